This is an optimization exercise on Yosys and OpenROAD, whose aim is small area, not a production implementation.
Where RTL was checked, it was by simulation tests only, not by an equivalence proof against the original.
Runs are listed by start time; runs that overlapped did not see each other's results, and the first one shown may already differ from the original design.
Some runs may be left out. An edit can pass the tests and still lose a function that they never use.
The RTL of runs 2 to 6, 15 and 17 was laid out without a check of its function.
Power figures rest on the tool's default switching activity, not on a simulated workload.

==> run.sh <==
#!/bin/bash
# synth_recipe.tcl (not shown) runs the flow's synth.tcl, then flattens the netlist and writes it again
# the make line also repeats each setting of config.mk as NAME=value (left out here)
make -C /OpenROAD-flow-scripts/flow DESIGN_CONFIG=/design/flow/config.mk WORK_HOME=/design/flow/orfs CLKGATE_MAP_FILE= SYNTH_SCRIPT=/design/flow/synth_recipe.tcl finish
==> config.mk <==
export PLATFORM = sky130hd
export DESIGN_NAME = fli_dec
export DESIGN_NICKNAME = fli_dec
export VERILOG_FILES = /design/flow/design.v
export SDC_FILE = /design/flow/constraint.sdc
export NUM_CORES = 4
export LEC_CHECK = 0
export CAP_MARGIN = 20
export CORE_MARGIN = 2
export CORE_UTILIZATION = 40
export SLEW_MARGIN = 20
==> constraint.sdc <==
create_clock -name core_clock -period 11.0 [get_ports {clk}]
set_input_delay 2.2000 -clock core_clock [delete_from_list [all_inputs] [get_ports {clk}]]
set_output_delay 2.2000 -clock core_clock [all_outputs]
set_load 0.01 [all_outputs]
==> design.v <==
module fli_dec (
    input  wire        clk,
    input  wire        rst,           
    input  wire        host_we,
    input  wire [2:0]  host_addr,     
    input  wire [31:0] host_wdata,
    output wire [5:0]  status,        
    output wire [1:0]  ctrl,          
    output wire [31:0] ip,
    output wire [31:0] errcode,
    input  wire        s_valid,
    input  wire [7:0]  s_data,
    input  wire        s_err,         
    input  wire [31:0] s_errcode,
    output wire        s_ready,
    output reg         fb_we,
    output wire        fb_wbank,
    output wire [15:0] fb_waddr,
    output reg  [7:0]  fb_wdata,
    output wire        fb_re,
    output wire        fb_rbank,
    output wire [15:0] fb_raddr,
    input  wire [7:0]  fb_rdata,
    output reg         pal_we,
    output wire        pal_wbank,
    output wire [9:0]  pal_waddr,
    output reg  [7:0]  pal_wdata,
    output wire        pal_re,
    output wire        pal_rbank,
    output wire [9:0]  pal_raddr,
    input  wire [7:0]  pal_rdata
);
    localparam [15:0] M_COLOR2 = 16'd4;
    localparam [15:0] M_LC2    = 16'd7;
    localparam [15:0] M_COLOR  = 16'd11;
    localparam [15:0] M_LC     = 16'd12;
    localparam [15:0] M_BRUN   = 16'd15;
    localparam [5:0]
        S_IDLE     = 6'd0,
        S_DONE     = 6'd1,
        S_FAULT    = 6'd2,
        S_CPF_RD   = 6'd3,
        S_CPF_WR   = 6'd4,
        S_CPP_RD   = 6'd5,
        S_CPP_WR   = 6'd6,
        S_PAL_H0   = 6'd7,
        S_PAL_H1   = 6'd8,
        S_PAL_PKT  = 6'd9,
        S_PAL_CNT  = 6'd10,
        S_PAL_SK1  = 6'd11,
        S_PAL_SK2  = 6'd12,
        S_PAL_R    = 6'd13,
        S_PAL_G    = 6'd14,
        S_PAL_B    = 6'd15,
        S_PAL_WG   = 6'd16,
        S_PAL_WB   = 6'd17,
        S_PAL_FULL = 6'd18,
        S_PAL_FW   = 6'd19,
        S_BR_LINE  = 6'd20,
        S_BR_PKT   = 6'd21,
        S_LC_H0    = 6'd22,
        S_LC_H1    = 6'd23,
        S_LC_ROWS  = 6'd24,
        S_LC_H2    = 6'd25,
        S_LC_H3    = 6'd26,
        S_LC_LINE  = 6'd27,
        S_L2_H0    = 6'd28,
        S_L2_H1    = 6'd29,
        S_L2_LINE  = 6'd30,
        S_L2_W1    = 6'd31,
        S_L2_VSK   = 6'd32,
        S_L2_EOL   = 6'd33,
        S_L2_LP1   = 6'd34,
        S_L2_LP2   = 6'd35,
        S_PKT      = 6'd36,   
        S_C        = 6'd37,   
        S_L2_B0    = 6'd38,
        S_L2_B1    = 6'd39,
        S_LIT_RD   = 6'd40,
        S_LIT_WR   = 6'd41,
        S_REP_V    = 6'd42,
        S_REP_WR   = 6'd43;
    localparam [1:0] O_BRUN = 2'd0, O_LC = 2'd1, O_LC2 = 2'd2, O_COLOR = 2'd3;
    reg [15:0] width, height;
    reg        fbank, pbank;
    reg        f_ioerr, f_ovf, f_pclamp, f_badop;
    reg [31:0] ip_r;
    reg [31:0] errcode_r;
    reg [5:0]  state;
    reg [1:0]  op;
    reg [15:0] lines, pkts;
    reg [16:0] base, addr;
    reg [8:0]  len;
    reg [7:0]  dat, dat1, lastpix;
    reg        lastv;
    wire busy = (state != S_IDLE) && (state != S_DONE) && (state != S_FAULT);
    wire idle = (state == S_IDLE) || (state == S_DONE);
    assign status    = {f_badop, f_pclamp, f_ovf, f_ioerr, (state == S_DONE), busy};
    assign ctrl      = {pbank, fbank};
    assign ip        = ip_r;
    assign errcode   = errcode_r;
    assign fb_wbank  = fbank;
    assign fb_rbank  = ~fbank;
    assign pal_wbank = pbank;
    assign pal_rbank = ~pbank;
    assign fb_waddr  = addr[15:0];
    assign fb_raddr  = addr[15:0];
    assign pal_waddr = addr[9:0];
    assign pal_raddr = addr[9:0];
    wire w_big = (width[15:9] != 7'd0) || (width[8] && width[7:0] != 8'd0);
    wire h_big = (height[15:9] != 7'd0) || (height[8] && height[7:0] != 8'd0);
    wire [8:0]  fa = w_big ? height[8:0] : width[8:0];
    wire [15:0] fb = w_big ? width : height;
    wire [16:0] fbx = {1'b0, fb};
    wire [16:0] p0 = fa[0] ? fbx : 17'd0;
    wire [16:0] p1 = fa[1] ? {fbx[15:0], 1'b0} : 17'd0;
    wire [16:0] p2 = fa[2] ? {fbx[14:0], 2'b0} : 17'd0;
    wire [16:0] p3 = fa[3] ? {fbx[13:0], 3'b0} : 17'd0;
    wire [16:0] p4 = fa[4] ? {fbx[12:0], 4'b0} : 17'd0;
    wire [16:0] p5 = fa[5] ? {fbx[11:0], 5'b0} : 17'd0;
    wire [16:0] p6 = fa[6] ? {fbx[10:0], 6'b0} : 17'd0;
    wire [16:0] p7 = fa[7] ? {fbx[9:0], 7'b0} : 17'd0;
    wire [16:0] p8 = fa[8] ? {fbx[8:0], 8'b0} : 17'd0;
    wire ov = (fa[1] & fb[15]) | (fa[2] & (|fb[15:14])) | (fa[3] & (|fb[15:13])) |
              (fa[4] & (|fb[15:12])) | (fa[5] & (|fb[15:11])) | (fa[6] & (|fb[15:10])) |
              (fa[7] & (|fb[15:9])) | (fa[8] & (|fb[15:8]));
    wire [19:0] psum = p0 + p1 + p2 + p3 + p4 + p5 + p6 + p7 + p8;
    wire fits = !(w_big && h_big) && !ov && (psum <= 20'd65536);
    wire [16:0] wh = psum[16:0];
    wire in_frame = (addr < wh);         
    wire row_in   = (base < wh);         
    wire [16:0] base_w = base + {1'b0, width};
    wire pal_in   = !(addr[9] && addr[8]);    
    wire at767    = (addr[9:0] == 10'd767);
    wire lc2   = (op == O_LC2);
    wire scale = (op == O_COLOR);
    wire [7:0]  neg  = ~s_data + 8'd1;                      
    wire [15:0] word = {s_data, dat};
    reg        rd;                  
    reg        ip_lo, ip_hi;        
    reg [5:0]  nxt;                 
    reg        a_en;  reg [1:0] a_src;  reg [1:0] a_b;
    reg        b_en;
    reg        p_en;  reg [1:0] p_src;
    reg        l_en;  reg       l_src;
    reg        n_en;  reg [2:0] n_src;
    reg        d_en, d1_en, lp_en, d_sc;
    reg        set_ovf, set_pclamp, lv_set, lv_clr;
    wire [7:0]  sc   = (scale && d_sc) ? {s_data[5:0], 2'b00} : s_data;
    localparam [1:0] A_SUM = 2'd0, A_BASE = 2'd1, A_BASEW = 2'd2, A_WORD = 2'd3;
    localparam [1:0] B_ZERO = 2'd0, B_ONE = 2'd1, B_DAT = 2'd2, B_MONE = 2'd3;
    localparam [1:0] P_WORD = 2'd0, P_BYTE = 2'd1, P_DEC = 2'd2;
    localparam [2:0] N_BYTE = 3'd0, N_NEG = 3'd1, N_NEG2 = 3'd2, N_BYTE2 = 3'd3, N_DEC = 3'd4;
    wire run_last = (len == 9'd1);
    wire [5:0] pkt_state = (op == O_BRUN) ? S_BR_PKT : S_PKT;
    always @(*) begin
        rd = 1'b0; ip_lo = 1'b0; ip_hi = 1'b0;
        nxt = state;
        a_en = 1'b0; a_src = A_SUM; a_b = B_ONE;
        b_en = 1'b0;
        p_en = 1'b0; p_src = P_DEC;
        l_en = 1'b0; l_src = 1'b0;
        n_en = 1'b0; n_src = N_DEC;
        d_en = 1'b0; d1_en = 1'b0; lp_en = 1'b0; d_sc = 1'b0;
        set_ovf = 1'b0; set_pclamp = 1'b0; lv_set = 1'b0; lv_clr = 1'b0;
        case (state)
            S_CPF_RD: nxt = !in_frame ? (lc2 ? S_L2_H0 : S_LC_H0) : S_CPF_WR;
            S_CPF_WR: begin a_en = 1'b1; nxt = S_CPF_RD; end
            S_CPP_RD: nxt = S_CPP_WR;
            S_CPP_WR: begin a_en = 1'b1; nxt = at767 ? S_PAL_H0 : S_CPP_RD; end
            S_PAL_H0: begin rd = 1'b1; ip_lo = 1'b1; d_en = 1'b1; nxt = S_PAL_H1; end
            S_PAL_H1: begin
                rd = 1'b1; ip_hi = 1'b1;
                p_en = 1'b1; p_src = P_WORD;
                a_en = 1'b1; a_b = B_ZERO; a_src = A_BASE;    
                nxt = S_PAL_PKT;
            end
            S_PAL_PKT: begin
                if (pkts == 16'd0) nxt = S_DONE;
                else begin rd = 1'b1; d_en = 1'b1; nxt = S_PAL_CNT; end
            end
            S_PAL_CNT: begin
                rd = 1'b1; n_en = 1'b1; n_src = N_BYTE;
                if (s_data == 8'd0) begin
                    a_en = 1'b1; a_src = A_BASE;              
                    nxt = S_PAL_FULL;
                end else begin
                    a_en = pal_in; a_b = B_DAT;
                    nxt = S_PAL_SK1;
                end
            end
            S_PAL_SK1: begin a_en = pal_in; a_b = B_DAT; nxt = S_PAL_SK2; end
            S_PAL_SK2: begin a_en = pal_in; a_b = B_DAT; nxt = S_PAL_R; end
            S_PAL_R:   begin rd = 1'b1; d_en = 1'b1; d_sc = 1'b1; nxt = S_PAL_G; end
            S_PAL_G:   begin rd = 1'b1; d1_en = 1'b1; d_sc = 1'b1; nxt = S_PAL_B; end
            S_PAL_B: begin
                rd = 1'b1; d_en = 1'b1; d_sc = 1'b1;
                if (pal_in) begin
                    a_en = 1'b1;
                    nxt = S_PAL_WG;
                end else begin
                    set_pclamp = 1'b1;
                    n_en = 1'b1;
                    p_en = run_last;
                    nxt = run_last ? S_PAL_PKT : S_PAL_R;
                end
            end
            S_PAL_WG: begin a_en = 1'b1; nxt = S_PAL_WB; end
            S_PAL_WB: begin
                a_en = 1'b1; n_en = 1'b1; p_en = run_last;
                nxt = run_last ? S_PAL_PKT : S_PAL_R;
            end
            S_PAL_FULL: begin rd = 1'b1; d_en = 1'b1; d_sc = 1'b1; nxt = S_PAL_FW; end
            S_PAL_FW:   begin a_en = 1'b1; nxt = at767 ? S_DONE : S_PAL_FULL; end
            S_BR_LINE: begin
                if (lines == 16'd0) nxt = S_DONE;
                else begin
                    rd = 1'b1; p_en = 1'b1; p_src = P_BYTE;
                    a_en = 1'b1; a_src = A_BASE;
                    nxt = S_BR_PKT;
                end
            end
            S_BR_PKT: begin
                if (pkts == 16'd0) begin
                    b_en = row_in; l_en = 1'b1;
                    nxt = S_BR_LINE;
                end else begin
                    rd = 1'b1; n_en = 1'b1;
                    n_src = s_data[7] ? N_NEG : N_BYTE;
                    nxt = s_data[7] ? S_LIT_RD : S_REP_V;
                end
            end
            S_LC_H0: begin rd = 1'b1; ip_lo = 1'b1; d_en = 1'b1; nxt = S_LC_H1; end
            S_LC_H1: begin
                rd = 1'b1; ip_hi = 1'b1; p_en = 1'b1; p_src = P_WORD;    
                nxt = S_LC_ROWS;
            end
            S_LC_ROWS: begin
                if (pkts == 16'd0 || !row_in) nxt = S_LC_H2;
                else begin b_en = 1'b1; p_en = 1'b1; end
            end
            S_LC_H2: begin rd = 1'b1; ip_lo = 1'b1; d_en = 1'b1; nxt = S_LC_H3; end
            S_LC_H3: begin
                rd = 1'b1; ip_hi = 1'b1; l_en = 1'b1; l_src = 1'b1;
                nxt = S_LC_LINE;
            end
            S_LC_LINE: begin
                if (lines == 16'd0) nxt = S_DONE;
                else begin
                    rd = 1'b1; p_en = 1'b1; p_src = P_BYTE;
                    a_en = 1'b1; a_src = A_BASE;
                    nxt = S_PKT;
                end
            end
            S_PKT: begin
                if (pkts == 16'd0) begin
                    if (lc2) nxt = S_L2_EOL;
                    else begin
                        b_en = row_in; l_en = 1'b1;
                        nxt = S_LC_LINE;
                    end
                end else begin
                    rd = 1'b1; d_en = 1'b1; nxt = S_C;
                end
            end
            S_C: begin
                rd = 1'b1;
                a_en = in_frame; a_b = B_DAT;
                if (s_data[7]) begin
                    n_en = 1'b1; n_src = lc2 ? N_NEG2 : N_NEG;
                    nxt = lc2 ? S_L2_B0 : S_REP_V;
                end else if (s_data == 8'd0) begin
                    p_en = 1'b1;
                    nxt = S_PKT;
                end else begin
                    n_en = 1'b1; n_src = lc2 ? N_BYTE2 : N_BYTE;
                    nxt = S_LIT_RD;
                end
            end
            S_L2_H0: begin rd = 1'b1; ip_lo = 1'b1; d_en = 1'b1; nxt = S_L2_H1; end
            S_L2_H1: begin
                rd = 1'b1; ip_hi = 1'b1; l_en = 1'b1; l_src = 1'b1;
                nxt = S_L2_LINE;
            end
            S_L2_LINE: begin
                if (lines == 16'd0) nxt = S_DONE;
                else begin rd = 1'b1; ip_lo = 1'b1; d_en = 1'b1; nxt = S_L2_W1; end
            end
            S_L2_W1: begin
                rd = 1'b1; ip_hi = 1'b1;
                if (s_data[7] && s_data[6]) begin
                    a_en = 1'b1; a_src = A_WORD;
                    nxt = S_L2_VSK;
                end else if (s_data[7]) begin
                    lp_en = 1'b1; lv_set = 1'b1;
                    nxt = S_L2_LINE;
                end else begin
                    p_en = 1'b1; p_src = P_WORD;
                    a_en = 1'b1; a_src = A_BASE;
                    nxt = S_PKT;
                end
            end
            S_L2_VSK: begin
                if (addr[16] || !row_in) nxt = S_L2_LINE;
                else begin b_en = 1'b1; a_en = 1'b1; end
            end
            S_L2_EOL: begin
                set_ovf = lastv && !row_in;
                lv_clr = 1'b1;
                a_en = 1'b1; a_src = A_BASEW;
                b_en = row_in; l_en = 1'b1;
                nxt = (lastv && row_in) ? S_L2_LP1 : S_L2_LINE;
            end
            S_L2_LP1: begin a_en = 1'b1; a_b = B_MONE; nxt = S_L2_LP2; end
            S_L2_LP2: nxt = S_L2_LINE;
            S_L2_B0:  begin rd = 1'b1; d_en = 1'b1; nxt = S_L2_B1; end
            S_L2_B1:  begin rd = 1'b1; d1_en = 1'b1; nxt = S_REP_WR; end
            S_LIT_RD: begin rd = 1'b1; d_en = 1'b1; nxt = S_LIT_WR; end
            S_LIT_WR: begin
                a_en = in_frame; set_ovf = !in_frame;
                n_en = 1'b1; p_en = run_last;
                nxt = run_last ? pkt_state : S_LIT_RD;
            end
            S_REP_V: begin
                rd = 1'b1; d_en = 1'b1;
                p_en = (len == 9'd0);
                nxt = (len == 9'd0) ? pkt_state : S_REP_WR;
            end
            S_REP_WR: begin
                a_en = in_frame; set_ovf = !in_frame;
                n_en = 1'b1; p_en = run_last;
                if (run_last) nxt = pkt_state;
            end
            default: ;
        endcase
    end
    assign s_ready = rd;
    wire rd_fail = rd && !s_valid && s_err;
    wire stall   = rd && !s_valid;            
    wire go      = !stall;                    
    assign fb_re  = (state == S_CPF_RD);
    assign pal_re = (state == S_CPP_RD);
    always @(*) begin
        fb_we     = 1'b0;
        fb_wdata  = dat;
        pal_we    = 1'b0;
        pal_wdata = dat;
        case (state)
            S_CPF_WR: begin fb_we = 1'b1; fb_wdata = fb_rdata; end
            S_CPP_WR: begin pal_we = 1'b1; pal_wdata = pal_rdata; end
            S_PAL_B:  pal_we = s_valid && pal_in;
            S_PAL_WG: begin pal_we = 1'b1; pal_wdata = dat1; end
            S_PAL_WB: pal_we = 1'b1;
            S_PAL_FW: pal_we = 1'b1;
            S_LIT_WR: fb_we = in_frame;
            S_REP_WR: begin
                fb_we    = in_frame;
                fb_wdata = (lc2 && len[0]) ? dat1 : dat;
            end
            S_L2_LP2: begin fb_we = 1'b1; fb_wdata = lastpix; end
            default: ;
        endcase
    end
    reg [16:0] a_add;
    always @(*) begin
        case (a_b)
            B_ZERO:  a_add = 17'd0;
            B_ONE:   a_add = 17'd1;
            B_DAT:   a_add = {9'd0, dat};
            default: a_add = 17'h1ffff;
        endcase
    end
    wire [16:0] a_sum = addr + a_add;
    reg  [16:0] a_nxt;
    always @(*) begin
        case (a_src)
            A_SUM:   a_nxt = a_sum;
            A_BASE:  a_nxt = base;
            A_BASEW: a_nxt = base_w;
            default: a_nxt = {1'b0, word};
        endcase
    end
    reg [15:0] p_nxt;
    always @(*) begin
        case (p_src)
            P_WORD:  p_nxt = word;
            P_BYTE:  p_nxt = {8'd0, s_data};
            default: p_nxt = pkts - 16'd1;
        endcase
    end
    reg [8:0] n_nxt;
    always @(*) begin
        case (n_src)
            N_BYTE:  n_nxt = {1'b0, s_data};
            N_NEG:   n_nxt = {1'b0, neg};
            N_NEG2:  n_nxt = {neg, 1'b0};
            N_BYTE2: n_nxt = {s_data, 1'b0};
            default: n_nxt = len - 9'd1;
        endcase
    end
    wire host_reg = host_we && (host_addr <= 3'd4);
    wire host_ok  = host_reg && idle;
    wire [15:0] cmd = host_wdata[15:0];
    wire cmd_pix = (cmd == M_BRUN) || (cmd == M_LC) || (cmd == M_LC2);
    wire cmd_pal = (cmd == M_COLOR) || (cmd == M_COLOR2);
    wire start   = host_ok && (host_addr == 3'd2) && (cmd_pal || (cmd_pix && fits));
    always @(posedge clk) begin
        if (host_ok && host_addr == 3'd0) width  <= host_wdata[15:0];
        if (host_ok && host_addr == 3'd1) height <= host_wdata[15:0];
    end
    always @(posedge clk) begin
        if (start) begin
            addr  <= 17'd0;
            base  <= 17'd0;
            lastv <= 1'b0;
            lines <= height;
            op    <= (cmd == M_BRUN || cmd == M_COLOR2) ? O_BRUN :
                     (cmd == M_LC) ? O_LC : (cmd == M_LC2) ? O_LC2 : O_COLOR;
        end else if (go) begin
            if (a_en)  addr    <= a_nxt;
            if (b_en)  base    <= base_w;
            if (p_en)  pkts    <= p_nxt;
            if (l_en)  lines   <= l_src ? word : lines - 16'd1;
            if (n_en)  len     <= n_nxt;
            if (d_en)  dat     <= sc;
            if (d1_en) dat1    <= sc;
            if (lp_en) lastpix <= dat;
            if (lv_set) lastv  <= 1'b1;
            if (lv_clr) lastv  <= 1'b0;
        end
    end
    always @(posedge clk) begin
        if (rst) begin
            state     <= S_IDLE;
            fbank     <= 1'b0;
            pbank     <= 1'b0;
            f_ioerr   <= 1'b0;
            f_ovf     <= 1'b0;
            f_pclamp  <= 1'b0;
            f_badop   <= 1'b0;
            ip_r      <= 32'd0;
            errcode_r <= 32'd0;
        end else begin
            if (host_reg && !idle) begin
                f_badop <= 1'b1;
            end else if (host_ok) begin
                case (host_addr)
                    3'd2: begin
                        if (start) begin
                            ip_r  <= 32'd0;
                            state <= (cmd == M_BRUN) ? S_BR_LINE :
                                     cmd_pix ? S_CPF_RD : S_CPP_RD;
                        end else begin
                            f_badop <= 1'b1;
                        end
                    end
                    3'd3: begin
                        if (host_wdata[3]) f_ovf    <= 1'b0;
                        if (host_wdata[4]) f_pclamp <= 1'b0;
                        if (host_wdata[5]) f_badop  <= 1'b0;
                    end
                    3'd4: begin
                        fbank <= host_wdata[0];
                        pbank <= host_wdata[1];
                    end
                    default: ;
                endcase
            end
            if (rd_fail) begin
                f_ioerr   <= 1'b1;
                errcode_r <= s_errcode;
                state     <= S_FAULT;
            end else if (go) begin
                if (rd && !ip_lo)
                    ip_r <= ip_hi ? {ip_r[31:1] + 31'd1, ip_r[0]} : ip_r + 32'd1;
                if (set_ovf)    f_ovf    <= 1'b1;
                if (set_pclamp) f_pclamp <= 1'b1;
                if (busy) state <= nxt;
            end
        end
    end
endmodule
==> metrics.md, run 1 <==
| Metric | Value |
|---|---|
| All-Layer GR Usage | `27.3%` |
| Cells after Synth | `2,346` |
| Max Slew Vio Count | `0` |
| Routed wire length | `66.9 mm` |
| Top layer in use | `met4` |
| Met3 WL | `4.79 mm` |
| Die ar. | `48,600 um2` |
| Crit Path Max Fanout | `14` |
| Final instance area | `22,400 um2` |
| Most frequent cells in the layout | `nand2_1, nor2_1, clkdlybuf4s50_1` |
| Register share of total power | `24.0%` |
| Max_slew headroom | `31.3%` |
| Hpwl dp | `51.0 mm` |
| Net switching power figure | `2.15 mW` |
| Post-synth EDFFs | `99` |
| H-tree depth | `1` |
| Core Rows | `79` |
| Routability cong. | `0.964` |
| Final setup fails | `0` |
| Nets@finish | `2,772` |
| Part of the cycle the worst path needs | `94.6%` |
| Chip width | `221 um` |
| PwrDens | `210 nW/um2` |
| Pin count of the biggest net entering global routing | `47` |
| Met1 WL | `30.4 mm` |
| Share of the yosys chip area belonging to registers | `27.7%` |
| Die height | `221 um` |
| Via count | `18,438` |
| Crit path max-delay family | `adder cells` |
| Clk slew on worst S/H paths | `70 ps` |
| Synth Flop Type | `dfxtp_1` |
| Initial antenna violation count | `1` |
| Syn Nets | `2,618` |
| Worst Path Arrival | `8210 ps` |
| Post-synthesis register bit count | `210` |
| Tightest Pin Transition | `1030 ps` |
| Portion of total power attributed to the clock network | `18.7%` |
| Sw Share | `45.7%` |
| Synthesized area per cell | `8.00 um2` |
| Longest Clk Path Bufs | `3` |
| Starting density of the core | `40.4%` |
| RSZ-0062 raised after global routing | `no` |
| First-pass GRT wire length | `103 mm` |
| Io pins | `245` |
| Startpoint types | `register` |
| Run status | `no timing/DRC/antenna violations` |
| Detailed-route wire length per cell | `21.4 um` |
| Worst Path Buf+Inv | `6` |
| Post-synth ARST share | `0%` |
| Placed instance area | `21,400 um2` |
| Peak supply drop | `114 uV` |
| CP max stage cell | `or4_4` |
| Wire length on met2 | `29.4 mm` |
| Layout cell share with drive strength beyond 1 | `7.54%` |
| IO Port Bufs | `228` |
| DRC violations left | `0` |
| Remaining Overflow, GRT | `0` |
| Ys Warns | `1` |
| Fin Clk Skew | `15.7 ps` |
| Worst min-delay path class | `reg -> reg` |
| Post-Syn Area | `18,800 um2` |
| Crit end category | `output port` |
| Final ANT Viol Nets | `0` |
| Non-Filler Instances | `3,128` |
| CTS tree | `done` |
| Minimum clock period | `10,410 ps` |
| Setup TNS | `0 ps` |
| Crit-path most repeated cell | `fa_1` |
| Core Region | `46,500 um2` |
| Worst-skew pair later-pin latency | `550 ps` |
| Worst path max stage delay | `580 ps` |
| Commonest non-fill, non-tap cell in the layout | `nand2_1` |
| DRT iter0 DRCs | `1,586` |
| Area grow syn2layout | `19.6%` |
| Cell taking the most area after synthesis | `edfxtp_1` |
| Vias in the first global route | `17,728` |
| Clock Sinks | `210` |
| Fin. Hold Viols | `0` |
| Via-per-instance ratio | `5.89` |
| Critical path class | `reg -> out` |
| Achievable Freq | `96.1 MHz` |
| Placed Cells | `3,077` |
| MaxCap Viol Count | `0` |
| CTS Buf Count | `26` |
| Clk root buf | `clkbuf_16` |
| Critical path required time | `8800 ps` |
| Comb power frac | `57.4%` |
| Int Power | `2.56 mW` |
| Synth top area share | `15.8%` |
| Synth unique cells | `91` |
| Pleak | `8.68 nW` |
| First-pass DRT Iterations | `5` |
| Top post-synthesis cells by area | `edfxtp_1, dfxtp_1, fa_1` |
-- cells by family after synthesis --
| family | Yosys count | share of synthesized area, % |
|---|---|---|
| AND/OR/NAND/NOR | 941 | 24.1 |
| AO/OA/AOI/OAI | 589 | 19.8 |
| buffers and inverters | 316 | 7.63 |
| flip-flops | 210 | 27.7 |
| adder cells (fa/ha/maj) | 177 | 15.2 |
| XOR/XNOR | 73 | 3.41 |
| multiplexers | 40 | 2.17 |
-- synthesized netlist by cell type, types with 8 or more instances --
cell and number:
buf_2 16, buf_1 11, o22ai_1 9, o21a_1 22
xnor2_1 47, nand2_1 293, nor4_1 20, or2_2 32
o211ai_1 20, and3_1 23, nor3b_1 10, and2_1 19
buf_4 60, or4_1 14, o21ai_0 130, mux2i_1 34
a22oi_1 22, a31oi_1 32, nand3_1 62, a21oi_1 189
inv_1 149, nor2_1 259, xor2_1 26, o31ai_1 9
a211oi_1 21, clkbuf_1 78, nor2b_1 24, nand2b_1 26
o221ai_1 8, dfxtp_1 111, nor3_1 65, a21o_1 19
or3_1 32, a2111oi_0 10, edfxtp_1 99, nand4_1 20
ha_1 91, fa_1 85, a221oi_1 10, a21boi_0 9
-- per-layer routing --
metal / vias up / track usage, %
met3: 128 / 4.03
met4: 0 / 8.73
met1: 8907 / 38.6
met2: 791 / 42.9
met5: - / 0
li1: 8612 / -
-- metrics by stage --
stage / power (mW) / util [%] / worst slack, ps / hold slack [ps]
2_1_floorplan: 2.90 / - / 1140 / 437
4_1_cts: 4.67 / 48.1 / 10.4 / 455
3_3_place_gp: 3.73 / 46.1 / 310 / 441
6_report: 4.71 / 48.3 / 589 / 452
3_5_place_dp: 3.77 / 46.1 / 238 / 448
5_1_grt: 5.03 / 48.3 / 170 / 469
-- worst paths after layout --
| kind | cells past startpoint | from | slack [ps] | to |
|---|---|---|---|---|
| worst min register to register | 2 | errcode_r[19]$_SDFFE_PP0P_ | 450 | errcode_r[19]$_SDFFE_PP0P_ |
| worst min-delay path | 2 | errcode_r[19]$_SDFFE_PP0P_ | 450 | errcode_r[19]$_SDFFE_PP0P_ |
| worst max register to register | 26 | width[5]$_DFFE_PP_ | 2290 | dat[2]$_DFFE_PP_ |
| worst max-delay path | 29 | width[9]$_DFFE_PP_ | 590 | fb_we |
-- registers in the layout, summed over array words and instances (netlist names) --
signal     flops
addr          17
base          17
dat            8
dat1           8
errcode_r     32
f_badop        1
f_ioerr        1
f_ovf          1
f_pclamp       1
fbank          1
height        16
ip_r          32
lastpix        8
lastv          1
len            9
lines         16
op             2
pbank          1
pkts          16
state          6
width         16
-- power groups by stage --
stage                     Clock, mW  Combinational (mW)  Sequential (mW)
final                         0.878                2.70             1.13
after global routing          0.916                2.97             1.14
after CTS                     0.889                2.65             1.13
after detailed placement          0                2.63             1.14
after global placement            0                2.59             1.14
after floorplan                   0                1.85             1.05
-- worst register-to-register path, stage by stage, from the launching register on --
cell      delay [ps]
edfxtp_1         580
nor4_4           360
a21bo_1          320
nand2_2          290
mux2i_1          570
buf_4            270
nor2_1            70
fa_1             470
inv_1             50
fa_1             480
inv_1             60
fa_1             560
inv_1             80
fa_1             540
inv_1             40
ha_1             390
a21oi_1          220
nor2b_1           70
nor2_1           360
and4b_1          270
nor3b_1           50
buf_4            160
a41oi_1          460
o31ai_4          120
buf_4            260
or2_2            430
a21oi_1          820
-- area by class of cell --
type                       count  area, um2
antenna                        1       2.50
clock buffer                  39        791
clock inverter                 9       80.1
fill                        4551      24000
inverter                     151        567
multi-input combinational   1820      12300
sequential                   210       5190
tap                          607        759
timing repair buffer         291       2760
-- repair_timing --
item / 4_1_cts / 5_1_grt
endpoints found under the setup margin: 1 / 1
pin swaps: 1 / 2
resized for setup: 9 / 15
hold buffers: 0 / 0
setup buffers: 2 / 0
==> run 2, diff against run 1 <==
--- a/design.v
+++ b/design.v
@@ -69,7 +69,7 @@
         S_L2_LINE  = 6'd30,
         S_L2_W1    = 6'd31,
         S_L2_VSK   = 6'd32,
-        S_L2_EOL   = 6'd33,
+        S_EOL      = 6'd33,   
         S_L2_LP1   = 6'd34,
         S_L2_LP2   = 6'd35,
         S_PKT      = 6'd36,   
@@ -127,9 +127,7 @@
     wire [19:0] psum = p0 + p1 + p2 + p3 + p4 + p5 + p6 + p7 + p8;
     wire fits = !(w_big && h_big) && !ov && (psum <= 20'd65536);
     wire [16:0] wh = psum[16:0];
-    wire in_frame = (addr < wh);         
-    wire row_in   = (base < wh);         
-    wire [16:0] base_w = base + {1'b0, width};
+    wire in_frame = (addr < wh);
     wire pal_in   = !(addr[9] && addr[8]);    
     wire at767    = (addr[9:0] == 10'd767);
     wire lc2   = (op == O_LC2);
@@ -139,24 +137,24 @@
     reg        rd;                  
     reg        ip_lo, ip_hi;        
     reg [5:0]  nxt;                 
-    reg        a_en;  reg [1:0] a_src;  reg [1:0] a_b;
-    reg        b_en;
+    reg        a_en, a_base;        
+    reg [1:0]  a_b;                 
+    reg        b_en;                
     reg        p_en;  reg [1:0] p_src;
     reg        l_en;  reg       l_src;
     reg        n_en;  reg [2:0] n_src;
     reg        d_en, d1_en, lp_en, d_sc;
     reg        set_ovf, set_pclamp, lv_set, lv_clr;
-    wire [7:0]  sc   = (scale && d_sc) ? {s_data[5:0], 2'b00} : s_data;
-    localparam [1:0] A_SUM = 2'd0, A_BASE = 2'd1, A_BASEW = 2'd2, A_WORD = 2'd3;
-    localparam [1:0] B_ZERO = 2'd0, B_ONE = 2'd1, B_DAT = 2'd2, B_MONE = 2'd3;
-    localparam [1:0] P_WORD = 2'd0, P_BYTE = 2'd1, P_DEC = 2'd2;
+    localparam [1:0] B_ONE = 2'd0, B_DAT = 2'd1, B_MONE = 2'd2, B_W = 2'd3;
+    localparam [1:0] P_WORD = 2'd0, P_BYTE = 2'd1, P_NWORD = 2'd2, P_DEC = 2'd3;
     localparam [2:0] N_BYTE = 3'd0, N_NEG = 3'd1, N_NEG2 = 3'd2, N_BYTE2 = 3'd3, N_DEC = 3'd4;
+    wire [7:0]  sc   = (scale && d_sc) ? {s_data[5:0], 2'b00} : s_data;
     wire run_last = (len == 9'd1);
     wire [5:0] pkt_state = (op == O_BRUN) ? S_BR_PKT : S_PKT;
     always @(*) begin
         rd = 1'b0; ip_lo = 1'b0; ip_hi = 1'b0;
         nxt = state;
-        a_en = 1'b0; a_src = A_SUM; a_b = B_ONE;
+        a_en = 1'b0; a_base = 1'b0; a_b = B_ONE;
         b_en = 1'b0;
         p_en = 1'b0; p_src = P_DEC;
         l_en = 1'b0; l_src = 1'b0;
@@ -172,7 +170,7 @@
             S_PAL_H1: begin
                 rd = 1'b1; ip_hi = 1'b1;
                 p_en = 1'b1; p_src = P_WORD;
-                a_en = 1'b1; a_b = B_ZERO; a_src = A_BASE;    
+                a_en = 1'b1; a_base = 1'b1;                  
                 nxt = S_PAL_PKT;
             end
             S_PAL_PKT: begin
@@ -182,7 +180,7 @@
             S_PAL_CNT: begin
                 rd = 1'b1; n_en = 1'b1; n_src = N_BYTE;
                 if (s_data == 8'd0) begin
-                    a_en = 1'b1; a_src = A_BASE;              
+                    a_en = 1'b1; a_base = 1'b1;              
                     nxt = S_PAL_FULL;
                 end else begin
                     a_en = pal_in; a_b = B_DAT;
@@ -216,14 +214,13 @@
                 if (lines == 16'd0) nxt = S_DONE;
                 else begin
                     rd = 1'b1; p_en = 1'b1; p_src = P_BYTE;
-                    a_en = 1'b1; a_src = A_BASE;
                     nxt = S_BR_PKT;
                 end
             end
             S_BR_PKT: begin
                 if (pkts == 16'd0) begin
-                    b_en = row_in; l_en = 1'b1;
-                    nxt = S_BR_LINE;
+                    a_en = 1'b1; a_base = 1'b1;
+                    nxt = S_EOL;
                 end else begin
                     rd = 1'b1; n_en = 1'b1;
                     n_src = s_data[7] ? N_NEG : N_BYTE;
@@ -233,11 +230,12 @@
             S_LC_H0: begin rd = 1'b1; ip_lo = 1'b1; d_en = 1'b1; nxt = S_LC_H1; end
             S_LC_H1: begin
                 rd = 1'b1; ip_hi = 1'b1; p_en = 1'b1; p_src = P_WORD;    
+                a_en = 1'b1; a_base = 1'b1;
                 nxt = S_LC_ROWS;
             end
             S_LC_ROWS: begin
-                if (pkts == 16'd0 || !row_in) nxt = S_LC_H2;
-                else begin b_en = 1'b1; p_en = 1'b1; end
+                if (pkts == 16'd0 || !in_frame) nxt = S_LC_H2;
+                else begin a_en = 1'b1; a_b = B_W; b_en = 1'b1; p_en = 1'b1; end
             end
             S_LC_H2: begin rd = 1'b1; ip_lo = 1'b1; d_en = 1'b1; nxt = S_LC_H3; end
             S_LC_H3: begin
@@ -248,17 +246,13 @@
                 if (lines == 16'd0) nxt = S_DONE;
                 else begin
                     rd = 1'b1; p_en = 1'b1; p_src = P_BYTE;
-                    a_en = 1'b1; a_src = A_BASE;
                     nxt = S_PKT;
                 end
             end
             S_PKT: begin
                 if (pkts == 16'd0) begin
-                    if (lc2) nxt = S_L2_EOL;
-                    else begin
-                        b_en = row_in; l_en = 1'b1;
-                        nxt = S_LC_LINE;
-                    end
+                    a_en = 1'b1; a_base = 1'b1;
+                    nxt = S_EOL;
                 end else begin
                     rd = 1'b1; d_en = 1'b1; nxt = S_C;
                 end
@@ -277,6 +271,17 @@
                     nxt = S_LIT_RD;
                 end
             end
+            S_EOL: begin
+                set_ovf = lastv && !in_frame;
+                lv_clr = 1'b1;
+                a_en = in_frame; a_b = B_W; b_en = in_frame;
+                l_en = 1'b1;
+                nxt = (op == O_BRUN) ? S_BR_LINE :
+                      (op == O_LC) ? S_LC_LINE :
+                      (lastv && in_frame) ? S_L2_LP1 : S_L2_LINE;
+            end
+            S_L2_LP1: begin a_en = 1'b1; a_b = B_MONE; nxt = S_L2_LP2; end
+            S_L2_LP2: nxt = S_L2_LINE;
             S_L2_H0: begin rd = 1'b1; ip_lo = 1'b1; d_en = 1'b1; nxt = S_L2_H1; end
             S_L2_H1: begin
                 rd = 1'b1; ip_hi = 1'b1; l_en = 1'b1; l_src = 1'b1;
@@ -288,31 +293,23 @@
             end
             S_L2_W1: begin
                 rd = 1'b1; ip_hi = 1'b1;
+                a_en = 1'b1; a_base = 1'b1;
                 if (s_data[7] && s_data[6]) begin
-                    a_en = 1'b1; a_src = A_WORD;
+                    p_en = 1'b1; p_src = P_NWORD;
                     nxt = S_L2_VSK;
                 end else if (s_data[7]) begin
                     lp_en = 1'b1; lv_set = 1'b1;
                     nxt = S_L2_LINE;
                 end else begin
                     p_en = 1'b1; p_src = P_WORD;
-                    a_en = 1'b1; a_src = A_BASE;
                     nxt = S_PKT;
                 end
             end
             S_L2_VSK: begin
-                if (addr[16] || !row_in) nxt = S_L2_LINE;
-                else begin b_en = 1'b1; a_en = 1'b1; end
-            end
-            S_L2_EOL: begin
-                set_ovf = lastv && !row_in;
-                lv_clr = 1'b1;
-                a_en = 1'b1; a_src = A_BASEW;
-                b_en = row_in; l_en = 1'b1;
-                nxt = (lastv && row_in) ? S_L2_LP1 : S_L2_LINE;
+                a_en = in_frame; a_b = B_W; b_en = in_frame;
+                p_en = 1'b1;
+                if (pkts == 16'd0 || !in_frame) nxt = S_L2_LINE;
             end
-            S_L2_LP1: begin a_en = 1'b1; a_b = B_MONE; nxt = S_L2_LP2; end
-            S_L2_LP2: nxt = S_L2_LINE;
             S_L2_B0:  begin rd = 1'b1; d_en = 1'b1; nxt = S_L2_B1; end
             S_L2_B1:  begin rd = 1'b1; d1_en = 1'b1; nxt = S_REP_WR; end
             S_LIT_RD: begin rd = 1'b1; d_en = 1'b1; nxt = S_LIT_WR; end
@@ -336,8 +333,7 @@
     end
     assign s_ready = rd;
     wire rd_fail = rd && !s_valid && s_err;
-    wire stall   = rd && !s_valid;            
-    wire go      = !stall;                    
+    wire go      = !(rd && !s_valid);         
     assign fb_re  = (state == S_CPF_RD);
     assign pal_re = (state == S_CPP_RD);
     always @(*) begin
@@ -364,27 +360,19 @@
     reg [16:0] a_add;
     always @(*) begin
         case (a_b)
-            B_ZERO:  a_add = 17'd0;
             B_ONE:   a_add = 17'd1;
             B_DAT:   a_add = {9'd0, dat};
-            default: a_add = 17'h1ffff;
+            B_MONE:  a_add = 17'h1ffff;
+            default: a_add = {1'b0, width};
         endcase
     end
     wire [16:0] a_sum = addr + a_add;
-    reg  [16:0] a_nxt;
-    always @(*) begin
-        case (a_src)
-            A_SUM:   a_nxt = a_sum;
-            A_BASE:  a_nxt = base;
-            A_BASEW: a_nxt = base_w;
-            default: a_nxt = {1'b0, word};
-        endcase
-    end
     reg [15:0] p_nxt;
     always @(*) begin
         case (p_src)
             P_WORD:  p_nxt = word;
             P_BYTE:  p_nxt = {8'd0, s_data};
+            P_NWORD: p_nxt = ~word;
             default: p_nxt = pkts - 16'd1;
         endcase
     end
@@ -412,22 +400,25 @@
         if (start) begin
             addr  <= 17'd0;
             base  <= 17'd0;
-            lastv <= 1'b0;
             lines <= height;
             op    <= (cmd == M_BRUN || cmd == M_COLOR2) ? O_BRUN :
                      (cmd == M_LC) ? O_LC : (cmd == M_LC2) ? O_LC2 : O_COLOR;
         end else if (go) begin
-            if (a_en)  addr    <= a_nxt;
-            if (b_en)  base    <= base_w;
+            if (a_en)  addr  <= a_base ? base : a_sum;
+            if (b_en)  base  <= a_sum;
+            if (l_en)  lines <= l_src ? word : lines - 16'd1;
+        end
+    end
+    always @(posedge clk) begin
+        if (go) begin
             if (p_en)  pkts    <= p_nxt;
-            if (l_en)  lines   <= l_src ? word : lines - 16'd1;
             if (n_en)  len     <= n_nxt;
             if (d_en)  dat     <= sc;
             if (d1_en) dat1    <= sc;
             if (lp_en) lastpix <= dat;
-            if (lv_set) lastv  <= 1'b1;
-            if (lv_clr) lastv  <= 1'b0;
         end
+        if (start || (go && lv_clr)) lastv <= 1'b0;
+        else if (go && lv_set)       lastv <= 1'b1;
     end
     always @(posedge clk) begin
         if (rst) begin
--- a/config.mk
+++ b/config.mk
@@ -5,7 +5,9 @@
 export SDC_FILE = /design/flow/constraint.sdc
 export NUM_CORES = 4
 export LEC_CHECK = 0
-export CAP_MARGIN = 20
+export CAP_MARGIN = 0
 export CORE_MARGIN = 2
 export CORE_UTILIZATION = 40
-export SLEW_MARGIN = 20
+export CTS_BUF_LIST = sky130_fd_sc_hd__clkbuf_2
+export GPL_TIMING_DRIVEN = 0
+export SLEW_MARGIN = 0
==> run 2 against run 1 <==
Net effect:
- area after synthesis down 5.7%
- power up 1.6%
- synthesized cell count decreased by 8.2%
- global-route usage is 0.87 points higher
- critical path type is now reg -> reg
- still clean
- register-to-register slack worse by 1700 ps
- routed wire length down 0.48%
==> metrics.md, run 2 <==
| Metric | Value |
|---|---|
| Run status | `no timing/DRC/antenna violations` |
| First-pass DRT Iterations | `5` |
| Tightest Pin Transition | `1210 ps` |
| Critical path depth | `40` |
| DRT iter0 DRCs | `1,920` |
| Syn Nets | `2,401` |
| Starting density of the core | `40.3%` |
| Max_slew headroom | `19.0%` |
| Clk root buf | `clkbuf_2` |
| Worst Path Arrival | `11,370 ps` |
| Chip width | `214 um` |
| Via count | `17,834` |
| Final ANT Viol Nets | `0` |
| Share of the yosys chip area belonging to registers | `29.4%` |
| Remaining Overflow, GRT | `0` |
| Cells after Synth | `2,154` |
| Area grow syn2layout | `23.8%` |
| Hpwl dp | `51.4 mm` |
| Post-synth top cells | `nand2_1, nor2_1, inv_1, a21oi_1, dfxtp_1` |
| Synth Flop Type | `dfxtp_1` |
| Placed instance area | `20,800 um2` |
| Initial antenna violation count | `7` |
| R2R depth | `40` |
| Achievable Freq | `95.8 MHz` |
| Commonest non-fill, non-tap cell in the layout | `nand2_1` |
| Crit path max-delay family | `compound AO/OA/AOI/OAI gates` |
| Register Area | `5190 um2` |
| Hold Path Depth | `2` |
| Critical path required time | `11,930 ps` |
| PwrDens | `218 nW/um2` |
| Via-per-instance ratio | `5.72` |
| Crit end category | `register` |
| Pleak | `8.81 nW` |
| Worst Path Buf+Inv | `7` |
| Reg2reg setup slack | `560 ps` |
| Top post-synthesis cells by area | `edfxtp_1, dfxtp_1, fa_1` |
| Post-Syn Area | `17,700 um2` |
| Most frequent cells in the layout | `nand2_1, nor2_1, clkdlybuf4s50_1` |
| Synth unique cells | `85` |
| Die ar. | `45,900 um2` |
| CTS tree | `done` |
| Worst path max stage delay | `580 ps` |
| Synth top area share | `16.8%` |
| Crit Path Max Fanout | `10` |
| DRC violations left | `0` |
| Final instance area | `21,900 um2` |
| Worst-skew pair later-pin latency | `1060 ps` |
| Clock Sinks | `210` |
| Max Slew Vio Count | `0` |
| Fin Clk Skew | `169 ps` |
| Synthesized area per cell | `8.21 um2` |
| Post-synth ARST share | `0%` |
| Routability cong. | `0.992` |
| Vias in the first global route | `17,346` |
| Post-synth EDFFs | `99` |
| Worst min-delay path class | `reg -> reg` |
| Part of the cycle the worst path needs | `94.9%` |
| Critical path class | `reg -> reg` |
| Die height | `214 um` |
| Minimum clock period | `10,440 ps` |
| Cell taking the most area after synthesis | `edfxtp_1` |
| Clk slew on worst S/H paths | `100 ps` |
| Longest Clk Path Bufs | `3` |
| MaxCap Viol Count | `0` |
| Io pins | `245` |
| Startpoint types | `register` |
| Core Region | `43,900 um2` |
| CTS Buf Count | `58` |
| Final hold slack | `461 ps` |
| H-tree depth | `2` |
| Nets@finish | `2,721` |
| All-Layer GR Usage | `28.2%` |
| Fillers | `4,360` |
| Hold_buf cts | `0` |
| Layout cell share with drive strength beyond 1 | `12.3%` |
| CP max stage cell | `fa_1` |
| Core Rows | `77` |
| Fin. Hold Viols | `0` |
| Post-synthesis register bit count | `210` |
| Pin count of the biggest net entering global routing | `18` |
| Routed wire length | `66.5 mm` |
| First-pass GRT wire length | `102 mm` |
| IO Port Bufs | `224` |
| Biggest regs | `errcode_r: 32 flops, ip_r: 32 flops` |
| RSZ-0062 raised after global routing | `no` |
| Ys Warns | `1` |
| Final setup fails | `0` |
| Count leader, synth | `nand2_1` |
| Peak supply drop | `121 uV` |
| Multi-input logic area | `11,400 um2` |
| Crit-path most repeated cell | `fa_1` |
| Detailed-route wire length per cell | `21.3 um` |
## run 2: cell count changes in the layout (fill, tap and decap cells not counted), moves of 19 or more
cell,delta
clkbuf_1,+64
clkbuf_16,-26
ha_1,-25
buf_4,+34
a21oi_1,-55
nand3_1,-19
clkbuf_2,+87
o21ai_0,-31
nand2_1,-20
## run 2: worst paths after layout
path                        startpoint                   endpoint
max                 width[9]$_DFFE_PP_      addr[15]$_SDFFE_PP0P_
min          errcode_r[9]$_SDFFE_PP0P_  errcode_r[9]$_SDFFE_PP0P_
max reg2reg         width[9]$_DFFE_PP_      addr[15]$_SDFFE_PP0P_
min reg2reg  errcode_r[9]$_SDFFE_PP0P_  errcode_r[9]$_SDFFE_PP0P_
## run 2: layout make-up
| class | instances | share of cell area [%] |
|---|---|---|
| plain buffers | 162 | 4.33 |
| multi-input cells | 1636 | 51.9 |
| clock inverters | 22 | 0.486 |
| inverters | 145 | 2.49 |
| clock buffers | 86 | 1.97 |
| flip-flops and latches | 210 | 23.7 |
| diodes | 3 | 0.0343 |
| repair buffers | 261 | 11.7 |
| well taps | 592 | 3.38 |
## run 2: logic make-up after synthesis
group	after synthesis	share of synthesized area, %
simple gates	883	24.0
xor+xnor	74	3.66
buf+inv	308	8.03
compound gates	460	16.8
flops	210	29.4
fa+ha+maj	151	14.2
mux	68	3.90
## run 2: timing repair
action,CTS,global route
setup buffers,19,11
pin swaps,5,13
setup endpoints to repair,33,14
cloned,0,1
gates resized for setup,52,29
## run 2: through the flow
stage	setup WS (ps)	cells	power, mW	util, %	TNS (ps)
finish	562	3117	4.78	49.8	0
global route	2.66	3115	5.12	49.8	0
CTS	4.42	3102	4.75	49.3	0
detailed placement	-1350	2976	4.08	47.2	-27400
global placement	-1300	2970	4.03	47.1	-25720
floorplan	1400	2154	3.04	-	0
## run 2: power breakdown
group          total [mW]  internal (mW)  switching, mW
Clock               0.587          0.216          0.371
Combinational        3.02           1.30           1.72
Sequential           1.17          0.987          0.186
Total                4.78           2.50           2.28
## run 2: per-layer routing
metal,vias up,global-route usage (%),routed length [um]
met1,8624,37.1,28400
met2,800,46.0,30300
met4,10,9.47,2260
met5,-,0,70
li1,8238,-,-
met3,162,6.14,5530
## run 2: worst min-delay path, delay by kind of cell, from the launching register on
family | cells | cell delay, ps
simple gates | 1 | 50
flops | 1 | 320
compound gates | 1 | 50
==> run 3, diff against run 2 <==
==> config.mk (replaced) <==
export PLATFORM = sky130hd
export DESIGN_NAME = fli_dec
export DESIGN_NICKNAME = fli_dec
export VERILOG_FILES = /design/flow/design.v
export SDC_FILE = /design/flow/constraint.sdc
export NUM_CORES = 4
export LEC_CHECK = 0
export CAP_MARGIN = 20
export CORE_MARGIN = 2
export CORE_UTILIZATION = 40
export CTS_BUF_LIST = sky130_fd_sc_hd__clkbuf_4
export GPL_TIMING_DRIVEN = 0
export SLEW_MARGIN = 20
==> run 3 against run 2 <==
Net effect:
- still clean
- die area stayed put
- clock skew down 99 ps
- register-to-register slack got worse by 30 ps
- highest routed layer unchanged
- critical path depth shrank 12
==> metrics.md, run 3 <==
| Metric | Value |
|---|---|
| Run status | `no timing/DRC/antenna violations` |
| Worst Path Buf+Inv | `7` |
| Starting density of the core | `40.3%` |
| Clock Sinks | `210` |
| First-pass GRT wire length | `102 mm` |
| First-pass DRT Iterations | `8` |
| Share of the yosys chip area belonging to registers | `29.4%` |
| Synth top area share | `16.8%` |
| Worst Path Arrival | `8490 ps` |
| Final instance area | `22,100 um2` |
| Routability cong. | `0.992` |
| Crit end category | `output port` |
| Worst R2R Start | `width[9]$_DFFE_PP_` |
| Vias in the first global route | `17,578` |
| Final core occ | `50.3%` |
| Hpwl dp | `51.8 mm` |
| Post-Syn Area | `17,700 um2` |
| Final setup fails | `0` |
| Hold Path Depth | `2` |
| Commonest non-fill, non-tap cell in the layout | `nand2_1` |
| R2R depth | `41` |
| Synth unique cells | `85` |
| Core Region | `43,900 um2` |
| Max Slew Vio Count | `0` |
| Worst-skew pair later-pin latency | `820 ps` |
| Max_slew headroom | `20.7%` |
| Startpoint types | `register` |
| Crit path max-delay family | `adder cells` |
| Crit-path most repeated cell | `fa_1` |
| Crit path from | `width[9]$_DFFE_PP_` |
| MaxCap Viol Count | `0` |
| Layout cell share with drive strength beyond 1 | `12.6%` |
| Routed wire length | `67.2 mm` |
| Synthesized area per cell | `8.21 um2` |
| DRC violations left | `0` |
| Via-per-instance ratio | `5.74` |
| Minimum clock period | `10,690 ps` |
| Pin count of the biggest net entering global routing | `18` |
| H-tree depth | `2` |
| Detailed-route wire length per cell | `21.5 um` |
| Cells after Synth | `2,154` |
| Die ar. | `45,900 um2` |
| Crit Path Max Fanout | `10` |
| Chip width | `214 um` |
| CTS Buf Count | `59` |
| Part of the cycle the worst path needs | `97.2%` |
| Final worst setup slack | `313 ps` |
| Clk root buf | `clkbuf_4` |
| IO Port Bufs | `224` |
| Most frequent cells in the layout | `nand2_1, nor2_1, clkdlybuf4s50_1` |
| Nets@finish | `2,727` |
| Tightest Pin Transition | `1170 ps` |
| CP max stage cell | `fa_1` |
| Pleak | `8.87 nW` |
| Critical path class | `reg -> out` |
| Achievable Freq | `93.6 MHz` |
| Cell taking the most area after synthesis | `edfxtp_1` |
| Ys Warns | `1` |
| Placed instance area | `20,700 um2` |
| Die height | `214 um` |
| Syn Nets | `2,401` |
| Worst min-delay path class | `reg -> reg` |
| Final hold slack | `453 ps` |
| Worst hold start | `errcode_r[24]$_SDFFE_PP0P_` |
| Clk slew on worst S/H paths | `70 ps` |
| All-Layer GR Usage | `28.4%` |
| Via count | `17,945` |
| Post-synth top cells | `nand2_1, nor2_1, inv_1, a21oi_1, dfxtp_1` |
| Worst path max stage delay | `570 ps` |
| Biggest regs | `errcode_r: 32 flops, ip_r: 32 flops` |
| Longest Clk Path Bufs | `3` |
| Peak supply drop | `115 uV` |
| CTS tree | `done` |
| Hold_buf cts | `0` |
| Remaining Overflow, GRT | `0` |
| Area grow syn2layout | `25.0%` |
| Post-synth EDFFs | `99` |
| Io pins | `245` |
| DRT iter0 DRCs | `1,455` |
| Final ANT Viol Nets | `0` |
| Core Rows | `77` |
| Count leader, synth | `nand2_1` |
| Critical path depth | `28` |
| Post-synthesis register bit count | `210` |
| Post-synth ARST share | `0%` |
| Top post-synthesis cells by area | `edfxtp_1, dfxtp_1, fa_1` |
| Pre-CTS setup slack | `-1360 ps` |
| Fin. Hold Viols | `0` |
| Fin Clk Skew | `69.4 ps` |
| Initial antenna violation count | `5` |
| Synth Flop Type | `dfxtp_1` |
| Critical path required time | `8800 ps` |
| PwrDens | `227 nW/um2` |
==> run 3: changes by cell type in the layout (fill, tap and decap cells not counted), moves of 2 or more <==
cell      previous run  this run
buf_12               2         0
buf_4               96       101
clkinv_1            13        16
clkbuf_2            87         4
mux2i_4              9         7
clkbuf_4             1        91
clkinv_2             8         3
buf_6                5         3
buf_2               10        14
==> run 3: cell type report <==
| cell class | count | area, um2 |
|---|---|---|
| fillers | 4282 | 21800 |
| multi-input cells | 1636 | 11300 |
| flip-flops and latches | 210 | 5190 |
| repair buffers | 266 | 2560 |
| plain buffers | 162 | 923 |
| well taps | 592 | 741 |
| clock buffers | 91 | 683 |
| inverters | 145 | 544 |
| clock inverters | 20 | 114 |
| diodes | 3 | 7.51 |
==> run 3: timing repair <==
item | 4_1_cts | 5_1_grt
setup endpoints to repair | 33 | 19
resized for setup | 41 | 29
setup buffers | 16 | 21
pin swaps | 4 | 9
==> run 3: through the flow <==
stage / std cells / TNS, ps / power, mW
floorplan: 2154 / 0 / 3.04
finish: 3125 / 0 / 5.01
global placement: 2970 / -25720 / 4.03
detailed placement: 2975 / -27510 / 4.09
CTS: 3101 / 0 / 4.95
global route: 3124 / -18.0 / 5.36
==> run 3: where the power goes <==
group | switching, mW | total, mW | internal (mW)
Combinational | 1.73 | 3.06 | 1.32
Sequential | 0.192 | 1.18 | 0.988
Clock | 0.372 | 0.773 | 0.400
Total | 2.30 | 5.01 | 2.71
==> run 3: cells by family after synthesis <==
kind of cell    synth area share (%)
compound gates                  16.8
mux                             3.90
simple gates                    24.0
fa+ha+maj                       14.2
xor+xnor                        3.66
buf+inv                         8.03
flops                           29.4
==> run 3: routing by layer <==
layer  part of all wire [%]  wire (um)  up-vias  track usage, %
li1                       -          -     8254               -
met1                     43      28600     8721            37.2
met2                     46      30600      792            46.0
met3                    8.2       5500      172            6.13
met4                    3.6       2450        6            10.7
met5                  0.048         32        -               0
==> run 3: tightest hold or removal path: cells and delay by family (launching register included) <==
family / cells / cell delay (ps)
AND/OR/NAND/NOR: 1 / 50
AO/OA/AOI/OAI: 1 / 50
flip-flops: 1 / 310
==> run 3: worst paths after layout <==
kind	endpoint	slack [ps]
worst min-delay path	errcode_r[24]$_SDFFE_PP0P_	450
worst min register to register	errcode_r[24]$_SDFFE_PP0P_	450
worst max register to register	addr[15]$_SDFFE_PP0P_	530
worst max-delay path	fb_we	310
==> run 4, diff against run 3 <==
--- a/design.v
+++ b/design.v
@@ -144,6 +144,7 @@
     reg        l_en;  reg       l_src;
     reg        n_en;  reg [2:0] n_src;
     reg        d_en, d1_en, lp_en, d_sc;
+    reg [1:0]  d_src;  reg d1_src;      
     reg        set_ovf, set_pclamp, lv_set, lv_clr;
     localparam [1:0] B_ONE = 2'd0, B_DAT = 2'd1, B_MONE = 2'd2, B_W = 2'd3;
     localparam [1:0] P_WORD = 2'd0, P_BYTE = 2'd1, P_NWORD = 2'd2, P_DEC = 2'd3;
@@ -159,7 +160,7 @@
         p_en = 1'b0; p_src = P_DEC;
         l_en = 1'b0; l_src = 1'b0;
         n_en = 1'b0; n_src = N_DEC;
-        d_en = 1'b0; d1_en = 1'b0; lp_en = 1'b0; d_sc = 1'b0;
+        d_en = 1'b0; d1_en = 1'b0; lp_en = 1'b0; d_sc = 1'b0; d_src = 2'd0; d1_src = 1'b0;
         set_ovf = 1'b0; set_pclamp = 1'b0; lv_set = 1'b0; lv_clr = 1'b0;
         case (state)
             S_CPF_RD: nxt = !in_frame ? (lc2 ? S_L2_H0 : S_LC_H0) : S_CPF_WR;
@@ -192,7 +193,7 @@
             S_PAL_R:   begin rd = 1'b1; d_en = 1'b1; d_sc = 1'b1; nxt = S_PAL_G; end
             S_PAL_G:   begin rd = 1'b1; d1_en = 1'b1; d_sc = 1'b1; nxt = S_PAL_B; end
             S_PAL_B: begin
-                rd = 1'b1; d_en = 1'b1; d_sc = 1'b1;
+                rd = 1'b1; d_en = 1'b1; d_src = 2'd1; d1_en = 1'b1; d_sc = 1'b1;
                 if (pal_in) begin
                     a_en = 1'b1;
                     nxt = S_PAL_WG;
@@ -203,7 +204,7 @@
                     nxt = run_last ? S_PAL_PKT : S_PAL_R;
                 end
             end
-            S_PAL_WG: begin a_en = 1'b1; nxt = S_PAL_WB; end
+            S_PAL_WG: begin a_en = 1'b1; d_en = 1'b1; d_src = 2'd1; nxt = S_PAL_WB; end
             S_PAL_WB: begin
                 a_en = 1'b1; n_en = 1'b1; p_en = run_last;
                 nxt = run_last ? S_PAL_PKT : S_PAL_R;
@@ -280,7 +281,7 @@
                       (op == O_LC) ? S_LC_LINE :
                       (lastv && in_frame) ? S_L2_LP1 : S_L2_LINE;
             end
-            S_L2_LP1: begin a_en = 1'b1; a_b = B_MONE; nxt = S_L2_LP2; end
+            S_L2_LP1: begin a_en = 1'b1; a_b = B_MONE; d_en = 1'b1; d_src = 2'd2; nxt = S_L2_LP2; end
             S_L2_LP2: nxt = S_L2_LINE;
             S_L2_H0: begin rd = 1'b1; ip_lo = 1'b1; d_en = 1'b1; nxt = S_L2_H1; end
             S_L2_H1: begin
@@ -324,6 +325,7 @@
                 nxt = (len == 9'd0) ? pkt_state : S_REP_WR;
             end
             S_REP_WR: begin
+                d_en = lc2; d_src = 2'd1; d1_en = lc2; d1_src = 1'b1;
                 a_en = in_frame; set_ovf = !in_frame;
                 n_en = 1'b1; p_en = run_last;
                 if (run_last) nxt = pkt_state;
@@ -336,24 +338,22 @@
     wire go      = !(rd && !s_valid);         
     assign fb_re  = (state == S_CPF_RD);
     assign pal_re = (state == S_CPP_RD);
+    wire cp_wr = (state == S_CPF_WR) || (state == S_CPP_WR);
     always @(*) begin
+        fb_wdata  = cp_wr ? fb_rdata : dat;
+        pal_wdata = cp_wr ? pal_rdata : dat;
         fb_we     = 1'b0;
-        fb_wdata  = dat;
         pal_we    = 1'b0;
-        pal_wdata = dat;
         case (state)
-            S_CPF_WR: begin fb_we = 1'b1; fb_wdata = fb_rdata; end
-            S_CPP_WR: begin pal_we = 1'b1; pal_wdata = pal_rdata; end
+            S_CPF_WR: fb_we = 1'b1;
+            S_CPP_WR: pal_we = 1'b1;
             S_PAL_B:  pal_we = s_valid && pal_in;
-            S_PAL_WG: begin pal_we = 1'b1; pal_wdata = dat1; end
+            S_PAL_WG: pal_we = 1'b1;
             S_PAL_WB: pal_we = 1'b1;
             S_PAL_FW: pal_we = 1'b1;
             S_LIT_WR: fb_we = in_frame;
-            S_REP_WR: begin
-                fb_we    = in_frame;
-                fb_wdata = (lc2 && len[0]) ? dat1 : dat;
-            end
-            S_L2_LP2: begin fb_we = 1'b1; fb_wdata = lastpix; end
+            S_REP_WR: fb_we = in_frame;
+            S_L2_LP2: fb_we = 1'b1;
             default: ;
         endcase
     end
@@ -413,8 +413,8 @@
         if (go) begin
             if (p_en)  pkts    <= p_nxt;
             if (n_en)  len     <= n_nxt;
-            if (d_en)  dat     <= sc;
-            if (d1_en) dat1    <= sc;
+            if (d_en)  dat     <= (d_src == 2'd1) ? dat1 : (d_src == 2'd2) ? lastpix : sc;
+            if (d1_en) dat1    <= d1_src ? dat : sc;
             if (lp_en) lastpix <= dat;
         end
         if (start || (go && lv_clr)) lastv <= 1'b0;
@@ -463,7 +463,7 @@
                 state     <= S_FAULT;
             end else if (go) begin
                 if (rd && !ip_lo)
-                    ip_r <= ip_hi ? {ip_r[31:1] + 31'd1, ip_r[0]} : ip_r + 32'd1;
+                    ip_r <= {ip_r[31:1] + {30'd0, ip_hi | ip_r[0]}, ip_r[0] ^ !ip_hi};
                 if (set_ovf)    f_ovf    <= 1'b1;
                 if (set_pclamp) f_pclamp <= 1'b1;
                 if (busy) state <= nxt;
==> flow/run.sh (new file) <==
#!/bin/bash
# Layout flow: the standard flow (standard.sh), with two changes.
#  1. Synthesis is the standard synthesis script (synth_recipe.tcl) with
#     one change: ABC maps the logic with an area-oriented script
#     (abc_area.script beside this file).  ABC maps only the logic between
#     the registers, so the registers (names, count, cells) are the standard
#     synthesis's.
#  2. The port buffers that placement inserts are sky130_fd_sc_hd__buf_1.
# Each step's full output is in synth.log / layout.log here, and ORFS's own
# logs under orfs/logs/.
set -euo pipefail
flow_dir=$(cd "$(dirname "${BASH_SOURCE[0]}")" && pwd)
export FLOW_ABC_SCRIPT="$flow_dir/abc_area.script"
export FLOW_STD_SYNTH="$PWD/synth_recipe.tcl"
knobs=("SYNTH_SCRIPT=$flow_dir/synth.tcl"
       "BUFFER_PORTS_ARGS=-buffer_cell sky130_fd_sc_hd__buf_1")
bash standard.sh "${knobs[@]}" synth > synth.log 2>&1
bash standard.sh "${knobs[@]}" finish > layout.log 2>&1
==> flow/abc_area.script (new file) <==
&get -n
&st
&deepsyn -T 30
&dch
&nf -a
&put
topo
==> flow/synth.tcl (new file) <==
# The standard synthesis (synth_recipe.tcl), with ABC's technology mapping
# run with an area-oriented script; nothing else changes
proc abc {args} {
  set i [lsearch -exact $args -script]
  if { $i >= 0 } { lset args [expr {$i + 1}] $::env(FLOW_ABC_SCRIPT) }
  puts "abc with area script: $args"
  yosys abc {*}$args
}
source $::env(FLOW_STD_SYNTH)
==> standard.sh (new file) <==
#!/bin/bash
# synth_recipe.tcl (not shown) runs the flow's synth.tcl, then flattens the netlist and writes it again
# the make line also repeats each setting of config.mk as NAME=value (left out here)
make -C /OpenROAD-flow-scripts/flow DESIGN_CONFIG=/design/flow/config.mk WORK_HOME=/design/flow/orfs CLKGATE_MAP_FILE= SYNTH_SCRIPT=/design/flow/synth_recipe.tcl "${@:-finish}"
--- a/config.mk
+++ b/config.mk
@@ -9,5 +9,4 @@
 export CORE_MARGIN = 2
 export CORE_UTILIZATION = 40
 export CTS_BUF_LIST = sky130_fd_sc_hd__clkbuf_4
-export GPL_TIMING_DRIVEN = 0
 export SLEW_MARGIN = 20
removed: run.sh
==> run 4 against run 3 <==
Net effect:
- highest routed layer is now met4
- critical path depth rose by 20
- first-iteration DRC count decreased by 38%
- worst hold slack gained 2.5 ps
- power decreased by 27%
==> metrics.md, run 4 <==
| Metric | Value |
|---|---|
| Remaining Overflow, GRT | `0` |
| Pre-CTS setup slack | `123 ps` |
| Starting density of the core | `40.7%` |
| Run status | `no timing/DRC/antenna violations` |
| Nets@finish | `2,193` |
| Peak supply drop | `89.7 uV` |
| Via count | `14,202` |
| Clk root buf | `clkbuf_4` |
| Multi-input logic area | `9310 um2` |
| Pleak | `6.98 nW` |
| Post-synth ARST share | `0%` |
| Minimum clock period | `10,360 ps` |
| Total Power | `3.68 mW` |
| Final setup fails | `0` |
| Layout cell share with drive strength beyond 1 | `10.3%` |
| Hpwl dp | `38.0 mm` |
| Critical path required time | `11,670 ps` |
| Placed Cells | `2,393` |
| Post-Syn Area | `15,300 um2` |
| Worst path max stage delay | `520 ps` |
| Routability cong. | `0.929` |
| Most frequent cells in the layout | `buf_1, nor2_1, clkinv_1` |
| Max_slew headroom | `25.3%` |
| DRT iter0 DRCs | `907` |
| Final instance area | `18,000 um2` |
| MaxCap Viol Count | `0` |
| Count leader, synth | `nor2_1` |
| Die height | `200 um` |
| Setup TNS | `0 ps` |
| Sw Share | `42.9%` |
| Portion of total power attributed to the clock network | `20.6%` |
| Crit Path Max Fanout | `9` |
| Commonest non-fill, non-tap cell in the layout | `buf_1` |
| Die ar. | `39,900 um2` |
| Share of the yosys chip area belonging to registers | `33.9%` |
| Final hold slack | `455 ps` |
| First-pass GRT wire length | `77.1 mm` |
| Reg2reg setup slack | `640 ps` |
| Post-synth top cells | `nor2_1, clkinv_1, a22o_1, dfxtp_1, a21oi_1` |
| Fin Clk Skew | `87.9 ps` |
| Achievable Freq | `96.5 MHz` |
| Crit-path most repeated cell | `a21o_1` |
| CP max stage cell | `fa_1` |
| Synthesized area per cell | `9.40 um2` |
| Post-synth EDFFs | `99` |
| Detailed-route wire length per cell | `20.1 um` |
| Worst min-delay path class | `reg -> reg` |
| Final worst setup slack | `638 ps` |
| CTS Buf Count | `56` |
| Vias in the first global route | `13,571` |
| Core Rows | `71` |
| Comb power frac | `49.0%` |
| CTS tree | `done` |
| Synth unique cells | `62` |
| Int Power | `2.10 mW` |
| All-Layer GR Usage | `25.1%` |
| First-pass DRT Iterations | `6` |
| Biggest regs | `errcode_r: 32 flops, ip_r: 32 flops` |
| RSZ-0062 raised after global routing | `no` |
| Routed wire length | `50.3 mm` |
| Crit end category | `register` |
| IO Port Bufs | `228` |
| Part of the cycle the worst path needs | `94.2%` |
| PwrDens | `205 nW/um2` |
| Cell taking the most area after synthesis | `edfxtp_1` |
| Non-Filler Instances | `2,506` |
| Ys Warns | `1` |
| Final ANT Viol Nets | `0` |
| Syn Nets | `1,877` |
| Register share of total power | `30.4%` |
| Clk slew on worst S/H paths | `70 ps` |
| Worst-skew pair later-pin latency | `780 ps` |
| Tightest Pin Transition | `1120 ps` |
| Post-synthesis register bit count | `210` |
| Via-per-instance ratio | `5.67` |
| Top post-synthesis cells by area | `edfxtp_1, dfxtp_1, fa_1` |
| H-tree depth | `2` |
| Longest Clk Path Bufs | `3` |
| Pin count of the biggest net entering global routing | `33` |
| Fillers | `3,670` |
| Area grow syn2layout | `17.3%` |
| Synth Flop Type | `dfxtp_1` |
| Register Area | `5190 um2` |
| Clock Sinks | `210` |
| Core Region | `37,700 um2` |
| Final core occ | `47.7%` |
| Net switching power figure | `1.58 mW` |
| Synth top area share | `19.4%` |
| Initial antenna violation count | `2` |
| Worst Path Arrival | `11,040 ps` |
| Startpoint types | `register` |
| Critical path class | `reg -> reg` |
| Chip width | `200 um` |
| Io pins | `245` |
| Cells after Synth | `1,629` |
| Fin. Hold Viols | `0` |
| Placed instance area | `17,000 um2` |
| DRC violations left | `0` |
| Max Slew Vio Count | `0` |
run 4: cell count changes in the layout (fill, tap and decap cells not counted), moves of 42 or more:
cell / delta
a22o_1: +116
buf_1: +219
clkbuf_1: -68
clkdlybuf4s50_1: -224
clkinv_1: +135
inv_1: -143
mux2i_1: -42
nand2_1: -189
nor2_1: -91
run 4: power groups by stage:
stage | sequential (mW) | combinational [mW] | clock [mW]
final | 1.12 | 1.80 | 0.756
after global routing | 1.14 | 1.99 | 0.819
after CTS | 1.12 | 1.75 | 0.776
after detailed placement | 1.13 | 1.74 | 0
after global placement | 1.13 | 1.71 | 0
after floorplan | 1.10 | 1.21 | 0
run 4: what timing repair did:
action                                  CTS  global route
gates resized for setup                   0            34
endpoints found under the setup margin    0            11
hold buffers                              0             0
setup buffers                             0             4
run 4: layer usage:
metal / global-route usage, % / routed length [um]
met1: 32.4 / 21800
met2: 41.8 / 23600
met3: 5.03 / 3580
met4: 8.56 / 1420
met5: 0 / 0
run 4: cells by family after synthesis:
| kind of cell | synth area share [%] |
|---|---|
| compound gates | 23.5 |
| xor+xnor | 3.32 |
| fa+ha+maj | 16.5 |
| buf+inv | 6.25 |
| flops | 33.9 |
| mux | 0.531 |
| simple gates | 15.9 |
run 4: layout make-up:
| class | count | share of cell area (%) |
|---|---|---|
| diodes | 2 | 0.0279 |
| clock buffers | 78 | 3.26 |
| clock inverters | 28 | 1.13 |
| inverters | 137 | 2.86 |
| multi-input cells | 1224 | 51.8 |
| flip-flops and latches | 210 | 28.9 |
| well taps | 511 | 3.56 |
| repair buffers | 316 | 8.44 |
run 4: critical path, delay by kind of cell (launching register included):
family	cells	cell delay (ps)
DFF	1	400
AOI/OAI and AO/OA	30	5430
xor gates and xnor gates	1	110
and+or+nand+nor	4	710
adders and majority gates	8	2970
buffers and inverters	5	680
run 4: final timing paths:
path                          from                     to  cells past startpoint
min          base[14]$_SDFFE_PP0P_  addr[14]$_SDFFE_PP0P_                      1
max             width[6]$_DFFE_PP_  addr[15]$_SDFFE_PP0P_                     48
max reg2reg     width[6]$_DFFE_PP_  addr[15]$_SDFFE_PP0P_                     48
min reg2reg  base[14]$_SDFFE_PP0P_  addr[14]$_SDFFE_PP0P_                      1
==> run 5, diff against run 4 <==
--- a/design.v
+++ b/design.v
@@ -119,14 +119,25 @@
     wire [16:0] p4 = fa[4] ? {fbx[12:0], 4'b0} : 17'd0;
     wire [16:0] p5 = fa[5] ? {fbx[11:0], 5'b0} : 17'd0;
     wire [16:0] p6 = fa[6] ? {fbx[10:0], 6'b0} : 17'd0;
-    wire [16:0] p7 = fa[7] ? {fbx[9:0], 7'b0} : 17'd0;
-    wire [16:0] p8 = fa[8] ? {fbx[8:0], 8'b0} : 17'd0;
+    wire [16:0] p7 = (fa[7] ? {fbx[9:0], 7'b0} : 17'd0) | (fa[8] ? {fbx[8:0], 8'b0} : 17'd0);
     wire ov = (fa[1] & fb[15]) | (fa[2] & (|fb[15:14])) | (fa[3] & (|fb[15:13])) |
               (fa[4] & (|fb[15:12])) | (fa[5] & (|fb[15:11])) | (fa[6] & (|fb[15:10])) |
               (fa[7] & (|fb[15:9])) | (fa[8] & (|fb[15:8]));
-    wire [19:0] psum = p0 + p1 + p2 + p3 + p4 + p5 + p6 + p7 + p8;
-    wire fits = !(w_big && h_big) && !ov && (psum <= 20'd65536);
-    wire [16:0] wh = psum[16:0];
+    wire [16:0] s1 = p0 ^ p1 ^ p2, m1 = (p0 & p1) | (p0 & p2) | (p1 & p2);
+    wire [16:0] s2 = p3 ^ p4 ^ p5, m2 = (p3 & p4) | (p3 & p5) | (p4 & p5);
+    wire [16:0] c1 = {m1[15:0], 1'b0}, c2 = {m2[15:0], 1'b0};
+    wire [16:0] s3 = s1 ^ c1 ^ s2, m3 = (s1 & c1) | (s1 & s2) | (c1 & s2);
+    wire [16:0] c3 = {m3[15:0], 1'b0};
+    wire [16:0] s4 = c2 ^ p6 ^ p7, m4 = (c2 & p6) | (c2 & p7) | (p6 & p7);
+    wire [16:0] c4 = {m4[15:0], 1'b0};
+    wire [16:0] s5 = s3 ^ c3 ^ s4, m5 = (s3 & c3) | (s3 & s4) | (c3 & s4);
+    wire [16:0] c5 = {m5[15:0], 1'b0};
+    wire [16:0] s6 = s5 ^ c5 ^ c4, m6 = (s5 & c5) | (s5 & c4) | (c5 & c4);
+    wire [16:0] c6 = {m6[15:0], 1'b0};
+    wire [17:0] psum = {1'b0, s6} + {1'b0, c6};
+    wire ovc = m1[16] | m2[16] | m3[16] | m4[16] | m5[16] | m6[16] | psum[17];
+    wire fits = !(w_big && h_big) && !ov && !ovc && (!psum[16] || psum[15:0] == 16'd0);
+    reg  [16:0] wh;
     wire in_frame = (addr < wh);
     wire pal_in   = !(addr[9] && addr[8]);    
     wire at767    = (addr[9:0] == 10'd767);
@@ -398,6 +409,7 @@
     end
     always @(posedge clk) begin
         if (start) begin
+            wh    <= psum[16:0];
             addr  <= 17'd0;
             base  <= 17'd0;
             lines <= height;
==> flow/run.sh (replaced) <==
#!/bin/bash
# Layout flow: the standard flow (standard.sh), with these changes.
#  1. Synthesis is the standard synthesis script (synth_recipe.tcl) with
#     two changes for area: ABC maps the logic with an area-oriented script
#     (abc_area.script), and Yosys builds carry chains as ripple chains
#     (lcu_ripple.v) instead of Kogge-Stone trees.  Neither touches the
#     registers: names, count and cells are the standard synthesis's.
#  2. The port buffers that placement inserts are sky130_fd_sc_hd__buf_1.
#  3. Clock tree synthesis uses clkbuf_4 buffers and no dummy loads.
# Each step's full output is in synth.log / layout.log here, and ORFS's own
# logs are under orfs/logs/.
set -euo pipefail
flow_dir=$(cd "$(dirname "${BASH_SOURCE[0]}")" && pwd)
export FLOW_ABC_SCRIPT="$flow_dir/abc_area.script"
export FLOW_STD_SYNTH="$PWD/synth_recipe.tcl"
knobs=("SYNTH_SCRIPT=$flow_dir/synth.tcl"
       "SYNTH_OPERATIONS_ARGS=-extra-map $flow_dir/lcu_ripple.v"
       "BUFFER_PORTS_ARGS=-buffer_cell sky130_fd_sc_hd__buf_1"
       "CTS_ARGS=-sink_clustering_enable -repair_clock_nets -dont_use_dummy_load -buf_list sky130_fd_sc_hd__clkbuf_4")
bash standard.sh "${knobs[@]}" synth > synth.log 2>&1
bash standard.sh "${knobs[@]}" finish > layout.log 2>&1
==> flow/abc_area.script (replaced) <==
&get -n
&st
&deepsyn -T 30
&dch
&nf -a -R 1000
&put
topo
==> flow/lcu_ripple.v (new file) <==
// Ripple carry chain for Yosys's $lcu (carry lookahead unit): the smallest
// form, for an area-oriented synthesis
(* techmap_celltype = "$lcu" *)
module _70_lcu_ripple (P, G, CI, CO);
	parameter WIDTH = 2;

	(* force_downto *)
	input [WIDTH-1:0] P, G;
	input CI;

	(* force_downto *)
	output [WIDTH-1:0] CO;

	integer i;
	(* force_downto *)
	reg [WIDTH-1:0] g;

	wire [1023:0] _TECHMAP_DO_ = "proc; opt -fast";

	always @* begin
		g = G;
		g[0] = g[0] | (P[0] & CI);
		for (i = 1; i < WIDTH; i = i + 1)
			g[i] = g[i] | P[i] & g[i - 1];
	end

	assign CO = g;
endmodule
==> run 5 against run 4 <==
Net effect:
- routed wire length increased by 1.8%
- worst setup slack got worse by 140 ps
- register-to-register slack got worse by 140 ps
- core utilization increased by 1.2 points
- largest cell class unchanged
- first-iteration DRC count increased by 24%
==> metrics.md, run 5 <==
| Metric | Value |
|---|---|
| Run status | `no timing/DRC/antenna violations` |
| Placed instance area | `17,700 um2` |
| Int Power | `2.01 mW` |
| Non-Filler Instances | `2,499` |
| Synth top area share | `22.9%` |
| Biggest regs | `errcode_r: 32 flops, ip_r: 32 flops` |
| Core Region | `37,600 um2` |
| Worst-skew pair later-pin latency | `800 ps` |
| Synth unique cells | `50` |
| Crit end category | `register` |
| Crit-path most repeated cell | `fa_2` |
| Multi-input logic area | `8820 um2` |
| First-pass DRT Iterations | `5` |
| MaxCap Viol Count | `0` |
| Routability cong. | `0.985` |
| Fin Clk Skew | `85.1 ps` |
| Detailed-route wire length per cell | `20.5 um` |
| Count leader, synth | `nor2_1` |
| Synth Flop Type | `edfxtp_1` |
| Final ANT Viol Nets | `0` |
| Net switching power figure | `1.49 mW` |
| Register Area | `5710 um2` |
| DRT iter0 DRCs | `1,122` |
| Via count | `13,932` |
| Critical path required time | `11,660 ps` |
| Max Slew Vio Count | `0` |
| Share of the yosys chip area belonging to registers | `37.5%` |
| Nets@finish | `2,284` |
| IO Port Bufs | `228` |
| PwrDens | `191 nW/um2` |
| Hold_buf cts | `0` |
| Achievable Freq | `95.2 MHz` |
| Die ar. | `39,700 um2` |
| Post-synthesis register bit count | `227` |
| Core Rows | `71` |
| CP max stage cell | `fa_1` |
| Portion of total power attributed to the clock network | `16.2%` |
| Final setup fails | `0` |
| Max_slew headroom | `24.8%` |
| Clk root buf | `clkbuf_4` |
| Critical path class | `reg -> reg` |
| Ys Warns | `1` |
| Io pins | `245` |
| Top post-synthesis cells by area | `edfxtp_1, dfxtp_1, fa_1` |
| Sw Share | `42.5%` |
| Post-synth EDFFs | `116` |
| RSZ-0062 raised after global routing | `no` |
| Most frequent cells in the layout | `buf_1, nor2_1, buf_4` |
| Pleak | `7.12 nW` |
| Startpoint types | `register` |
| Longest Clk Path Bufs | `3` |
| First-pass GRT wire length | `78.7 mm` |
| Cell taking the most area after synthesis | `edfxtp_1` |
| Layout cell share with drive strength beyond 1 | `15.0%` |
| Fin. Hold Viols | `0` |
| All-Layer GR Usage | `26.3%` |
| Register share of total power | `34.8%` |
| Post-synth top cells | `nor2_1, clkinv_1, nand2_1, edfxtp_1, dfxtp_1` |
| H-tree depth | `2` |
| Cells after Synth | `1,593` |
| Fillers | `3,618` |
| Worst path max stage delay | `570 ps` |
| Routed wire length | `51.3 mm` |
| CTS Buf Count | `60` |
| Synthesized area per cell | `9.56 um2` |
| Initial antenna violation count | `2` |
| Hpwl dp | `39.3 mm` |
| DRC violations left | `0` |
| Die height | `199 um` |
| Syn Nets | `1,890` |
| Commonest non-fill, non-tap cell in the layout | `buf_1` |
| Via-per-instance ratio | `5.58` |
| Final worst setup slack | `498 ps` |
| Minimum clock period | `10,500 ps` |
| Tightest Pin Transition | `1130 ps` |
| Peak supply drop | `108 uV` |
| Clk slew on worst S/H paths | `70 ps` |
| Final instance area | `18,400 um2` |
| Placed Cells | `2,425` |
| Clock Sinks | `227` |
| Crit Path Max Fanout | `32` |
| Vias in the first global route | `13,655` |
| Chip width | `199 um` |
| Post-synth ARST share | `0%` |
| CTS tree | `done` |
| Area grow syn2layout | `20.5%` |
| Remaining Overflow, GRT | `0` |
| Worst Path Arrival | `11,160 ps` |
| Post-Syn Area | `15,200 um2` |
| Pre-CTS setup slack | `-288 ps` |
| Part of the cycle the worst path needs | `95.5%` |
| Comb power frac | `49.0%` |
| Final core occ | `48.8%` |
| Pin count of the biggest net entering global routing | `36` |
| Worst min-delay path class | `reg -> reg` |
| Starting density of the core | `40.5%` |
==> run 5: changes by cell type after synthesis, moves of 16 or more <==
cell	delta
and2_0	-16
nor3_1	-25
xnor2_1	-37
o21ai_0	+36
nor2_1	+44
o21bai_1	-19
nand2_1	+50
edfxtp_1	+17
a21o_1	-23
a22oi_1	-23
ha_1	+35
and3_1	-17
a22o_1	-26
==> run 5: final timing paths <==
path / cells after the start / to / startpoint / slack [ps]
hold reg to reg: 2 / base[3]$_SDFFE_PP0P_ / base[3]$_SDFFE_PP0P_ / 450
setup / recovery: 39 / ip_r[17]$_SDFF_PP0_ / width[2]$_DFFE_PP_ / 500
hold / removal: 2 / base[3]$_SDFFE_PP0P_ / base[3]$_SDFFE_PP0P_ / 450
setup reg to reg: 39 / ip_r[17]$_SDFF_PP0_ / width[2]$_DFFE_PP_ / 500
==> run 5: routing by layer <==
| metal | vias to the layer above | GRT usage, % | part of all wire, % | wire length [um] |
|---|---|---|---|---|
| met5 | - | 0 | 0 | 0 |
| met4 | 0 | 8.26 | 2.5 | 1260 |
| met3 | 72 | 5.23 | 8.2 | 4200 |
| met2 | 651 | 42.5 | 45 | 23300 |
| met1 | 6737 | 35.5 | 44 | 22500 |
| li1 | 6472 | - | - | - |
==> run 5: cell type report <==
cell class | count | share of cell area, %
sequential | 227 | 31.1
tap | 511 | 3.48
clock buffer | 60 | 2.45
antenna | 3 | 0.0409
timing repair buffer | 391 | 11.8
multi-input combinational | 1156 | 48.1
inverter | 151 | 3.09
==> run 5: cell families (layout without fill, tap and decap cells) <==
family	Yosys count	in the layout	share of synthesized area, %
AO/OA/AOI/OAI	422	422	18.4
XOR/XNOR	7	7	0.403
adder cells (fa/ha/maj)	201	201	21.3
buffers and inverters	210	602	6.63
flip-flops	227	227	37.5
multiplexers	3	3	0.197
other	0	3	0
AND/OR/NAND/NOR	523	523	15.5
==> run 5: per-stage QoR <==
stage | power (mW) | hold WS, ps | setup TNS [ps]
floorplan | 2.32 | 425 | 0
global placement | 2.87 | 434 | -178
detailed placement | 2.90 | 442 | -491
CTS | 3.49 | 454 | 0
global route | 3.79 | 483 | 0
finish | 3.50 | 454 | 0
==> run 5: power groups by stage <==
stage	clock network (mW)	registers, mW	logic [mW]
2_1_floorplan	0	1.22	1.10
3_3_place_gp	0	1.23	1.64
3_5_place_dp	0	1.23	1.67
4_1_cts	0.593	1.22	1.69
5_1_grt	0.627	1.23	1.93
6_report	0.567	1.22	1.72
==> run 5: repair_timing <==
| action | CTS | global route |
|---|---|---|
| pin swaps | 6 | 21 |
| setup endpoints to repair | 24 | 122 |
| setup buffers | 1 | 10 |
| gates resized for setup | 9 | 40 |
| cloned | 0 | 0 |
==> run 5: worst max-delay path: cells and delay by family, from the launching register on <==
kind                       cells  cell delay (ps)
AOI/OAI and AO/OA              6             1620
buffers and inverters          6              770
adders and majority gates     15             5500
and+or+nand+nor               12             2020
DFF                            1              430
==> run 6, diff against run 5 <==
--- a/design.v
+++ b/design.v
@@ -79,7 +79,9 @@
         S_LIT_RD   = 6'd40,
         S_LIT_WR   = 6'd41,
         S_REP_V    = 6'd42,
-        S_REP_WR   = 6'd43;
+        S_REP_WR   = 6'd43,
+        S_INIT     = 6'd44,   
+        S_INITP    = 6'd45;   
     localparam [1:0] O_BRUN = 2'd0, O_LC = 2'd1, O_LC2 = 2'd2, O_COLOR = 2'd3;
     reg [15:0] width, height;
     reg        fbank, pbank;
@@ -93,6 +95,7 @@
     reg [8:0]  len;
     reg [7:0]  dat, dat1, lastpix;
     reg        lastv;
+    wire init = (state == S_INIT) || (state == S_INITP);
     wire busy = (state != S_IDLE) && (state != S_DONE) && (state != S_FAULT);
     wire idle = (state == S_IDLE) || (state == S_DONE);
     assign status    = {f_badop, f_pclamp, f_ovf, f_ioerr, (state == S_DONE), busy};
@@ -138,6 +141,7 @@
     wire ovc = m1[16] | m2[16] | m3[16] | m4[16] | m5[16] | m6[16] | psum[17];
     wire fits = !(w_big && h_big) && !ov && !ovc && (!psum[16] || psum[15:0] == 16'd0);
     reg  [16:0] wh;
+    always @(posedge clk) wh <= psum[16:0];
     wire in_frame = (addr < wh);
     wire pal_in   = !(addr[9] && addr[8]);    
     wire at767    = (addr[9:0] == 10'd767);
@@ -174,6 +178,8 @@
         d_en = 1'b0; d1_en = 1'b0; lp_en = 1'b0; d_sc = 1'b0; d_src = 2'd0; d1_src = 1'b0;
         set_ovf = 1'b0; set_pclamp = 1'b0; lv_set = 1'b0; lv_clr = 1'b0;
         case (state)
+            S_INIT:  nxt = (op == O_BRUN) ? S_BR_LINE : S_CPF_RD;
+            S_INITP: nxt = S_CPP_RD;
             S_CPF_RD: nxt = !in_frame ? (lc2 ? S_L2_H0 : S_LC_H0) : S_CPF_WR;
             S_CPF_WR: begin a_en = 1'b1; nxt = S_CPF_RD; end
             S_CPP_RD: nxt = S_CPP_WR;
@@ -409,12 +415,13 @@
     end
     always @(posedge clk) begin
         if (start) begin
-            wh    <= psum[16:0];
+            op    <= (cmd == M_BRUN || cmd == M_COLOR2) ? O_BRUN :
+                     (cmd == M_LC) ? O_LC : (cmd == M_LC2) ? O_LC2 : O_COLOR;
+        end
+        if (init) begin
             addr  <= 17'd0;
             base  <= 17'd0;
             lines <= height;
-            op    <= (cmd == M_BRUN || cmd == M_COLOR2) ? O_BRUN :
-                     (cmd == M_LC) ? O_LC : (cmd == M_LC2) ? O_LC2 : O_COLOR;
         end else if (go) begin
             if (a_en)  addr  <= a_base ? base : a_sum;
             if (b_en)  base  <= a_sum;
@@ -429,7 +436,7 @@
             if (d1_en) dat1    <= d1_src ? dat : sc;
             if (lp_en) lastpix <= dat;
         end
-        if (start || (go && lv_clr)) lastv <= 1'b0;
+        if (init || (go && lv_clr)) lastv <= 1'b0;
         else if (go && lv_set)       lastv <= 1'b1;
     end
     always @(posedge clk) begin
@@ -450,9 +457,7 @@
                 case (host_addr)
                     3'd2: begin
                         if (start) begin
-                            ip_r  <= 32'd0;
-                            state <= (cmd == M_BRUN) ? S_BR_LINE :
-                                     cmd_pix ? S_CPF_RD : S_CPP_RD;
+                            state <= cmd_pal ? S_INITP : S_INIT;
                         end else begin
                             f_badop <= 1'b1;
                         end
@@ -473,6 +478,9 @@
                 f_ioerr   <= 1'b1;
                 errcode_r <= s_errcode;
                 state     <= S_FAULT;
+            end else if (init) begin
+                ip_r  <= 32'd0;
+                state <= nxt;
             end else if (go) begin
                 if (rd && !ip_lo)
                     ip_r <= {ip_r[31:1] + {30'd0, ip_hi | ip_r[0]}, ip_r[0] ^ !ip_hi};
==> run 6 against run 5 <==
Net effect:
- combinational power decreased by 6%
- largest cell class unchanged
- sequential power about the same
- critical endpoint is now f_badop$_SDFFE_PP0P_
- area after synthesis decreased by 2.4%
- largest power group unchanged
- clock skew increased by 13 ps
- still clean
- worst setup slack improved by 26 ps
==> metrics.md, run 6 <==
| Metric | Value |
|---|---|
| Setup bufs post-CTS | `0` |
| Portion of total power attributed to the clock network | `17.1%` |
| Pin count of the biggest net entering global routing | `38` |
| Routed wire length | `51.1 mm` |
| DRT iter0 DRCs | `1,048` |
| Nets@finish | `2,194` |
| Critical path required time | `11,570 ps` |
| IO Port Bufs | `228` |
| DRC violations left | `0` |
| Starting density of the core | `40.6%` |
| CP max stage cell | `fa_1` |
| Most frequent cells in the layout | `buf_1, nand2_1, nor2_1` |
| Biggest regs | `errcode_r: 32 flops, ip_r: 32 flops` |
| All-Layer GR Usage | `26.5%` |
| Crit-path most repeated cell | `fa_1` |
| Remaining Overflow, GRT | `0` |
| Post-synth EDFFs | `99` |
| Crit Path Max Fanout | `6` |
| Final instance area | `17,400 um2` |
| Worst-skew pair later-pin latency | `730 ps` |
| Post-synthesis register bit count | `227` |
| Tightest Pin Transition | `1090 ps` |
| Syn Nets | `1,851` |
| Routability cong. | `1.01` |
| Commonest non-fill, non-tap cell in the layout | `buf_1` |
| Clk slew on worst S/H paths | `60 ps` |
| Part of the cycle the worst path needs | `95.2%` |
| Chip width | `197 um` |
| Total Power | `3.45 mW` |
| Achievable Freq | `95.5 MHz` |
| Peak supply drop | `111 uV` |
| Wire length on met2 | `21.9 mm` |
| First-pass GRT wire length | `77.3 mm` |
| Max Slew Vio Count | `0` |
| Layout cell share with drive strength beyond 1 | `11.2%` |
| Share of the yosys chip area belonging to registers | `37.2%` |
| Final worst setup slack | `524 ps` |
| Core Region | `36,600 um2` |
| Via-per-instance ratio | `5.67` |
| Worst min-delay path class | `reg -> reg` |
| H-tree depth | `3` |
| Vias in the first global route | `13,168` |
| PwrDens | `199 nW/um2` |
| Met3 WL | `5.23 mm` |
| Hpwl dp | `39.0 mm` |
| First-pass DRT Iterations | `5` |
| Reg2reg setup slack | `520 ps` |
| Run status | `no timing/DRC/antenna violations` |
| Post-synth top cells | `nand2_1, nor2_1, clkinv_1, dfxtp_1, o21ai_0` |
| Fillers | `3,541` |
| Top layer in use | `met5` |
| Synthesized area per cell | `9.57 um2` |
| Synth Flop Type | `dfxtp_1` |
| Comb power frac | `47.0%` |
| Fin. Hold Viols | `0` |
| Fin Clk Skew | `98.2 ps` |
| Int Power | `1.98 mW` |
| Clk root buf | `clkbuf_4` |
| Final ANT Viol Nets | `0` |
| Pre-CTS setup slack | `-278 ps` |
| Placed instance area | `16,700 um2` |
| Post-synth ARST share | `0%` |
| CTS tree | `done` |
| Minimum clock period | `10,480 ps` |
| Detailed-route wire length per cell | `21.6 um` |
| Startpoint types | `register` |
| Register share of total power | `36.0%` |
| Core Rows | `70` |
| Die ar. | `38,700 um2` |
| Final setup fails | `0` |
| Longest Clk Path Bufs | `3` |
| Synth top area share | `20.0%` |
| Count leader, synth | `nand2_1` |
| Synth unique cells | `51` |
| Area grow syn2layout | `16.8%` |
| MaxCap Viol Count | `0` |
| Critical path class | `reg -> reg` |
| Ys Warns | `1` |
| Sw Share | `42.7%` |
| CTS Buf Count | `67` |
| Initial antenna violation count | `2` |
| Max_slew headroom | `27.5%` |
| Final hold slack | `455 ps` |
| Net switching power figure | `1.47 mW` |
| Io pins | `245` |
| Post-Syn Area | `14,900 um2` |
| Cells after Synth | `1,554` |
| Crit end category | `register` |
| Met1 WL | `22.4 mm` |
| Via count | `13,412` |
| Top post-synthesis cells by area | `edfxtp_1, dfxtp_1, fa_1` |
| Pleak | `6.72 nW` |
| Die height | `197 um` |
| Cell taking the most area after synthesis | `edfxtp_1` |
| Worst path max stage delay | `570 ps` |
| Clock Sinks | `227` |
| Worst Path Arrival | `11,050 ps` |
-- run 6: cell type report --
type,instances,area (um2),area share [%]
inverter,156,586,3.37
sequential,227,5540,31.9
tap,468,586,3.37
antenna,1,2.50,0.0144
multi-input combinational,1112,8490,48.9
timing repair buffer,333,1650,9.53
clock buffer,67,503,2.90
-- run 6: what timing repair did --
| item | in CTS | in global routing |
|---|---|---|
| pin swaps | 2 | 5 |
| cloned | 0 | 0 |
| resized for setup | 8 | 29 |
| hold buffers | 0 | 0 |
| endpoints found under the setup margin | 9 | 11 |
| endpoints found under the hold margin | 0 | 0 |
-- run 6: kinds of logic (layout without fill, tap and decap cells) --
kind of cell | count (synthesis) | in the layout | share of synthesized area (%)
AOI/OAI and AO/OA | 399 | 399 | 18.3
muxes | 4 | 4 | 0.269
DFF | 227 | 227 | 37.2
buffers and inverters | 215 | 556 | 6.92
other | 0 | 1 | 0
xor gates and xnor gates | 7 | 7 | 0.412
and+or+nand+nor | 501 | 501 | 15.0
adders and majority gates | 201 | 201 | 21.9
-- run 6: per-stage QoR --
stage / cells / setup TNS (ps) / util [%]
after floorplan: 1554 / 0 / -
after global placement: 2295 / -216 / 45.6
after detailed placement: 2295 / -1420 / 45.6
after CTS: 2362 / 0 / 47.1
after global routing: 2364 / -75.5 / 47.4
final: 2364 / 0 / 47.4
-- run 6: critical path, delay by kind of cell, from the launching register on --
kind	cells	cell delay, ps
adders and majority gates	16	6290
and+or+nand+nor	13	2340
AOI/OAI and AO/OA	3	800
buffers and inverters	4	490
DFF	1	410
-- run 6: final timing paths --
check | startpoint | end | cells after the start
hold reg to reg | base[0]$_SDFFE_PN0P_ | base[0]$_SDFFE_PN0P_ | 2
hold / removal | base[0]$_SDFFE_PN0P_ | base[0]$_SDFFE_PN0P_ | 2
setup / recovery | width[4]$_DFFE_PP_ | f_badop$_SDFFE_PP0P_ | 36
setup reg to reg | width[4]$_DFFE_PP_ | f_badop$_SDFFE_PP0P_ | 36
-- run 6: power groups by stage --
stage | combinational (mW) | clock, mW | sequential, mW
2_1_floorplan | 1.06 | 0 | 1.23
3_3_place_gp | 1.55 | 0 | 1.25
3_5_place_dp | 1.58 | 0 | 1.25
4_1_cts | 1.59 | 0.613 | 1.24
5_1_grt | 1.82 | 0.651 | 1.26
6_report | 1.62 | 0.588 | 1.24
-- run 6: metal layers --
layer  vias up  track usage (%)
met2       734             39.6
met4         2             10.1
met3        99             7.73
met1      6364             36.2
li1       6213                -
met5         -                0
==> run 7, diff against run 6 <==
--- a/design.v
+++ b/design.v
@@ -43,45 +43,45 @@
         S_CPF_WR   = 6'd4,
         S_CPP_RD   = 6'd5,
         S_CPP_WR   = 6'd6,
-        S_PAL_H0   = 6'd7,
-        S_PAL_H1   = 6'd8,
-        S_PAL_PKT  = 6'd9,
-        S_PAL_CNT  = 6'd10,
-        S_PAL_SK1  = 6'd11,
-        S_PAL_SK2  = 6'd12,
-        S_PAL_R    = 6'd13,
-        S_PAL_G    = 6'd14,
-        S_PAL_B    = 6'd15,
-        S_PAL_WG   = 6'd16,
-        S_PAL_WB   = 6'd17,
-        S_PAL_FULL = 6'd18,
-        S_PAL_FW   = 6'd19,
-        S_BR_LINE  = 6'd20,
-        S_BR_PKT   = 6'd21,
-        S_LC_H0    = 6'd22,
-        S_LC_H1    = 6'd23,
-        S_LC_ROWS  = 6'd24,
-        S_LC_H2    = 6'd25,
-        S_LC_H3    = 6'd26,
-        S_LC_LINE  = 6'd27,
-        S_L2_H0    = 6'd28,
-        S_L2_H1    = 6'd29,
-        S_L2_LINE  = 6'd30,
-        S_L2_W1    = 6'd31,
-        S_L2_VSK   = 6'd32,
-        S_EOL      = 6'd33,   
-        S_L2_LP1   = 6'd34,
-        S_L2_LP2   = 6'd35,
-        S_PKT      = 6'd36,   
+        S_PAL_H0   = 6'd40,
+        S_PAL_H1   = 6'd48,
+        S_PAL_PKT  = 6'd28,
+        S_PAL_CNT  = 6'd32,
+        S_PAL_SK1  = 6'd7,
+        S_PAL_SK2  = 6'd8,
+        S_PAL_R    = 6'd33,
+        S_PAL_G    = 6'd34,
+        S_PAL_B    = 6'd35,
+        S_PAL_WG   = 6'd9,
+        S_PAL_WB   = 6'd10,
+        S_PAL_FULL = 6'd36,
+        S_PAL_FW   = 6'd11,
+        S_BR_LINE  = 6'd24,
+        S_BR_PKT   = 6'd29,
+        S_LC_H0    = 6'd41,
+        S_LC_H1    = 6'd49,
+        S_LC_ROWS  = 6'd12,
+        S_LC_H2    = 6'd42,
+        S_LC_H3    = 6'd50,
+        S_LC_LINE  = 6'd25,
+        S_L2_H0    = 6'd43,
+        S_L2_H1    = 6'd51,
+        S_L2_LINE  = 6'd26,
+        S_L2_W1    = 6'd52,
+        S_L2_VSK   = 6'd13,
+        S_EOL      = 6'd14,   
+        S_L2_LP1   = 6'd15,
+        S_L2_LP2   = 6'd16,
+        S_PKT      = 6'd30,   
         S_C        = 6'd37,   
         S_L2_B0    = 6'd38,
         S_L2_B1    = 6'd39,
-        S_LIT_RD   = 6'd40,
-        S_LIT_WR   = 6'd41,
-        S_REP_V    = 6'd42,
-        S_REP_WR   = 6'd43,
-        S_INIT     = 6'd44,   
-        S_INITP    = 6'd45;   
+        S_LIT_RD   = 6'd56,
+        S_LIT_WR   = 6'd17,
+        S_REP_V    = 6'd57,
+        S_REP_WR   = 6'd18,
+        S_INIT     = 6'd19,   
+        S_INITP    = 6'd20;   
     localparam [1:0] O_BRUN = 2'd0, O_LC = 2'd1, O_LC2 = 2'd2, O_COLOR = 2'd3;
     reg [15:0] width, height;
     reg        fbank, pbank;
@@ -149,8 +149,10 @@
     wire scale = (op == O_COLOR);
     wire [7:0]  neg  = ~s_data + 8'd1;                      
     wire [15:0] word = {s_data, dat};
-    reg        rd;                  
-    reg        ip_lo, ip_hi;        
+    wire       rd = state[5] |
+                    (state[4] & state[3] & (state[2] ? (pkts != 16'd0) : (lines != 16'd0)));
+    wire       ip_lo = (state[5:3] == 3'b101) || (state == S_L2_LINE);   
+    wire       ip_hi = (state[5:3] == 3'b110);                           
     reg [5:0]  nxt;                 
     reg        a_en, a_base;        
     reg [1:0]  a_b;                 
@@ -168,7 +170,6 @@
     wire run_last = (len == 9'd1);
     wire [5:0] pkt_state = (op == O_BRUN) ? S_BR_PKT : S_PKT;
     always @(*) begin
-        rd = 1'b0; ip_lo = 1'b0; ip_hi = 1'b0;
         nxt = state;
         a_en = 1'b0; a_base = 1'b0; a_b = B_ONE;
         b_en = 1'b0;
@@ -184,19 +185,18 @@
             S_CPF_WR: begin a_en = 1'b1; nxt = S_CPF_RD; end
             S_CPP_RD: nxt = S_CPP_WR;
             S_CPP_WR: begin a_en = 1'b1; nxt = at767 ? S_PAL_H0 : S_CPP_RD; end
-            S_PAL_H0: begin rd = 1'b1; ip_lo = 1'b1; d_en = 1'b1; nxt = S_PAL_H1; end
+            S_PAL_H0: begin d_en = 1'b1; nxt = S_PAL_H1; end
             S_PAL_H1: begin
-                rd = 1'b1; ip_hi = 1'b1;
                 p_en = 1'b1; p_src = P_WORD;
                 a_en = 1'b1; a_base = 1'b1;                  
                 nxt = S_PAL_PKT;
             end
             S_PAL_PKT: begin
                 if (pkts == 16'd0) nxt = S_DONE;
-                else begin rd = 1'b1; d_en = 1'b1; nxt = S_PAL_CNT; end
+                else begin d_en = 1'b1; nxt = S_PAL_CNT; end
             end
             S_PAL_CNT: begin
-                rd = 1'b1; n_en = 1'b1; n_src = N_BYTE;
+                n_en = 1'b1; n_src = N_BYTE;
                 if (s_data == 8'd0) begin
                     a_en = 1'b1; a_base = 1'b1;              
                     nxt = S_PAL_FULL;
@@ -207,10 +207,10 @@
             end
             S_PAL_SK1: begin a_en = pal_in; a_b = B_DAT; nxt = S_PAL_SK2; end
             S_PAL_SK2: begin a_en = pal_in; a_b = B_DAT; nxt = S_PAL_R; end
-            S_PAL_R:   begin rd = 1'b1; d_en = 1'b1; d_sc = 1'b1; nxt = S_PAL_G; end
-            S_PAL_G:   begin rd = 1'b1; d1_en = 1'b1; d_sc = 1'b1; nxt = S_PAL_B; end
+            S_PAL_R:   begin d_en = 1'b1; d_sc = 1'b1; nxt = S_PAL_G; end
+            S_PAL_G:   begin d1_en = 1'b1; d_sc = 1'b1; nxt = S_PAL_B; end
             S_PAL_B: begin
-                rd = 1'b1; d_en = 1'b1; d_src = 2'd1; d1_en = 1'b1; d_sc = 1'b1;
+                d_en = 1'b1; d_src = 2'd1; d1_en = 1'b1; d_sc = 1'b1;
                 if (pal_in) begin
                     a_en = 1'b1;
                     nxt = S_PAL_WG;
@@ -226,12 +226,12 @@
                 a_en = 1'b1; n_en = 1'b1; p_en = run_last;
                 nxt = run_last ? S_PAL_PKT : S_PAL_R;
             end
-            S_PAL_FULL: begin rd = 1'b1; d_en = 1'b1; d_sc = 1'b1; nxt = S_PAL_FW; end
+            S_PAL_FULL: begin d_en = 1'b1; d_sc = 1'b1; nxt = S_PAL_FW; end
             S_PAL_FW:   begin a_en = 1'b1; nxt = at767 ? S_DONE : S_PAL_FULL; end
             S_BR_LINE: begin
                 if (lines == 16'd0) nxt = S_DONE;
                 else begin
-                    rd = 1'b1; p_en = 1'b1; p_src = P_BYTE;
+                    p_en = 1'b1; p_src = P_BYTE;
                     nxt = S_BR_PKT;
                 end
             end
@@ -240,14 +240,14 @@
                     a_en = 1'b1; a_base = 1'b1;
                     nxt = S_EOL;
                 end else begin
-                    rd = 1'b1; n_en = 1'b1;
+                    n_en = 1'b1;
                     n_src = s_data[7] ? N_NEG : N_BYTE;
                     nxt = s_data[7] ? S_LIT_RD : S_REP_V;
                 end
             end
-            S_LC_H0: begin rd = 1'b1; ip_lo = 1'b1; d_en = 1'b1; nxt = S_LC_H1; end
+            S_LC_H0: begin d_en = 1'b1; nxt = S_LC_H1; end
             S_LC_H1: begin
-                rd = 1'b1; ip_hi = 1'b1; p_en = 1'b1; p_src = P_WORD;    
+                p_en = 1'b1; p_src = P_WORD;    
                 a_en = 1'b1; a_base = 1'b1;
                 nxt = S_LC_ROWS;
             end
@@ -255,15 +255,15 @@
                 if (pkts == 16'd0 || !in_frame) nxt = S_LC_H2;
                 else begin a_en = 1'b1; a_b = B_W; b_en = 1'b1; p_en = 1'b1; end
             end
-            S_LC_H2: begin rd = 1'b1; ip_lo = 1'b1; d_en = 1'b1; nxt = S_LC_H3; end
+            S_LC_H2: begin d_en = 1'b1; nxt = S_LC_H3; end
             S_LC_H3: begin
-                rd = 1'b1; ip_hi = 1'b1; l_en = 1'b1; l_src = 1'b1;
+                l_en = 1'b1; l_src = 1'b1;
                 nxt = S_LC_LINE;
             end
             S_LC_LINE: begin
                 if (lines == 16'd0) nxt = S_DONE;
                 else begin
-                    rd = 1'b1; p_en = 1'b1; p_src = P_BYTE;
+                    p_en = 1'b1; p_src = P_BYTE;
                     nxt = S_PKT;
                 end
             end
@@ -272,11 +272,10 @@
                     a_en = 1'b1; a_base = 1'b1;
                     nxt = S_EOL;
                 end else begin
-                    rd = 1'b1; d_en = 1'b1; nxt = S_C;
+                    d_en = 1'b1; nxt = S_C;
                 end
             end
             S_C: begin
-                rd = 1'b1;
                 a_en = in_frame; a_b = B_DAT;
                 if (s_data[7]) begin
                     n_en = 1'b1; n_src = lc2 ? N_NEG2 : N_NEG;
@@ -300,17 +299,16 @@
             end
             S_L2_LP1: begin a_en = 1'b1; a_b = B_MONE; d_en = 1'b1; d_src = 2'd2; nxt = S_L2_LP2; end
             S_L2_LP2: nxt = S_L2_LINE;
-            S_L2_H0: begin rd = 1'b1; ip_lo = 1'b1; d_en = 1'b1; nxt = S_L2_H1; end
+            S_L2_H0: begin d_en = 1'b1; nxt = S_L2_H1; end
             S_L2_H1: begin
-                rd = 1'b1; ip_hi = 1'b1; l_en = 1'b1; l_src = 1'b1;
+                l_en = 1'b1; l_src = 1'b1;
                 nxt = S_L2_LINE;
             end
             S_L2_LINE: begin
                 if (lines == 16'd0) nxt = S_DONE;
-                else begin rd = 1'b1; ip_lo = 1'b1; d_en = 1'b1; nxt = S_L2_W1; end
+                else begin d_en = 1'b1; nxt = S_L2_W1; end
             end
             S_L2_W1: begin
-                rd = 1'b1; ip_hi = 1'b1;
                 a_en = 1'b1; a_base = 1'b1;
                 if (s_data[7] && s_data[6]) begin
                     p_en = 1'b1; p_src = P_NWORD;
@@ -328,16 +326,16 @@
                 p_en = 1'b1;
                 if (pkts == 16'd0 || !in_frame) nxt = S_L2_LINE;
             end
-            S_L2_B0:  begin rd = 1'b1; d_en = 1'b1; nxt = S_L2_B1; end
-            S_L2_B1:  begin rd = 1'b1; d1_en = 1'b1; nxt = S_REP_WR; end
-            S_LIT_RD: begin rd = 1'b1; d_en = 1'b1; nxt = S_LIT_WR; end
+            S_L2_B0:  begin d_en = 1'b1; nxt = S_L2_B1; end
+            S_L2_B1:  begin d1_en = 1'b1; nxt = S_REP_WR; end
+            S_LIT_RD: begin d_en = 1'b1; nxt = S_LIT_WR; end
             S_LIT_WR: begin
                 a_en = in_frame; set_ovf = !in_frame;
                 n_en = 1'b1; p_en = run_last;
                 nxt = run_last ? pkt_state : S_LIT_RD;
             end
             S_REP_V: begin
-                rd = 1'b1; d_en = 1'b1;
+                d_en = 1'b1;
                 p_en = (len == 9'd0);
                 nxt = (len == 9'd0) ? pkt_state : S_REP_WR;
             end
--- a/config.mk
+++ b/config.mk
@@ -7,6 +7,7 @@
 export LEC_CHECK = 0
 export CAP_MARGIN = 20
 export CORE_MARGIN = 2
-export CORE_UTILIZATION = 40
+export CORE_UTILIZATION = 65
 export CTS_BUF_LIST = sky130_fd_sc_hd__clkbuf_4
+export PLACE_DENSITY = 0.8
 export SLEW_MARGIN = 20
==> run 7 against run 6 <==
Net effect:
- clock skew down 21 ps
- clock power down 11%
- power fell by 10%
- final cell count down 10%
- worst setup slack got worse by 16 ps
- still clean on timing, DRC and antenna
- die area is 38% lower
==> metrics.md, run 7 <==
| Metric | Value |
|---|---|
| Run status | `no timing/DRC/antenna violations` |
| Core Region | `22,500 um2` |
| Critical path depth | `34` |
| Area grow syn2layout | `14.2%` |
| Pleak | `6.46 nW` |
| Worst Path Arrival | `11,020 ps` |
| Post-Syn Area | `14,800 um2` |
| CTS tree | `done` |
| Hold_buf cts | `0` |
| First-pass GRT wire length | `70.0 mm` |
| Via-per-instance ratio | `6.31` |
| Detailed-route wire length per cell | `21.3 um` |
| Ys Warns | `1` |
| R2R depth | `34` |
| Tightest Pin Transition | `1050 ps` |
| Clk root buf | `clkbuf_4` |
| Pin count of the biggest net entering global routing | `33` |
| Minimum clock period | `10,490 ps` |
| Fin. Hold Viols | `0` |
| Commonest non-fill, non-tap cell in the layout | `buf_1` |
| Placed Cells | `2,065` |
| Starting density of the core | `65.8%` |
| MaxCap Viol Count | `0` |
| Share of the yosys chip area belonging to registers | `37.4%` |
| IO Port Bufs | `228` |
| Synthesized area per cell | `9.71 um2` |
| Core Rows | `55` |
| Critical path class | `reg -> reg` |
| Longest Clk Path Bufs | `3` |
| Vias in the first global route | `13,219` |
| DRT iter0 DRCs | `1,569` |
| Cell taking the most area after synthesis | `edfxtp_1` |
| Part of the cycle the worst path needs | `95.4%` |
| Final setup fails | `0` |
| Die height | `155 um` |
| Cells after Synth | `1,524` |
| Crit Path Max Fanout | `9` |
| First-pass DRT Iterations | `7` |
| DRC violations left | `0` |
| Worst-skew pair later-pin latency | `670 ps` |
| PwrDens | `183 nW/um2` |
| Achievable Freq | `95.3 MHz` |
| Post-synth ARST share | `0%` |
| Clk slew on worst S/H paths | `70 ps` |
| Worst Path Buf+Inv | `4` |
| Chip width | `155 um` |
| Synth unique cells | `53` |
| Worst path max stage delay | `580 ps` |
| Fillers | `1,613` |
| Post-synth EDFFs | `99` |
| Fin Clk Skew | `77.6 ps` |
| Post-synthesis register bit count | `227` |
| Routability cong. | `1.03` |
| Synth top area share | `20.1%` |
| Critical path required time | `11,530 ps` |
| Worst min-delay path class | `reg -> reg` |
| Non-Filler Instances | `2,128` |
| Max Slew Vio Count | `0` |
| Final ANT Viol Nets | `0` |
| Max_slew headroom | `29.4%` |
| Final core occ | `75.2%` |
| Crit-path most repeated cell | `fa_1` |
| Startpoint types | `register` |
| H-tree depth | `2` |
| RSZ-0062 raised after global routing | `no` |
| Post-synth top cells | `nand2_1, clkinv_1, nor2_1, dfxtp_1, ha_1` |
| Top post-synthesis cells by area | `edfxtp_1, dfxtp_1, fa_1` |
| Remaining Overflow, GRT | `0` |
| Initial antenna violation count | `2` |
| Hpwl dp | `34.5 mm` |
| Most frequent cells in the layout | `buf_1, nand2_1, clkinv_1` |
| Io pins | `245` |
| Synth Flop Type | `dfxtp_1` |
| Layout cell share with drive strength beyond 1 | `10.3%` |
| Hold Path Depth | `2` |
| CP max stage cell | `or4_4` |
| Die ar. | `24,000 um2` |
| All-Layer GR Usage | `37.5%` |
| Syn Nets | `1,820` |
| Clock Sinks | `227` |
| Crit end category | `register` |
| Setup TNS | `0 ps` |
| CTS Buf Count | `57` |
| Count leader, synth | `nand2_1` |
| Via count | `13,430` |
| Nets@finish | `2,139` |
| Peak supply drop | `110 uV` |
| Routed wire length | `45.4 mm` |
| Biggest regs | `errcode_r: 32 flops, ip_r: 32 flops` |
| Crit path max-delay family | `adder cells` |
run 7: logic make-up after synthesis:
group / after synthesis / synth area share [%]
AOI/OAI and AO/OA: 358 / 16.3
xor gates and xnor gates: 6 / 0.355
adders and majority gates: 200 / 21.9
buffers and inverters: 212 / 6.87
DFF: 227 / 37.4
muxes: 27 / 1.89
and+or+nand+nor: 494 / 15.4
run 7: layout make-up:
cell class              instances  area (um2)  share of cell area (%)
multi-input cells            1085        8450                    50.0
repair buffers                319        1560                    9.24
diodes                          2        5.00                  0.0296
flip-flops and latches        227        5540                    32.7
inverters                     153         574                    3.40
well taps                     285         357                    2.11
clock buffers                  57         428                    2.53
run 7: repair_timing:
item / CTS / global route
gates resized for setup: 6 / 34
setup buffers: 0 / 4
pin swaps: 1 / 2
setup endpoints to repair: 5 / 10
run 7: report_power, final:
group          switching, mW  internal [mW]
Clock                  0.291          0.234
Sequential             0.119           1.04
Combinational          0.890          0.524
run 7: worst reg2reg max path: cells and delay by family (launching register included):
family	cells	cell delay (ps)
adders and majority gates	16	6250
buffers and inverters	4	500
and+or+nand+nor	6	1440
DFF	1	400
muxes	1	270
AOI/OAI and AO/OA	7	1490
run 7: per-stage QoR:
| step | hold slack (ps) | instance area [um2] | setup WS [ps] | power, mW |
|---|---|---|---|---|
| 2_1_floorplan | 420 | 14800 | -30.6 | 2.07 |
| 3_3_place_gp | 435 | 16300 | 141 | 2.47 |
| 3_5_place_dp | 448 | 16300 | -86.0 | 2.52 |
| 4_1_cts | 462 | 16700 | 5.35 | 3.05 |
| 5_1_grt | 478 | 16900 | 20.8 | 3.30 |
| 6_report | 462 | 16900 | 508 | 3.10 |
run 7: worst paths after layout:
path / endpoint / from / slack (ps)
hold reg to reg: base[10]$_SDFFE_PN0P_ / base[10]$_SDFFE_PN0P_ / 460
setup reg to reg: state[1]$_SDFF_PP0_ / width[11]$_DFFE_PP_ / 510
hold / removal: base[10]$_SDFFE_PN0P_ / base[10]$_SDFFE_PN0P_ / 460
setup / recovery: state[1]$_SDFF_PP0_ / width[11]$_DFFE_PP_ / 510
run 7: routing by layer:
metal	GRT usage [%]	share of wire [%]
met2	59.5	46
met1	49.9	39
met3	9.42	12
met4	14.8	3.7
met5	0	0
==> run 8, diff against run 7 <==
--- a/config.mk
+++ b/config.mk
@@ -7,7 +7,6 @@
 export LEC_CHECK = 0
 export CAP_MARGIN = 20
 export CORE_MARGIN = 2
-export CORE_UTILIZATION = 65
+export CORE_UTILIZATION = 40
 export CTS_BUF_LIST = sky130_fd_sc_hd__clkbuf_4
-export PLACE_DENSITY = 0.8
 export SLEW_MARGIN = 20
==> run 8 against run 7 <==
Net effect:
- worst hold slack worse by 8.8 ps
- synthesized cell count is the same
- sequential power about the same
- worst setup slack gained 82 ps
- die area up 61%
- register-to-register slack improved by 80 ps
- first-iteration DRC count shrank 22%
- core utilization decreased by 28 points
==> metrics.md, run 8 <==
| Metric | Value |
|---|---|
| Run status | `no timing/DRC/antenna violations` |
| CP max stage cell | `or4_4` |
| Crit path max-delay family | `adder cells` |
| Synth unique cells | `53` |
| Syn Nets | `1,820` |
| Xor/xnor share of the synthesized area | `0.355%` |
| Detailed-route wire length per cell | `20.1 um` |
| IO Port Bufs | `228` |
| Worst Path Buf+Inv | `5` |
| Crit Path Max Fanout | `5` |
| First-pass DRT Iterations | `5` |
| Synthesized area per cell | `9.71 um2` |
| Register Area | `5540 um2` |
| Commonest non-fill, non-tap cell in the layout | `buf_1` |
| Simple-gate portion of the synthesized area | `15.4%` |
| Top post-synthesis cells by area | `edfxtp_1, dfxtp_1, fa_1` |
| Total Power | `3.16 mW` |
| Post-synthesis register bit count | `227` |
| Remaining Overflow, GRT | `0` |
| Largest family of logic cells by synthesized area | `adder cells` |
| DRC violations left | `0` |
| Post-synth EDFFs | `99` |
| Minimum clock period | `10,410 ps` |
| Crit-path most repeated cell | `fa_1` |
| Worst path max stage delay | `560 ps` |
| Clk slew on worst S/H paths | `60 ps` |
| Startpoint types | `register` |
| Pleak | `6.60 nW` |
| Post-synth top cells | `nand2_1, clkinv_1, nor2_1, dfxtp_1, ha_1` |
| Longest Clk Path Bufs | `3` |
| Biggest regs | `errcode_r: 32 flops, ip_r: 32 flops` |
| Fin Clk Skew | `61.0 ps` |
| Cell taking the most area after synthesis | `edfxtp_1` |
| Most frequent cells in the layout | `buf_1, nand2_1, clkinv_1` |
| Part of the cycle the worst path needs | `94.6%` |
| Cells after Synth | `1,524` |
| Adder-cell share of the synthesized area | `21.9%` |
| MaxCap Viol Count | `0` |
| Max_slew headroom | `22.5%` |
| RSZ-0062 raised after global routing | `no` |
| Non-Filler Instances | `2,337` |
| Chip width | `196 um` |
| Fillers | `3,485` |
| Nets@finish | `2,166` |
| H-tree depth | `3` |
| Core Rows | `70` |
| Post-synthesis compound-gate area fraction | `16.3%` |
| Worst Path Arrival | `11,040 ps` |
| Routability cong. | `0.947` |
| Area grow syn2layout | `17.0%` |
| Post-Syn Area | `14,800 um2` |
| Share of the yosys chip area belonging to registers | `37.4%` |
| Critical path required time | `11,620 ps` |
| Setup TNS | `0 ps` |
| Starting density of the core | `40.5%` |
| Pin count of the biggest net entering global routing | `33` |
| Die ar. | `38,600 um2` |
| Max Slew Vio Count | `0` |
| PwrDens | `183 nW/um2` |
| All-Layer GR Usage | `24.2%` |
| Layout cell share with drive strength beyond 1 | `11.6%` |
| Clock Sinks | `227` |
| Tightest Pin Transition | `1150 ps` |
| Mux share of post-synthesis cell area | `1.89%` |
| Synth top area share | `20.1%` |
| Io pins | `245` |
| Achievable Freq | `96.1 MHz` |
| Routed wire length | `46.9 mm` |
| Synth Flop Type | `dfxtp_1` |
| Vias in the first global route | `12,794` |
| Critical path class | `reg -> reg` |
| DRT iter0 DRCs | `1,223` |
| Hpwl dp | `35.9 mm` |
| Peak supply drop | `90.6 uV` |
| CTS tree | `done` |
| Clk root buf | `clkbuf_4` |
| Final ANT Viol Nets | `0` |
| Initial antenna violation count | `1` |
| Placed Cells | `2,258` |
| Crit end category | `register` |
| Via-per-instance ratio | `5.63` |
| Die height | `196 um` |
| First-pass GRT wire length | `71.6 mm` |
| Via count | `13,157` |
| Ys Warns | `1` |
| Post-synth ARST share | `0%` |
| Pre-CTS setup slack | `-186 ps` |
| Worst min-delay path class | `reg -> reg` |
| Core Region | `36,500 um2` |
| Worst-skew pair later-pin latency | `720 ps` |
| Final setup fails | `0` |
| Final worst setup slack | `589 ps` |
| Count leader, synth | `nand2_1` |
| Fin. Hold Viols | `0` |
| CTS Buf Count | `68` |
| Multi-input logic area | `8440 um2` |
[run 8: cell counts after synthesis]
Identical to the previous run, type by type.
[run 8: area by class of cell]
class                           instances  share of cell area [%]
Multi-Input combinational cell       1085                    48.7
Antenna cell                            1                  0.0144
Tap cell                              468                    3.38
Inverter                              153                    3.32
Sequential cell                       227                    32.0
Timing Repair Buffer                  335                    9.64
Clock buffer                           68                    2.95
[run 8: timing repair]
item | in CTS | in global routing
gates cloned | 0 | 0
hold buffers | 0 | 0
pin swaps | 1 | 5
setup endpoints to repair | 1 | 10
endpoints found under the hold margin | 0 | 0
resized for setup | 4 | 36
setup buffers | 2 | 8
[run 8: worst paths after layout]
kind | from | to | slack [ps] | depth (start not counted)
worst max-delay path | width[11]$_DFFE_PP_ | state[1]$_SDFF_PP0_ | 590 | 34
worst min-delay path | base[5]$_SDFFE_PN0P_ | base[5]$_SDFFE_PN0P_ | 450 | 2
worst max register to register | width[11]$_DFFE_PP_ | state[1]$_SDFF_PP0_ | 590 | 34
worst min register to register | base[5]$_SDFFE_PN0P_ | base[5]$_SDFFE_PN0P_ | 450 | 2
[run 8: metrics by stage]
step           util [%]  hold WS [ps]  area [um2]
2_1_floorplan         -           420       14800
3_3_place_gp       45.4           435       16600
3_5_place_dp       45.4           443       16600
4_1_cts            46.9           455       17100
5_1_grt            47.4           471       17300
6_report           47.4           453       17300
[run 8: logic make-up (layout without fill, tap and decap cells)]
| kind of cell | Yosys count | count (layout) |
|---|---|---|
| AO/OA/AOI/OAI | 358 | 358 |
| XOR/XNOR | 6 | 6 |
| adder cells (fa/ha/maj) | 200 | 200 |
| buffers and inverters | 212 | 556 |
| flip-flops | 227 | 227 |
| multiplexers | 27 | 27 |
| other | 0 | 1 |
| AND/OR/NAND/NOR | 494 | 494 |
[run 8: metal layers]
layer	wire length (um)	global-route usage (%)	part of all wire (%)	vias up
li1	-	-	-	6090
met1	20400	32.2	43	6292
met2	21000	38.2	45	691
met3	4380	6.18	9.3	84
met4	1140	8.59	2.4	0
met5	0	0.255	0	-
[run 8: tightest hold or removal path, stage by stage (launching register included)]
cell,delay (ps)
dfxtp_1,320
nand2_1,50
o21ai_0,50
[run 8: report_power, final]
part	internal, mW	leakage (nW)	switching, mW
logic	0.520	4.34	0.872
clock network	0.280	0.313	0.331
registers	1.04	1.94	0.117
==> run 9, diff against run 8 <==
--- a/flow/run.sh
+++ b/flow/run.sh
@@ -15,6 +15,7 @@
 export FLOW_STD_SYNTH="$PWD/synth_recipe.tcl"
 knobs=("SYNTH_SCRIPT=$flow_dir/synth.tcl"
        "SYNTH_OPERATIONS_ARGS=-extra-map $flow_dir/lcu_ripple.v"
+       "SYNTH_INSBUF=0"
        "BUFFER_PORTS_ARGS=-buffer_cell sky130_fd_sc_hd__buf_1"
        "CTS_ARGS=-sink_clustering_enable -repair_clock_nets -dont_use_dummy_load -buf_list sky130_fd_sc_hd__clkbuf_4")
 bash standard.sh "${knobs[@]}" synth > synth.log 2>&1
--- a/config.mk
+++ b/config.mk
@@ -9,4 +9,5 @@
 export CORE_MARGIN = 2
 export CORE_UTILIZATION = 40
 export CTS_BUF_LIST = sky130_fd_sc_hd__clkbuf_4
+export GPL_TIMING_DRIVEN = 0
 export SLEW_MARGIN = 20
==> run 9 against run 8 <==
Net effect:
- combinational power shrank 5%
- clock power is 1% lower
- largest cell class unchanged
- power shrank 0.98%
- synthesized cell count is 3.9% lower
- first-iteration DRC count decreased by 9.4%
- area after synthesis fell by 3.0%
- critical endpoint unchanged
- routed wire length fell by 0.60%
- worst setup slack worse by 130 ps
- clock skew rose by 42 ps
- flip-flop and latch count unchanged
==> metrics.md, run 9 <==
| Metric | Value |
|---|---|
| Global route hottest layer | `met2` |
| PwrDens | `182 nW/um2` |
| Final setup fails | `0` |
| All-Layer GR Usage | `24.7%` |
| DRC violations left | `0` |
| Longest Clk Path Bufs | `3` |
| CTS Buf Count | `66` |
| M3 GR Usage | `5.82%` |
| Post-synth EDFFs | `99` |
| Startpoint types | `register` |
| Initial antenna violation count | `3` |
| Worst R2R Start | `width[6]$_DFFE_PP_` |
| Area grow syn2layout | `20.0%` |
| Most frequent cells in the layout | `buf_1, nand2_1, clkinv_1` |
| Post-synthesis compound-gate area fraction | `16.8%` |
| Run status | `no timing/DRC/antenna violations` |
| Post-synth top cells | `nand2_1, clkinv_1, nor2_1, dfxtp_1, ha_1` |
| Clock Sinks | `227` |
| Crit path from | `width[6]$_DFFE_PP_` |
| Largest family of logic cells by synthesized area | `adder cells` |
| Synth Flop Type | `dfxtp_1` |
| Fillers | `3,415` |
| Critical path required time | `11,560 ps` |
| Via count | `12,904` |
| Final ANT Viol Nets | `0` |
| Worst path max stage delay | `560 ps` |
| Max Slew Vio Count | `0` |
| Final core occ | `48.6%` |
| Crit-path most repeated cell | `fa_1` |
| Share of the yosys chip area belonging to registers | `38.5%` |
| Worst hold start | `base[15]$_SDFFE_PN0P_` |
| Crit path max-delay family | `adder cells` |
| Top post-synthesis cells by area | `edfxtp_1, dfxtp_1, fa_1` |
| Starting density of the core | `40.5%` |
| Fin Clk Skew | `103 ps` |
| Xor/xnor share of the synthesized area | `0.366%` |
| Biggest regs | `errcode_r: 32 flops, ip_r: 32 flops` |
| Cells after Synth | `1,465` |
| Crit Path Max Fanout | `5` |
| Die ar. | `37,400 um2` |
| Post-synth ARST share | `0%` |
| Peak supply drop | `100 uV` |
| Layout cell share with drive strength beyond 1 | `10.7%` |
| Hpwl dp | `34.3 mm` |
| First-pass DRT Iterations | `6` |
| Mux share of post-synthesis cell area | `1.95%` |
| Core Rows | `69` |
| Worst min-delay path class | `reg -> reg` |
| First-pass GRT wire length | `72.6 mm` |
| Adder-cell share of the synthesized area | `22.5%` |
| Grt met1 use | `33.4%` |
| Nets@finish | `2,109` |
| Post-Syn Area | `14,400 um2` |
| H-tree depth | `3` |
| CP max stage cell | `fa_1` |
| Critical path class | `reg -> reg` |
| Post-synthesis register bit count | `227` |
| Worst Path Arrival | `11,100 ps` |
| Synthesized area per cell | `9.80 um2` |
| Io pins | `245` |
| Register Area | `5540 um2` |
| Die height | `193 um` |
| Part of the cycle the worst path needs | `95.8%` |
| Chip width | `193 um` |
| Pleak | `6.38 nW` |
| Via-per-instance ratio | `5.68` |
| MaxCap Viol Count | `0` |
| Remaining Overflow, GRT | `0` |
| Vias in the first global route | `12,775` |
| Synth unique cells | `52` |
| Final worst setup slack | `458 ps` |
| Achievable Freq | `94.9 MHz` |
| Core Region | `35,500 um2` |
| Cell taking the most area after synthesis | `edfxtp_1` |
| GR Util met2 | `38.5%` |
| Multi-input logic area | `8700 um2` |
| Clk slew on worst S/H paths | `60 ps` |
| Worst Path Buf+Inv | `4` |
| Detailed-route wire length per cell | `20.5 um` |
| Pre-CTS setup slack | `-1780 ps` |
| Setup TNS | `0 ps` |
| Pin count of the biggest net entering global routing | `33` |
| IO Port Bufs | `228` |
| Synth top area share | `20.7%` |
| Commonest non-fill, non-tap cell in the layout | `buf_1` |
| Ys Warns | `1` |
| Count leader, synth | `nand2_1` |
| Crit end category | `register` |
| Final hold slack | `453 ps` |
| Total Power | `3.13 mW` |
| CTS tree | `done` |
| Simple-gate portion of the synthesized area | `15.8%` |
| Clk root buf | `clkbuf_4` |
| Max_slew headroom | `25.0%` |
| Tightest Pin Transition | `1120 ps` |
| Routability cong. | `0.945` |
| Minimum clock period | `10,540 ps` |
| DRT iter0 DRCs | `1,108` |
| Worst-skew pair later-pin latency | `730 ps` |
| Syn Nets | `1,761` |
| Routed wire length | `46.6 mm` |
| Fin. Hold Viols | `0` |
| Hold_buf cts | `0` |
-- run 9: cell count changes after synthesis --
cell	previous run	this run
buf_4	59	0
-- run 9: layout make-up --
cell class                      instances  share of cell area (%)
Inverter                              153                    3.33
Tap cell                              461                    3.35
Antenna cell                            1                  0.0145
Multi-Input combinational cell       1086                    50.5
Clock buffer                           66                    2.87
Timing Repair Buffer                  279                    7.80
Sequential cell                       227                    32.1
-- run 9: cells by family (layout without fill, tap and decap cells) --
kind of cell	after synthesis	count (layout)
flops	227	227
compound gates	358	358
xor+xnor	6	6
other cells	0	1
simple gates	494	495
fa+ha+maj	200	200
mux	27	27
buf+inv	153	498
-- run 9: tightest hold or removal path: stages (launching register included) --
cell,delay [ps]
dfxtp_1,320
nand2_1,40
o21ai_0,60
-- run 9: routing by layer --
metal	wire, um	vias to the layer above
met4	1320	4
met5	17	-
met3	4230	99
met2	20700	648
met1	20300	6162
li1	-	5991
-- run 9: timing repair --
action | 4_1_cts | 5_1_grt
setup buffers | 27 | 18
pin swaps | 5 | 7
gates resized for setup | 53 | 26
gates cloned | 1 | 0
endpoints found under the setup margin | 16 | 10
-- run 9: path summary, 6_finish.rpt --
kind	endpoint	cells after the start	slack [ps]
worst min register to register	base[15]$_SDFFE_PN0P_	2	450
worst max-delay path	state[1]$_SDFF_PP0_	35	460
worst min-delay path	base[15]$_SDFFE_PN0P_	2	450
worst max register to register	state[1]$_SDFF_PP0_	35	460
-- run 9: power by group --
part	switching, mW	total, mW	internal (mW)	leakage [nW]
Combinational	0.828	1.32	0.489	4.14
Clock	0.332	0.604	0.272	0.304
Sequential	0.166	1.21	1.04	1.94
-- run 9: stage by stage --
| step | instances | instance area, um2 |
|---|---|---|
| global route | 2273 | 17200 |
| floorplan | 1465 | 14400 |
| finish | 2273 | 17200 |
| global placement | 2154 | 15800 |
| CTS | 2254 | 17000 |
| detailed placement | 2160 | 16000 |
==> run 10, diff against run 9 <==
--- a/flow/run.sh
+++ b/flow/run.sh
@@ -15,8 +15,7 @@
 export FLOW_STD_SYNTH="$PWD/synth_recipe.tcl"
 knobs=("SYNTH_SCRIPT=$flow_dir/synth.tcl"
        "SYNTH_OPERATIONS_ARGS=-extra-map $flow_dir/lcu_ripple.v"
-       "SYNTH_INSBUF=0"
        "BUFFER_PORTS_ARGS=-buffer_cell sky130_fd_sc_hd__buf_1"
-       "CTS_ARGS=-sink_clustering_enable -repair_clock_nets -dont_use_dummy_load -buf_list sky130_fd_sc_hd__clkbuf_4")
+       "CTS_ARGS=-sink_clustering_enable -repair_clock_nets -dont_use_dummy_load -sink_clustering_size 8 -sink_clustering_max_diameter 80 -buf_list sky130_fd_sc_hd__clkbuf_4")
 bash standard.sh "${knobs[@]}" synth > synth.log 2>&1
 bash standard.sh "${knobs[@]}" finish > layout.log 2>&1
--- a/config.mk
+++ b/config.mk
@@ -9,5 +9,4 @@
 export CORE_MARGIN = 2
 export CORE_UTILIZATION = 40
 export CTS_BUF_LIST = sky130_fd_sc_hd__clkbuf_4
-export GPL_TIMING_DRIVEN = 0
 export SLEW_MARGIN = 20
==> run 10 against run 9 <==
Net effect:
- worst setup slack improved by 13 ps
- first-iteration DRC count up 3.5%
- clock skew decreased by 44 ps
- sequential power is 4% lower
- final area fell by 0.94%
- largest power group unchanged
- non-clock buffer count grew 57
- power shrank 4.4%
- die area rose by 3.0%
- highest routed layer is now met4
- core utilization is 1.8 points lower
- critical path depth fell by 1
- still clean
==> metrics.md, run 10 <==
| Metric | Value |
|---|---|
| Clk slew on worst S/H paths | `90 ps` |
| CTS Buf Count | `35` |
| Nets@finish | `2,134` |
| Core Region | `36,500 um2` |
| Hold_buf cts | `0` |
| Chip width | `196 um` |
| Run status | `no timing/DRC/antenna violations` |
| Via-per-instance ratio | `5.65` |
| Tightest Pin Transition | `1080 ps` |
| Starting density of the core | `40.5%` |
| Post-Syn Area | `14,800 um2` |
| Final setup fails | `0` |
| Max_slew headroom | `27.5%` |
| DRC violations left | `0` |
| Hpwl dp | `35.9 mm` |
| Commonest non-fill, non-tap cell in the layout | `buf_1` |
| Core Rows | `70` |
| Peak supply drop | `90.8 uV` |
| Max Slew Vio Count | `0` |
| Fillers | `3,485` |
| Synth unique cells | `53` |
| Crit end category | `register` |
| Placed Cells | `2,258` |
| Reg2reg setup slack | `470 ps` |
| Most frequent cells in the layout | `buf_1, nand2_1, clkinv_1` |
| Ys Warns | `1` |
| Die ar. | `38,600 um2` |
| Via count | `13,016` |
| Cell taking the most area after synthesis | `edfxtp_1` |
| Startpoint types | `register` |
| Area grow syn2layout | `15.3%` |
| Synthesized area per cell | `9.71 um2` |
| Worst path max stage delay | `570 ps` |
| Synth Flop Type | `dfxtp_1` |
| Syn Nets | `1,820` |
| Initial antenna violation count | `1` |
| Pleak | `6.45 nW` |
| Detailed-route wire length per cell | `20.2 um` |
| Routability cong. | `0.947` |
| Clock Sinks | `227` |
| Post-synthesis register bit count | `227` |
| Critical R2R Capture | `state[1]$_SDFF_PP0_` |
| Critical path required time | `11,610 ps` |
| CTS tree | `done` |
| Worst min-delay path class | `reg -> reg` |
| Worst-skew pair later-pin latency | `720 ps` |
| Post-synth ARST share | `0%` |
| CP max stage cell | `or4_4` |
| Crit path from | `width[11]$_DFFE_PP_` |
| Pin count of the biggest net entering global routing | `33` |
| Multi-input logic area | `8440 um2` |
| Longest Clk Path Bufs | `3` |
| Crit Path Max Fanout | `5` |
| Count leader, synth | `nand2_1` |
| Synth top area share | `20.1%` |
| Crit-path most repeated cell | `fa_1` |
| Fin. Hold Viols | `0` |
| Top post-synthesis cells by area | `edfxtp_1, dfxtp_1, fa_1` |
| DRT iter0 DRCs | `1,147` |
| All-Layer GR Usage | `24.0%` |
| Vias in the first global route | `12,490` |
| H-tree depth | `2` |
| Share of the yosys chip area belonging to registers | `37.4%` |
| Worst Path Arrival | `11,130 ps` |
| Critical path class | `reg -> reg` |
| Register Area | `5540 um2` |
| Die height | `196 um` |
| IO Port Bufs | `228` |
| Io pins | `245` |
| First-pass GRT wire length | `71.2 mm` |
| Post-synth EDFFs | `99` |
| Fin Clk Skew | `59.5 ps` |
| Cells after Synth | `1,524` |
| R2R depth | `34` |
| Routed wire length | `46.7 mm` |
| PwrDens | `175 nW/um2` |
| Worst R2R Start | `width[11]$_DFFE_PP_` |
| Biggest regs | `errcode_r: 32 flops, ip_r: 32 flops` |
| Remaining Overflow, GRT | `0` |
| First-pass DRT Iterations | `8` |
| Final core occ | `46.8%` |
| Achievable Freq | `95.0 MHz` |
| Total Power | `2.99 mW` |
| MaxCap Viol Count | `0` |
| Layout cell share with drive strength beyond 1 | `9.91%` |
| Final ANT Viol Nets | `0` |
| Minimum clock period | `10,530 ps` |
| Non-Filler Instances | `2,305` |
| Clk root buf | `clkbuf_4` |
| Part of the cycle the worst path needs | `95.7%` |
| CP endpoint | `state[1]$_SDFF_PP0_` |
| Post-synth top cells | `nand2_1, clkinv_1, nor2_1, dfxtp_1, ha_1` |
## run 10: layout make-up
cell class | instances | area share, %
tap | 468 | 3.43
timing repair buffer | 336 | 9.83
clock buffer | 35 | 1.54
multi-input combinational | 1085 | 49.4
inverter | 153 | 3.36
antenna | 1 | 0.0147
sequential | 227 | 32.4
## run 10: how the worst min path moves through the flow
stage | start | end | slack, ps | cells past startpoint
after floorplan | base[16]$_SDFFE_PN0P_ | base[16]$_SDFFE_PN0P_ | 420 | 2
after global placement | base[6]$_SDFFE_PN0P_ | base[6]$_SDFFE_PN0P_ | 440 | 2
after detailed placement | base[5]$_SDFFE_PN0P_ | base[5]$_SDFFE_PN0P_ | 440 | 2
after CTS | base[11]$_SDFFE_PN0P_ | base[11]$_SDFFE_PN0P_ | 460 | 2
after global routing | base[11]$_SDFFE_PN0P_ | base[11]$_SDFFE_PN0P_ | 480 | 2
final | base[6]$_SDFFE_PN0P_ | base[6]$_SDFFE_PN0P_ | 460 | 2
## run 10: stage by stage
stage               setup TNS (ps)  worst slack, ps  cell area (um2)  hold WS [ps]
finish                           0              471            17100           463
global route                 -22.7            -22.7            17100           479
CTS                              0             7.73            16900           464
detailed placement            -186             -186            16600           443
global placement             -24.7            -24.7            16600           435
floorplan                    -30.6            -30.6            14800           420
## run 10: timing repair
action	CTS	global route
setup endpoints to repair	2	10
setup buffers	2	9
gates resized for setup	4	34
pin swaps	1	5
## run 10: logic make-up (layout without fill, tap and decap cells)
family	Yosys count	in the layout	share of synthesized area [%]
fa+ha+maj	200	200	21.9
xor+xnor	6	6	0.355
buf+inv	212	524	6.87
simple gates	494	494	15.4
flops	227	227	37.4
other cells	0	1	0
mux	27	27	1.89
compound gates	358	358	16.3
## run 10: metal layers
| metal | vias to the layer above | part of all wire [%] | GRT usage, % |
|---|---|---|---|
| li1 | 6018 | - | - |
| met1 | 6243 | 44 | 32.8 |
| met2 | 677 | 45 | 38.0 |
| met3 | 78 | 9.5 | 5.41 |
| met4 | 0 | 2.3 | 7.86 |
| met5 | - | 0 | 0 |
## run 10: power breakdown
| part | switching [mW] | leakage [nW] | internal, mW |
|---|---|---|---|
| Clock | 0.299 | 0.161 | 0.147 |
| Combinational | 0.870 | 4.34 | 0.519 |
| Sequential | 0.117 | 1.94 | 1.04 |
| Total | 1.29 | 6.45 | 1.71 |
## run 10: worst max-delay path: cells and delay by family (launching register included)
| family | cells | cell delay [ps] |
|---|---|---|
| buffers and inverters | 5 | 450 |
| adders and majority gates | 15 | 6050 |
| AOI/OAI and AO/OA | 7 | 1500 |
| DFF | 1 | 410 |
| and+or+nand+nor | 6 | 1460 |
| muxes | 1 | 520 |
==> run 11, diff against run 10 <==
--- a/design.v
+++ b/design.v
@@ -90,7 +90,9 @@
     reg [31:0] errcode_r;
     reg [5:0]  state;
     reg [1:0]  op;
-    reg [15:0] lines, pkts;
+    reg [15:0] lines_n, pkts_n;     
+    wire       lines_z = (lines_n == 16'hffff);    
+    wire       pkts_z  = (pkts_n == 16'hffff);     
     reg [16:0] base, addr;
     reg [8:0]  len;
     reg [7:0]  dat, dat1, lastpix;
@@ -150,7 +152,7 @@
     wire [7:0]  neg  = ~s_data + 8'd1;                      
     wire [15:0] word = {s_data, dat};
     wire       rd = state[5] |
-                    (state[4] & state[3] & (state[2] ? (pkts != 16'd0) : (lines != 16'd0)));
+                    (state[4] & state[3] & (state[2] ? !pkts_z : !lines_z));
     wire       ip_lo = (state[5:3] == 3'b101) || (state == S_L2_LINE);   
     wire       ip_hi = (state[5:3] == 3'b110);                           
     reg [5:0]  nxt;                 
@@ -192,7 +194,7 @@
                 nxt = S_PAL_PKT;
             end
             S_PAL_PKT: begin
-                if (pkts == 16'd0) nxt = S_DONE;
+                if (pkts_z) nxt = S_DONE;
                 else begin d_en = 1'b1; nxt = S_PAL_CNT; end
             end
             S_PAL_CNT: begin
@@ -229,14 +231,14 @@
             S_PAL_FULL: begin d_en = 1'b1; d_sc = 1'b1; nxt = S_PAL_FW; end
             S_PAL_FW:   begin a_en = 1'b1; nxt = at767 ? S_DONE : S_PAL_FULL; end
             S_BR_LINE: begin
-                if (lines == 16'd0) nxt = S_DONE;
+                if (lines_z) nxt = S_DONE;
                 else begin
                     p_en = 1'b1; p_src = P_BYTE;
                     nxt = S_BR_PKT;
                 end
             end
             S_BR_PKT: begin
-                if (pkts == 16'd0) begin
+                if (pkts_z) begin
                     a_en = 1'b1; a_base = 1'b1;
                     nxt = S_EOL;
                 end else begin
@@ -252,7 +254,7 @@
                 nxt = S_LC_ROWS;
             end
             S_LC_ROWS: begin
-                if (pkts == 16'd0 || !in_frame) nxt = S_LC_H2;
+                if (pkts_z || !in_frame) nxt = S_LC_H2;
                 else begin a_en = 1'b1; a_b = B_W; b_en = 1'b1; p_en = 1'b1; end
             end
             S_LC_H2: begin d_en = 1'b1; nxt = S_LC_H3; end
@@ -261,14 +263,14 @@
                 nxt = S_LC_LINE;
             end
             S_LC_LINE: begin
-                if (lines == 16'd0) nxt = S_DONE;
+                if (lines_z) nxt = S_DONE;
                 else begin
                     p_en = 1'b1; p_src = P_BYTE;
                     nxt = S_PKT;
                 end
             end
             S_PKT: begin
-                if (pkts == 16'd0) begin
+                if (pkts_z) begin
                     a_en = 1'b1; a_base = 1'b1;
                     nxt = S_EOL;
                 end else begin
@@ -305,7 +307,7 @@
                 nxt = S_L2_LINE;
             end
             S_L2_LINE: begin
-                if (lines == 16'd0) nxt = S_DONE;
+                if (lines_z) nxt = S_DONE;
                 else begin d_en = 1'b1; nxt = S_L2_W1; end
             end
             S_L2_W1: begin
@@ -324,7 +326,7 @@
             S_L2_VSK: begin
                 a_en = in_frame; a_b = B_W; b_en = in_frame;
                 p_en = 1'b1;
-                if (pkts == 16'd0 || !in_frame) nxt = S_L2_LINE;
+                if (pkts_z || !in_frame) nxt = S_L2_LINE;
             end
             S_L2_B0:  begin d_en = 1'b1; nxt = S_L2_B1; end
             S_L2_B1:  begin d1_en = 1'b1; nxt = S_REP_WR; end
@@ -385,10 +387,10 @@
     reg [15:0] p_nxt;
     always @(*) begin
         case (p_src)
-            P_WORD:  p_nxt = word;
-            P_BYTE:  p_nxt = {8'd0, s_data};
-            P_NWORD: p_nxt = ~word;
-            default: p_nxt = pkts - 16'd1;
+            P_WORD:  p_nxt = ~word;
+            P_BYTE:  p_nxt = {8'hff, ~s_data};
+            P_NWORD: p_nxt = word;
+            default: p_nxt = pkts_n + 16'd1;
         endcase
     end
     reg [8:0] n_nxt;
@@ -419,16 +421,16 @@
         if (init) begin
             addr  <= 17'd0;
             base  <= 17'd0;
-            lines <= height;
+            lines_n <= ~height;
         end else if (go) begin
             if (a_en)  addr  <= a_base ? base : a_sum;
             if (b_en)  base  <= a_sum;
-            if (l_en)  lines <= l_src ? word : lines - 16'd1;
+            if (l_en)  lines_n <= l_src ? ~word : lines_n + 16'd1;
         end
     end
     always @(posedge clk) begin
         if (go) begin
-            if (p_en)  pkts    <= p_nxt;
+            if (p_en)  pkts_n  <= p_nxt;
             if (n_en)  len     <= n_nxt;
             if (d_en)  dat     <= (d_src == 2'd1) ? dat1 : (d_src == 2'd2) ? lastpix : sc;
             if (d1_en) dat1    <= d1_src ? dat : sc;
--- a/flow/run.sh
+++ b/flow/run.sh
@@ -6,7 +6,10 @@
 #     (lcu_ripple.v) instead of Kogge-Stone trees.  Neither touches the
 #     registers: names, count and cells are the standard synthesis's.
 #  2. The port buffers that placement inserts are sky130_fd_sc_hd__buf_1.
-#  3. Clock tree synthesis uses clkbuf_4 buffers and no dummy loads.
+#  3. Clock tree synthesis uses clkbuf_4 buffers, clusters of up to 6
+#     registers and no dummy loads.
+#  4. No buffers are added to pass-through wires in synthesis (placement
+#     buffers every port anyway).
 # Each step's full output is in synth.log / layout.log here, and ORFS's own
 # logs are under orfs/logs/.
 set -euo pipefail
@@ -15,7 +18,8 @@
 export FLOW_STD_SYNTH="$PWD/synth_recipe.tcl"
 knobs=("SYNTH_SCRIPT=$flow_dir/synth.tcl"
        "SYNTH_OPERATIONS_ARGS=-extra-map $flow_dir/lcu_ripple.v"
+       "SYNTH_INSBUF=0"
        "BUFFER_PORTS_ARGS=-buffer_cell sky130_fd_sc_hd__buf_1"
-       "CTS_ARGS=-sink_clustering_enable -repair_clock_nets -dont_use_dummy_load -sink_clustering_size 8 -sink_clustering_max_diameter 80 -buf_list sky130_fd_sc_hd__clkbuf_4")
+       "CTS_ARGS=-sink_clustering_enable -repair_clock_nets -dont_use_dummy_load -sink_clustering_size 6 -sink_clustering_max_diameter 80 -buf_list sky130_fd_sc_hd__clkbuf_4")
 bash standard.sh "${knobs[@]}" synth > synth.log 2>&1
 bash standard.sh "${knobs[@]}" finish > layout.log 2>&1
--- a/config.mk
+++ b/config.mk
@@ -7,6 +7,7 @@
 export LEC_CHECK = 0
 export CAP_MARGIN = 20
 export CORE_MARGIN = 2
-export CORE_UTILIZATION = 40
+export CORE_UTILIZATION = 65
 export CTS_BUF_LIST = sky130_fd_sc_hd__clkbuf_4
+export PLACE_DENSITY = 0.8
 export SLEW_MARGIN = 20
==> run 11 against run 10 <==
Net effect:
- via count is 5.1% higher
- worst setup slack worse by 37 ps
- sequential power hardly changed
- still clean
- largest power group unchanged
- die area fell by 40%
- largest cell class unchanged
- clock power grew 4.5%
- critical endpoint is now state[0]$_SDFF_PP0_
- worst hold slack better by 6.9 ps
==> metrics.md, run 11 <==
| Metric | Value |
|---|---|
| Nets@finish | `2,087` |
| Tightest Pin Transition | `1060 ps` |
| Die height | `152 um` |
| Critical path required time | `11,540 ps` |
| Core Rows | `54` |
| Cell taking the most area after synthesis | `edfxtp_1` |
| Comb power frac | `44.9%` |
| Hold Path Depth | `2` |
| R2R depth | `36` |
| Routability cong. | `1.04` |
| MaxCap Viol Count | `0` |
| All-Layer GR Usage | `39.4%` |
| Pin count of the biggest net entering global routing | `36` |
| Final setup fails | `0` |
| RSZ-0062 raised after global routing | `yes` |
| Peak supply drop | `194 uV` |
| CTS Buf Count | `43` |
| Int Power | `1.69 mW` |
| Crit end category | `register` |
| Post-Syn Area | `14,300 um2` |
| Synth top area share | `20.9%` |
| Minimum clock period | `10,570 ps` |
| PwrDens | `173 nW/um2` |
| CP max stage cell | `fa_1` |
| Worst hold start | `base[6]$_SDFFE_PN0P_` |
| Worst R2R Start | `width[9]$_DFFE_PP_` |
| Clk root buf | `clkbuf_4` |
| Commonest non-fill, non-tap cell in the layout | `buf_1` |
| Critical path class | `reg -> reg` |
| Met3 WL | `6.26 mm` |
| DRT iter0 DRCs | `1,543` |
| Top post-synthesis cells by area | `edfxtp_1, dfxtp_1, fa_1` |
| Final ANT Viol Nets | `0` |
| Run status | `no timing/DRC/antenna violations` |
| Cells after Synth | `1,430` |
| IO Port Bufs | `228` |
| Syn Nets | `1,726` |
| Detailed-route wire length per cell | `22.7 um` |
| Io pins | `245` |
| Post-synth EDFFs | `99` |
| Worst-skew pair later-pin latency | `640 ps` |
| Crit-path most repeated cell | `fa_1` |
| Worst path max stage delay | `570 ps` |
| Hpwl dp | `34.9 mm` |
| Part of the cycle the worst path needs | `96.1%` |
| Fin Clk Skew | `32.8 ps` |
| Net switching power figure | `1.22 mW` |
| Post-synth ARST share | `0%` |
| Via-per-instance ratio | `6.60` |
| Die ar. | `23,100 um2` |
| Max Slew Vio Count | `0` |
| Portion of total power attributed to the clock network | `16.0%` |
| Worst Path Arrival | `11,100 ps` |
| Fillers | `1,356` |
| H-tree depth | `2` |
| Chip width | `152 um` |
| Worst min-delay path class | `reg -> reg` |
| Crit Path Max Fanout | `8` |
| Pleak | `6.37 nW` |
| Synthesized area per cell | `9.97 um2` |
| Starting density of the core | `65.7%` |
| DRC violations left | `0` |
| Final instance area | `16,700 um2` |
| Biggest regs | `errcode_r: 32 flops, ip_r: 32 flops` |
| Vias in the first global route | `13,293` |
| First-pass GRT wire length | `72.0 mm` |
| Share of the yosys chip area belonging to registers | `38.8%` |
| Clock Sinks | `227` |
| Remaining Overflow, GRT | `0` |
| Count leader, synth | `nor2_1` |
| Core Region | `21,700 um2` |
| Most frequent cells in the layout | `buf_1, nor2_1, nand2_1` |
| Area grow syn2layout | `17.4%` |
| Post-synthesis register bit count | `227` |
| Layout cell share with drive strength beyond 1 | `10.1%` |
| Startpoint types | `register` |
| Longest Clk Path Bufs | `3` |
| First-pass DRT Iterations | `7` |
| Reg2reg setup slack | `430 ps` |
| Placed instance area | `16,000 um2` |
| Ys Warns | `1` |
| Placed Cells | `2,008` |
| Clk slew on worst S/H paths | `80 ps` |
| WHS Endpoint | `base[6]$_SDFFE_PN0P_` |
| Register share of total power | `39.0%` |
| Routed wire length | `47.1 mm` |
| Post-synth top cells | `nor2_1, nand2_1, dfxtp_1, clkinv_1, ha_1` |
| Via count | `13,677` |
| Sw Share | `41.9%` |
| Achievable Freq | `94.6 MHz` |
| Non-Filler Instances | `2,071` |
| Wire length on met2 | `21.8 mm` |
| Max_slew headroom | `28.8%` |
| Synth unique cells | `52` |
| Synth Flop Type | `dfxtp_1` |
| Met1 WL | `17.1 mm` |
| Initial antenna violation count | `1` |
| Top layer in use | `met4` |
| CTS tree | `done` |
| Critical R2R Capture | `state[0]$_SDFF_PP0_` |
| Fin. Hold Viols | `0` |
==> run 11: cell count changes after synthesis, moves of 11 or more <==
cell / change
buf_4: -59
nor2_1: +50
nand2_1: -29
clkinv_1: -28
a21oi_1: -24
o21ai_0: -16
a221oi_1: +15
o22ai_1: -15
a22oi_1: +11
==> run 11: layout make-up <==
| type | count | area (um2) | share of cell area [%] |
|---|---|---|---|
| multi-input cells | 1078 | 8460 | 50.6 |
| diodes | 2 | 5.00 | 0.0299 |
| clock buffers | 43 | 323 | 1.93 |
| inverters | 125 | 469 | 2.80 |
| well taps | 280 | 350 | 2.09 |
| repair buffers | 316 | 1590 | 9.49 |
| flip-flops and latches | 227 | 5540 | 33.1 |
==> run 11: timing repair <==
item	in CTS	in global routing
gates cloned	0	2
hold buffers	0	0
pin swaps	1	8
gates resized for setup	13	36
hold endpoints to repair	0	0
endpoints found under the setup margin	4	10
setup buffers	1	15
==> run 11: per-layer routing <==
layer  track usage, %  vias up
li1                 -     5938
met1             52.8     6432
met2             62.8     1099
met3             9.73      208
met4             14.6        0
met5                0        -
==> run 11: kinds of logic (layout without fill, tap and decap cells) <==
family / count (synthesis) / after routing / synth area share, %
and+or+nand+nor: 510 / 510 / 16.2
AOI/OAI and AO/OA: 334 / 334 / 16.5
DFF: 227 / 227 / 38.8
adders and majority gates: 200 / 200 / 22.7
buffers and inverters: 125 / 484 / 3.29
muxes: 27 / 27 / 1.97
xor gates and xnor gates: 7 / 7 / 0.430
other: 0 / 2 / 0
==> run 11: through the flow <==
| step | hold WS, ps | worst slack, ps | util, % | total power [mW] | setup TNS, ps |
|---|---|---|---|---|---|
| 6_report | 470 | 434 | 77.1 | 2.90 | 0 |
| 5_1_grt | 490 | -72.0 | 77.1 | 3.06 | -168 |
| 4_1_cts | 465 | 16.8 | 75.7 | 2.84 | 0 |
| 3_5_place_dp | 447 | -552 | 74.0 | 2.37 | -1360 |
| 3_3_place_gp | 434 | -22.6 | 74.0 | 2.31 | -22.6 |
| 2_1_floorplan | 420 | 23.8 | - | 1.85 | 0 |
==> run 11: critical path, delay by kind of cell, from the launching register on <==
kind,cells,cell delay [ps]
adders and majority gates,16,6380
and+or+nand+nor,10,1780
AOI/OAI and AO/OA,5,1020
DFF,1,510
buffers and inverters,4,490
muxes,1,330
==> run 11: worst max path at each step <==
stage / slack, ps / from / to / depth (start not counted)
2_1_floorplan: 20 / addr[2]$_SDFFE_PN0P_ / addr[16]$_SDFFE_PN0P_ / 47
3_3_place_gp: -20 / wh[1]$_DFF_P_ / addr[16]$_SDFFE_PN0P_ / 49
3_5_place_dp: -550 / wh[1]$_DFF_P_ / addr[16]$_SDFFE_PN0P_ / 49
4_1_cts: 20 / wh[1]$_DFF_P_ / addr[16]$_SDFFE_PN0P_ / 49
5_1_grt: -70 / width[9]$_DFFE_PP_ / state[0]$_SDFF_PP0_ / 36
6_report: 430 / width[9]$_DFFE_PP_ / state[0]$_SDFF_PP0_ / 36
==> run 11: power groups by stage <==
stage | clock (mW) | sequential, mW | combinational, mW
floorplan | 0 | 1.18 | 0.676
global placement | 0 | 1.14 | 1.17
detailed placement | 0 | 1.14 | 1.23
CTS | 0.465 | 1.13 | 1.25
global route | 0.503 | 1.14 | 1.42
finish | 0.466 | 1.13 | 1.30
==> run 12, diff against run 11 <==
--- a/flow/run.sh
+++ b/flow/run.sh
@@ -3,7 +3,7 @@
 #  1. Synthesis is the standard synthesis script (synth_recipe.tcl) with
 #     two changes for area: ABC maps the logic with an area-oriented script
 #     (abc_area.script), and Yosys builds carry chains as ripple chains
-#     (lcu_ripple.v) instead of Kogge-Stone trees.  Neither touches the
+#     (lcu_bk.v) instead of Kogge-Stone trees.  Neither touches the
 #     registers: names, count and cells are the standard synthesis's.
 #  2. The port buffers that placement inserts are sky130_fd_sc_hd__buf_1.
 #  3. Clock tree synthesis uses clkbuf_4 buffers, clusters of up to 6
@@ -17,7 +17,7 @@
 export FLOW_ABC_SCRIPT="$flow_dir/abc_area.script"
 export FLOW_STD_SYNTH="$PWD/synth_recipe.tcl"
 knobs=("SYNTH_SCRIPT=$flow_dir/synth.tcl"
-       "SYNTH_OPERATIONS_ARGS=-extra-map $flow_dir/lcu_ripple.v"
+       "SYNTH_OPERATIONS_ARGS=-extra-map $flow_dir/lcu_bk.v"
        "SYNTH_INSBUF=0"
        "BUFFER_PORTS_ARGS=-buffer_cell sky130_fd_sc_hd__buf_1"
        "CTS_ARGS=-sink_clustering_enable -repair_clock_nets -dont_use_dummy_load -sink_clustering_size 6 -sink_clustering_max_diameter 80 -buf_list sky130_fd_sc_hd__clkbuf_4")
==> flow/lcu_bk.v (new file) <==
(* techmap_celltype = "$lcu" *)
module _70_lcu_brent_kung (P, G, CI, CO);
	parameter WIDTH = 2;

	(* force_downto *)
	input [WIDTH-1:0] P, G;
	input CI;

	(* force_downto *)
	output [WIDTH-1:0] CO;

	integer i, j;
	(* force_downto *)
	reg [WIDTH-1:0] p, g;

	wire [1023:0] _TECHMAP_DO_ = "proc; opt -fast";

	always @* begin
		p = P;
		g = G;

		// in almost all cases CI will be constant zero
		g[0] = g[0] | (p[0] & CI);

		// [[CITE]] Brent Kung Adder
		// R. P. Brent and H. T. Kung, "A Regular Layout for Parallel Adders",
		// IEEE Transaction on Computers, Vol. C-31, No. 3, p. 260-264, March, 1982

		// Main tree
		for (i = 1; i <= $clog2(WIDTH); i = i+1) begin
			for (j = 2**i - 1; j < WIDTH; j = j + 2**i) begin
				g[j] = g[j] | p[j] & g[j - 2**(i-1)];
				p[j] = p[j] & p[j - 2**(i-1)];
			end
		end

		// Inverse tree
		for (i = $clog2(WIDTH); i > 0; i = i-1) begin
			for (j = 2**i + 2**(i-1) - 1; j < WIDTH; j = j + 2**i) begin
				g[j] = g[j] | p[j] & g[j - 2**(i-1)];
				p[j] = p[j] & p[j - 2**(i-1)];
			end
		end
	end

	assign CO = g;
endmodule
removed: flow/lcu_ripple.v
==> run 12 against run 11 <==
Net effect:
- power up 6.8%
- flip-flop and latch count unchanged
- worst setup slack better by 860 ps
- highest routed layer unchanged
- clock skew up 13 ps
==> metrics.md, run 12 <==
| Metric | Value |
|---|---|
| Adder-cell share of the synthesized area | `19.7%` |
| Share of the yosys chip area belonging to registers | `37.6%` |
| Die ar. | `23,900 um2` |
| Final ANT Viol Nets | `0` |
| Worst path max stage delay | `820 ps` |
| Worst R2R Start | `width[6]$_DFFE_PP_` |
| Simple-gate portion of the synthesized area | `18.1%` |
| First-pass DRT Iterations | `6` |
| Post-synth top cells | `nor2_1, nand2_1, clkinv_1, dfxtp_1, edfxtp_1` |
| Commonest non-fill, non-tap cell in the layout | `buf_1` |
| Tightest Pin Transition | `1120 ps` |
| Crit Path Max Fanout | `10` |
| Hold Path Depth | `2` |
| Pin count of the biggest net entering global routing | `38` |
| Achievable Freq | `103 MHz` |
| Max Slew Vio Count | `0` |
| Area grow syn2layout | `11.9%` |
| Peak supply drop | `109 uV` |
| Synthesized area per cell | `9.51 um2` |
| Biggest regs | `errcode_r: 32 flops, ip_r: 32 flops` |
| Layout cell share with drive strength beyond 1 | `4.12%` |
| CP max stage cell | `mux2i_1` |
| Post-Syn Area | `14,700 um2` |
| Pre-CTS setup slack | `1410 ps` |
| DRT iter0 DRCs | `1,707` |
| Nets@finish | `2,122` |
| Via-per-instance ratio | `6.40` |
| Most frequent cells in the layout | `buf_1, nand2_1, nor2_1` |
| Routed wire length | `44.1 mm` |
| Setup TNS | `0 ps` |
| Die height | `155 um` |
| Setup bufs post-CTS | `0` |
| Worst min-delay path class | `reg -> reg` |
| Remaining Overflow, GRT | `0` |
| Fin Clk Skew | `45.6 ps` |
| MaxCap Viol Count | `0` |
| Count leader, synth | `nor2_1` |
| Total Power | `3.10 mW` |
| Io pins | `245` |
| Post-synth ARST share | `0%` |
| Syn Nets | `1,824` |
| Final worst setup slack | `1300 ps` |
| PostCTS Resize Cnt | `0` |
| Worst Path Arrival | `10,300 ps` |
| Largest family of logic cells by synthesized area | `adder cells` |
| CTS tree | `done` |
| Fillers | `1,663` |
| Routability cong. | `1.03` |
| Synth top area share | `20.2%` |
| Post-synth EDFFs | `99` |
| WHS Endpoint | `base[16]$_SDFFE_PN0P_` |
| Worst-skew pair later-pin latency | `680 ps` |
| PwrDens | `188 nW/um2` |
| Chip width | `155 um` |
| Minimum clock period | `9700 ps` |
| All-Layer GR Usage | `37.4%` |
| Part of the cycle the worst path needs | `88.2%` |
| Final setup fails | `0` |
| R2R depth | `36` |
| Critical path class | `reg -> reg` |
| Post-synthesis register bit count | `227` |
| Fin. Hold Viols | `0` |
| Clk slew on worst S/H paths | `70 ps` |
| IO Port Bufs | `228` |
| Clock Sinks | `227` |
| Pleak | `6.44 nW` |
| Xor/xnor share of the synthesized area | `2.02%` |
| Hold_buf cts | `0` |
| Longest Clk Path Bufs | `3` |
| Startpoint types | `register` |
| Post-synthesis compound-gate area fraction | `16.5%` |
| Starting density of the core | `65.6%` |
| First-pass GRT wire length | `70.3 mm` |
| Cell taking the most area after synthesis | `edfxtp_1` |
| Vias in the first global route | `13,247` |
| Synth unique cells | `51` |
| Critical path required time | `11,590 ps` |
| Critical R2R Capture | `state[1]$_SDFF_PP0_` |
| Core Region | `22,400 um2` |
| Ys Warns | `1` |
| Hpwl dp | `33.7 mm` |
| Core Rows | `55` |
| Initial antenna violation count | `1` |
| Crit end category | `register` |
| RSZ-0062 raised after global routing | `no` |
| Cells after Synth | `1,548` |
| CTS Buf Count | `43` |
| H-tree depth | `2` |
| Reg2reg setup slack | `1300 ps` |
| Run status | `no timing/DRC/antenna violations` |
| Clk root buf | `clkbuf_4` |
| Max_slew headroom | `25.6%` |
| Mux share of post-synthesis cell area | `2.69%` |
| DRC violations left | `0` |
| Top post-synthesis cells by area | `edfxtp_1, dfxtp_1, fa_1` |
| Worst hold start | `base[16]$_SDFFE_PN0P_` |
| Via count | `13,638` |
| Detailed-route wire length per cell | `20.7 um` |
| Synth Flop Type | `dfxtp_1` |
run 12: power breakdown:
part / internal (mW) / total, mW / leakage (nW) / switching [mW]
clock network: 0.179 / 0.476 / 0.198 / 0.297
logic: 0.526 / 1.45 / 4.30 / 0.927
registers: 1.04 / 1.17 / 1.94 / 0.131
run 12: cell families after synthesis:
group	after synthesis
AO/OA/AOI/OAI	353
XOR/XNOR	34
adder cells (fa/ha/maj)	180
buffers and inverters	135
flip-flops	227
multiplexers	38
AND/OR/NAND/NOR	581
run 12: how the worst max path moves through the flow:
stage / from / end / slack, ps
floorplan: width[6]$_DFFE_PP_ / state[1]$_SDFF_PP0_ / 1020
global placement: width[3]$_DFFE_PP_ / state[1]$_SDFF_PP0_ / 1720
detailed placement: width[6]$_DFFE_PP_ / state[1]$_SDFF_PP0_ / 1410
CTS: width[6]$_DFFE_PP_ / state[1]$_SDFF_PP0_ / 1400
global route: width[6]$_DFFE_PP_ / state[1]$_SDFF_PP0_ / 540
finish: width[6]$_DFFE_PP_ / state[1]$_SDFF_PP0_ / 1300
run 12: final cells by class:
type / count / area, um2 / area share, %
Multi-Input combinational cell: 1186 / 8710 / 52.9
Timing Repair Buffer: 253 / 1040 / 6.33
Tap cell: 285 / 357 / 2.16
Antenna cell: 1 / 2.50 / 0.0152
Clock buffer: 43 / 323 / 1.96
Sequential cell: 227 / 5540 / 33.6
Inverter: 135 / 507 / 3.07
run 12: critical path, delay by kind of cell, from the launching register on:
family                   cells  cell delay, ps
AO/OA/AOI/OAI               12            2430
adder cells (fa/ha/maj)      7            3080
buffers and inverters        3             370
flip-flops                   1             560
multiplexers                 1             820
AND/OR/NAND/NOR             13            2380
run 12: per-layer routing:
| metal | routed length, um | up-vias | share of wire, % | global-route usage (%) |
|---|---|---|---|---|
| li1 | - | 6181 | - | - |
| met1 | 17700 | 6379 | 40 | 51.2 |
| met2 | 19700 | 930 | 45 | 58.4 |
| met3 | 5130 | 148 | 12 | 8.97 |
| met4 | 1560 | 0 | 3.5 | 13.4 |
| met5 | 0 | - | 0 | 0 |
run 12: stage by stage:
step           hold WS, ps  cells  utilization (%)  instance area [um2]
2_1_floorplan          425   1548                -                14700
3_3_place_gp           433   2086             72.0                16100
3_5_place_dp           443   2086             72.0                16100
4_1_cts                459   2129             73.4                16500
5_1_grt                487   2130             73.5                16500
6_report               458   2130             73.5                16500
==> run 13, diff against run 12 <==
==> flow/run.sh (replaced) <==
#!/bin/bash
# Layout flow: the standard flow (standard.sh), with these changes.
#  1. Synthesis is the standard synthesis script (synth_recipe.tcl) with
#     three changes for area: ABC maps the logic with an area-oriented script
#     (abc_area.script); adders are left as logic for ABC instead of being
#     mapped to full/half adder cells first (ADDER_MAP_FILE empty); and no
#     buffers are added to pass-through wires (placement buffers every port
#     anyway).  None of these touches the registers: names, count and cells
#     are the standard synthesis's.
#  2. The port buffers that placement inserts are sky130_fd_sc_hd__buf_1.
#  3. Clock tree synthesis uses clkbuf_4 buffers, clusters of up to 6
#     registers and no dummy loads.
# Each step's full output is in synth.log / layout.log here, and ORFS's own
# logs are under orfs/logs/.
set -euo pipefail
flow_dir=$(cd "$(dirname "${BASH_SOURCE[0]}")" && pwd)
export FLOW_ABC_SCRIPT="$flow_dir/abc_area.script"
export FLOW_STD_SYNTH="$PWD/synth_recipe.tcl"
knobs=("SYNTH_SCRIPT=$flow_dir/synth.tcl"
       "ADDER_MAP_FILE="
       "SYNTH_INSBUF=0"
       "BUFFER_PORTS_ARGS=-buffer_cell sky130_fd_sc_hd__buf_1"
       "CTS_ARGS=-sink_clustering_enable -repair_clock_nets -dont_use_dummy_load -sink_clustering_size 6 -sink_clustering_max_diameter 80 -buf_list sky130_fd_sc_hd__clkbuf_4")
bash standard.sh "${knobs[@]}" synth > synth.log 2>&1
bash standard.sh "${knobs[@]}" finish > layout.log 2>&1
removed: flow/lcu_bk.v
==> run 13 against run 12 <==
Net effect:
- still clean on timing, DRC and antenna
- via count up 8.4%
- non-clock buffer count up 5
- maximum frequency down 0.47%
- worst setup slack worse by 46 ps
- final cell count up 4.2%
- clock skew up 34 ps
- global-route usage up 2.2 points
- sequential share of layout area up 1.5 points
==> metrics.md, run 13 <==
| Metric | Value |
|---|---|
| Pleak | `5.73 nW` |
| Worst path max stage delay | `530 ps` |
| Simple-gate portion of the synthesized area | `21.3%` |
| Count leader, synth | `nor2_1` |
| Minimum clock period | `9750 ps` |
| DRC violations left | `0` |
| Final setup fails | `0` |
| Synth top area share | `21.2%` |
| Critical path depth | `30` |
| Post-synth ARST share | `0%` |
| Clk root buf | `clkbuf_4` |
| MaxCap Viol Count | `0` |
| Synth Flop Type | `dfxtp_1` |
| Synthesized area per cell | `8.53 um2` |
| Part of the cycle the worst path needs | `88.6%` |
| Int Power | `1.84 mW` |
| Vias in the first global route | `13,541` |
| First-pass DRT Iterations | `7` |
| Commonest non-fill, non-tap cell in the layout | `nor2_1` |
| Biggest regs | `errcode_r: 32 flops, ip_r: 32 flops` |
| CP max stage cell | `or3_1` |
| RSZ-0062 raised after global routing | `no` |
| Largest family of logic cells by synthesized area | `compound AO/OA/AOI/OAI gates` |
| Fin Clk Skew | `80.1 ps` |
| Crit end category | `register` |
| CTS Buf Count | `44` |
| Reg2reg setup slack | `1370 ps` |
| Max Slew Vio Count | `0` |
| Portion of total power attributed to the clock network | `14.4%` |
| Hold_buf cts | `0` |
| Final worst setup slack | `1250 ps` |
| Achievable Freq | `103 MHz` |
| Post-synthesis register bit count | `227` |
| Top post-synthesis cells by area | `edfxtp_1, dfxtp_1, xnor2_1` |
| Post-synth EDFFs | `99` |
| DRT iter0 DRCs | `1,830` |
| Max_slew headroom | `28.1%` |
| Detailed-route wire length per cell | `20.8 um` |
| Worst-skew pair later-pin latency | `680 ps` |
| Ys Warns | `1` |
| Sw Share | `44.3%` |
| CTS tree | `done` |
| Setup TNS | `0 ps` |
| Via-per-instance ratio | `6.66` |
| Crit path max-delay family | `adder cells` |
| Pre-CTS setup slack | `697 ps` |
| Most frequent cells in the layout | `nor2_1, buf_1, nand2_1` |
| PostCTS Resize Cnt | `0` |
| Tightest Pin Transition | `1060 ps` |
| Cell taking the most area after synthesis | `edfxtp_1` |
| Final core occ | `74.9%` |
| Syn Nets | `1,738` |
| Worst Path Arrival | `10,290 ps` |
| Crit-path most repeated cell | `maj3_1` |
| Mux share of post-synthesis cell area | `1.72%` |
| Worst Path Buf+Inv | `3` |
| Share of the yosys chip area belonging to registers | `39.5%` |
| Critical path class | `in -> reg` |
| Xor/xnor share of the synthesized area | `11.5%` |
| Longest Clk Path Bufs | `3` |
| Worst min-delay path class | `reg -> reg` |
| Cells after Synth | `1,642` |
| Clock Sinks | `227` |
| Io pins | `245` |
| Peak supply drop | `113 uV` |
| Non-Filler Instances | `2,220` |
| PwrDens | `209 nW/um2` |
| Remaining Overflow, GRT | `0` |
| Placed instance area | `15,400 um2` |
| Final instance area | `15,800 um2` |
| Crit Path Max Fanout | `12` |
| Starting density of the core | `66.4%` |
| Area grow syn2layout | `12.7%` |
| Synth unique cells | `60` |
| Pin count of the biggest net entering global routing | `38` |
| Critical path required time | `11,540 ps` |
| All-Layer GR Usage | `39.6%` |
| IO Port Bufs | `228` |
| Placed Cells | `2,175` |
| Final ANT Viol Nets | `0` |
| Die height | `151 um` |
| R2R depth | `34` |
| Run status | `no timing/DRC/antenna violations` |
| Initial antenna violation count | `1` |
| Comb power frac | `47.2%` |
| Hpwl dp | `34.4 mm` |
| Startpoint types | `input pin` |
| Routability cong. | `1.05` |
| Clk slew on worst S/H paths | `70 ps` |
| Die ar. | `22,700 um2` |
| Via count | `14,779` |
| Post-synthesis compound-gate area fraction | `21.8%` |
| Post-Syn Area | `14,000 um2` |
| Chip width | `151 um` |
| Register share of total power | `38.4%` |
| Nets@finish | `2,042` |
| Core Rows | `53` |
| Adder-cell share of the synthesized area | `2.79%` |
| Layout cell share with drive strength beyond 1 | `4.06%` |
| Post-synth top cells | `nor2_1, nand2_1, o21ai_0, dfxtp_1, xnor2_1` |
| Setup bufs post-CTS | `0` |
| Core Region | `21,100 um2` |
| Fin. Hold Viols | `0` |
| Routed wire length | `46.2 mm` |
| Net switching power figure | `1.46 mW` |
| Hold Path Depth | `2` |
| H-tree depth | `2` |
| First-pass GRT wire length | `70.8 mm` |
## run 13: changes by cell type in the layout (fill, tap and decap cells not counted), moves of 17 or more
cell	change
ha_1	-94
xnor2_1	+90
clkinv_1	-86
fa_1	-86
nor2_1	+64
o21ai_0	+50
xor2_1	+47
maj3_1	+39
a21oi_1	+31
o22ai_1	+25
and3_1	-18
or3_1	+18
a22o_1	-17
nand2_1	-17
## run 13: tightest hold or removal path: stages, from the launching register on
cell,delay (ps)
dfxtp_1,330
nand2_1,40
o21ai_0,50
## run 13: path summary, 6_finish.rpt
kind,to,from
worst max-delay path,addr[16]$_SDFFE_PN0P_,s_data[1]
worst min-delay path,base[13]$_SDFFE_PN0P_,base[13]$_SDFFE_PN0P_
worst max register to register,addr[16]$_SDFFE_PN0P_,pkts_n[0]$_DFFE_PP_
worst min register to register,base[13]$_SDFFE_PN0P_,base[13]$_SDFFE_PN0P_
## run 13: stage by stage
| step | total power [mW] | hold slack (ps) |
|---|---|---|
| floorplan | 2.26 | 425 |
| global route | 3.47 | 481 |
| finish | 3.30 | 461 |
| global placement | 2.74 | 434 |
| CTS | 3.24 | 459 |
| detailed placement | 2.77 | 443 |
## run 13: cell families after synthesis
| logic type | Yosys count |
|---|---|
| AO/OA/AOI/OAI | 474 |
| XOR/XNOR | 176 |
| adder cells (fa/ha/maj) | 39 |
| buffers and inverters | 49 |
| flip-flops | 227 |
| multiplexers | 24 |
| AND/OR/NAND/NOR | 653 |
## run 13: power by group through the flow
stage	Clock, mW	Sequential, mW	Combinational (mW)
final	0.476	1.27	1.56
after global routing	0.512	1.28	1.68
after CTS	0.475	1.25	1.51
after detailed placement	0	1.27	1.50
after global placement	0	1.26	1.48
after floorplan	0	1.28	0.982
## run 13: per-layer routing
layer / global-route usage [%] / share of wire (%) / vias up
met5: 0 / 0 / -
met4: 18.1 / 4.6 / 0
met3: 8.19 / 12 / 167
met2: 61.7 / 44 / 1065
met1: 53.3 / 39 / 6848
li1: - / - / 6699
## run 13: cell type report
type	count	area, um2
Clock buffer	44	330
Timing Repair Buffer	258	1080
Tap cell	275	344
Antenna cell	1	2.50
Sequential cell	227	5540
Inverter	49	184
Multi-Input combinational cell	1366	8310
Fill cell	1545	5300
==> run 14, diff against run 13 <==
--- a/flow/run.sh
+++ b/flow/run.sh
@@ -17,6 +17,7 @@
 export FLOW_ABC_SCRIPT="$flow_dir/abc_area.script"
 export FLOW_STD_SYNTH="$PWD/synth_recipe.tcl"
 knobs=("SYNTH_SCRIPT=$flow_dir/synth.tcl"
+       "SYNTH_OPERATIONS_ARGS=-extra-map $flow_dir/lcu_bk.v"
        "ADDER_MAP_FILE="
        "SYNTH_INSBUF=0"
        "BUFFER_PORTS_ARGS=-buffer_cell sky130_fd_sc_hd__buf_1"
==> flow/lcu_bk.v (new file) <==
(* techmap_celltype = "$lcu" *)
module _70_lcu_brent_kung (P, G, CI, CO);
	parameter WIDTH = 2;

	(* force_downto *)
	input [WIDTH-1:0] P, G;
	input CI;

	(* force_downto *)
	output [WIDTH-1:0] CO;

	integer i, j;
	(* force_downto *)
	reg [WIDTH-1:0] p, g;

	wire [1023:0] _TECHMAP_DO_ = "proc; opt -fast";

	always @* begin
		p = P;
		g = G;

		// in almost all cases CI will be constant zero
		g[0] = g[0] | (p[0] & CI);

		// [[CITE]] Brent Kung Adder
		// R. P. Brent and H. T. Kung, "A Regular Layout for Parallel Adders",
		// IEEE Transaction on Computers, Vol. C-31, No. 3, p. 260-264, March, 1982

		// Main tree
		for (i = 1; i <= $clog2(WIDTH); i = i+1) begin
			for (j = 2**i - 1; j < WIDTH; j = j + 2**i) begin
				g[j] = g[j] | p[j] & g[j - 2**(i-1)];
				p[j] = p[j] & p[j - 2**(i-1)];
			end
		end

		// Inverse tree
		for (i = $clog2(WIDTH); i > 0; i = i-1) begin
			for (j = 2**i + 2**(i-1) - 1; j < WIDTH; j = j + 2**i) begin
				g[j] = g[j] | p[j] & g[j - 2**(i-1)];
				p[j] = p[j] & p[j - 2**(i-1)];
			end
		end
	end

	assign CO = g;
endmodule
==> run 14 against run 13 <==
Net effect:
- register-to-register slack improved by 360 ps
- die area is 0.19% higher
- critical path type unchanged
- non-clock buffer count decreased by 3
- via count down 2.1%
- largest power group unchanged
- clock skew rose by 13 ps
- first-iteration DRC count decreased by 18%
- combinational power fell by 6%
- synthesized cell count grew 0.30%
- global-route usage decreased by 0.52 points
- maximum frequency grew 2.6%
- power shrank 4.8%
- worst hold slack got worse by 23 ps
==> metrics.md, run 14 <==
| Metric | Value |
|---|---|
| Via count | `14,471` |
| Routability cong. | `1.01` |
| Pleak | `5.53 nW` |
| Worst Path Arrival | `10,090 ps` |
| Synth top area share | `21.2%` |
| Biggest regs | `errcode_r: 32 flops, ip_r: 32 flops` |
| Core Region | `21,100 um2` |
| Post-synth EDFFs | `99` |
| Tightest Pin Transition | `1020 ps` |
| Top post-synthesis cells by area | `edfxtp_1, dfxtp_1, xnor2_1` |
| PwrDens | `199 nW/um2` |
| CTS Buf Count | `43` |
| Hpwl dp | `33.5 mm` |
| Remaining Overflow, GRT | `0` |
| Count leader, synth | `nor2_1` |
| Total Power | `3.14 mW` |
| CTS tree | `done` |
| Part of the cycle the worst path needs | `86.4%` |
| Cells after Synth | `1,647` |
| Final instance area | `15,800 um2` |
| Core Rows | `53` |
| Startpoint types | `input pin` |
| Non-Filler Instances | `2,221` |
| Clk root buf | `clkbuf_4` |
| MaxCap Viol Count | `0` |
| Setup bufs post-CTS | `0` |
| Initial antenna violation count | `1` |
| Nets@finish | `2,043` |
| Layout cell share with drive strength beyond 1 | `3.96%` |
| Hold_buf cts | `0` |
| Die height | `151 um` |
| Critical path class | `in -> reg` |
| H-tree depth | `2` |
| Via-per-instance ratio | `6.52` |
| Synthesized area per cell | `8.52 um2` |
| Fin. Hold Viols | `0` |
| Crit end category | `register` |
| Die ar. | `22,800 um2` |
| Clock Sinks | `227` |
| RSZ-0062 raised after global routing | `no` |
| Placed Cells | `2,177` |
| Starting density of the core | `66.5%` |
| Crit Path Max Fanout | `12` |
| Post-synth ARST share | `0%` |
| Longest Clk Path Bufs | `3` |
| First-pass GRT wire length | `70.2 mm` |
| Max_slew headroom | `32.1%` |
| Worst path max stage delay | `530 ps` |
| Worst min-delay path class | `reg -> reg` |
| Syn Nets | `1,743` |
| DRC violations left | `0` |
| Crit-path most repeated cell | `o21ai_0` |
| Placed instance area | `15,500 um2` |
| Area grow syn2layout | `12.5%` |
| Post-Syn Area | `14,000 um2` |
| Max Slew Vio Count | `0` |
| Final setup fails | `0` |
| PostCTS Resize Cnt | `0` |
| Ys Warns | `1` |
| Synth unique cells | `56` |
| Fin Clk Skew | `93.5 ps` |
| Setup TNS | `0 ps` |
| Share of the yosys chip area belonging to registers | `39.4%` |
| Critical path required time | `11,590 ps` |
| Worst Path Buf+Inv | `1` |
| CP max stage cell | `or3_1` |
| Peak supply drop | `188 uV` |
| Commonest non-fill, non-tap cell in the layout | `nor2_1` |
| Run status | `no timing/DRC/antenna violations` |
| Post-synth top cells | `nor2_1, nand2_1, xnor2_1, o21ai_0, dfxtp_1` |
| Synth Flop Type | `dfxtp_1` |
| Routed wire length | `45.2 mm` |
| DRT iter0 DRCs | `1,504` |
| Crit path max-delay family | `simple AND/OR/NAND/NOR gates` |
| Chip width | `151 um` |
| Detailed-route wire length per cell | `20.4 um` |
| Pin count of the biggest net entering global routing | `34` |
| Achievable Freq | `105 MHz` |
| Worst-skew pair later-pin latency | `680 ps` |
| First-pass DRT Iterations | `6` |
| Clk slew on worst S/H paths | `80 ps` |
| Final ANT Viol Nets | `0` |
| IO Port Bufs | `228` |
| Post-synthesis register bit count | `227` |
| Final hold slack | `438 ps` |
| Most frequent cells in the layout | `nor2_1, buf_1, nand2_1` |
| Minimum clock period | `9510 ps` |
| Cell taking the most area after synthesis | `edfxtp_1` |
| Vias in the first global route | `13,784` |
| All-Layer GR Usage | `39.1%` |
| Io pins | `245` |
run 14: changes by cell type in the layout (fill, tap and decap cells not counted), sizes merged, moves of 12 or more:
| cell | before | now |
|---|---|---|
| nand2 | 161 | 145 |
| maj3 | 39 | 52 |
| nor2 | 245 | 270 |
| o21a | 15 | 3 |
| xnor2 | 115 | 143 |
run 14: power breakdown:
part | total, mW | internal, mW | switching [mW]
logic | 1.46 | 0.553 | 0.907
clock network | 0.470 | 0.179 | 0.291
registers | 1.21 | 1.04 | 0.170
total | 3.14 | 1.77 | 1.37
run 14: cells by family (layout without fill, tap and decap cells):
kind of cell,count (synthesis),count (layout),synth area share [%]
fa+ha+maj,52,52,3.71
buf+inv,43,341,1.15
simple gates,673,673,22.1
xor+xnor,198,198,12.4
other cells,0,1,0
flops,227,227,39.4
compound gates,427,427,19.4
mux,27,27,1.93
run 14: stage by stage:
stage	utilization, %	setup slack, ps
floorplan	-	2070
global placement	73.3	1240
detailed placement	73.3	999
CTS	74.8	1650
global route	74.9	1000
finish	74.9	1490
run 14: path summary, 6_finish.rpt:
kind / end / slack, ps / cells past startpoint / from
worst max-delay path: addr[16]$_SDFFE_PN0P_ / 1490 / 33 / s_data[0]
worst min register to register: addr[10]$_SDFFE_PN0P_ / 440 / 2 / base[10]$_SDFFE_PN0P_
worst min-delay path: addr[10]$_SDFFE_PN0P_ / 440 / 2 / base[10]$_SDFFE_PN0P_
worst max register to register: state[0]$_SDFF_PP0_ / 1730 / 35 / width[9]$_DFFE_PP_
run 14: layout make-up:
cell class | count | area (um2)
sequential | 227 | 5540
inverter | 43 | 161
multi-input combinational | 1377 | 8360
tap | 275 | 344
clock buffer | 43 | 323
timing repair buffer | 255 | 1060
fill | 1551 | 5300
antenna | 1 | 2.50
run 14: routing by layer:
layer	vias up	GRT usage, %	share of wire, %
met5	-	0	0
met4	0	21.6	5.8
met3	193	6.60	9.4
met2	905	67.0	49
met1	6741	46.7	36
li1	6632	-	-
run 14: worst reg2reg max path: cells and delay by family (launching register included):
family | cells | cell delay (ps)
compound gates | 6 | 1460
xor+xnor | 4 | 730
simple gates | 15 | 3030
buf+inv | 2 | 340
flops | 1 | 450
mux | 1 | 660
fa+ha+maj | 7 | 2540
==> run 15, diff against run 14 <==
--- a/design.v
+++ b/design.v
@@ -142,8 +142,7 @@
     wire [17:0] psum = {1'b0, s6} + {1'b0, c6};
     wire ovc = m1[16] | m2[16] | m3[16] | m4[16] | m5[16] | m6[16] | psum[17];
     wire fits = !(w_big && h_big) && !ov && !ovc && (!psum[16] || psum[15:0] == 16'd0);
-    reg  [16:0] wh;
-    always @(posedge clk) wh <= psum[16:0];
+    wire [16:0] wh = psum[16:0];       
     wire in_frame = (addr < wh);
     wire pal_in   = !(addr[9] && addr[8]);    
     wire at767    = (addr[9:0] == 10'd767);
--- a/flow/run.sh
+++ b/flow/run.sh
@@ -17,7 +17,6 @@
 export FLOW_ABC_SCRIPT="$flow_dir/abc_area.script"
 export FLOW_STD_SYNTH="$PWD/synth_recipe.tcl"
 knobs=("SYNTH_SCRIPT=$flow_dir/synth.tcl"
-       "SYNTH_OPERATIONS_ARGS=-extra-map $flow_dir/lcu_bk.v"
        "ADDER_MAP_FILE="
        "SYNTH_INSBUF=0"
        "BUFFER_PORTS_ARGS=-buffer_cell sky130_fd_sc_hd__buf_1"
==> flow/abc_area.script (replaced) <==
&get -n
&st
&deepsyn -T 30
&dch
&nf -a -R 1000
&put
strash
&get -n
&st
&deepsyn -T 30
&dch
&nf -a -R 1000
&put
topo
removed: flow/lcu_bk.v
==> run 15 against run 14 <==
Net effect:
- the run now fails in global routing
- synthesized cell count is 4.3% lower
- area after synthesis is 3.9% lower
==> metrics.md, run 15 <==
| Metric | Value |
|---|---|
| Run status | `stopped before the end` |
| Halt Stage | `global routing` |
| Tool error | `[ERROR GRT-0232] Routing congestion too high. Check the congestion heatmap in the GUI.` |
| All-Layer GR Usage | `80.6%` |
| Worst End Pin Type | `register input` |
| Die height | `148 um` |
| Post-synth ARST share | `0%` |
| Chip width | `148 um` |
| Post-synth EDFFs | `99` |
| Pre-CTS setup slack | `-798 ps` |
| Count leader, synth | `nor2_1` |
| Clk root buf | `clkbuf_4` |
| Io pins | `245` |
| Syn Nets | `1,672` |
| Initial antenna violation count | `11` |
| H-tree depth | `2` |
| Cell taking the most area after synthesis | `edfxtp_1` |
| Core Rows | `52` |
| Clock Sinks | `210` |
| Synth unique cells | `59` |
| IO Port Bufs | `228` |
| Routability cong. | `0.999` |
| Synth Flop Type | `dfxtp_1` |
| Hpwl dp | `34.3 mm` |
| Pin count of the biggest net entering global routing | `38` |
| Post-synthesis register bit count | `210` |
| Remaining Overflow, GRT | `74` |
| Synthesized area per cell | `8.55 um2` |
| Synth top area share | `22.1%` |
| Top post-synthesis cells by area | `edfxtp_1, dfxtp_1, xnor2_1` |
| Share of the yosys chip area belonging to registers | `38.5%` |
| Worst_ep grt | `addr[16]$_SDFFE_PN0P_/D` |
| Hold_buf cts | `0` |
| CTS Buf Count | `41` |
| Starting density of the core | `66.4%` |
| Post-Syn Area | `13,500 um2` |
| Ys Warns | `1` |
| Post-synth top cells | `nor2_1, nand2_1, o21ai_0, xnor2_1` |
| Cells after Synth | `1,576` |
| Longest Clk Path Bufs | `3` |
## run 15: timing repair
action,CTS
endpoints found under the setup margin,12
pin swaps,39
setup buffers,40
gates resized for setup,30
## run 15: how the worst max path moves through the flow
stage | startpoint | to | slack, ps | depth (start not counted)
3_3_place_gp | width[8]$_DFFE_PP_ | addr[16]$_SDFFE_PN0P_ | -320 | 54
3_5_place_dp | width[8]$_DFFE_PP_ | addr[16]$_SDFFE_PN0P_ | -800 | 55
2_1_floorplan | width[8]$_DFFE_PP_ | base[16]$_SDFFE_PN0P_ | -230 | 53
4_1_cts | width[8]$_DFFE_PP_ | addr[16]$_SDFFE_PN0P_ | -290 | 57
## run 15: power by group through the flow
stage	Sequential, mW	Clock (mW)	Combinational [mW]
after floorplan	1.15	0	1.12
after global placement	1.14	0	1.76
after detailed placement	1.15	0	1.81
after CTS	1.13	0.449	1.95
## run 15: logic make-up after synthesis
group,share of synthesized area (%)
flops,38.5
buf+inv,0.668
xor+xnor,12.9
simple gates,21.2
fa+ha+maj,3.94
mux,1.78
compound gates,21.0
## run 15: through the flow
step                instances  area (um2)  TNS [ps]
floorplan                1576       13800      -509
global placement         2220       16100     -1150
detailed placement       2220       16100     -4990
CTS                      2301       16800     -1540
## run 15: metal layers
| layer | GRT overflow | GRT usage [%] |
|---|---|---|
| met1 | 3 | 80.0 |
| met2 | 28 | 92.9 |
| met3 | 3 | 71.4 |
| met4 | 40 | 76.4 |
| met5 | 0 | 55.7 |
==> run 16, diff against run 15 <==
--- a/design.v
+++ b/design.v
@@ -142,7 +142,8 @@
     wire [17:0] psum = {1'b0, s6} + {1'b0, c6};
     wire ovc = m1[16] | m2[16] | m3[16] | m4[16] | m5[16] | m6[16] | psum[17];
     wire fits = !(w_big && h_big) && !ov && !ovc && (!psum[16] || psum[15:0] == 16'd0);
-    wire [16:0] wh = psum[16:0];       
+    reg  [16:0] wh;
+    always @(posedge clk) wh <= psum[16:0];
     wire in_frame = (addr < wh);
     wire pal_in   = !(addr[9] && addr[8]);    
     wire at767    = (addr[9:0] == 10'd767);
==> run 16 against run 15 <==
Net effect:
- now clean on timing, DRC and antenna
- area after synthesis rose by 3.6%
- synthesized cell count rose by 2.9%
==> metrics.md, run 16 <==
| Metric | Value |
|---|---|
| Count leader, synth | `nor2_1` |
| Final setup fails | `0` |
| Critical R2R Capture | `addr[16]$_SDFFE_PN0P_` |
| Final ANT Viol Nets | `0` |
| First-pass GRT wire length | `71.1 mm` |
| Crit end category | `register` |
| Vias in the first global route | `13,601` |
| Initial antenna violation count | `1` |
| Hpwl dp | `34.5 mm` |
| Starting density of the core | `66.2%` |
| Via count | `14,550` |
| Cell taking the most area after synthesis | `edfxtp_1` |
| Longest Clk Path Bufs | `3` |
| MaxCap Viol Count | `0` |
| CP max stage cell | `or4_1` |
| Ys Warns | `1` |
| Via-per-instance ratio | `6.60` |
| Post-Syn Area | `14,000 um2` |
| CTS Buf Count | `43` |
| Max_slew headroom | `25.5%` |
| Die height | `151 um` |
| RSZ-0062 raised after global routing | `no` |
| Synth top area share | `21.3%` |
| Clk root buf | `clkbuf_4` |
| Routed wire length | `46.0 mm` |
| Synth Flop Type | `dfxtp_1` |
| Pin count of the biggest net entering global routing | `33` |
| Io pins | `245` |
| Crit path from | `s_data[3]` |
| DRC violations left | `0` |
| DRT iter0 DRCs | `1,746` |
| Nets@finish | `2,024` |
| First-pass DRT Iterations | `7` |
| Worst min-delay path class | `reg -> reg` |
| Fin. Hold Viols | `0` |
| Final hold slack | `455 ps` |
| Top post-synthesis cells by area | `edfxtp_1, dfxtp_1, xnor2_1` |
| Max Slew Vio Count | `0` |
| Startpoint types | `input pin` |
| IO Port Bufs | `228` |
| Chip width | `151 um` |
| Crit-path most repeated cell | `maj3_1` |
| PwrDens | `207 nW/um2` |
| Critical path required time | `11,550 ps` |
| Minimum clock period | `10,330 ps` |
| Worst R2R Start | `addr[0]$_SDFFE_PN0P_` |
| Fin Clk Skew | `121 ps` |
| Post-synth top cells | `nor2_1, nand2_1, dfxtp_1, o21ai_0, xnor2_1` |
| Area grow syn2layout | `13.0%` |
| Critical path class | `in -> reg` |
| Peak supply drop | `118 uV` |
| Detailed-route wire length per cell | `20.9 um` |
| Part of the cycle the worst path needs | `93.9%` |
| Clock Sinks | `227` |
| CTS tree | `done` |
| Post-synth ARST share | `0%` |
| H-tree depth | `2` |
| Worst Path Arrival | `10,880 ps` |
| CP endpoint | `addr[16]$_SDFFE_PN0P_` |
| Worst path max stage delay | `600 ps` |
| Post-synth EDFFs | `99` |
| Syn Nets | `1,717` |
| Core Region | `21,100 um2` |
| Run status | `no timing/DRC/antenna violations` |
| Crit Path Max Fanout | `9` |
| Tightest Pin Transition | `1090 ps` |
| Share of the yosys chip area belonging to registers | `39.6%` |
| Post-synthesis register bit count | `227` |
| Die ar. | `22,700 um2` |
| Layout cell share with drive strength beyond 1 | `4.41%` |
| Commonest non-fill, non-tap cell in the layout | `buf_1` |
| Most frequent cells in the layout | `buf_1, nor2_1, nand2_1` |
| Achievable Freq | `96.8 MHz` |
| Synthesized area per cell | `8.62 um2` |
| Cells after Synth | `1,621` |
| All-Layer GR Usage | `39.8%` |
| Pleak | `5.68 nW` |
| Synth unique cells | `61` |
| Clk slew on worst S/H paths | `80 ps` |
| Core Rows | `53` |
| Setup TNS | `0 ps` |
| Routability cong. | `1.03` |
| Remaining Overflow, GRT | `0` |
| R2R depth | `45` |
| Reg2reg setup slack | `870 ps` |
| Fillers | `1,481` |
| Worst-skew pair later-pin latency | `680 ps` |
| Biggest regs | `errcode_r: 32 flops, ip_r: 32 flops` |
==> run 16: cell types whose count changed after synthesis, sizes merged, moves of 10 or more <==
cell,delta
a211oi,+10
clkinv,+18
dfxtp,+17
nand2,+13
nand3,+16
nor2,-17
nor4,+10
o21ai,-11
xnor2,-15
==> run 16: worst max-delay path, delay by kind of cell <==
kind	cells	cell delay, ps
AND/OR/NAND/NOR	9	1860
AO/OA/AOI/OAI	8	1820
XOR/XNOR	5	1090
buffers and inverters	4	450
adder cells (fa/ha/maj)	9	3440
==> run 16: power by group <==
group | total [mW] | switching, mW | internal (mW) | leakage [nW]
sequential | 1.25 | 0.187 | 1.07 | 1.95
combinational | 1.54 | 0.973 | 0.568 | 3.53
clock | 0.479 | 0.300 | 0.179 | 0.198
==> run 16: kinds of logic after synthesis <==
| kind of cell | synth area share [%] |
|---|---|
| simple gates | 21.3 |
| compound gates | 20.7 |
| flops | 39.6 |
| xor+xnor | 12.2 |
| fa+ha+maj | 3.30 |
| buf+inv | 1.13 |
| mux | 1.74 |
==> run 16: final cells by class <==
class	instances	area, um2	share of cell area, %
Timing Repair Buffer	262	1110	7.04
Multi-Input combinational cell	1352	8310	52.6
Tap cell	275	344	2.18
Inverter	42	158	0.999
Sequential cell	227	5540	35.1
Antenna cell	2	5.00	0.0317
Clock buffer	43	323	2.04
==> run 16: metrics by stage <==
stage	power [mW]	cell area (um2)	worst slack [ps]	cells	utilization [%]
2_1_floorplan	2.24	14000	1450	1621	-
4_1_cts	3.22	15800	673	2201	74.8
3_3_place_gp	2.71	15400	613	2157	73.2
5_1_grt	3.46	15800	243	2202	74.9
6_report	3.27	15800	668	2203	74.9
3_5_place_dp	2.76	15400	209	2158	73.2
==> run 16: timing repair <==
action                                  in CTS  in global routing
hold buffers                                 0                  0
endpoints found under the setup margin       0                  1
setup buffers                                0                  0
resized for setup                            0                  1
==> run 16: per-layer routing <==
layer | GRT usage, % | part of all wire [%]
met5 | 0 | 0
met4 | 17.8 | 4.3
met3 | 8.73 | 13
met2 | 63.8 | 46
met1 | 51.7 | 38
==> run 16: worst min-delay path by stage <==
stage                          start                    end  slack [ps]  cells after the start
2_1_floorplan  base[11]$_SDFFE_PN0P_  addr[11]$_SDFFE_PN0P_         420                      2
3_3_place_gp    base[6]$_SDFFE_PN0P_   base[6]$_SDFFE_PN0P_         430                      2
3_5_place_dp   base[11]$_SDFFE_PN0P_  addr[11]$_SDFFE_PN0P_         440                      2
4_1_cts        base[11]$_SDFFE_PN0P_  addr[11]$_SDFFE_PN0P_         460                      2
5_1_grt         base[9]$_SDFFE_PN0P_   base[9]$_SDFFE_PN0P_         480                      2
6_report       base[11]$_SDFFE_PN0P_  addr[11]$_SDFFE_PN0P_         460                      2
==> run 17, diff against run 16 <==
--- a/design.v
+++ b/design.v
@@ -142,8 +142,7 @@
     wire [17:0] psum = {1'b0, s6} + {1'b0, c6};
     wire ovc = m1[16] | m2[16] | m3[16] | m4[16] | m5[16] | m6[16] | psum[17];
     wire fits = !(w_big && h_big) && !ov && !ovc && (!psum[16] || psum[15:0] == 16'd0);
-    reg  [16:0] wh;
-    always @(posedge clk) wh <= psum[16:0];
+    wire [16:0] wh = psum[16:0];       
     wire in_frame = (addr < wh);
     wire pal_in   = !(addr[9] && addr[8]);    
     wire at767    = (addr[9:0] == 10'd767);
--- a/config.mk
+++ b/config.mk
@@ -7,7 +7,7 @@
 export LEC_CHECK = 0
 export CAP_MARGIN = 20
 export CORE_MARGIN = 2
-export CORE_UTILIZATION = 65
+export CORE_UTILIZATION = 58
 export CTS_BUF_LIST = sky130_fd_sc_hd__clkbuf_4
 export PLACE_DENSITY = 0.8
 export SLEW_MARGIN = 20
==> run 17 against run 16 <==
Net effect:
- the layout now fails its checks (setup timing)
- register-to-register slack got worse by 990 ps
- critical path depth rose by 17
- global-route usage fell by 2.7 points
- area after synthesis fell by 2.8%
- critical endpoint unchanged
- largest cell class unchanged
==> metrics.md, run 17 <==
| Metric | Value |
|---|---|
| Syn Nets | `1,707` |
| Share of the yosys chip area belonging to registers | `38.2%` |
| Die ar. | `24,700 um2` |
| RSZ-0062 raised after global routing | `yes` |
| Count leader, synth | `nor2_1` |
| CTS tree | `done` |
| Clk slew on worst S/H paths | `80 ps` |
| PwrDens | `210 nW/um2` |
| Via count | `14,505` |
| Worst R2R Start | `width[8]$_DFFE_PP_` |
| Vias in the first global route | `13,520` |
| Clk root buf | `clkbuf_4` |
| Top post-synthesis cells by area | `edfxtp_1, dfxtp_1, xnor2_1` |
| Initial antenna violation count | `3` |
| Post-synth EDFFs | `99` |
| Critical path class | `reg -> reg` |
| Crit-path most repeated cell | `maj3_2` |
| SO Faults | `setup timing` |
| Core Rows | `55` |
| Final setup fails | `4` |
| IO Port Bufs | `228` |
| MaxCap Viol Count | `0` |
| Remaining Overflow, GRT | `0` |
| Commonest non-fill, non-tap cell in the layout | `nor2_1` |
| Cells after Synth | `1,611` |
| Pin count of the biggest net entering global routing | `33` |
| Post-synth top cells | `nor2_1, nand2_1, o21ai_0, xnor2_1, a21oi_1` |
| Wire length on met2 | `21.0 mm` |
| Final worst setup slack | `-119 ps` |
| Synth top area share | `21.9%` |
| Achievable Freq | `89.9 MHz` |
| Tightest Pin Transition | `1140 ps` |
| Routed wire length | `46.2 mm` |
| Synth Flop Type | `dfxtp_1` |
| Total Power | `3.51 mW` |
| Critical path required time | `11,500 ps` |
| Fin. Hold Viols | `0` |
| Starting density of the core | `59.5%` |
| Fin Clk Skew | `105 ps` |
| Final hold slack | `457 ps` |
| Most frequent cells in the layout | `nor2_1, buf_1, nand2_1` |
| Setup TNS | `-246 ps` |
| All-Layer GR Usage | `37.1%` |
| First-pass DRT Iterations | `6` |
| Post-synth ARST share | `0%` |
| Final core occ | `73.3%` |
| Layout cell share with drive strength beyond 1 | `13.6%` |
| Met1 WL | `18.3 mm` |
| Longest Clk Path Bufs | `3` |
| Crit Path Max Fanout | `8` |
| Max_slew headroom | `24.3%` |
| First-pass GRT wire length | `71.6 mm` |
| Worst hold start | `base[10]$_SDFFE_PN0P_` |
| CP max stage cell | `edfxtp_1` |
| Startpoint types | `register` |
| Biggest regs | `errcode_r: 32 flops, ip_r: 32 flops` |
| Final ANT Viol Nets | `0` |
| CTS Buf Count | `41` |
| Fillers | `1,777` |
| Post-Syn Area | `13,600 um2` |
| Crit end category | `register` |
| Hpwl dp | `33.7 mm` |
| Met3 WL | `5.25 mm` |
| DRC violations left | `0` |
| Worst Path Arrival | `11,620 ps` |
| Minimum clock period | `11,120 ps` |
| Chip width | `157 um` |
| Nets@finish | `2,120` |
| Worst-skew pair later-pin latency | `680 ps` |
| Part of the cycle the worst path needs | `101%` |
| Top layer in use | `met4` |
| Clock Sinks | `210` |
| Placed Cells | `2,261` |
| Pleak | `6.17 nW` |
| Run status | `finished with violations` |
| Synth unique cells | `54` |
| Die height | `157 um` |
| Cell taking the most area after synthesis | `edfxtp_1` |
| Area grow syn2layout | `23.3%` |
| Detailed-route wire length per cell | `19.7 um` |
| Ys Warns | `1` |
| Routability cong. | `1.03` |
| Io pins | `245` |
| Peak supply drop | `121 uV` |
| Worst min-delay path class | `reg -> reg` |
| Crit path from | `width[8]$_DFFE_PP_` |
| Synthesized area per cell | `8.43 um2` |
| H-tree depth | `2` |
| Non-Filler Instances | `2,340` |
| Max Slew Vio Count | `0` |
| Core Region | `22,800 um2` |
| DRT iter0 DRCs | `1,527` |
| Via-per-instance ratio | `6.20` |
| Post-synthesis register bit count | `210` |
| Worst path max stage delay | `430 ps` |
-- run 17: changes by cell type in the layout (fill, tap and decap cells not counted), moves of 12 or more --
cell | before | now
buf_4 | 34 | 138
nor2_1 | 209 | 257
nand2_1 | 180 | 144
maj3_2 | 0 | 19
dfxtp_1 | 128 | 111
maj3_1 | 46 | 30
clkinv_1 | 42 | 30
-- run 17: area by class of cell --
| class | count | area, um2 | area share [%] |
|---|---|---|---|
| Timing Repair Buffer | 369 | 1930 | 11.5 |
| Multi-Input combinational cell | 1369 | 8790 | 52.5 |
| Antenna cell | 5 | 12.5 | 0.0747 |
| Clock buffer | 41 | 308 | 1.84 |
| Inverter | 33 | 125 | 0.747 |
| Tap cell | 313 | 392 | 2.34 |
| Sequential cell | 210 | 5190 | 31.0 |
-- run 17: worst max-delay path: cells and delay by family, from the launching register on --
family                   cells  cell delay (ps)
XOR/XNOR                     1              140
flip-flops                   1              430
multiplexers                 1              310
AO/OA/AOI/OAI               16             2180
adder cells (fa/ha/maj)     17             5420
buffers and inverters        4              540
AND/OR/NAND/NOR             13             1950
-- run 17: final timing paths --
kind	to	slack, ps	depth (start not counted)
setup / recovery	addr[16]$_SDFFE_PN0P_	-120	52
hold / removal	base[10]$_SDFFE_PN0P_	460	2
setup reg to reg	addr[16]$_SDFFE_PN0P_	-120	52
hold reg to reg	base[10]$_SDFFE_PN0P_	460	2
-- run 17: through the flow --
step           setup WS, ps  instance area (um2)
2_1_floorplan         -35.2                13900
3_3_place_gp          -60.0                16000
3_5_place_dp           -322                16000
4_1_cts               -43.9                16500
5_1_grt                -625                16700
6_report               -119                16700
-- run 17: power by group --
part	switching (mW)	leakage, nW	internal, mW	total (mW)
clock network	0.271	0.189	0.171	0.442
logic	1.14	4.18	0.800	1.94
registers	0.166	1.81	0.967	1.13
total	1.57	6.17	1.94	3.51
-- run 17: kinds of logic after synthesis --
logic type,after synthesis,share of synthesized area (%)
and+or+nand+nor,651,22.0
AOI/OAI and AO/OA,446,20.7
adders and majority gates,49,3.61
muxes,25,1.84
buffers and inverters,33,0.912
DFF,210,38.2
xor gates and xnor gates,197,12.7
-- run 17: routing by layer --
metal / up-vias / track usage (%)
li1: 6743 / -
met1: 6748 / 49.3
met2: 879 / 59.8
met3: 135 / 8.37
met4: 0 / 13.1
met5: - / 0
-- run 17: what timing repair did --
| item | 4_1_cts | 5_1_grt |
|---|---|---|
| resized for setup | 23 | 30 |
| hold buffers | 0 | 0 |
| pin swaps | 31 | 41 |
| setup endpoints to repair | 4 | 12 |
| setup buffers | 22 | 15 |
| gates cloned | 1 | 0 |
==> run 18, diff against run 17 <==
--- a/design.v
+++ b/design.v
@@ -94,7 +94,8 @@
     wire       lines_z = (lines_n == 16'hffff);    
     wire       pkts_z  = (pkts_n == 16'hffff);     
     reg [16:0] base, addr;
-    reg [8:0]  len;
+    reg [7:0]  len;           
+    reg        ph;            
     reg [7:0]  dat, dat1, lastpix;
     reg        lastv;
     wire init = (state == S_INIT) || (state == S_INITP);
@@ -142,7 +143,8 @@
     wire [17:0] psum = {1'b0, s6} + {1'b0, c6};
     wire ovc = m1[16] | m2[16] | m3[16] | m4[16] | m5[16] | m6[16] | psum[17];
     wire fits = !(w_big && h_big) && !ov && !ovc && (!psum[16] || psum[15:0] == 16'd0);
-    wire [16:0] wh = psum[16:0];       
+    reg  [16:0] wh;
+    always @(posedge clk) wh <= psum[16:0];
     wire in_frame = (addr < wh);
     wire pal_in   = !(addr[9] && addr[8]);    
     wire at767    = (addr[9:0] == 10'd767);
@@ -160,15 +162,16 @@
     reg        b_en;                
     reg        p_en;  reg [1:0] p_src;
     reg        l_en;  reg       l_src;
-    reg        n_en;  reg [2:0] n_src;
+    reg        n_en;  reg [1:0] n_src;
     reg        d_en, d1_en, lp_en, d_sc;
     reg [1:0]  d_src;  reg d1_src;      
     reg        set_ovf, set_pclamp, lv_set, lv_clr;
     localparam [1:0] B_ONE = 2'd0, B_DAT = 2'd1, B_MONE = 2'd2, B_W = 2'd3;
     localparam [1:0] P_WORD = 2'd0, P_BYTE = 2'd1, P_NWORD = 2'd2, P_DEC = 2'd3;
-    localparam [2:0] N_BYTE = 3'd0, N_NEG = 3'd1, N_NEG2 = 3'd2, N_BYTE2 = 3'd3, N_DEC = 3'd4;
+    localparam [1:0] N_BYTE = 2'd0, N_NEG = 2'd1, N_DEC = 2'd2;
     wire [7:0]  sc   = (scale && d_sc) ? {s_data[5:0], 2'b00} : s_data;
-    wire run_last = (len == 9'd1);
+    wire pair_end = !lc2 || ph;             
+    wire run_last = (len == 8'd1) && pair_end;
     wire [5:0] pkt_state = (op == O_BRUN) ? S_BR_PKT : S_PKT;
     always @(*) begin
         nxt = state;
@@ -279,13 +282,13 @@
             S_C: begin
                 a_en = in_frame; a_b = B_DAT;
                 if (s_data[7]) begin
-                    n_en = 1'b1; n_src = lc2 ? N_NEG2 : N_NEG;
+                    n_en = 1'b1; n_src = N_NEG;
                     nxt = lc2 ? S_L2_B0 : S_REP_V;
                 end else if (s_data == 8'd0) begin
                     p_en = 1'b1;
                     nxt = S_PKT;
                 end else begin
-                    n_en = 1'b1; n_src = lc2 ? N_BYTE2 : N_BYTE;
+                    n_en = 1'b1; n_src = N_BYTE;
                     nxt = S_LIT_RD;
                 end
             end
@@ -332,18 +335,18 @@
             S_LIT_RD: begin d_en = 1'b1; nxt = S_LIT_WR; end
             S_LIT_WR: begin
                 a_en = in_frame; set_ovf = !in_frame;
-                n_en = 1'b1; p_en = run_last;
+                n_en = pair_end; p_en = run_last;
                 nxt = run_last ? pkt_state : S_LIT_RD;
             end
             S_REP_V: begin
                 d_en = 1'b1;
-                p_en = (len == 9'd0);
-                nxt = (len == 9'd0) ? pkt_state : S_REP_WR;
+                p_en = (len == 8'd0);
+                nxt = (len == 8'd0) ? pkt_state : S_REP_WR;
             end
             S_REP_WR: begin
                 d_en = lc2; d_src = 2'd1; d1_en = lc2; d1_src = 1'b1;
                 a_en = in_frame; set_ovf = !in_frame;
-                n_en = 1'b1; p_en = run_last;
+                n_en = pair_end; p_en = run_last;
                 if (run_last) nxt = pkt_state;
             end
             default: ;
@@ -392,14 +395,12 @@
             default: p_nxt = pkts_n + 16'd1;
         endcase
     end
-    reg [8:0] n_nxt;
+    reg [7:0] n_nxt;
     always @(*) begin
         case (n_src)
-            N_BYTE:  n_nxt = {1'b0, s_data};
-            N_NEG:   n_nxt = {1'b0, neg};
-            N_NEG2:  n_nxt = {neg, 1'b0};
-            N_BYTE2: n_nxt = {s_data, 1'b0};
-            default: n_nxt = len - 9'd1;
+            N_BYTE:  n_nxt = s_data;
+            N_NEG:   n_nxt = neg;
+            default: n_nxt = len - 8'd1;
         endcase
     end
     wire host_reg = host_we && (host_addr <= 3'd4);
@@ -431,6 +432,8 @@
         if (go) begin
             if (p_en)  pkts_n  <= p_nxt;
             if (n_en)  len     <= n_nxt;
+            if (state == S_C) ph <= 1'b0;
+            else if (state == S_LIT_WR || state == S_REP_WR) ph <= !ph;
             if (d_en)  dat     <= (d_src == 2'd1) ? dat1 : (d_src == 2'd2) ? lastpix : sc;
             if (d1_en) dat1    <= d1_src ? dat : sc;
             if (lp_en) lastpix <= dat;
--- a/config.mk
+++ b/config.mk
@@ -7,7 +7,7 @@
 export LEC_CHECK = 0
 export CAP_MARGIN = 20
 export CORE_MARGIN = 2
-export CORE_UTILIZATION = 58
+export CORE_UTILIZATION = 65
 export CTS_BUF_LIST = sky130_fd_sc_hd__clkbuf_4
 export PLACE_DENSITY = 0.8
 export SLEW_MARGIN = 20
==> run 18 against run 17 <==
Net effect:
- the run now finishes clean
- flip-flop and latch count up 17
- global-route usage up 2.5 points
- first-iteration DRC count down 0.52%
- count of clock-buffer cells in the layout up 2
- critical path type unchanged
- final cell count down 7.0%
- worst hold slack worse by 19 ps
- via count down 2.0%
- largest power group unchanged
- sequential share of layout area up 4.1 points
==> metrics.md, run 18 <==
| Metric | Value |
|---|---|
| Part of the cycle the worst path needs | `95.7%` |
| Initial antenna violation count | `2` |
| Crit path max-delay family | `adder cells` |
| Chip width | `150 um` |
| CTS Buf Count | `43` |
| Synthesized area per cell | `8.72 um2` |
| CTS tree | `done` |
| Cell taking the most area after synthesis | `edfxtp_1` |
| Sw Share | `42.9%` |
| Area grow syn2layout | `14.0%` |
| Peak supply drop | `98.4 uV` |
| Clk slew on worst S/H paths | `70 ps` |
| Syn Nets | `1,682` |
| GR Util met2 | `63.4%` |
| All-Layer GR Usage | `39.6%` |
| Io pins | `245` |
| Clock Sinks | `227` |
| IO Port Bufs | `228` |
| Crit end category | `register` |
| MaxCap Viol Count | `0` |
| Pin count of the biggest net entering global routing | `38` |
| Post-synth ARST share | `0%` |
| Tightest Pin Transition | `1130 ps` |
| Post-synthesis register bit count | `227` |
| Core Rows | `53` |
| First-pass GRT wire length | `69.7 mm` |
| Synth unique cells | `58` |
| Post-synth EDFFs | `99` |
| DRT iter0 DRCs | `1,519` |
| Fin Clk Skew | `92.1 ps` |
| Longest Clk Path Bufs | `3` |
| Synth Flop Type | `dfxtp_1` |
| PwrDens | `205 nW/um2` |
| Biggest regs | `errcode_r: 32 flops, ip_r: 32 flops` |
| Worst-skew pair later-pin latency | `650 ps` |
| Achievable Freq | `95.0 MHz` |
| Post-synth top cells | `nor2_1, xnor2_1, nand2_1, dfxtp_1, o21ai_0` |
| Via count | `14,211` |
| Pleak | `5.56 nW` |
| Max_slew headroom | `24.7%` |
| Detailed-route wire length per cell | `20.8 um` |
| Grt met1 use | `51.4%` |
| Worst Path Arrival | `11,030 ps` |
| Max Slew Vio Count | `0` |
| Cells after Synth | `1,586` |
| Vias in the first global route | `13,201` |
| Net switching power figure | `1.39 mW` |
| Final ANT Viol Nets | `0` |
| Core Region | `21,000 um2` |
| Worst path max stage delay | `410 ps` |
| Ys Warns | `1` |
| Starting density of the core | `66.0%` |
| Post-Syn Area | `13,800 um2` |
| Synth top area share | `21.5%` |
| Final setup fails | `0` |
| Commonest non-fill, non-tap cell in the layout | `nor2_1` |
| Die height | `150 um` |
| Comb power frac | `48.0%` |
| Via-per-instance ratio | `6.53` |
| Most frequent cells in the layout | `nor2_1, buf_1, xnor2_1` |
| Setup TNS | `0 ps` |
| Nets@finish | `1,999` |
| Worst min-delay path class | `reg -> reg` |
| Pre-CTS setup slack | `-3.58 ps` |
| Register share of total power | `37.4%` |
| Remaining Overflow, GRT | `0` |
| Clk root buf | `clkbuf_4` |
| Routed wire length | `45.3 mm` |
| Worst Path Buf+Inv | `2` |
| DRC violations left | `0` |
| Run status | `no timing/DRC/antenna violations` |
| Top post-synthesis cells by area | `edfxtp_1, dfxtp_1, xnor2_1` |
| First-pass DRT Iterations | `6` |
| Routability cong. | `1.02` |
| H-tree depth | `2` |
| Minimum clock period | `10,530 ps` |
| Hold_buf cts | `0` |
| Critical path class | `reg -> reg` |
| Critical path required time | `11,500 ps` |
| Int Power | `1.85 mW` |
| Fin. Hold Viols | `0` |
| Share of the yosys chip area belonging to registers | `40.0%` |
| Final worst setup slack | `470 ps` |
| Crit-path most repeated cell | `maj3_1` |
| Layout cell share with drive strength beyond 1 | `5.63%` |
| Hpwl dp | `34.2 mm` |
| Startpoint types | `register` |
| Crit Path Max Fanout | `2` |
| Count leader, synth | `nor2_1` |
| M3 GR Usage | `9.30%` |
| Die ar. | `22,500 um2` |
| Global route hottest layer | `met2` |
| Portion of total power attributed to the clock network | `14.5%` |
| CP max stage cell | `maj3_1` |
run 18: cell count changes after synthesis, sizes merged, moves of 7 or more:
cell	delta
a21oi	-21
a222oi	+7
a22o	+11
clkinv	+16
dfxtp	+17
maj3	+13
nand2	-13
nand2b	-15
nor2	-8
o21ai	-26
o221ai	-11
or4	-7
xnor2	+33
xor2	-20
run 18: what timing repair did:
action                     4_1_cts  5_1_grt
setup endpoints to repair        1        5
gates resized for setup          1       11
pin swaps                        1        6
setup buffers                    0        2
run 18: metal layers:
metal	wire, um	part of all wire [%]	vias up
met4	2100	4.6	2
met1	17000	38	6552
met3	5790	13	185
met5	17	0.037	-
met2	20400	45	1041
li1	-	-	6431
run 18: worst min-delay path, stage by stage (launching register included):
cell,delay [ps]
dfxtp_1,310
nand2_1,50
nand2_1,40
run 18: cells by family after synthesis:
family                   Yosys count  synth area share, %
AO/OA/AOI/OAI                    403                 18.9
XOR/XNOR                         211                 13.5
adder cells (fa/ha/maj)           62                 4.49
buffers and inverters             49                 1.33
flip-flops                       227                 40.0
multiplexers                      22                 1.59
AND/OR/NAND/NOR                  612                 20.2
run 18: path summary, 6_finish.rpt:
check	start	endpoint	slack, ps	cells past startpoint
worst max-delay path	addr[2]$_SDFFE_PN0P_	addr[16]$_SDFFE_PN0P_	470	45
worst max register to register	addr[2]$_SDFFE_PN0P_	addr[16]$_SDFFE_PN0P_	470	45
worst min-delay path	base[0]$_SDFFE_PN0P_	addr[0]$_SDFFE_PN0P_	440	2
worst min register to register	base[0]$_SDFFE_PN0P_	addr[0]$_SDFFE_PN0P_	440	2
run 18: area by class of cell:
| type | count | area, um2 |
|---|---|---|
| antenna | 1 | 2.50 |
| clock buffer | 43 | 323 |
| fill | 1490 | 5190 |
| inverter | 49 | 184 |
| multi-input combinational | 1310 | 8190 |
| sequential | 227 | 5540 |
| tap | 275 | 344 |
| timing repair buffer | 272 | 1190 |
run 18: metrics by stage:
step                      instance area (um2)  std cells  util [%]  hold slack [ps]  power [mW]
final                                   15800       2177      75.2              437        3.24
after global routing                    15800       2177      75.2              455        3.42
after CTS                               15700       2174      74.9              438        3.18
after detailed placement                15400       2131      73.4              434        2.72
after global placement                  15400       2131      73.4              434        2.66
after floorplan                         13800       1586         -              416        2.22
run 18: power groups by stage:
stage | sequential [mW] | clock (mW) | combinational [mW]
after floorplan | 1.25 | 0 | 0.974
after global placement | 1.21 | 0 | 1.46
after detailed placement | 1.22 | 0 | 1.50
after CTS | 1.20 | 0.469 | 1.51
after global routing | 1.22 | 0.507 | 1.69
final | 1.21 | 0.470 | 1.56

[what the ideal ports hide]
In the flow no input, the clock included, has a driving cell. The finished layouts below were timed again as built, in two steps. Step 1 assumes that a clkbuf_16 drives the clock port and a buf_2 every other input. Step 2 adds t to the input delays and takes it off the output delays; t is the mean of the earliest and latest rising clock arrival at the registers after step 1. Input paths then give back, and output paths get back, about the clock's delay inside the block. Slacks: ideal / step 1 / step 2; pairs: ideal / step 1.
| run | shift t [ns] | slack for setup (ns) | worst setup path after step 2 | pins driven straight from the clock port |
|---|---|---|---|---|
| run 1 | 0.599 | 0.589 / 0.534 / 1.133 | register to output | 1 |
| run 2 | 1.020 | 0.562 / 0.562 / 0.562 | register to register | 1 |
| run 3 | 0.828 | 0.313 / 0.271 / 0.531 | register to register | 1 |
| run 4 | 0.781 | 0.638 / 0.638 / 0.638 | register to register | 1 |
| run 5 | 0.794 | 0.498 / 0.497 / 0.497 | register to register | 1 |
| run 6 | 0.728 | 0.524 / 0.524 / 0.356 | input to register | 1 |
| run 7 | 0.675 | 0.508 / 0.508 / 0.508 | register to register | 1 |
| run 8 | 0.740 | 0.589 / 0.589 / 0.463 | input to register | 1 |
| run 9 | 0.736 | 0.458 / 0.458 / 0.022 | input to register | 1 |
| run 10 | 0.740 | 0.471 / 0.471 / 0.471 | register to register | 1 |
| run 11 | 0.667 | 0.434 / 0.434 / 0.434 | register to register | 1 |
| run 12 | 0.703 | 1.298 / 1.298 / 1.298 | register to register | 1 |
| run 13 | 0.684 | 1.252 / 1.279 / 0.594 | input to register | 1 |
| run 14 | 0.683 | 1.495 / 1.514 / 0.831 | input to register | 1 |
| run 16 | 0.664 | 0.668 / 0.682 / 0.018 | input to register | 1 |
| run 17 | 0.673 | -0.119 / -0.119 / -0.119 | register to register | 1 |
| run 18 | 0.649 | 0.470 / 0.470 / 0.470 | register to register | 1 |
For run 14, which loses most, drivers alone change the setup slack by +0.019 ns; drivers and shift together by -0.664 ns.
